Context: an optimization exercise on an open-source flow, tuned for small area, a short achievable clock period and few clock cycles per item. The choices shown serve that exercise and are no tape-out recipe.
Where RTL was checked, it was by simulation tests only, not by an equivalence proof against the original.
The runs stand in the order in which they began. Some may have run side by side, so a run need not build on the results above it, and the first need not be the original design.
Some runs may be left out. An edit can pass the tests and still lose a function that they never use.
No functional check of the RTL was part of runs 1 and 2.

==> design/flow/design.v <==
module tc_norm16 (
    input  wire [15:0] x,
    output wire [15:0] xn,
    output wire [3:0]  lz
);
    wire [15:0] s3 = (x[15:8]  == 8'd0) ? {x[7:0], 8'd0}   : x;
    wire [15:0] s2 = (s3[15:12] == 4'd0) ? {s3[11:0], 4'd0} : s3;
    wire [15:0] s1 = (s2[15:14] == 2'd0) ? {s2[13:0], 2'd0} : s2;
    wire [15:0] s0 = (s1[15] == 1'b0)    ? {s1[14:0], 1'b0} : s1;
    assign xn = s0;
    assign lz = {x[15:8] == 8'd0, s3[15:12] == 4'd0, s2[15:14] == 2'd0, s1[15] == 1'b0};
endmodule
module tc_norm23 (
    input  wire [22:0] x,
    output wire [22:0] xn,
    output wire [4:0]  lz
);
    wire [22:0] s4 = (x[22:7]   == 16'd0) ? {x[6:0], 16'd0}  : x;
    wire [22:0] s3 = (s4[22:15] == 8'd0)  ? {s4[14:0], 8'd0} : s4;
    wire [22:0] s2 = (s3[22:19] == 4'd0)  ? {s3[18:0], 4'd0} : s3;
    wire [22:0] s1 = (s2[22:21] == 2'd0)  ? {s2[20:0], 2'd0} : s2;
    wire [22:0] s0 = (s1[22] == 1'b0)     ? {s1[21:0], 1'b0} : s1;
    assign xn = s0;
    assign lz = {x[22:7] == 16'd0, s4[22:15] == 8'd0, s3[22:19] == 4'd0,
                 s2[22:21] == 2'd0, s1[22] == 1'b0};
endmodule
module tc_abs16 (
    input  wire [15:0] x,
    output wire [15:0] m
);
    wire [15:0] low;
    genvar i;
    generate for (i = 0; i < 16; i = i + 1) begin : g_low
        if (i == 0) begin : g0
            assign low[i] = 1'b0;
        end else begin : gi
            assign low[i] = |x[i-1:0];
        end
    end endgenerate
    assign m = x ^ ({16{x[15]}} & low);
endmodule
module tc_add #(parameter integer N = 16) (
    input  wire [N-1:0] a,
    input  wire [N-1:0] b,
    output wire [N-1:0] s
);
    localparam integer TOPD = (N > 64) ? 32 : (N > 32) ? 16 : (N > 16) ? 8 : (N > 8) ? 4 : (N > 4) ? 2 : 1;
    wire [N-1:0] g0 = a & b;
    wire [N-1:0] p0 = a ^ b;
    reg  [N-1:0] G, P;
    integer i, d;
    always @(*) begin
        G = g0;
        P = p0;
        for (d = 1; d < N; d = d * 2)
            for (i = 2*d - 1; i < N; i = i + 2*d) begin
                G[i] = G[i] | (P[i] & G[i-d]);
                P[i] = P[i] & P[i-d];
            end
        for (d = TOPD; d >= 1; d = d / 2)
            for (i = 3*d - 1; i < N; i = i + 2*d) begin
                G[i] = G[i] | (P[i] & G[i-d]);
                P[i] = P[i] & P[i-d];
            end
    end
    assign s = p0 ^ {G[N-2:0], 1'b0};
endmodule
module tc_eac20 (
    input  wire [19:0] a,
    input  wire [19:0] b,
    output wire [19:0] s
);
    localparam integer N = 20;
    wire [N-1:0] g0 = a & b;
    wire [N-1:0] p0 = a ^ b;
    reg  [N-1:0] G, P;
    integer i, d;
    always @(*) begin
        G = g0;
        P = p0;
        for (d = 1; d < N; d = d * 2)
            for (i = 2*d - 1; i < N; i = i + 2*d) begin
                G[i] = G[i] | (P[i] & G[i-d]);
                P[i] = P[i] & P[i-d];
            end
        for (d = 8; d >= 1; d = d / 2)
            for (i = 3*d - 1; i < N; i = i + 2*d) begin
                G[i] = G[i] | (P[i] & G[i-d]);
                P[i] = P[i] & P[i-d];
            end
    end
    wire         wrap = G[N-1] | P[N-1];
    wire [N-1:0] c    = {G[N-2:0], 1'b0} | ({P[N-2:0], 1'b1} & {N{wrap}});
    assign s = p0 ^ c;
endmodule
module tc_inc #(parameter integer N = 16) (
    input  wire [N-1:0] a,
    input  wire         cin,
    output wire [N-1:0] s
);
    wire [N-1:0] c;
    genvar i;
    generate for (i = 0; i < N; i = i + 1) begin : g_c
        if (i == 0) begin : g0
            assign c[i] = cin;
        end else begin : gi
            assign c[i] = cin & (&a[i-1:0]);
        end
    end endgenerate
    assign s = a ^ c;
endmodule
module tc_mod31 (
    input  wire [16:0] x,
    output wire [4:0]  m
);
    wire [6:0] s = {2'd0, x[4:0]} + {2'd0, x[9:5]} + {2'd0, x[14:10]} + {5'd0, x[16:15]};
    wire [5:0] t = {1'b0, s[4:0]} + {4'd0, s[6:5]};
    assign m = t[4:0] + {4'd0, t[5]};
endmodule
module tc_mod15 (
    input  wire [16:0] x,
    output wire [3:0]  m
);
    wire [5:0] s = {2'd0, x[3:0]} + {2'd0, x[7:4]} + {2'd0, x[11:8]} + {2'd0, x[15:12]} + {5'd0, x[16]};
    wire [4:0] t = {1'b0, s[3:0]} + {3'd0, s[5:4]};
    assign m = t[3:0] + {3'd0, t[4]};
endmodule
module tc_int (
    input  wire        clk,
    input  wire [15:0] x,
    output wire [63:0] f
);
    parameter integer E0  = 0;
    parameter integer SGN = 0;
    wire [15:0] m;
    generate if (SGN) begin : g_s
        tc_abs16 u_a (.x(x), .m(m));
    end else begin : g_u
        assign m = x;
    end endgenerate
    reg  [15:0] m1;
    reg         sg1;
    always @(posedge clk) begin
        m1  <= m;
        sg1 <= (SGN != 0) & x[15];
    end
    wire [15:0] mn;
    wire [3:0]  lz;
    tc_norm16 u_n (.x(m1), .xn(mn), .lz(lz));
    reg  [15:0] mn2;
    reg  [3:0]  lz2;
    reg         sg2;
    always @(posedge clk) begin
        mn2 <= mn;
        lz2 <= lz;
        sg2 <= sg1;
    end
    wire [10:0] ex = 11'd1038 + E0 - {7'd0, lz2};
    assign f = {sg2, ex & {11{mn2[15]}}, mn2[14:0], 37'd0};
endmodule
module tc_f32 (
    input  wire        clk,
    input  wire [31:0] x,
    output wire [63:0] f
);
    reg  [31:0] w;
    always @(posedge clk) w <= x;
    wire        s  = w[31];
    wire [7:0]  e  = w[30:23];
    wire [22:0] fr = w[22:0];
    wire [22:0] fn;
    wire [4:0]  lz;
    tc_norm23 u_n (.x(fr), .xn(fn), .lz(lz));
    wire        sub = (e == 8'd0);
    wire [10:0] ex  = sub ? (11'd896 - {6'd0, lz}) : ({3'd0, e} + 11'd896);
    reg  [63:0] r;
    always @(*) begin
        if (e == 8'hFF)       r = {s, 11'h7FF, fr, 29'd0};
        else if (!sub)        r = {s, ex, fr, 29'd0};
        else if (fn[22])      r = {s, ex, fn[21:0], 30'd0};
        else                  r = {s, 63'd0};
    end
    reg  [34:0] r2;
    always @(posedge clk) r2 <= r[63:29];
    assign f = {r2, 29'd0};
endmodule
module tc_div155 (
    input  wire        clk,
    input  wire [15:0] x,
    output wire [63:0] f
);
    parameter integer E0 = 0;
    function [4:0] t_b31(input [4:0] v);
        reg [159:0] t;
        begin
            t = {
                5'h0,
                5'h6,
                5'hc,
                5'h12,
                5'h18,
                5'h1e,
                5'h5,
                5'hb,
                5'h11,
                5'h17,
                5'h1d,
                5'h4,
                5'ha,
                5'h10,
                5'h16,
                5'h1c,
                5'h3,
                5'h9,
                5'hf,
                5'h15,
                5'h1b,
                5'h2,
                5'h8,
                5'he,
                5'h14,
                5'h1a,
                5'h1,
                5'h7,
                5'hd,
                5'h13,
                5'h19,
                5'h0};
            t_b31 = t[5*v +: 5];
        end
    endfunction
    function [3:0] t_n5(input [3:0] v);
        reg [63:0] t;
        begin
            t = {
                4'h0,
                4'hc,
                4'h9,
                4'h6,
                4'h3,
                4'h0,
                4'hc,
                4'h9,
                4'h6,
                4'h3,
                4'h0,
                4'hc,
                4'h9,
                4'h6,
                4'h3,
                4'h0};
            t_n5 = t[4*v +: 4];
        end
    endfunction
    wire [15:0] xn;
    wire [3:0]  lz;
    tc_norm16 u_n (.x(x), .xn(xn), .lz(lz));
    wire        hi = xn >= 16'd39680;
    reg  [16:0] xd1;
    reg  [3:0]  lz1;
    reg         hi1, nz1;
    always @(posedge clk) begin
        xd1 <= hi ? {1'b0, xn} : {xn, 1'b0};
        lz1 <= lz; hi1 <= hi; nz1 <= xn[15];
    end
    wire [4:0]  c31;
    wire [3:0]  c15;
    tc_mod31 u_m31 (.x(xd1), .m(c31));
    tc_mod15 u_m15 (.x(xd1), .m(c15));
    wire [4:0]  b = t_b31(c31);
    wire [3:0]  n = t_n5(c15);
    wire [19:0] w;
    tc_eac20 u_w (.a({n, n, n, n, n}), .b({b, b, b, b}), .s(w));
    reg  [19:0] w2;
    reg  [7:0]  xl2;
    reg  [3:0]  lz2;
    reg         hi2, nz2;
    always @(posedge clk) begin
        w2 <= w; xl2 <= xd1[7:0]; lz2 <= lz1; hi2 <= hi1; nz2 <= nz1;
    end
    wire [7:0]  q = w2[7:0] - xl2 + {xl2[5:0], 2'd0} + {xl2[3:0], 4'd0} + {xl2[0], 7'd0};
    wire [23:0] tl;
    tc_inc #(.N(24)) u_r (.a({w2, w2[19:16]}), .cin(w2[15]), .s(tl));
    wire [10:0] ex = 11'd1030 + E0 + {10'd0, hi2} - {7'd0, lz2};
    assign f = {1'b0, ex & {11{nz2}}, q, w2, tl};
endmodule
module tc_div100 (
    input  wire        clk,
    input  wire [15:0] x,
    output wire [63:0] f
);
    wire [15:0] m;
    tc_abs16 u_a (.x(x), .m(m));
    wire [15:0] xn;
    wire [3:0]  lz;
    tc_norm16 u_n (.x(m), .xn(xn), .lz(lz));
    wire        hi = xn >= 16'd51200;
    reg  [16:0] xd1;
    reg  [3:0]  lz1;
    reg         hi1, nz1, sg1;
    always @(posedge clk) begin
        xd1 <= hi ? {1'b0, xn} : {xn, 1'b0};
        lz1 <= lz; hi1 <= hi; nz1 <= xn[15]; sg1 <= x[15];
    end
    wire [19:0] x0  = {3'd0, xd1};
    wire [19:0] t0  = ~x0;
    wire [19:0] t1  = ~{x0[16:0], x0[19:17]};
    wire [19:0] t2  = ~{x0[14:0], x0[19:15]};
    wire [19:0] t3  = {x0[9:0], x0[19:10]};
    wire [19:0] t4  = {x0[6:0], x0[19:7]};
    wire [19:0] t5  = {x0[4:0], x0[19:5]};
    wire [19:0] a1  = t0 ^ t1 ^ t2;
    wire [19:0] b1m = (t0 & t1) | (t0 & t2) | (t1 & t2);
    wire [19:0] b1  = {b1m[18:0], b1m[19]};
    wire [19:0] a2  = t3 ^ t4 ^ t5;
    wire [19:0] b2m = (t3 & t4) | (t3 & t5) | (t4 & t5);
    wire [19:0] b2  = {b2m[18:0], b2m[19]};
    wire [19:0] a3  = a1 ^ b1 ^ a2;
    wire [19:0] b3m = (a1 & b1) | (a1 & a2) | (b1 & a2);
    wire [19:0] b3  = {b3m[18:0], b3m[19]};
    wire [19:0] a4  = a3 ^ b3 ^ b2;
    wire [19:0] b4m = (a3 & b3) | (a3 & b2) | (b3 & b2);
    wire [19:0] b4  = {b4m[18:0], b4m[19]};
    wire [19:0] w;
    tc_eac20 u_w (.a(a4), .b(b4), .s(w));
    wire [10:0] q = w[10:0] + xd1[10:0] + {xd1[7:0], 3'd0} + {xd1[5:0], 5'd0} + {xd1[0], 10'd0};
    reg  [19:0] w2;
    reg  [10:0] q2;
    reg  [3:0]  lz2;
    reg         hi2, nz2, sg2;
    always @(posedge clk) begin
        w2 <= w; q2 <= q; lz2 <= lz1; hi2 <= hi1; nz2 <= nz1; sg2 <= sg1;
    end
    wire [20:0] tl;
    tc_inc #(.N(21)) u_r (.a({w2, w2[19]}), .cin(w2[18]), .s(tl));
    wire [10:0] ex = 11'd1031 + {10'd0, hi2} - {7'd0, lz2};
    assign f = {sg2, ex & {11{nz2}}, q2, w2, tl};
endmodule
module tc_div31 (
    input  wire        clk,
    input  wire [15:0] x,
    input  wire        sgn,
    output wire [63:0] f
);
    function [4:0] t_w31(input [4:0] v);
        reg [159:0] t;
        begin
            t = {
                5'h0,
                5'h1a,
                5'h15,
                5'h10,
                5'hb,
                5'h6,
                5'h1,
                5'h1b,
                5'h16,
                5'h11,
                5'hc,
                5'h7,
                5'h2,
                5'h1c,
                5'h17,
                5'h12,
                5'hd,
                5'h8,
                5'h3,
                5'h1d,
                5'h18,
                5'h13,
                5'he,
                5'h9,
                5'h4,
                5'h1e,
                5'h19,
                5'h14,
                5'hf,
                5'ha,
                5'h5,
                5'h0};
            t_w31 = t[5*v +: 5];
        end
    endfunction
    function [3:0] t_r31(input [4:0] v);
        reg [127:0] t;
        begin
            t = {
                4'h0,
                4'hd,
                4'hb,
                4'h8,
                4'h6,
                4'h3,
                4'h1,
                4'he,
                4'hb,
                4'h9,
                4'h6,
                4'h4,
                4'h1,
                4'he,
                4'hc,
                4'h9,
                4'h7,
                4'h4,
                4'h2,
                4'hf,
                4'hc,
                4'ha,
                4'h7,
                4'h5,
                4'h2,
                4'hf,
                4'hd,
                4'ha,
                4'h8,
                4'h5,
                4'h3,
                4'h0};
            t_r31 = t[4*v +: 4];
        end
    endfunction
    wire [15:0] xn;
    wire [3:0]  lz;
    tc_norm16 u_n (.x(x), .xn(xn), .lz(lz));
    wire        hi = xn >= 16'd50791;
    reg  [16:0] xd1;
    reg  [3:0]  lz1;
    reg         hi1, nz1, sg1;
    always @(posedge clk) begin
        xd1 <= hi ? {1'b0, xn} : {xn, 1'b0};
        lz1 <= lz; hi1 <= hi; nz1 <= xn[15]; sg1 <= sgn;
    end
    wire [4:0]  c31;
    tc_mod31 u_m31 (.x(xd1), .m(c31));
    wire [12:0] xl1 = xd1[12:0];
    wire [4:0]  w  = t_w31(c31);
    wire [3:0]  wr = t_r31(c31);    
    wire [12:0] q  = {w[2:0], w, w} - (xl1 + {xl1[10:0], 2'd0} + {xl1[7:0], 5'd0}
                     + {xl1[5:0], 7'd0} + {xl1[2:0], 10'd0} + {xl1[0], 12'd0});
    reg  [12:0] q2;
    reg  [4:0]  w2;
    reg  [3:0]  wr2, lz2;
    reg         hi2, nz2, sg2;
    always @(posedge clk) begin
        q2 <= q; w2 <= w; wr2 <= wr; lz2 <= lz1; hi2 <= hi1; nz2 <= nz1; sg2 <= sg1;
    end
    wire [10:0] ex = 11'd1036 + {10'd0, hi2} - {7'd0, lz2};
    assign f = {sg2, ex & {11{nz2}}, q2, w2, w2, w2, w2, w2, w2, w2, wr2};
endmodule
module tc_q125 (
    input  wire [8:0]  s,
    input  wire [1:0]  c,        
    input  wire [16:0] qp,
    output wire [51:0] fr
);
    function [40:0] t_f0(input [2:0] v);
        reg [327:0] t;
        begin
            t = {
                41'h1cac083147,
                41'h189374bc8a,
                41'h147ae147ce,
                41'h10624dd312,
                41'hc49ba5e55,
                41'h83126e999,
                41'h4189374dc,
                41'h20};
            t_f0 = t[41*v +: 41];
        end
    endfunction
    function [40:0] t_f1(input [2:0] v);
        reg [327:0] t;
        begin
            t = {
                41'he560418937,
                41'hc49ba5e354,
                41'ha3d70a3d71,
                41'h83126e978d,
                41'h624dd2f1aa,
                41'h4189374bc7,
                41'h20c49ba5e3,
                41'h0};
            t_f1 = t[41*v +: 41];
        end
    endfunction
    function [40:0] t_f2(input [2:0] v);
        reg [327:0] t;
        begin
            t = {
                41'h12b020c49ba,
                41'h24dd2f1aa0,
                41'h11eb851eb85,
                41'h189374bc6a,
                41'h1126e978d50,
                41'hc49ba5e35,
                41'h10624dd2f1b,
                41'h0};
            t_f2 = t[41*v +: 41];
        end
    endfunction
    function [16:0] t_q0(input [2:0] v);
        reg [135:0] t;
        begin
            t = {
                17'h1b22d,
                17'h12b02,
                17'ha3d7,
                17'h1cac,
                17'h19581,
                17'h10e56,
                17'h872b,
                17'h0};
            t_q0 = t[17*v +: 17];
        end
    endfunction
    function [16:0] t_q1(input [2:0] v);
        reg [135:0] t;
        begin
            t = {
                17'h19168,
                17'h15810,
                17'h11eb8,
                17'he560,
                17'hac08,
                17'h72b0,
                17'h3958,
                17'h0};
            t_q1 = t[17*v +: 17];
        end
    endfunction
    function [16:0] t_q2(input [2:0] v);
        reg [135:0] t;
        begin
            t = {
                17'h8b40,
                17'hc080,
                17'hf5c0,
                17'h12b00,
                17'h16040,
                17'h19580,
                17'h1cac0,
                17'h0};
            t_q2 = t[17*v +: 17];
        end
    endfunction
    wire [40:0] f0 = t_f0(s[2:0]);
    wire [40:0] f1 = t_f1(s[5:3]);
    wire [40:0] f2 = t_f2(s[8:6]);
    wire [40:0] fa = f0 ^ f1 ^ f2;
    wire [40:0] fb = {(f0[39:0] & f1[39:0]) | (f0[39:0] & f2[39:0]) | (f1[39:0] & f2[39:0]), 1'b0};
    wire [40:0] fs;
    tc_add #(.N(41)) u_f (.a(fa), .b(fb), .s(fs));
    wire [16:0] q = qp + t_q0(s[2:0]) + t_q1(s[5:3]) + t_q2(s[8:6]) + {15'd0, c};
    assign fr = {q, fs[40:6]};
endmodule
module tc_mag (
    input  wire        clk,
    input  wire [15:0] x,
    output wire [63:0] f
);
    wire [15:0] m;
    tc_abs16 u_a (.x(x), .m(m));
    wire [15:0] xn;
    wire [3:0]  lz;
    tc_norm16 u_n (.x(m), .xn(xn), .lz(lz));
    wire        hi = xn >= 16'd55919;
    reg  [16:0] xd1;
    reg  [3:0]  lz1;
    reg         hi1, nz1, sg1;
    always @(posedge clk) begin
        xd1 <= hi ? {1'b0, xn} : {xn, 1'b0};
        lz1 <= lz; hi1 <= hi; nz1 <= xn[15]; sg1 <= x[15];
    end
    wire [6:0]  e0 = xd1[6:0];
    wire [6:0]  e1 = xd1[13:7];
    wire [2:0]  e2 = xd1[16:14];
    wire [12:0] sy = {1'b0, e0, 5'd0} + {3'd0, e0, 3'd0} + {4'd0, e0, 2'd0} - {6'd0, e0}
                   + {4'd0, e1, 2'd0} + {7'd0, e2, 3'd0} + {8'd0, e2, 2'd0};
    wire [8:0]  s  = {2'd0, sy[6:0]} + {3'd0, sy[12:7]} + {2'd0, sy[12:7], 1'b0};
    wire [1:0]  c  = {1'b0, s >= 9'd125} + {1'b0, s >= 9'd250};
    wire [16:0] qp = xd1 + {xd1[13:0], 3'd0} - {xd1[10:0], 6'd0} - {xd1[6:0], 10'd0}
                   + {xd1[4:0], 12'd0} + {xd1[2:0], 14'd0} + {xd1[0], 16'd0};
    reg  [8:0]  s2;
    reg  [1:0]  c2;
    reg  [16:0] qp2;
    reg  [3:0]  lz2;
    reg         hi2, nz2, sg2;
    always @(posedge clk) begin
        s2 <= s; c2 <= c; qp2 <= qp; lz2 <= lz1; hi2 <= hi1; nz2 <= nz1; sg2 <= sg1;
    end
    wire [51:0] fr;
    tc_q125 u_q (.s(s2), .c(c2), .qp(qp2), .fr(fr));
    wire [10:0] ex = 11'd1035 + {10'd0, hi2} - {7'd0, lz2};
    assign f = {sg2, ex & {11{nz2}}, fr};
endmodule
module tc_kpa (
    input  wire        clk,
    input  wire [31:0] x,
    output wire [63:0] f
);
    wire        s  = x[31];
    wire [7:0]  e  = x[30:23];
    wire [22:0] fr = x[22:0];
    wire [22:0] fn;
    wire [4:0]  lz;
    tc_norm23 u_n (.x(fr), .xn(fn), .lz(lz));
    wire        sub = (e == 8'd0);
    wire [23:0] m   = sub ? {fn, 1'b0} : {1'b1, fr};
    wire        hi  = m >= 24'd16384000;
    wire [10:0] ex  = (sub ? (11'd886 - {6'd0, lz}) : ({3'd0, e} + 11'd886)) + {10'd0, hi};
    reg  [24:0] y1;
    reg  [10:0] ex1;
    reg         s1, inf1, nan1, zer1;
    always @(posedge clk) begin
        y1   <= hi ? {1'b0, m} : {m, 1'b0};
        ex1  <= ex;
        s1   <= s;
        inf1 <= (e == 8'hFF);
        nan1 <= (fr != 23'd0);
        zer1 <= sub & ~fn[22];
    end
    wire [11:0] sy = {5'd0, y1[6:0]} + {5'd0, y1[13:7]} + {4'd0, y1[13:7], 1'b0}
                   + {5'd0, y1[20:14]} + {2'd0, y1[20:14], 3'd0}
                   + {3'd0, y1[24:21], 5'd0} - {6'd0, y1[24:21], 2'd0} - {8'd0, y1[24:21]};
    wire [7:0]  sr = {1'b0, sy[6:0]} + {3'd0, sy[11:7]} + {2'd0, sy[11:7], 1'b0};
    wire [16:0] yl = y1[16:0];
    wire [16:0] qp = yl + {yl[14:0], 2'd0} + {yl[12:0], 4'd0} - {yl[10:0], 6'd0}
                   + {yl[8:0], 8'd0} - {yl[5:0], 11'd0} - {yl[1:0], 15'd0};
    reg  [7:0]  s2;
    reg         c2;
    reg  [16:0] qp2;
    reg  [10:0] ex2;
    reg         sg2, inf2, nan2, zer2;
    always @(posedge clk) begin
        s2 <= sr; c2 <= sr >= 8'd125; qp2 <= qp; ex2 <= ex1;
        sg2 <= s1; inf2 <= inf1; nan2 <= nan1; zer2 <= zer1;
    end
    wire [51:0] fq;
    tc_q125 u_q (.s({1'b0, s2}), .c({1'b0, c2}), .qp(qp2), .fr(fq));
    assign f = inf2 ? {sg2, 11'h7FF, nan2, 51'd0}
             : zer2 ? {sg2, 63'd0}
             :        {sg2, ex2, fq};
endmodule
module tslfs_convert (
    input  wire          clk,
    input  wire          rst,           
    input  wire          in_valid,
    output wire          in_ready,
    input  wire [511:0]  in_record,     
    output reg           out_valid,     
    output wire [1535:0] out_phys       
);
    assign in_ready = 1'b1;
    reg v1;
    always @(posedge clk) begin
        v1        <= in_valid & ~rst;
        out_valid <= v1 & ~rst;
    end
    wire [511:0] r = in_record;
    tc_div155 #(.E0(-1)) u0 (.clk(clk), .x(r[8*2 +: 16]), .f(out_phys[64*0 +: 64]));
    tc_div155 #(.E0(0))  u1 (.clk(clk), .x(r[8*4 +: 16]), .f(out_phys[64*1 +: 64]));
    tc_div155 #(.E0(-1)) u2 (.clk(clk), .x(r[8*6 +: 16]), .f(out_phys[64*2 +: 64]));
    tc_div155 #(.E0(-1)) u3 (.clk(clk), .x(r[8*8 +: 16]), .f(out_phys[64*3 +: 64]));
    tc_div31 u4 (.clk(clk), .x(r[8*10 +: 16]), .sgn(1'b0), .f(out_phys[64*4 +: 64]));
    wire [15:0] at     = r[8*12 +: 16];
    wire        at_neg = at < 16'd155;
    wire [15:0] at_mag = at_neg ? {8'd0, 8'd155 - at[7:0]} : at - 16'd155;
    tc_div31 u5 (.clk(clk), .x(at_mag), .sgn(at_neg), .f(out_phys[64*5 +: 64]));
    tc_f32 u6  (.clk(clk), .x(r[8*40 +: 32]), .f(out_phys[64*6  +: 64]));
    tc_f32 u9  (.clk(clk), .x(r[8*48 +: 32]), .f(out_phys[64*9  +: 64]));
    tc_kpa u10 (.clk(clk), .x(r[8*52 +: 32]), .f(out_phys[64*10 +: 64]));
    tc_f32 u11 (.clk(clk), .x(r[8*56 +: 32]), .f(out_phys[64*11 +: 64]));
    tc_f32 u12 (.clk(clk), .x(r[8*44 +: 32]), .f(out_phys[64*12 +: 64]));
    tc_int #(.E0(-1)) u7 (.clk(clk), .x({7'd0, r[8*14 +: 8], r[8*15 +: 8] != 8'd0}),
                          .f(out_phys[64*7 +: 64]));
    tc_div100 u8 (.clk(clk), .x(r[8*16 +: 16]), .f(out_phys[64*8 +: 64]));
    tc_int u13 (.clk(clk), .x(r[8*36 +: 16]), .f(out_phys[64*13 +: 64]));
    tc_int u14 (.clk(clk), .x(r[8*38 +: 16]), .f(out_phys[64*14 +: 64]));
    tc_int #(.SGN(1)) u15 (.clk(clk), .x(r[8*18 +: 16]), .f(out_phys[64*15 +: 64]));
    tc_int #(.SGN(1)) u16 (.clk(clk), .x(r[8*20 +: 16]), .f(out_phys[64*16 +: 64]));
    tc_int #(.SGN(1)) u17 (.clk(clk), .x(r[8*22 +: 16]), .f(out_phys[64*17 +: 64]));
    tc_int #(.SGN(1)) u18 (.clk(clk), .x(r[8*24 +: 16]), .f(out_phys[64*18 +: 64]));
    tc_int #(.SGN(1)) u19 (.clk(clk), .x(r[8*26 +: 16]), .f(out_phys[64*19 +: 64]));
    tc_int #(.SGN(1)) u20 (.clk(clk), .x(r[8*28 +: 16]), .f(out_phys[64*20 +: 64]));
    tc_mag u21 (.clk(clk), .x(r[8*30 +: 16]), .f(out_phys[64*21 +: 64]));
    tc_mag u22 (.clk(clk), .x(r[8*32 +: 16]), .f(out_phys[64*22 +: 64]));
    tc_mag u23 (.clk(clk), .x(r[8*34 +: 16]), .f(out_phys[64*23 +: 64]));
endmodule
==> design/flow/run.sh <==
#!/bin/bash
# synth_recipe.tcl (not shown) runs the flow's synth.tcl, then flattens the netlist and writes it again
# the make line also repeats each setting of config.mk as NAME=value (left out here)
make -C /OpenROAD-flow-scripts/flow DESIGN_CONFIG=/design/flow/config.mk WORK_HOME=/design/flow/orfs CLKGATE_MAP_FILE= SYNTH_SCRIPT=/design/flow/synth_recipe.tcl finish
==> design/flow/config.mk <==
export PLATFORM = sky130hd
export DESIGN_NAME = tslfs_convert
export DESIGN_NICKNAME = tslfs_convert
export VERILOG_FILES = /design/flow/design.v
export SDC_FILE = /design/flow/constraint.sdc
export NUM_CORES = 4
export LEC_CHECK = 0
export CAP_MARGIN = 20
export CORE_AREA = 10 10 750 750
export DIE_AREA = 0 0 760 760
export SLEW_MARGIN = 20
==> design/flow/constraint.sdc <==
create_clock -name core_clock -period 12.0 [get_ports {clk}]
set_input_delay 2.4000 -clock core_clock [delete_from_list [all_inputs] [get_ports {clk}]]
set_output_delay 2.4000 -clock core_clock [all_outputs]
set_load 0.01 [all_outputs]
==> results.py, run 1 <==
metrics = {
    "run_status": {
        "status": "timing/DRC/antenna clean",
    },
    "finish": {
        "nets": 16400,
        "fin_area_um2": 137000,
        "area_delta_synth_final_pct": 23.8,
        "drive_gt1_share_pct": 5.05,
        "fillers": 58900,
    },
    "setup_path": {
        "crit_type": "flip-flop to primary output",
        "crit_top_cell": "inv_1",
        "max_stage_delay_ns": 0.72,
        "cp-end-kind": "primary output",
        "crit_buf_inv": 5,
        "critPathLaunchType": "flip-flop",
        "critPathTopFamily": "compound AO/OA/AOI/OAI gates",
        "required_ns": 9.60,
        "path_cells": "inv_1 -> ha_1 -> inv_1 -> fa_1 -> inv_1 -> ha_1 -> a2111oi_0 -> a32oi_1 -> nand4_1 -> a21boi_0 -> o21ai_0 -> a21bo_2 -> a41oi_1 -> nor3_1 -> a2111oi_0 -> fa_1 -> inv_1 -> clkdlybuf4s50_1",
        "r2r_start": "u0.xd1[5]",
        "slowest_stage": "dfxtp_1",
        "cp_max_fo": 9,
        "crit_arrival_ns": 7.97,
        "crit_start": "u23.s2[0]",
    },
    "drt": {
        "drtAntennaViolNets": 0,
        "wl_per_cell_um": 20.1,
        "wirelength_mm": 432,
        "vias": 92400,
        "routed_via_density": 4.30,
        "drt_iter0_markers": 5941,
        "first_pass_iters": 6,
        "drc": 0,
    },
    "sta": {
        "rsz0062_at_grt": "no",
        "setup_tns_ns": 0,
        "setup_viol": 0,
        "final-max-slew-violation-count": 0,
        "skew_ns": 0.0622,
        "period_share_pct": 86.4,
        "max_freq_mhz": 96.5,
        "worst_slew_pin_slew_ns": 1.31,
        "relSlewSlack_pct": 11.9,
        "period_needed_ns": 10.37,
        "hold_viol_final": 0,
    },
    "grt": {
        "grtUsageTotal_pct": 14.2,
        "grt-ovfl-total": 0,
        "antenna_found_initial": 108,
        "grt_pass1_vias": 92100,
        "grt_pass1_wl_mm": 624,
        "grt_max_degree": 50,
    },
    "min_path": {
        "hp-start": "u11.w[31]",
        "min_path_type": "flip-flop to flip-flop",
    },
    "yosys": {
        "synth-seq-cells": 1247,
        "synth-edff-count": 0,
        "avgSynthCellArea_um2": 8.66,
        "syn_area_um2": 111000,
        "synth_area_leader_cell": "dfxtp_1",
        "yosysMostFrequentCell": "inv_1",
        "synthArstFlopShare_pct": 0,
        "yosysWarnings": 14,
        "synthTopCellsByCount": "inv_1 (1457), dfxtp_1 (1247), ha_1 (1146), nand2_1 (875), a21oi_1 (837)",
        "synthTopCellsByArea": "dfxtp_1 (23%), ha_1 (13%), fa_1 (12%)",
        "synth_top_area_share_pct": 22.5,
        "synth_cell_types": 121,
        "ys.flop_type": "dfxtp_1",
        "seq_area_frac_synth_pct": 22.5,
        "syn_inst": 12800,
    },
    "clock_network": {
        "cts_tree": "done",
        "cts.clk_slew.worst_paths_ns": 0.07,
        "clock-root-buffer": "clkbuf_16",
        "htree_levels": 4,
        "cts_resized": 0,
        "clock-sinks": 1247,
        "cts_setup_buffers": 0,
        "clk_path_buf_depth": 4,
        "cts_inserted_buffers": 161,
        "insertion_delay_ns": 0.90,
        "postCtsHoldBufs": 0,
    },
    "floorplanning": {
        "dieArea_um2": 578000,
        "core_area_um2": 545000,
        "start_util_pct": 20.3,
        "die_w_um": 760,
        "pin_count": 2053,
        "rows": 271,
        "die_h_um": 760,
    },
    "job": {
        "drv_cap": 0,
    },
    "placed_design": {
        "portBuffers": 1546,
        "placed_cell_area_um2": 131000,
        "gp_congestion": 0.932,
        "hpwl_mm": 371,
    },
}
worst register-to-register path: cells and delay by family, from the launching register on:
| family | cells | cell delay [ns] |
|---|---|---|
| DFF | 1 | 0.34 |
| buffers and inverters | 4 | 0.26 |
| AOI/OAI and AO/OA | 18 | 4.34 |
| adders and majority gates | 10 | 3.20 |
| xor gates and xnor gates | 3 | 0.93 |
| and+or+nand+nor | 4 | 0.95 |
placed cells by master, fill, tap and decap left out, types with 123 or more instances in the layout:
cell type and count:
conb_1 469, xnor2_1 603, a21oi_1 834, clkbuf_16 162
nor3_1 155, buf_4 123, o21ai_0 651, nand2b_1 125
and2_1 142, fa_1 684, nor2_1 820, nand2_1 874
nand3_1 201, mux2i_1 402, inv_1 1457, dfxtp_1 1246
ha_1 1146, clkdlybuf4s50_1 1535, nor2b_1 168, xor2_1 257
a21o_1 266
cell type report:
class | count | area (um^2) | share of cell area (%)
timing repair buffer | 1667 | 16300 | 11.9
tap | 7234 | 9050 | 6.60
antenna | 115 | 288 | 0.210
inverter | 1489 | 5590 | 4.08
clock inverter | 91 | 1330 | 0.970
multi-input combinational | 9459 | 75100 | 54.8
clock buffer | 200 | 4390 | 3.20
sequential | 1247 | 25000 | 18.2
metrics by stage:
step,std cells,util [%],setup slack [ns],hold WS [ns]
CTS,21400,25.1,1.46,0.312
floorplan,13300,-,3.57,0.310
finish,21500,25.1,1.63,0.307
global route,21500,25.1,0.911,0.314
detailed placement,21100,24.0,2.08,0.312
global placement,21100,24.0,1.95,0.310
metal layers:
| metal | part of all wire (%) | GRT usage [%] |
|---|---|---|
| met1 | 45 | 18.9 |
| met2 | 42 | 21.6 |
| met3 | 8.2 | 4.06 |
| met4 | 4.1 | 5.47 |
| met5 | 0.039 | 0 |
logic make-up after synthesis:
| group | synth area share (%) |
|---|---|
| and+or+nand+nor | 12.7 |
| xor gates and xnor gates | 6.91 |
| other | 0.00678 |
| DFF | 22.5 |
| adders and majority gates | 25.4 |
| buffers and inverters | 11.3 |
| muxes | 5.08 |
| AOI/OAI and AO/OA | 16.0 |
flip-flops by register name (all words and copies together), names as in the netlist, 25 cells and up:
| name | count |
|---|---|
| u11.r2 | 34 |
| u12.r2 | 34 |
| u6.r2 | 34 |
| u9.r2 | 34 |
| u11.w | 32 |
| u12.w | 32 |
| u6.w | 32 |
| u9.w | 32 |
| u10.y1 | 25 |
worst paths after layout:
check / to / slack (ns) / depth (start not counted)
worst max-delay path: out_phys[1502] / 1.63 / 18
worst min-delay path: u11.r2[34] / 0.31 / 0
worst max register to register: u0.w2[11] / 1.90 / 39
worst min register to register: u11.r2[34] / 0.31 / 0
Power of run 1 is left out: the tool's default activity adds up to more than one toggle a clock period on the data nets, which glitch-free logic cannot reach.
==> run 2: changes to the inputs <==
--- a/design/flow/design.v
+++ b/design/flow/design.v
@@ -127,2 +127,35 @@
 endmodule
+module tc_mod31x (
+    input  wire [15:0] x,
+    output wire [4:0]  m
+);
+    wire [6:0] s = {2'd0, x[4:0]} + {2'd0, x[9:5]} + {2'd0, x[14:10]} + {6'd0, x[15]};
+    wire [5:0] t = {1'b0, s[4:0]} + {4'd0, s[6:5]};
+    assign m = t[4:0] + {4'd0, t[5]};
+endmodule
+module tc_mod15x (
+    input  wire [15:0] x,
+    output wire [3:0]  m
+);
+    wire [5:0] s = {2'd0, x[3:0]} + {2'd0, x[7:4]} + {2'd0, x[11:8]} + {2'd0, x[15:12]};
+    wire [4:0] t = {1'b0, s[3:0]} + {3'd0, s[5:4]};
+    assign m = t[3:0] + {3'd0, t[4]};
+endmodule
+module tc_rot31 (
+    input  wire [4:0] v,
+    input  wire [4:0] k,
+    output reg  [4:0] r
+);
+    reg [2:0] m;
+    always @(*) begin
+        m = k % 5;
+        case (m)
+            3'd1:    r = {v[3:0], v[4]};
+            3'd2:    r = {v[2:0], v[4:3]};
+            3'd3:    r = {v[1:0], v[4:2]};
+            3'd4:    r = {v[0], v[4:1]};
+            default: r = v;
+        endcase
+    end
+endmodule
 module tc_int (
@@ -149,12 +182,11 @@
     tc_norm16 u_n (.x(m1), .xn(mn), .lz(lz));
-    reg  [15:0] mn2;
-    reg  [3:0]  lz2;
-    reg         sg2;
+    reg  [15:0] mn2, mn3;
+    reg  [3:0]  lz2, lz3;
+    reg         sg2, sg3;
     always @(posedge clk) begin
-        mn2 <= mn;
-        lz2 <= lz;
-        sg2 <= sg1;
+        mn2 <= mn;  lz2 <= lz;  sg2 <= sg1;
+        mn3 <= mn2; lz3 <= lz2; sg3 <= sg2;
     end
-    wire [10:0] ex = 11'd1038 + E0 - {7'd0, lz2};
-    assign f = {sg2, ex & {11{mn2[15]}}, mn2[14:0], 37'd0};
+    wire [10:0] ex = 11'd1038 + E0 - {7'd0, lz3};
+    assign f = {sg3, ex & {11{mn3[15]}}, mn3[14:0], 37'd0};
 endmodule
@@ -165,4 +197,7 @@
 );
-    reg  [31:0] w;
-    always @(posedge clk) w <= x;
+    reg  [31:0] w1, w;
+    always @(posedge clk) begin
+        w1 <= x;
+        w  <= w1;
+    end
     wire        s  = w[31];
@@ -182,5 +217,5 @@
     end
-    reg  [34:0] r2;
-    always @(posedge clk) r2 <= r[63:29];
-    assign f = {r2, 29'd0};
+    reg  [34:0] r3;
+    always @(posedge clk) r3 <= r[63:29];
+    assign f = {r3, 29'd0};
 endmodule
@@ -258,29 +293,43 @@
     wire        hi = xn >= 16'd39680;
-    reg  [16:0] xd1;
-    reg  [3:0]  lz1;
+    wire [16:0] xd = hi ? {1'b0, xn} : {xn, 1'b0};
+    wire [4:0]  sh = {1'b0, lz} + {4'd0, ~hi};
+    wire [4:0]  m31, c31;
+    wire [3:0]  m15;
+    tc_mod31x u_m31 (.x(x), .m(m31));
+    tc_mod15x u_m15 (.x(x), .m(m15));
+    tc_rot31  u_r31 (.v(m31), .k(sh), .r(c31));
+    reg  [3:0]  c15;
+    always @(*) begin
+        case (sh[1:0])
+            2'd1:    c15 = {m15[2:0], m15[3]};
+            2'd2:    c15 = {m15[1:0], m15[3:2]};
+            2'd3:    c15 = {m15[0], m15[3:1]};
+            default: c15 = m15;
+        endcase
+    end
+    reg  [7:0]  xl1;
+    reg  [4:0]  c31_1;
+    reg  [3:0]  c15_1, lz1;
     reg         hi1, nz1;
     always @(posedge clk) begin
-        xd1 <= hi ? {1'b0, xn} : {xn, 1'b0};
+        xl1 <= xd[7:0]; c31_1 <= c31; c15_1 <= c15;
         lz1 <= lz; hi1 <= hi; nz1 <= xn[15];
     end
-    wire [4:0]  c31;
-    wire [3:0]  c15;
-    tc_mod31 u_m31 (.x(xd1), .m(c31));
-    tc_mod15 u_m15 (.x(xd1), .m(c15));
-    wire [4:0]  b = t_b31(c31);
-    wire [3:0]  n = t_n5(c15);
+    wire [4:0]  b = t_b31(c31_1);
+    wire [3:0]  n = t_n5(c15_1);
     wire [19:0] w;
     tc_eac20 u_w (.a({n, n, n, n, n}), .b({b, b, b, b}), .s(w));
-    reg  [19:0] w2;
-    reg  [7:0]  xl2;
-    reg  [3:0]  lz2;
-    reg         hi2, nz2;
+    wire [7:0]  q = w[7:0] - xl1 + {xl1[5:0], 2'd0} + {xl1[3:0], 4'd0} + {xl1[0], 7'd0};
+    reg  [19:0] w2, w3;
+    reg  [7:0]  q2, q3;
+    reg  [3:0]  lz2, lz3;
+    reg         hi2, nz2, hi3, nz3;
     always @(posedge clk) begin
-        w2 <= w; xl2 <= xd1[7:0]; lz2 <= lz1; hi2 <= hi1; nz2 <= nz1;
+        w2 <= w;  q2 <= q;  lz2 <= lz1; hi2 <= hi1; nz2 <= nz1;
+        w3 <= w2; q3 <= q2; lz3 <= lz2; hi3 <= hi2; nz3 <= nz2;
     end
-    wire [7:0]  q = w2[7:0] - xl2 + {xl2[5:0], 2'd0} + {xl2[3:0], 4'd0} + {xl2[0], 7'd0};
     wire [23:0] tl;
-    tc_inc #(.N(24)) u_r (.a({w2, w2[19:16]}), .cin(w2[15]), .s(tl));
-    wire [10:0] ex = 11'd1030 + E0 + {10'd0, hi2} - {7'd0, lz2};
-    assign f = {1'b0, ex & {11{nz2}}, q, w2, tl};
+    tc_inc #(.N(24)) u_r (.a({w3, w3[19:16]}), .cin(w3[15]), .s(tl));
+    wire [10:0] ex = 11'd1030 + E0 + {10'd0, hi3} - {7'd0, lz3};
+    assign f = {1'b0, ex & {11{nz3}}, q3, w3, tl};
 endmodule
@@ -325,14 +374,16 @@
     tc_eac20 u_w (.a(a4), .b(b4), .s(w));
-    wire [10:0] q = w[10:0] + xd1[10:0] + {xd1[7:0], 3'd0} + {xd1[5:0], 5'd0} + {xd1[0], 10'd0};
-    reg  [19:0] w2;
-    reg  [10:0] q2;
-    reg  [3:0]  lz2;
-    reg         hi2, nz2, sg2;
+    wire [10:0] xq = xd1[10:0] + {xd1[7:0], 3'd0} + {xd1[5:0], 5'd0} + {xd1[0], 10'd0};
+    wire [10:0] q  = w[10:0] + xq;
+    reg  [19:0] w2, w3;
+    reg  [10:0] q2, q3;
+    reg  [3:0]  lz2, lz3;
+    reg         hi2, nz2, sg2, hi3, nz3, sg3;
     always @(posedge clk) begin
-        w2 <= w; q2 <= q; lz2 <= lz1; hi2 <= hi1; nz2 <= nz1; sg2 <= sg1;
+        w2 <= w;  q2 <= q;  lz2 <= lz1; hi2 <= hi1; nz2 <= nz1; sg2 <= sg1;
+        w3 <= w2; q3 <= q2; lz3 <= lz2; hi3 <= hi2; nz3 <= nz2; sg3 <= sg2;
     end
     wire [20:0] tl;
-    tc_inc #(.N(21)) u_r (.a({w2, w2[19]}), .cin(w2[18]), .s(tl));
-    wire [10:0] ex = 11'd1031 + {10'd0, hi2} - {7'd0, lz2};
-    assign f = {sg2, ex & {11{nz2}}, q2, w2, tl};
+    tc_inc #(.N(21)) u_r (.a({w3, w3[19]}), .cin(w3[18]), .s(tl));
+    wire [10:0] ex = 11'd1031 + {10'd0, hi3} - {7'd0, lz3};
+    assign f = {sg3, ex & {11{nz3}}, q3, w3, tl};
 endmodule
@@ -426,3 +477,9 @@
     wire        hi = xn >= 16'd50791;
-    reg  [16:0] xd1;
+    wire [16:0] xd = hi ? {1'b0, xn} : {xn, 1'b0};
+    wire [4:0]  sh = {1'b0, lz} + {4'd0, ~hi};
+    wire [4:0]  m31, c31;
+    tc_mod31x u_m31 (.x(x), .m(m31));
+    tc_rot31  u_r31 (.v(m31), .k(sh), .r(c31));
+    reg  [12:0] xl1;
+    reg  [4:0]  c31_1;
     reg  [3:0]  lz1;
@@ -430,21 +487,20 @@
     always @(posedge clk) begin
-        xd1 <= hi ? {1'b0, xn} : {xn, 1'b0};
+        xl1 <= xd[12:0]; c31_1 <= c31;
         lz1 <= lz; hi1 <= hi; nz1 <= xn[15]; sg1 <= sgn;
     end
-    wire [4:0]  c31;
-    tc_mod31 u_m31 (.x(xd1), .m(c31));
-    wire [12:0] xl1 = xd1[12:0];
-    wire [4:0]  w  = t_w31(c31);
-    wire [3:0]  wr = t_r31(c31);    
-    wire [12:0] q  = {w[2:0], w, w} - (xl1 + {xl1[10:0], 2'd0} + {xl1[7:0], 5'd0}
-                     + {xl1[5:0], 7'd0} + {xl1[2:0], 10'd0} + {xl1[0], 12'd0});
-    reg  [12:0] q2;
-    reg  [4:0]  w2;
-    reg  [3:0]  wr2, lz2;
-    reg         hi2, nz2, sg2;
+    wire [4:0]  w  = t_w31(c31_1);
+    wire [3:0]  wr = t_r31(c31_1);    
+    wire [12:0] xq = xl1 + {xl1[10:0], 2'd0} + {xl1[7:0], 5'd0}
+                   + {xl1[5:0], 7'd0} + {xl1[2:0], 10'd0} + {xl1[0], 12'd0};
+    wire [12:0] q  = {w[2:0], w, w} - xq;
+    reg  [12:0] q2, q3;
+    reg  [4:0]  w2, w3;
+    reg  [3:0]  wr2, lz2, wr3, lz3;
+    reg         hi2, nz2, sg2, hi3, nz3, sg3;
     always @(posedge clk) begin
-        q2 <= q; w2 <= w; wr2 <= wr; lz2 <= lz1; hi2 <= hi1; nz2 <= nz1; sg2 <= sg1;
+        q2 <= q;  w2 <= w;  wr2 <= wr;  lz2 <= lz1; hi2 <= hi1; nz2 <= nz1; sg2 <= sg1;
+        q3 <= q2; w3 <= w2; wr3 <= wr2; lz3 <= lz2; hi3 <= hi2; nz3 <= nz2; sg3 <= sg2;
     end
-    wire [10:0] ex = 11'd1036 + {10'd0, hi2} - {7'd0, lz2};
-    assign f = {sg2, ex & {11{nz2}}, q2, w2, w2, w2, w2, w2, w2, w2, wr2};
+    wire [10:0] ex = 11'd1036 + {10'd0, hi3} - {7'd0, lz3};
+    assign f = {sg3, ex & {11{nz3}}, q3, w3, w3, w3, w3, w3, w3, w3, wr3};
 endmodule
@@ -593,4 +649,10 @@
     tc_q125 u_q (.s(s2), .c(c2), .qp(qp2), .fr(fr));
-    wire [10:0] ex = 11'd1035 + {10'd0, hi2} - {7'd0, lz2};
-    assign f = {sg2, ex & {11{nz2}}, fr};
+    reg  [51:0] fr3;
+    reg  [3:0]  lz3;
+    reg         hi3, nz3, sg3;
+    always @(posedge clk) begin
+        fr3 <= fr; lz3 <= lz2; hi3 <= hi2; nz3 <= nz2; sg3 <= sg2;
+    end
+    wire [10:0] ex = 11'd1035 + {10'd0, hi3} - {7'd0, lz3};
+    assign f = {sg3, ex & {11{nz3}}, fr3};
 endmodule
@@ -640,5 +702,9 @@
     tc_q125 u_q (.s({1'b0, s2}), .c({1'b0, c2}), .qp(qp2), .fr(fq));
-    assign f = inf2 ? {sg2, 11'h7FF, nan2, 51'd0}
-             : zer2 ? {sg2, 63'd0}
-             :        {sg2, ex2, fq};
+    reg  [62:0] r3;
+    reg         sg3;
+    always @(posedge clk) begin
+        sg3 <= sg2;
+        r3  <= inf2 ? {11'h7FF, nan2, 51'd0} : zer2 ? 63'd0 : {ex2, fq};
+    end
+    assign f = {sg3, r3};
 endmodule
@@ -654,6 +720,7 @@
     assign in_ready = 1'b1;
-    reg v1;
+    reg v1, v2;
     always @(posedge clk) begin
         v1        <= in_valid & ~rst;
-        out_valid <= v1 & ~rst;
+        v2        <= v1 & ~rst;
+        out_valid <= v2 & ~rst;
     end
--- a/design/flow/config.mk
+++ b/design/flow/config.mk
@@ -8,4 +8,4 @@
 export CAP_MARGIN = 20
-export CORE_AREA = 10 10 750 750
-export DIE_AREA = 0 0 760 760
+export CORE_AREA = 10 10 590 590
+export DIE_AREA = 0 0 600 600
 export SLEW_MARGIN = 20
==> run 2 against run 1 <==
  * Cell area grew 12%
  * Clock-buffer cell count grew 87
  * Critical path depth grew 23
  * First-iteration DRC count grew 20%
  * Register-to-register slack gained 1.9 ns
  * Flip-flop and latch count grew 789
  * Via count grew 7.6%
  * Global-route usage grew 7.1 points
  * Core utilization grew 21 points
  * Clock skew shrank 0.012 ns
  * Final cell count shrank 7.9%
  * Critical endpoint is now u5.c31_1[1]
  * Highest routed layer unchanged
==> results.py, run 2 <==
metrics = {
    "sta": {
        "hold_viol_final": 0,
        "relSlewSlack_pct": 27.3,
        "period_needed_ns": 10.90,
        "skew_ns": 0.0502,
        "max_freq_mhz": 91.8,
        "period_share_pct": 90.8,
        "setup_tns_ns": 0,
        "final-max-slew-violation-count": 0,
        "worst_slew_pin_slew_ns": 1.08,
        "rsz0062_at_grt": "no",
        "setup_viol": 0,
    },
    "grt": {
        "grt_max_degree": 52,
        "antenna_found_initial": 80,
        "grt_pass1_wl_mm": 603,
        "grt-ovfl-total": 0,
        "grt_pass1_vias": 96600,
        "grtUsageTotal_pct": 21.3,
    },
    "setup_path": {
        "required_ns": 12.77,
        "max_stage_delay_ns": 0.78,
        "crit_buf_inv": 7,
        "critPathLaunchType": "input port",
        "crit_type": "input port to flip-flop",
        "cp-end-kind": "flip-flop",
        "crit_top_cell": "ha_1",
        "critPathTopFamily": "simple AND/OR/NAND/NOR gates",
        "cp_max_fo": 7,
        "crit_arrival_ns": 11.66,
        "path_depth": 41,
        "reg2regPathDepth": 32,
        "slowest_stage": "or4_1",
    },
    "finish": {
        "largest_register": "u10.r3",
        "largest_reg_flops": 63,
        "drive_gt1_share_pct": 5.36,
        "fin_area_um2": 153000,
        "area_delta_synth_final_pct": 19.5,
        "final_common_cell": "dfxtp_1",
        "nets": 17500,
        "final_cell_mix": "dfxtp_1 (2036), clkdlybuf4s50_1 (1546), inv_1 (1326)",
    },
    "clock_network": {
        "cts_setup_buffers": 0,
        "clock-root-buffer": "clkbuf_16",
        "cts_inserted_buffers": 225,
        "cts.clk_slew.worst_paths_ns": 0.06,
        "insertion_delay_ns": 0.93,
        "cts_tree": "done",
        "clk_path_buf_depth": 4,
        "postCtsHoldBufs": 0,
        "cts_resized": 0,
        "clock-sinks": 2036,
        "htree_levels": 4,
    },
    "yosys": {
        "synthArstFlopShare_pct": 0,
        "synth-seq-cells": 2036,
        "synth_fa_ha_area_share_pct": 21.9,
        "synthSimpleGateAreaFrac_pct": 11.6,
        "synth_compound_area_share_pct": 14.5,
        "ys.flop_type": "dfxtp_1",
        "synthTopCellsByArea": "dfxtp_1 (32%), ha_1 (11%), fa_1 (11%)",
        "synthXorXnorAreaFrac_pct": 6.07,
        "synth_cell_types": 117,
        "muxShareOfSynthArea_pct": 4.67,
        "synth_comb_area_leader": "adder cells",
        "syn_inst": 13900,
        "syn_area_um2": 128000,
        "synth_top_area_share_pct": 31.8,
        "synth_area_leader_cell": "dfxtp_1",
        "yosysMostFrequentCell": "dfxtp_1",
        "synthTopCellsByCount": "dfxtp_1 (2036), inv_1 (1326), ha_1 (1154), nand2_1 (1022), a21oi_1 (875)",
        "synth-edff-count": 0,
        "avgSynthCellArea_um2": 9.24,
        "seq_area_frac_synth_pct": 31.8,
        "yosysWarnings": 15,
    },
    "drt": {
        "vias": 99500,
        "drt_iter0_markers": 7149,
        "drtAntennaViolNets": 0,
        "drc": 0,
        "routed_via_density": 5.02,
        "wl_per_cell_um": 20.5,
        "first_pass_iters": 6,
        "wirelength_mm": 407,
    },
    "floorplanning": {
        "rows": 212,
        "pin_count": 2053,
        "core_area_um2": 334000,
        "dieArea_um2": 360000,
        "start_util_pct": 38.4,
        "die_w_um": 600,
        "die_h_um": 600,
    },
    "run_status": {
        "status": "timing/DRC/antenna clean",
    },
    "job": {
        "drv_cap": 0,
    },
    "placed_design": {
        "placed_cell_area_um2": 145000,
        "gp_congestion": 0.970,
        "portBuffers": 1546,
        "hpwl_mm": 337,
    },
    "min_path": {
        "min_path_type": "flip-flop to flip-flop",
        "min_path_cells": 0,
    },
}
==> run 2: changes by cell type in the layout (fill, tap and decap cells not counted), moves of 20 or more <==
| cell | before | now |
|---|---|---|
| mux2_2 | 102 | 80 |
| o21ai_0 | 651 | 701 |
| nand3_1 | 201 | 229 |
| a21oi_1 | 834 | 872 |
| inv_1 | 1457 | 1326 |
| xor2_1 | 257 | 282 |
| clkbuf_16 | 162 | 226 |
| buf_4 | 123 | 143 |
| diode_2 | 115 | 54 |
| nor2_1 | 820 | 862 |
| nand2_1 | 874 | 1022 |
| a21o_1 | 266 | 291 |
| dfxtp_1 | 1246 | 2036 |
| mux2i_1 | 402 | 436 |
==> run 2: path summary, 6_finish.rpt <==
kind,from,endpoint,slack [ns]
worst min register to register,u8.lz1[1],u8.lz2[1],0.28
worst max-delay path,in_record[107],u5.c31_1[1],1.10
worst max register to register,u8.xd1[6],u8.q2[10],3.83
worst min-delay path,u8.lz1[1],u8.lz2[1],0.28
==> run 2: layer usage <==
| layer | vias up | wire length (um) | GRT usage (%) |
|---|---|---|---|
| li1 | 48700 | - | - |
| met1 | 47100 | 179000 | 28.4 |
| met2 | 3064 | 187000 | 34.6 |
| met3 | 571 | 28300 | 4.38 |
| met4 | 16 | 12600 | 6.99 |
| met5 | - | 104 | 0 |
==> run 2: per-stage QoR <==
step | util (%) | setup WS, ns | std cells | hold slack [ns]
after global placement | 43.4 | 0.346 | 19300 | 0.310
final | 45.9 | 1.10 | 19800 | 0.279
after CTS | 45.8 | 1.30 | 19700 | 0.257
after global routing | 45.8 | 0.393 | 19800 | 0.268
after detailed placement | 43.4 | 0.325 | 19300 | 0.312
after floorplan | - | 1.13 | 14300 | 0.310
==> run 2: logic make-up (layout without fill, tap and decap cells) <==
| family | after synthesis | after routing |
|---|---|---|
| simple gates | 3165 | 3165 |
| compound gates | 2948 | 2948 |
| buf+inv | 2448 | 3471 |
| flops | 2036 | 2036 |
| fa+ha+maj | 1840 | 1840 |
| xor+xnor | 886 | 886 |
| mux | 549 | 549 |
| other cells | 2 | 523 |
==> run 2: cell type report <==
type                       instances  area (um^2)
antenna                           54          135
fill                           32100       181000
tap                             4387         5490
timing repair buffer            1692        16600
inverter                        1364         5120
sequential                      2036        40800
clock buffer                     287         6170
clock inverter                   128         1730
multi-input combinational       9857        77300
Power of run 2 is left out for the same reason.
==> run 3: changes to the inputs <==
--- a/design/flow/design.v
+++ b/design/flow/design.v
@@ -127,35 +127,2 @@
 endmodule
-module tc_mod31x (
-    input  wire [15:0] x,
-    output wire [4:0]  m
-);
-    wire [6:0] s = {2'd0, x[4:0]} + {2'd0, x[9:5]} + {2'd0, x[14:10]} + {6'd0, x[15]};
-    wire [5:0] t = {1'b0, s[4:0]} + {4'd0, s[6:5]};
-    assign m = t[4:0] + {4'd0, t[5]};
-endmodule
-module tc_mod15x (
-    input  wire [15:0] x,
-    output wire [3:0]  m
-);
-    wire [5:0] s = {2'd0, x[3:0]} + {2'd0, x[7:4]} + {2'd0, x[11:8]} + {2'd0, x[15:12]};
-    wire [4:0] t = {1'b0, s[3:0]} + {3'd0, s[5:4]};
-    assign m = t[3:0] + {3'd0, t[4]};
-endmodule
-module tc_rot31 (
-    input  wire [4:0] v,
-    input  wire [4:0] k,
-    output reg  [4:0] r
-);
-    reg [2:0] m;
-    always @(*) begin
-        m = k % 5;
-        case (m)
-            3'd1:    r = {v[3:0], v[4]};
-            3'd2:    r = {v[2:0], v[4:3]};
-            3'd3:    r = {v[1:0], v[4:2]};
-            3'd4:    r = {v[0], v[4:1]};
-            default: r = v;
-        endcase
-    end
-endmodule
 module tc_int (
@@ -293,38 +260,30 @@
     wire        hi = xn >= 16'd39680;
-    wire [16:0] xd = hi ? {1'b0, xn} : {xn, 1'b0};
-    wire [4:0]  sh = {1'b0, lz} + {4'd0, ~hi};
-    wire [4:0]  m31, c31;
-    wire [3:0]  m15;
-    tc_mod31x u_m31 (.x(x), .m(m31));
-    tc_mod15x u_m15 (.x(x), .m(m15));
-    tc_rot31  u_r31 (.v(m31), .k(sh), .r(c31));
-    reg  [3:0]  c15;
-    always @(*) begin
-        case (sh[1:0])
-            2'd1:    c15 = {m15[2:0], m15[3]};
-            2'd2:    c15 = {m15[1:0], m15[3:2]};
-            2'd3:    c15 = {m15[0], m15[3:1]};
-            default: c15 = m15;
-        endcase
-    end
-    reg  [7:0]  xl1;
-    reg  [4:0]  c31_1;
-    reg  [3:0]  c15_1, lz1;
+    reg  [16:0] xd1;
+    reg  [3:0]  lz1;
     reg         hi1, nz1;
     always @(posedge clk) begin
-        xl1 <= xd[7:0]; c31_1 <= c31; c15_1 <= c15;
+        xd1 <= hi ? {1'b0, xn} : {xn, 1'b0};
         lz1 <= lz; hi1 <= hi; nz1 <= xn[15];
     end
-    wire [4:0]  b = t_b31(c31_1);
-    wire [3:0]  n = t_n5(c15_1);
+    wire [4:0]  c31;
+    wire [3:0]  c15;
+    tc_mod31 u_m31 (.x(xd1), .m(c31));
+    tc_mod15 u_m15 (.x(xd1), .m(c15));
+    reg  [4:0]  b2;
+    reg  [3:0]  n2, lz2;
+    reg  [7:0]  xl2;
+    reg         hi2, nz2;
+    always @(posedge clk) begin
+        b2 <= t_b31(c31); n2 <= t_n5(c15);
+        xl2 <= xd1[7:0]; lz2 <= lz1; hi2 <= hi1; nz2 <= nz1;
+    end
     wire [19:0] w;
-    tc_eac20 u_w (.a({n, n, n, n, n}), .b({b, b, b, b}), .s(w));
-    wire [7:0]  q = w[7:0] - xl1 + {xl1[5:0], 2'd0} + {xl1[3:0], 4'd0} + {xl1[0], 7'd0};
-    reg  [19:0] w2, w3;
-    reg  [7:0]  q2, q3;
-    reg  [3:0]  lz2, lz3;
-    reg         hi2, nz2, hi3, nz3;
+    tc_eac20 u_w (.a({n2, n2, n2, n2, n2}), .b({b2, b2, b2, b2}), .s(w));
+    wire [7:0]  q = w[7:0] - xl2 + {xl2[5:0], 2'd0} + {xl2[3:0], 4'd0} + {xl2[0], 7'd0};
+    reg  [19:0] w3;
+    reg  [7:0]  q3;
+    reg  [3:0]  lz3;
+    reg         hi3, nz3;
     always @(posedge clk) begin
-        w2 <= w;  q2 <= q;  lz2 <= lz1; hi2 <= hi1; nz2 <= nz1;
-        w3 <= w2; q3 <= q2; lz3 <= lz2; hi3 <= hi2; nz3 <= nz2;
+        w3 <= w; q3 <= q; lz3 <= lz2; hi3 <= hi2; nz3 <= nz2;
     end
@@ -375,5 +334,4 @@
     wire [10:0] xq = xd1[10:0] + {xd1[7:0], 3'd0} + {xd1[5:0], 5'd0} + {xd1[0], 10'd0};
-    wire [10:0] q  = w[10:0] + xq;
     reg  [19:0] w2, w3;
-    reg  [10:0] q2, q3;
+    reg  [10:0] xq2, q3;
     reg  [3:0]  lz2, lz3;
@@ -381,4 +339,4 @@
     always @(posedge clk) begin
-        w2 <= w;  q2 <= q;  lz2 <= lz1; hi2 <= hi1; nz2 <= nz1; sg2 <= sg1;
-        w3 <= w2; q3 <= q2; lz3 <= lz2; hi3 <= hi2; nz3 <= nz2; sg3 <= sg2;
+        w2 <= w;  xq2 <= xq; lz2 <= lz1; hi2 <= hi1; nz2 <= nz1; sg2 <= sg1;
+        w3 <= w2; q3 <= w2[10:0] + xq2; lz3 <= lz2; hi3 <= hi2; nz3 <= nz2; sg3 <= sg2;
     end
@@ -477,9 +435,3 @@
     wire        hi = xn >= 16'd50791;
-    wire [16:0] xd = hi ? {1'b0, xn} : {xn, 1'b0};
-    wire [4:0]  sh = {1'b0, lz} + {4'd0, ~hi};
-    wire [4:0]  m31, c31;
-    tc_mod31x u_m31 (.x(x), .m(m31));
-    tc_rot31  u_r31 (.v(m31), .k(sh), .r(c31));
-    reg  [12:0] xl1;
-    reg  [4:0]  c31_1;
+    reg  [16:0] xd1;
     reg  [3:0]  lz1;
@@ -487,17 +439,25 @@
     always @(posedge clk) begin
-        xl1 <= xd[12:0]; c31_1 <= c31;
+        xd1 <= hi ? {1'b0, xn} : {xn, 1'b0};
         lz1 <= lz; hi1 <= hi; nz1 <= xn[15]; sg1 <= sgn;
     end
-    wire [4:0]  w  = t_w31(c31_1);
-    wire [3:0]  wr = t_r31(c31_1);    
-    wire [12:0] xq = xl1 + {xl1[10:0], 2'd0} + {xl1[7:0], 5'd0}
-                   + {xl1[5:0], 7'd0} + {xl1[2:0], 10'd0} + {xl1[0], 12'd0};
-    wire [12:0] q  = {w[2:0], w, w} - xq;
-    reg  [12:0] q2, q3;
-    reg  [4:0]  w2, w3;
-    reg  [3:0]  wr2, lz2, wr3, lz3;
-    reg         hi2, nz2, sg2, hi3, nz3, sg3;
+    wire [4:0]  c31;
+    tc_mod31 u_m31 (.x(xd1), .m(c31));
+    wire [12:0] xl1 = xd1[12:0];
+    wire [12:0] xq  = xl1 + {xl1[10:0], 2'd0} + {xl1[7:0], 5'd0}
+                    + {xl1[5:0], 7'd0} + {xl1[2:0], 10'd0} + {xl1[0], 12'd0};
+    reg  [12:0] xq2;
+    reg  [4:0]  w2;
+    reg  [3:0]  wr2, lz2;
+    reg         hi2, nz2, sg2;
+    always @(posedge clk) begin
+        xq2 <= xq; w2 <= t_w31(c31); wr2 <= t_r31(c31);    
+        lz2 <= lz1; hi2 <= hi1; nz2 <= nz1; sg2 <= sg1;
+    end
+    reg  [12:0] q3;
+    reg  [4:0]  w3;
+    reg  [3:0]  wr3, lz3;
+    reg         hi3, nz3, sg3;
     always @(posedge clk) begin
-        q2 <= q;  w2 <= w;  wr2 <= wr;  lz2 <= lz1; hi2 <= hi1; nz2 <= nz1; sg2 <= sg1;
-        q3 <= q2; w3 <= w2; wr3 <= wr2; lz3 <= lz2; hi3 <= hi2; nz3 <= nz2; sg3 <= sg2;
+        q3 <= {w2[2:0], w2, w2} - xq2; w3 <= w2; wr3 <= wr2;
+        lz3 <= lz2; hi3 <= hi2; nz3 <= nz2; sg3 <= sg2;
     end
==> run 3 against run 2 <==
  * Die area unchanged
  * Critical path depth decreased by 17
  * Synthesized cell count decreased by 3.2%
  * Cell area decreased by 2.3%
  * Maximum frequency increased by 33%
  * Register-to-register slack improved by 1.2 ns
  * Via count decreased by 3.2%
  * Non-clock buffer count decreased by 60
  * Core utilization decreased by 1.0 points
  * Sequential share of layout area about the same
  * Synthesized area decreased by 2.3%
  * Final cell count decreased by 2.7%
==> results.py, run 3 <==
metrics = {
    "yosys": {
        "avgSynthCellArea_um2": 9.33,
        "synth-edff-count": 0,
        "ys.flop_type": "dfxtp_1",
        "syn_area_um2": 125000,
        "synthArstFlopShare_pct": 0,
        "syn_inst": 13400,
        "synthTopCellsByArea": "dfxtp_1 (32%), ha_1 (12%), fa_1 (10%)",
        "synth_top_area_share_pct": 31.8,
        "yosysMostFrequentCell": "dfxtp_1",
        "seq_area_frac_synth_pct": 31.8,
        "synthTopCellsByCount": "dfxtp_1 (1990), inv_1 (1323), ha_1 (1161), nand2_1 (891), a21oi_1 (852)",
        "synth_area_leader_cell": "dfxtp_1",
        "synth_cell_types": 113,
        "synth-seq-cells": 1990,
        "yosysWarnings": 14,
    },
    "grt": {
        "grt_pass1_wl_mm": 593,
        "grtUsageTotal_pct": 21.2,
        "antenna_found_initial": 90,
        "grt_pass1_vias": 93300,
        "grt_max_degree": 49,
        "grt-ovfl-total": 0,
    },
    "setup_path": {
        "required_ns": 12.77,
        "slowest_stage": "nor4_2",
        "crit_type": "input port to flip-flop",
        "crit_top_cell": "buf_4",
        "r2r-end": "u23.c2[0]",
        "crit_arrival_ns": 8.99,
        "cp-end-kind": "flip-flop",
        "path_cells": "clkdlybuf4s50_1 -> nor4_2 -> nand4_1 -> nor3_1 -> a211oi_2 -> buf_4 -> o41a_1 -> nor3_4 -> buf_4 -> inv_1 -> o21ai_1 -> buf_4 -> inv_1 -> mux2i_1 -> o21ai_0 -> nand2_1 -> a2111o_1 -> buf_4 -> inv_1 -> ha_1 -> and3_1 -> nand2_1 -> or4_1 -> maj3_1",
        "r2r_start": "u23.xd1[0]",
        "critPathLaunchType": "input port",
        "endpoint": "u10.ex1[9]",
        "reg2regPathDepth": 23,
        "rrSetupSlack_ns": 4.99,
        "crit_start": "in_record[431]",
        "cp_max_fo": 24,
        "max_stage_delay_ns": 0.71,
    },
    "floorplanning": {
        "rows": 212,
        "start_util_pct": 37.5,
        "core_area_um2": 334000,
        "dieArea_um2": 360000,
        "die_h_um": 600,
        "die_w_um": 600,
        "pin_count": 2053,
    },
    "sta": {
        "skew_ns": 0.0912,
        "hold_viol_final": 0,
        "relSlewSlack_pct": 27.3,
        "period_needed_ns": 8.22,
        "hold_slack_ns": 0.277,
        "final-max-slew-violation-count": 0,
        "setup_tns_ns": 0,
        "period_share_pct": 68.5,
        "rsz0062_at_grt": "no",
        "setup_viol": 0,
        "max_freq_mhz": 122,
        "worst_slew_pin_slew_ns": 1.09,
    },
    "clock_network": {
        "cts_setup_buffers": 0,
        "cts_resized": 0,
        "clk_path_buf_depth": 4,
        "cts_tree": "done",
        "postCtsHoldBufs": 0,
        "htree_levels": 4,
        "clock-sinks": 1990,
        "cts.clk_slew.worst_paths_ns": 0.06,
        "clock-root-buffer": "clkbuf_16",
        "cts_inserted_buffers": 222,
        "insertion_delay_ns": 0.94,
    },
    "placed_design": {
        "gp_congestion": 0.975,
        "hpwl_mm": 339,
        "dp.cells": 18800,
        "portBuffers": 1546,
    },
    "drt": {
        "wl_per_cell_um": 21.1,
        "wirelength_mm": 406,
        "routed_via_density": 5.00,
        "first_pass_iters": 7,
        "drt_iter0_markers": 7282,
        "drc": 0,
        "drtAntennaViolNets": 0,
        "vias": 96300,
    },
    "min_path": {
        "min_path_type": "flip-flop to flip-flop",
    },
    "run_status": {
        "status": "timing/DRC/antenna clean",
    },
    "finish": {
        "final_cells": 19300,
        "largest_reg_flops": 63,
        "final_common_cell": "dfxtp_1",
        "final_cell_mix": "dfxtp_1 (1990), clkdlybuf4s50_1 (1546), inv_1 (1323)",
        "area_delta_synth_final_pct": 19.5,
        "final_util_pct": 44.8,
        "nets": 17000,
        "largest_register": "u10.r3",
        "drive_gt1_share_pct": 5.30,
    },
    "job": {
        "drv_cap": 0,
    },
}
run 3: changes by cell type in the layout (fill, tap and decap cells not counted), sizes merged, moves of 18 or more:
cell    before   now
a21oi      883   854
a31o        15    35
and3       102    83
buf        146    86
clkbuf     287   269
dfxtp     2036  1990
diode       54    33
fa         678   654
nand2     1023   891
nand3      231   249
nor2       864   760
o21ai      740   683
or2         92    67
xnor2      603   624
run 3: final cells by class:
type,instances,area (um^2)
sequential,1990,39800
multi-input combinational,9473,75300
fill,32300,184000
inverter,1358,5100
tap,4387,5490
antenna,33,82.6
timing repair buffer,1632,16100
clock buffer,269,6010
clock inverter,134,1810
run 3: kinds of logic after synthesis:
| group | Yosys count | synth area share (%) |
|---|---|---|
| mux | 560 | 4.89 |
| xor+xnor | 894 | 6.29 |
| flops | 1990 | 31.8 |
| simple gates | 2925 | 11.1 |
| compound gates | 2804 | 14.2 |
| fa+ha+maj | 1821 | 22.1 |
| other cells | 2 | 0.00599 |
| buf+inv | 2438 | 9.62 |
run 3: per-layer routing:
layer | track usage, % | routed length [um] | share of wire (%) | up-vias
li1 | - | - | - | 47100
met1 | 28.2 | 178000 | 44 | 45500
met2 | 32.7 | 176000 | 43 | 3033
met3 | 6.76 | 37500 | 9.2 | 653
met4 | 7.08 | 14900 | 3.7 | 20
met5 | 0 | 134 | 0.033 | -
run 3: worst min-delay path by stage:
stage,startpoint,endpoint,cells after the start
finish,u2.hi1,u2.hi2,0
global route,u2.hi1,u2.hi2,0
global placement,u12.w1[1],u12.w[1],0
detailed placement,u5.hi2,u5.hi3,0
CTS,u2.hi1,u2.hi2,0
floorplan,u0.hi1,u0.hi2,0
run 3: per-stage QoR:
stage / cell area (um^2) / setup slack [ns]
CTS: 150000 / 3.94
global route: 150000 / 3.31
floorplan: 127000 / 4.89
finish: 150000 / 3.78
global placement: 142000 / 2.96
detailed placement: 142000 / 2.92
run 3: critical path, delay by kind of cell:
family / cells / cell delay (ns)
buf+inv: 8 / 2.23
mux: 1 / 0.22
simple gates: 8 / 2.56
fa+ha+maj: 2 / 0.53
compound gates: 5 / 1.00
Testbench counts for the RTL of run 3, summed over its fixed seeds: cycles 824, items 800.
Power of run 3 is left out for the same reason.
==> run 4: changes to the inputs <==
--- a/design/flow/design.v
+++ b/design/flow/design.v
@@ -259,14 +259,14 @@
     tc_norm16 u_n (.x(x), .xn(xn), .lz(lz));
-    wire        hi = xn >= 16'd39680;
-    reg  [16:0] xd1;
+    reg  [15:0] xn1;
     reg  [3:0]  lz1;
-    reg         hi1, nz1;
     always @(posedge clk) begin
-        xd1 <= hi ? {1'b0, xn} : {xn, 1'b0};
-        lz1 <= lz; hi1 <= hi; nz1 <= xn[15];
+        xn1 <= xn; lz1 <= lz;
     end
-    wire [4:0]  c31;
-    wire [3:0]  c15;
-    tc_mod31 u_m31 (.x(xd1), .m(c31));
-    tc_mod15 u_m15 (.x(xd1), .m(c15));
+    wire        hi = xn1 >= 16'd39680;
+    wire [4:0]  m31;
+    wire [3:0]  m15;
+    tc_mod31 u_m31 (.x({1'b0, xn1}), .m(m31));
+    tc_mod15 u_m15 (.x({1'b0, xn1}), .m(m15));
+    wire [4:0]  c31 = hi ? m31 : {m31[3:0], m31[4]};
+    wire [3:0]  c15 = hi ? m15 : {m15[2:0], m15[3]};
     reg  [4:0]  b2;
@@ -277,3 +277,4 @@
         b2 <= t_b31(c31); n2 <= t_n5(c15);
-        xl2 <= xd1[7:0]; lz2 <= lz1; hi2 <= hi1; nz2 <= nz1;
+        xl2 <= hi ? xn1[7:0] : {xn1[6:0], 1'b0};
+        lz2 <= lz1; hi2 <= hi; nz2 <= xn1[15];
     end
@@ -304,11 +305,10 @@
     tc_norm16 u_n (.x(m), .xn(xn), .lz(lz));
-    wire        hi = xn >= 16'd51200;
-    reg  [16:0] xd1;
+    reg  [15:0] xn1;
     reg  [3:0]  lz1;
-    reg         hi1, nz1, sg1;
+    reg         sg1;
     always @(posedge clk) begin
-        xd1 <= hi ? {1'b0, xn} : {xn, 1'b0};
-        lz1 <= lz; hi1 <= hi; nz1 <= xn[15]; sg1 <= x[15];
+        xn1 <= xn; lz1 <= lz; sg1 <= x[15];
     end
-    wire [19:0] x0  = {3'd0, xd1};
+    wire        hi  = xn1 >= 16'd51200;
+    wire [19:0] x0  = {4'd0, xn1};
     wire [19:0] t0  = ~x0;
@@ -331,5 +331,7 @@
     wire [19:0] b4  = {b4m[18:0], b4m[19]};
-    wire [19:0] w;
-    tc_eac20 u_w (.a(a4), .b(b4), .s(w));
-    wire [10:0] xq = xd1[10:0] + {xd1[7:0], 3'd0} + {xd1[5:0], 5'd0} + {xd1[0], 10'd0};
+    wire [19:0] wn;
+    tc_eac20 u_w (.a(a4), .b(b4), .s(wn));
+    wire [19:0] w   = hi ? wn : {wn[18:0], wn[19]};
+    wire [10:0] xs  = xn1[10:0] + {xn1[7:0], 3'd0} + {xn1[5:0], 5'd0} + {xn1[0], 10'd0};
+    wire [10:0] xq  = hi ? xs : {xs[9:0], 1'b0};
     reg  [19:0] w2, w3;
@@ -339,3 +341,3 @@
     always @(posedge clk) begin
-        w2 <= w;  xq2 <= xq; lz2 <= lz1; hi2 <= hi1; nz2 <= nz1; sg2 <= sg1;
+        w2 <= w;  xq2 <= xq; lz2 <= lz1; hi2 <= hi; nz2 <= xn1[15]; sg2 <= sg1;
         w3 <= w2; q3 <= w2[10:0] + xq2; lz3 <= lz2; hi3 <= hi2; nz3 <= nz2; sg3 <= sg2;
@@ -434,15 +436,16 @@
     tc_norm16 u_n (.x(x), .xn(xn), .lz(lz));
-    wire        hi = xn >= 16'd50791;
-    reg  [16:0] xd1;
+    reg  [15:0] xn1;
     reg  [3:0]  lz1;
-    reg         hi1, nz1, sg1;
+    reg         sg1;
     always @(posedge clk) begin
-        xd1 <= hi ? {1'b0, xn} : {xn, 1'b0};
-        lz1 <= lz; hi1 <= hi; nz1 <= xn[15]; sg1 <= sgn;
+        xn1 <= xn; lz1 <= lz; sg1 <= sgn;
     end
-    wire [4:0]  c31;
-    tc_mod31 u_m31 (.x(xd1), .m(c31));
-    wire [12:0] xl1 = xd1[12:0];
-    wire [12:0] xq  = xl1 + {xl1[10:0], 2'd0} + {xl1[7:0], 5'd0}
-                    + {xl1[5:0], 7'd0} + {xl1[2:0], 10'd0} + {xl1[0], 12'd0};
+    wire        hi  = xn1 >= 16'd50791;
+    wire [4:0]  m31;
+    tc_mod31 u_m31 (.x({1'b0, xn1}), .m(m31));
+    wire [4:0]  c31 = hi ? m31 : {m31[3:0], m31[4]};
+    wire [12:0] xl  = xn1[12:0];
+    wire [12:0] xs  = xl + {xl[10:0], 2'd0} + {xl[7:0], 5'd0}
+                    + {xl[5:0], 7'd0} + {xl[2:0], 10'd0} + {xl[0], 12'd0};
+    wire [12:0] xq  = hi ? xs : {xs[11:0], 1'b0};
     reg  [12:0] xq2;
@@ -453,3 +456,3 @@
         xq2 <= xq; w2 <= t_w31(c31); wr2 <= t_r31(c31);    
-        lz2 <= lz1; hi2 <= hi1; nz2 <= nz1; sg2 <= sg1;
+        lz2 <= lz1; hi2 <= hi; nz2 <= xn1[15]; sg2 <= sg1;
     end
@@ -467,4 +470,4 @@
 module tc_q125 (
-    input  wire [8:0]  s,
-    input  wire [1:0]  c,        
+    input  wire [9:0]  s,
+    input  wire [2:0]  c,        
     input  wire [16:0] qp,
@@ -472,45 +475,53 @@
 );
-    function [40:0] t_f0(input [2:0] v);
-        reg [327:0] t;
+    function [42:0] t_f0(input [2:0] v);
+        reg [343:0] t;
         begin
             t = {
-                41'h1cac083147,
-                41'h189374bc8a,
-                41'h147ae147ce,
-                41'h10624dd312,
-                41'hc49ba5e55,
-                41'h83126e999,
-                41'h4189374dc,
-                41'h20};
-            t_f0 = t[41*v +: 41];
+                43'h72b020c51c,
+                43'h624dd2f22a,
+                43'h51eb851f38,
+                43'h4189374c47,
+                43'h3126e97955,
+                43'h20c49ba663,
+                43'h10624dd372,
+                43'h80};
+            t_f0 = t[43*v +: 43];
         end
     endfunction
-    function [40:0] t_f1(input [2:0] v);
-        reg [327:0] t;
+    function [42:0] t_f1(input [2:0] v);
+        reg [343:0] t;
         begin
             t = {
-                41'he560418937,
-                41'hc49ba5e354,
-                41'ha3d70a3d71,
-                41'h83126e978d,
-                41'h624dd2f1aa,
-                41'h4189374bc7,
-                41'h20c49ba5e3,
-                41'h0};
-            t_f1 = t[41*v +: 41];
+                43'h395810624dd,
+                43'h3126e978d50,
+                43'h28f5c28f5c3,
+                43'h20c49ba5e35,
+                43'h189374bc6a8,
+                43'h10624dd2f1b,
+                43'h83126e978d,
+                43'h0};
+            t_f1 = t[43*v +: 43];
         end
     endfunction
-    function [40:0] t_f2(input [2:0] v);
-        reg [327:0] t;
+    function [42:0] t_f2(input [3:0] v);
+        reg [687:0] t;
         begin
             t = {
-                41'h12b020c49ba,
-                41'h24dd2f1aa0,
-                41'h11eb851eb85,
-                41'h189374bc6a,
-                41'h1126e978d50,
-                41'hc49ba5e35,
-                41'h10624dd2f1b,
-                41'h0};
-            t_f2 = t[41*v +: 41];
+                43'h570a3d70a3d,
+                43'h15810624dd3,
+                43'h53f7ced9168,
+                43'h126e978d4fe,
+                43'h50e56041893,
+                43'hf5c28f5c29,
+                43'h4dd2f1a9fbe,
+                43'hc49ba5e354,
+                43'h4ac083126e9,
+                43'h9374bc6a7f,
+                43'h47ae147ae14,
+                43'h624dd2f1aa,
+                43'h449ba5e353f,
+                43'h3126e978d5,
+                43'h4189374bc6a,
+                43'h0};
+            t_f2 = t[43*v +: 43];
         end
@@ -547,6 +558,14 @@
     endfunction
-    function [16:0] t_q2(input [2:0] v);
-        reg [135:0] t;
+    function [16:0] t_q2(input [3:0] v);
+        reg [271:0] t;
         begin
             t = {
+                17'he140,
+                17'h11680,
+                17'h14bc0,
+                17'h18100,
+                17'h1b640,
+                17'h1eb80,
+                17'h20c0,
+                17'h5600,
                 17'h8b40,
@@ -562,11 +581,11 @@
     endfunction
-    wire [40:0] f0 = t_f0(s[2:0]);
-    wire [40:0] f1 = t_f1(s[5:3]);
-    wire [40:0] f2 = t_f2(s[8:6]);
-    wire [40:0] fa = f0 ^ f1 ^ f2;
-    wire [40:0] fb = {(f0[39:0] & f1[39:0]) | (f0[39:0] & f2[39:0]) | (f1[39:0] & f2[39:0]), 1'b0};
-    wire [40:0] fs;
-    tc_add #(.N(41)) u_f (.a(fa), .b(fb), .s(fs));
-    wire [16:0] q = qp + t_q0(s[2:0]) + t_q1(s[5:3]) + t_q2(s[8:6]) + {15'd0, c};
-    assign fr = {q, fs[40:6]};
+    wire [42:0] f0 = t_f0(s[2:0]);
+    wire [42:0] f1 = t_f1(s[5:3]);
+    wire [42:0] f2 = t_f2(s[9:6]);
+    wire [42:0] fa = f0 ^ f1 ^ f2;
+    wire [42:0] fb = {(f0[41:0] & f1[41:0]) | (f0[41:0] & f2[41:0]) | (f1[41:0] & f2[41:0]), 1'b0};
+    wire [42:0] fs;
+    tc_add #(.N(43)) u_f (.a(fa), .b(fb), .s(fs));
+    wire [16:0] q = qp + t_q0(s[2:0]) + t_q1(s[5:3]) + t_q2(s[9:6]) + {14'd0, c};
+    assign fr = {q, fs[42:8]};
 endmodule
@@ -608,3 +627,3 @@
     wire [51:0] fr;
-    tc_q125 u_q (.s(s2), .c(c2), .qp(qp2), .fr(fr));
+    tc_q125 u_q (.s({1'b0, s2}), .c({1'b0, c2}), .qp(qp2), .fr(fr));
     reg  [51:0] fr3;
@@ -630,6 +649,4 @@
     wire        sub = (e == 8'd0);
-    wire [23:0] m   = sub ? {fn, 1'b0} : {1'b1, fr};
-    wire        hi  = m >= 24'd16384000;
-    wire [10:0] ex  = (sub ? (11'd886 - {6'd0, lz}) : ({3'd0, e} + 11'd886)) + {10'd0, hi};
-    reg  [24:0] y1;
+    wire [10:0] ex  = sub ? (11'd886 - {6'd0, lz}) : ({3'd0, e} + 11'd886);
+    reg  [23:0] m1;
     reg  [10:0] ex1;
@@ -637,3 +654,3 @@
     always @(posedge clk) begin
-        y1   <= hi ? {1'b0, m} : {m, 1'b0};
+        m1   <= sub ? {fn, 1'b0} : {1'b1, fr};
         ex1  <= ex;
@@ -644,11 +661,21 @@
     end
-    wire [11:0] sy = {5'd0, y1[6:0]} + {5'd0, y1[13:7]} + {4'd0, y1[13:7], 1'b0}
-                   + {5'd0, y1[20:14]} + {2'd0, y1[20:14], 3'd0}
-                   + {3'd0, y1[24:21], 5'd0} - {6'd0, y1[24:21], 2'd0} - {8'd0, y1[24:21]};
+    wire        hi = m1 >= 24'd16384000;
+    wire [2:0]  d3 = m1[23:21];
+    reg  [7:0]  d3w;
+    always @(*) begin
+        case (d3)      
+            3'd1: d3w = 8'd27;  3'd2: d3w = 8'd54;  3'd3: d3w = 8'd81;
+            3'd4: d3w = 8'd108; 3'd5: d3w = 8'd135; 3'd6: d3w = 8'd162;
+            3'd7: d3w = 8'd189; default: d3w = 8'd0;
+        endcase
+    end
+    wire [11:0] sy = {5'd0, m1[6:0]} + {5'd0, m1[13:7]} + {4'd0, m1[13:7], 1'b0}
+                   + {5'd0, m1[20:14]} + {2'd0, m1[20:14], 3'd0} + {4'd0, d3w};
     wire [7:0]  sr = {1'b0, sy[6:0]} + {3'd0, sy[11:7]} + {2'd0, sy[11:7], 1'b0};
-    wire [16:0] yl = y1[16:0];
-    wire [16:0] qp = yl + {yl[14:0], 2'd0} + {yl[12:0], 4'd0} - {yl[10:0], 6'd0}
+    wire [8:0]  sd = hi ? {1'b0, sr} : {sr, 1'b0};
+    wire [16:0] yl = m1[16:0];
+    wire [16:0] qm = yl + {yl[14:0], 2'd0} + {yl[12:0], 4'd0} - {yl[10:0], 6'd0}
                    + {yl[8:0], 8'd0} - {yl[5:0], 11'd0} - {yl[1:0], 15'd0};
-    reg  [7:0]  s2;
-    reg         c2;
+    reg  [9:0]  s2;
+    reg  [2:0]  c2;
     reg  [16:0] qp2;
@@ -657,3 +684,6 @@
     always @(posedge clk) begin
-        s2 <= sr; c2 <= sr >= 8'd125; qp2 <= qp; ex2 <= ex1;
+        s2  <= {1'b0, sd};
+        c2  <= {2'b0, sd >= 9'd125} + {2'b0, sd >= 9'd250};
+        qp2 <= hi ? qm : {qm[15:0], 1'b0};
+        ex2 <= ex1 + {10'd0, hi};
         sg2 <= s1; inf2 <= inf1; nan2 <= nan1; zer2 <= zer1;
@@ -661,3 +691,3 @@
     wire [51:0] fq;
-    tc_q125 u_q (.s({1'b0, s2}), .c({1'b0, c2}), .qp(qp2), .fr(fq));
+    tc_q125 u_q (.s(s2), .c(c2), .qp(qp2), .fr(fq));
     reg  [62:0] r3;
==> run 4 against run 3 <==
  * Final cell count is essentially flat
  * Via count shrank 0.80%
  * Critical path depth shrank 10
  * Worst setup slack gained 0.38 ns
  * Still clean
  * Non-clock buffer count grew 21
==> results.py, run 4 <==
metrics = {
    "run_status": {
        "status": "timing/DRC/antenna clean",
    },
    "yosys": {
        "synth_area_leader_cell": "dfxtp_1",
        "avgSynthCellArea_um2": 9.23,
        "synth-edff-count": 0,
        "yosysMostFrequentCell": "dfxtp_1",
        "synthTopCellsByCount": "dfxtp_1 (1970), inv_1 (1301), ha_1 (1138), nand2_1 (1098), a21oi_1 (843)",
        "ys.flop_type": "dfxtp_1",
        "yosysWarnings": 14,
        "synth-seq-cells": 1970,
        "synthArstFlopShare_pct": 0,
        "syn_area_um2": 123000,
        "synth_top_area_share_pct": 32.0,
        "seq_area_frac_synth_pct": 32.0,
        "synth_cell_types": 101,
        "syn_inst": 13400,
        "synthTopCellsByArea": "dfxtp_1 (32%), ha_1 (12%), fa_1 (11%)",
    },
    "placed_design": {
        "hpwl_mm": 368,
        "portBuffers": 1546,
        "gp_congestion": 0.970,
    },
    "setup_path": {
        "slowest_stage": "a21oi_2",
        "crit_arrival_ns": 8.64,
        "max_stage_delay_ns": 0.85,
        "path_cells": "clkdlybuf4s50_1 -> or4_1 -> o31ai_1 -> o31a_1 -> inv_2 -> a31oi_1 -> o21ai_1 -> inv_2 -> a21oi_1 -> a21oi_2 -> mux2i_1 -> o21ai_1 -> a21oi_2 -> mux2_2",
        "cp-end-kind": "flip-flop",
        "crit_type": "input port to flip-flop",
        "crit_buf_inv": 3,
        "critPathLaunchType": "input port",
        "critPathTopFamily": "compound AO/OA/AOI/OAI gates",
        "cp_max_fo": 24,
        "required_ns": 12.80,
    },
    "drt": {
        "drc": 0,
        "vias": 95500,
        "first_pass_iters": 7,
        "wl_per_cell_um": 22.5,
        "drt_iter0_markers": 6940,
        "routed_via_density": 4.96,
        "wirelength_mm": 434,
        "drtAntennaViolNets": 0,
    },
    "clock_network": {
        "cts.clk_slew.worst_paths_ns": 0.06,
        "clock-sinks": 1970,
        "cts_tree": "done",
        "insertion_delay_ns": 0.95,
        "cts_inserted_buffers": 221,
        "clock-root-buffer": "clkbuf_16",
        "htree_levels": 4,
        "clk_path_buf_depth": 4,
        "postCtsHoldBufs": 0,
        "cts_setup_buffers": 0,
        "cts_resized": 0,
    },
    "job": {
        "drv_cap": 0,
    },
    "finish": {
        "final_cell_mix": "dfxtp_1 (1969), clkdlybuf4s50_1 (1546), inv_1 (1301)",
        "area_delta_synth_final_pct": 19.9,
        "nets": 16900,
        "largest_reg_flops": 63,
        "largest_register": "u10.r3",
        "drive_gt1_share_pct": 5.10,
        "final_common_cell": "dfxtp_1",
        "fillers": 32500,
    },
    "grt": {
        "grt_pass1_wl_mm": 620,
        "grt-ovfl-total": 0,
        "grtUsageTotal_pct": 22.8,
        "antenna_found_initial": 106,
        "grt_pass1_vias": 92300,
        "grt_max_degree": 50,
    },
    "floorplanning": {
        "rows": 212,
        "die_h_um": 600,
        "core_area_um2": 334000,
        "dieArea_um2": 360000,
        "die_w_um": 600,
        "pin_count": 2053,
        "start_util_pct": 36.9,
    },
    "sta": {
        "final-max-slew-violation-count": 0,
        "max_freq_mhz": 128,
        "setup_viol": 0,
        "hold_viol_final": 0,
        "skew_ns": 0.100,
        "worst_slew_pin_slew_ns": 1.32,
        "relSlewSlack_pct": 11.1,
        "setup_tns_ns": 0,
        "period_needed_ns": 7.84,
        "period_share_pct": 65.3,
        "rsz0062_at_grt": "no",
    },
    "min_path": {
        "min_path_type": "flip-flop to flip-flop",
    },
}
run 4: logic make-up (layout without fill, tap and decap cells):
kind of cell / count (synthesis) / count (layout) / share of synthesized area [%]
multiplexers: 525 / 525 / 4.62
other: 2 / 544 / 0.00609
XOR/XNOR: 873 / 873 / 6.20
AND/OR/NAND/NOR: 3014 / 3014 / 11.3
adder cells (fa/ha/maj): 1798 / 1798 / 22.2
AO/OA/AOI/OAI: 2785 / 2785 / 14.1
flip-flops: 1970 / 1970 / 32.0
buffers and inverters: 2401 / 3378 / 9.58
run 4: final timing paths:
path | start | slack (ns) | cells past startpoint | endpoint
worst max-delay path | in_record[240] | 4.16 | 14 | u21.xd1[5]
worst min-delay path | u17.mn2[6] | 0.29 | 0 | u17.mn3[6]
worst max register to register | u10.m1[1] | 4.70 | 27 | u10.c2[0]
worst min register to register | u17.mn2[6] | 0.29 | 0 | u17.mn3[6]
run 4: metrics by stage:
step	cell area (um^2)	hold WS, ns	utilization, %	setup WS [ns]	cells
floorplan	125000	0.310	-	5.25	13800
global placement	140000	0.310	41.9	3.24	18800
detailed placement	140000	0.312	41.9	3.26	18800
CTS	148000	0.285	44.2	4.25	19200
global route	148000	0.297	44.2	3.62	19200
finish	148000	0.289	44.2	4.16	19300
run 4: worst register-to-register path, stage by stage (launching register included):
cell and delay (ns):
dfxtp_1 0.70, ha_1 0.34, a21o_1 0.15, a21oi_1 0.22, o21bai_1 0.09, a21oi_1 0.23
xnor2_1 0.17, fa_1 0.46, fa_1 0.49, inv_1 0.05, fa_1 0.47, inv_1 0.04
ha_1 0.31, a21oi_1 0.23, o21bai_1 0.09, a21oi_1 0.22, xnor2_1 0.22, inv_1 0.10
fa_1 0.44, ha_1 0.23, fa_1 0.45, a21o_1 0.20, a21oi_1 0.22, o21bai_1 0.09
a21oi_1 0.27, o21ai_0 0.15, a41o_1 0.29, ha_1 0.27
run 4: layer usage:
metal	track usage (%)	part of all wire, %	vias up
met2	34.2	43	3126
li1	-	-	46600
met5	0	0.066	-
met3	7.09	9.0	600
met1	30.9	45	45200
met4	7.99	3.8	36
run 4: area by class of cell:
cell class / count / area (um^2) / share of cell area [%]
Timing Repair Buffer: 1653 / 16300 / 11.0
Clock inverter: 116 / 1410 / 0.950
Sequential cell: 1970 / 39400 / 26.7
Inverter: 1326 / 4980 / 3.37
Multi-Input combinational cell: 9464 / 74000 / 50.0
Clock buffer: 283 / 6150 / 4.16
Antenna cell: 75 / 188 / 0.127
Tap cell: 4387 / 5490 / 3.71
Testbench counts for the RTL of run 4, summed over its fixed seeds: cycles 824, items 800.
Power of run 4 is left out for the same reason.
==> run 5: changes to the inputs <==
==> design/flow/flow/run.sh (new file) <==
#!/bin/bash
# The standard layout (standard.sh: ORFS from the standard synthesis to
# the final layout), except that the ports are buffered with the small
# sky130_fd_sc_hd__buf_1 instead of the resizer's default buffer.
set -e
export BUFFER_PORTS_ARGS="-buffer_cell sky130_fd_sc_hd__buf_1"
bash standard.sh > standard.log 2>&1
==> design/flow/standard.sh (new file) <==
#!/bin/bash
# synth_recipe.tcl (not shown) runs the flow's synth.tcl, then flattens the netlist and writes it again
# the make line also repeats each setting of config.mk as NAME=value (left out here)
make -C /OpenROAD-flow-scripts/flow DESIGN_CONFIG=/design/flow/config.mk WORK_HOME=/design/flow/orfs CLKGATE_MAP_FILE= SYNTH_SCRIPT=/design/flow/synth_recipe.tcl "${@:-finish}"
removed: design/flow/run.sh
==> run 5 against run 4 <==
  * Core utilization shrank 2.8 points
  * Synthesized area is the same
  * Clock-buffer cell count shrank 10
  * Final cell count grew 0.33%
  * Critical path type unchanged
==> results.py, run 5 <==
metrics = {
    "finish": {
        "fillers": 33300,
        "nets": 16900,
        "final_cell_mix": "dfxtp_1 (1970), buf_1 (1542), inv_1 (1301)",
        "largest_register": "u10.r3",
        "final_util_pct": 41.5,
        "area_delta_synth_final_pct": 12.4,
        "drive_gt1_share_pct": 5.08,
        "fin_area_um2": 139000,
        "final_common_cell": "dfxtp_1",
        "largest_reg_flops": 63,
    },
    "yosys": {
        "synthArstFlopShare_pct": 0,
        "synth_top_area_share_pct": 32.0,
        "synth-edff-count": 0,
        "synth_area_leader_cell": "dfxtp_1",
        "yosysWarnings": 14,
        "synth_comb_area_leader": "adder cells",
        "avgSynthCellArea_um2": 9.23,
        "syn_inst": 13400,
        "synth_cell_types": 101,
        "synthSimpleGateAreaFrac_pct": 11.3,
        "yosysMostFrequentCell": "dfxtp_1",
        "muxShareOfSynthArea_pct": 4.62,
        "synth_compound_area_share_pct": 14.1,
        "syn_area_um2": 123000,
        "synth_fa_ha_area_share_pct": 22.2,
        "synth-seq-cells": 1970,
        "ys.flop_type": "dfxtp_1",
        "synthTopCellsByCount": "dfxtp_1 (1970), inv_1 (1301), ha_1 (1138), nand2_1 (1098), a21oi_1 (843)",
        "seq_area_frac_synth_pct": 32.0,
        "synthXorXnorAreaFrac_pct": 6.20,
        "synthTopCellsByArea": "dfxtp_1 (32%), ha_1 (12%), fa_1 (11%)",
    },
    "sta": {
        "setup_tns_ns": 0,
        "worst_slew_pin_slew_ns": 1.25,
        "setup_viol": 0,
        "skew_ns": 0.0891,
        "max_freq_mhz": 133,
        "hold_viol_final": 0,
        "rsz0062_at_grt": "no",
        "relSlewSlack_pct": 15.7,
        "period_needed_ns": 7.50,
        "final-max-slew-violation-count": 0,
        "period_share_pct": 62.5,
    },
    "placed_design": {
        "portBuffers": 1546,
        "gp_congestion": 0.986,
        "placed_cell_area_um2": 130000,
        "hpwl_mm": 361,
    },
    "grt": {
        "grt_pass1_vias": 92500,
        "grt-ovfl-total": 0,
        "antenna_found_initial": 119,
        "grt_pass1_wl_mm": 612,
        "grt_max_degree": 50,
        "grtUsageTotal_pct": 22.4,
    },
    "setup_path": {
        "rrSetupSlack_ns": 4.59,
        "critPathTopFamily": "compound AO/OA/AOI/OAI gates",
        "cp-end-kind": "flip-flop",
        "crit_type": "input port to flip-flop",
        "r2r_start": "u10.m1[0]",
        "crit_buf_inv": 3,
        "path_cells": "buf_1 -> or4_1 -> o31ai_1 -> o31a_1 -> inv_2 -> a31oi_1 -> o21ai_1 -> inv_2 -> a21oi_1 -> a21oi_2 -> mux2i_1 -> o21ai_1 -> a21oi_2 -> mux2_2",
        "cp_max_fo": 24,
        "reg2regPathDepth": 27,
        "max_stage_delay_ns": 0.82,
        "crit_arrival_ns": 8.27,
        "critPathLaunchType": "input port",
        "required_ns": 12.77,
        "slowest_stage": "a21oi_2",
        "r2r-end": "u10.c2[0]",
    },
    "drt": {
        "wirelength_mm": 427,
        "drc": 0,
        "drtAntennaViolNets": 0,
        "first_pass_iters": 6,
        "wl_per_cell_um": 22.1,
        "routed_via_density": 4.97,
        "drt_iter0_markers": 8092,
        "vias": 96100,
    },
    "min_path": {
        "min_path_type": "flip-flop to flip-flop",
        "hp-start": "u17.mn2[14]",
        "hold_path_end": "u17.mn3[14]",
        "min_path_cells": 0,
    },
    "floorplanning": {
        "die_w_um": 600,
        "pin_count": 2053,
        "die_h_um": 600,
        "start_util_pct": 36.9,
        "dieArea_um2": 360000,
        "core_area_um2": 334000,
        "rows": 212,
    },
    "clock_network": {
        "cts_tree": "done",
        "insertion_delay_ns": 0.95,
        "clock-sinks": 1970,
        "htree_levels": 4,
        "cts_setup_buffers": 0,
        "cts.clk_slew.worst_paths_ns": 0.06,
        "cts_resized": 0,
        "cts_inserted_buffers": 220,
        "clk_path_buf_depth": 4,
        "clock-root-buffer": "clkbuf_16",
        "postCtsHoldBufs": 0,
    },
    "run_status": {
        "status": "timing/DRC/antenna clean",
    },
    "job": {
        "drv_cap": 0,
    },
}
-- run 5: cell counts after synthesis --
Identical to the previous run, type by type.
-- run 5: worst register-to-register path: cells and delay by family (launching register included) --
| family | cells | cell delay (ns) |
|---|---|---|
| flops | 1 | 0.45 |
| compound gates | 12 | 2.38 |
| buf+inv | 3 | 0.20 |
| xor+xnor | 2 | 0.39 |
| fa+ha+maj | 10 | 3.84 |
-- run 5: final cells by class --
type                            count  area (um^2)  share of cell area [%]
Multi-Input combinational cell   9464        73900                    53.3
Sequential cell                  1970        39400                    28.4
Timing Repair Buffer             1644         6550                    4.72
Clock buffer                      273         6030                    4.35
Tap cell                         4387         5490                    3.96
Inverter                         1326         4980                    3.59
Clock inverter                    130         1900                    1.37
Antenna cell                      144          360                   0.260
-- run 5: per-stage QoR --
step,hold slack [ns],cells,worst slack [ns]
after floorplan,0.310,13800,5.25
after global placement,0.310,18800,3.65
after detailed placement,0.312,18800,3.59
after CTS,0.305,19200,4.57
after global routing,0.299,19200,3.96
final,0.290,19300,4.50
-- run 5: routing by layer --
| layer | vias up | GRT usage (%) | part of all wire [%] |
|---|---|---|---|
| li1 | 46600 | - | - |
| met1 | 45500 | 30.2 | 44 |
| met2 | 3350 | 33.3 | 42 |
| met3 | 578 | 7.90 | 10 |
| met4 | 32 | 7.42 | 3.4 |
| met5 | - | 0 | 0.059 |
-- run 5: kinds of logic after synthesis --
kind of cell             Yosys count
AND/OR/NAND/NOR                 3014
multiplexers                     525
XOR/XNOR                         873
adder cells (fa/ha/maj)         1798
other                              2
buffers and inverters           2401
AO/OA/AOI/OAI                   2785
flip-flops                      1970
-- run 5: worst max path at each step --
stage                   start    endpoint  slack, ns  depth (start not counted)
2_1_floorplan  in_record[244]  u21.xd1[4]       5.25                         15
5_1_grt        in_record[240]  u21.xd1[5]       3.96                         15
6_report       in_record[240]  u21.xd1[5]       4.50                         14
3_5_place_dp   in_record[240]  u21.xd1[5]       3.59                         14
3_3_place_gp   in_record[240]  u21.xd1[4]       3.65                         14
4_1_cts             u10.m1[0]   u10.c2[0]       4.57                         27
Power of run 5 is left out for the same reason.
==> run 6: changes to the inputs <==
--- a/design/flow/design.v
+++ b/design/flow/design.v
@@ -470,3 +470,4 @@
 module tc_q125 (
-    input  wire [9:0]  s,
+    input  wire [8:0]  s,
+    input  wire        hi,
     input  wire [2:0]  c,        
@@ -475,4 +476,4 @@
 );
-    function [42:0] t_f0(input [2:0] v);
-        reg [343:0] t;
+    function [42:0] t_f0(input [3:0] v);
+        reg [687:0] t;
         begin
@@ -486,2 +487,10 @@
                 43'h10624dd372,
+                43'h80,
+                43'he5604189b7,
+                43'hc49ba5e3d4,
+                43'ha3d70a3df1,
+                43'h83126e980d,
+                43'h624dd2f22a,
+                43'h4189374c47,
+                43'h20c49ba663,
                 43'h80};
@@ -490,4 +499,4 @@
     endfunction
-    function [42:0] t_f1(input [2:0] v);
-        reg [343:0] t;
+    function [42:0] t_f1(input [3:0] v);
+        reg [687:0] t;
         begin
@@ -501,2 +510,10 @@
                 43'h83126e978d,
+                43'h0,
+                43'h72b020c49ba,
+                43'h624dd2f1aa0,
+                43'h51eb851eb85,
+                43'h4189374bc6a,
+                43'h3126e978d50,
+                43'h20c49ba5e35,
+                43'h10624dd2f1b,
                 43'h0};
@@ -509,10 +526,2 @@
             t = {
-                43'h570a3d70a3d,
-                43'h15810624dd3,
-                43'h53f7ced9168,
-                43'h126e978d4fe,
-                43'h50e56041893,
-                43'hf5c28f5c29,
-                43'h4dd2f1a9fbe,
-                43'hc49ba5e354,
                 43'h4ac083126e9,
@@ -524,2 +533,10 @@
                 43'h4189374bc6a,
+                43'h0,
+                43'h15810624dd3,
+                43'h126e978d4fe,
+                43'hf5c28f5c29,
+                43'hc49ba5e354,
+                43'h9374bc6a7f,
+                43'h624dd2f1aa,
+                43'h3126e978d5,
                 43'h0};
@@ -528,4 +545,4 @@
     endfunction
-    function [16:0] t_q0(input [2:0] v);
-        reg [135:0] t;
+    function [16:0] t_q0(input [3:0] v);
+        reg [271:0] t;
         begin
@@ -539,2 +556,10 @@
                 17'h872b,
+                17'h0,
+                17'h1645a,
+                17'h5604,
+                17'h147ae,
+                17'h3958,
+                17'h12b02,
+                17'h1cac,
+                17'h10e56,
                 17'h0};
@@ -543,4 +568,4 @@
     endfunction
-    function [16:0] t_q1(input [2:0] v);
-        reg [135:0] t;
+    function [16:0] t_q1(input [3:0] v);
+        reg [271:0] t;
         begin
@@ -554,2 +579,10 @@
                 17'h3958,
+                17'h0,
+                17'h122d0,
+                17'hb020,
+                17'h3d70,
+                17'h1cac0,
+                17'h15810,
+                17'he560,
+                17'h72b0,
                 17'h0};
@@ -562,10 +595,2 @@
             t = {
-                17'he140,
-                17'h11680,
-                17'h14bc0,
-                17'h18100,
-                17'h1b640,
-                17'h1eb80,
-                17'h20c0,
-                17'h5600,
                 17'h8b40,
@@ -577,2 +602,10 @@
                 17'h1cac0,
+                17'h0,
+                17'h11680,
+                17'h18100,
+                17'h1eb80,
+                17'h5600,
+                17'hc080,
+                17'h12b00,
+                17'h19580,
                 17'h0};
@@ -581,5 +614,5 @@
     endfunction
-    wire [42:0] f0 = t_f0(s[2:0]);
-    wire [42:0] f1 = t_f1(s[5:3]);
-    wire [42:0] f2 = t_f2(s[9:6]);
+    wire [42:0] f0 = t_f0({hi, s[2:0]});
+    wire [42:0] f1 = t_f1({hi, s[5:3]});
+    wire [42:0] f2 = t_f2({hi, s[8:6]});
     wire [42:0] fa = f0 ^ f1 ^ f2;
@@ -588,5 +621,14 @@
     tc_add #(.N(43)) u_f (.a(fa), .b(fb), .s(fs));
-    wire [16:0] q = qp + t_q0(s[2:0]) + t_q1(s[5:3]) + t_q2(s[9:6]) + {14'd0, c};
+    wire [16:0] q = qp + t_q0({hi, s[2:0]}) + t_q1({hi, s[5:3]}) + t_q2({hi, s[8:6]}) + {14'd0, c};
     assign fr = {q, fs[42:8]};
 endmodule
+module tc_c125 (
+    input  wire [8:0] s,
+    input  wire       hi,
+    output wire [2:0] c
+);
+    wire a63 = s >= 9'd63, a125 = s >= 9'd125, a188 = s >= 9'd188, a250 = s >= 9'd250;
+    assign c = hi ? {1'b0, a250, a125 & ~a250}
+                  : {a250, a125 & ~a250, (a63 & ~a125) | (a188 & ~a250)};
+endmodule
 module tc_mag (
@@ -601,21 +643,22 @@
     tc_norm16 u_n (.x(m), .xn(xn), .lz(lz));
-    wire        hi = xn >= 16'd55919;
-    reg  [16:0] xd1;
+    reg  [15:0] xn1;
     reg  [3:0]  lz1;
-    reg         hi1, nz1, sg1;
+    reg         sg1;
     always @(posedge clk) begin
-        xd1 <= hi ? {1'b0, xn} : {xn, 1'b0};
-        lz1 <= lz; hi1 <= hi; nz1 <= xn[15]; sg1 <= x[15];
+        xn1 <= xn; lz1 <= lz; sg1 <= x[15];
     end
-    wire [6:0]  e0 = xd1[6:0];
-    wire [6:0]  e1 = xd1[13:7];
-    wire [2:0]  e2 = xd1[16:14];
+    wire        hi = xn1 >= 16'd55919;
+    wire [6:0]  e0 = xn1[6:0];
+    wire [6:0]  e1 = xn1[13:7];
+    wire [1:0]  e2 = xn1[15:14];
     wire [12:0] sy = {1'b0, e0, 5'd0} + {3'd0, e0, 3'd0} + {4'd0, e0, 2'd0} - {6'd0, e0}
-                   + {4'd0, e1, 2'd0} + {7'd0, e2, 3'd0} + {8'd0, e2, 2'd0};
-    wire [8:0]  s  = {2'd0, sy[6:0]} + {3'd0, sy[12:7]} + {2'd0, sy[12:7], 1'b0};
-    wire [1:0]  c  = {1'b0, s >= 9'd125} + {1'b0, s >= 9'd250};
-    wire [16:0] qp = xd1 + {xd1[13:0], 3'd0} - {xd1[10:0], 6'd0} - {xd1[6:0], 10'd0}
-                   + {xd1[4:0], 12'd0} + {xd1[2:0], 14'd0} + {xd1[0], 16'd0};
+                   + {4'd0, e1, 2'd0} + {8'd0, e2, 3'd0} + {9'd0, e2, 2'd0};
+    wire [8:0]  sr = {2'd0, sy[6:0]} + {3'd0, sy[12:7]} + {2'd0, sy[12:7], 1'b0};
+    wire [2:0]  c;
+    tc_c125 u_c (.s(sr), .hi(hi), .c(c));
+    wire [16:0] xq = {1'b0, xn1};
+    wire [16:0] qm = xq + {xq[13:0], 3'd0} - {xq[10:0], 6'd0} - {xq[6:0], 10'd0}
+                   + {xq[4:0], 12'd0} + {xq[2:0], 14'd0} + {xq[0], 16'd0};
     reg  [8:0]  s2;
-    reg  [1:0]  c2;
+    reg  [2:0]  c2;
     reg  [16:0] qp2;
@@ -624,6 +667,9 @@
     always @(posedge clk) begin
-        s2 <= s; c2 <= c; qp2 <= qp; lz2 <= lz1; hi2 <= hi1; nz2 <= nz1; sg2 <= sg1;
+        s2  <= sr;
+        c2  <= c;
+        qp2 <= hi ? qm : {qm[15:0], 1'b0};
+        lz2 <= lz1; hi2 <= hi; nz2 <= xn1[15]; sg2 <= sg1;
     end
     wire [51:0] fr;
-    tc_q125 u_q (.s({1'b0, s2}), .c({1'b0, c2}), .qp(qp2), .fr(fr));
+    tc_q125 u_q (.s(s2), .hi(hi2), .c(c2), .qp(qp2), .fr(fr));
     reg  [51:0] fr3;
@@ -674,3 +720,4 @@
     wire [7:0]  sr = {1'b0, sy[6:0]} + {3'd0, sy[11:7]} + {2'd0, sy[11:7], 1'b0};
-    wire [8:0]  sd = hi ? {1'b0, sr} : {sr, 1'b0};
+    wire [2:0]  c;
+    tc_c125 u_c (.s({1'b0, sr}), .hi(hi), .c(c));
     wire [16:0] yl = m1[16:0];
@@ -678,4 +725,5 @@
                    + {yl[8:0], 8'd0} - {yl[5:0], 11'd0} - {yl[1:0], 15'd0};
-    reg  [9:0]  s2;
+    reg  [7:0]  s2;
     reg  [2:0]  c2;
+    reg         hi2;
     reg  [16:0] qp2;
@@ -684,4 +732,5 @@
     always @(posedge clk) begin
-        s2  <= {1'b0, sd};
-        c2  <= {2'b0, sd >= 9'd125} + {2'b0, sd >= 9'd250};
+        s2  <= sr;
+        c2  <= c;
+        hi2 <= hi;
         qp2 <= hi ? qm : {qm[15:0], 1'b0};
@@ -691,3 +740,3 @@
     wire [51:0] fq;
-    tc_q125 u_q (.s(s2), .c(c2), .qp(qp2), .fr(fq));
+    tc_q125 u_q (.s({1'b0, s2}), .hi(hi2), .c(c2), .qp(qp2), .fr(fq));
     reg  [62:0] r3;
==> design/flow/run.sh (new file) <==
#!/bin/bash
# synth_recipe.tcl (not shown) runs the flow's synth.tcl, then flattens the netlist and writes it again
# the make line also repeats each setting of config.mk as NAME=value (left out here)
make -C /OpenROAD-flow-scripts/flow DESIGN_CONFIG=/design/flow/config.mk WORK_HOME=/design/flow/orfs CLKGATE_MAP_FILE= SYNTH_SCRIPT=/design/flow/synth_recipe.tcl finish
--- a/design/flow/config.mk
+++ b/design/flow/config.mk
@@ -10,2 +10,3 @@
 export DIE_AREA = 0 0 600 600
+export SETUP_SLACK_MARGIN = 5
 export SLEW_MARGIN = 20
removed: design/flow/flow/run.sh
removed: design/flow/standard.sh
==> run 6 against run 5 <==
  * Still clean
  * Clock skew grew 0.012 ns
  * Synthesized area grew 5.0%
  * Synthesized cell count grew 8.3%
  * First-iteration DRC count grew 3.7%
  * Critical endpoint is now out_phys[532]
==> results.py, run 6 <==
metrics = {
    "min_path": {
        "hp-start": "u19.sg1",
        "min_path_cells": 0,
        "min_path_type": "flip-flop to flip-flop",
    },
    "sta": {
        "hold_viol_final": 0,
        "setup_viol": 0,
        "relSlewSlack_pct": 22.6,
        "period_share_pct": 57.0,
        "skew_ns": 0.101,
        "max_freq_mhz": 146,
        "fin_ws_ns": 5.16,
        "period_needed_ns": 6.84,
        "worst_slew_pin_slew_ns": 1.16,
        "setup_tns_ns": 0,
        "rsz0062_at_grt": "yes",
        "final-max-slew-violation-count": 0,
    },
    "floorplanning": {
        "pin_count": 2053,
        "dieArea_um2": 360000,
        "die_h_um": 600,
        "core_area_um2": 334000,
        "die_w_um": 600,
        "rows": 212,
        "start_util_pct": 38.8,
    },
    "yosys": {
        "syn_inst": 14500,
        "synthTopCellsByCount": "dfxtp_1 (1965), inv_1 (1351), nand2_1 (1229), ha_1 (1159), nor2_1 (1024)",
        "yosysWarnings": 14,
        "synthTopCellsByArea": "dfxtp_1 (30%), ha_1 (11%), fa_1 (10%)",
        "yosysMostFrequentCell": "dfxtp_1",
        "synth_area_leader_cell": "dfxtp_1",
        "avgSynthCellArea_um2": 8.95,
        "synth_top_area_share_pct": 30.4,
        "synthArstFlopShare_pct": 0,
        "syn_area_um2": 130000,
        "seq_area_frac_synth_pct": 30.4,
        "synth_cell_types": 118,
        "synth-edff-count": 0,
        "synth-seq-cells": 1965,
        "ys.flop_type": "dfxtp_1",
    },
    "grt": {
        "grt_pass1_wl_mm": 662,
        "grt_pass1_vias": 99800,
        "grt-ovfl-total": 0,
        "antenna_found_initial": 73,
        "grt_max_degree": 96,
        "grtUsageTotal_pct": 24.2,
    },
    "setup_path": {
        "crit_start": "u8.w3[7]",
        "cp_max_fo": 4,
        "critPathTopFamily": "simple AND/OR/NAND/NOR gates",
        "crit_buf_inv": 1,
        "path_depth": 8,
        "required_ns": 9.60,
        "max_stage_delay_ns": 0.94,
        "slowest_stage": "dfxtp_1",
        "critPathLaunchType": "flip-flop",
        "path_cells": "and3_1 -> nand3_1 -> or4_1 -> nor3_1 -> and3_1 -> nand3_1 -> xnor2_1 -> clkdlybuf4s50_1",
        "crit_type": "flip-flop to primary output",
        "cp-end-kind": "primary output",
        "crit_arrival_ns": 4.44,
        "r2r_start": "u10.m1[0]",
        "reg2regPathDepth": 32,
    },
    "clock_network": {
        "clock-root-buffer": "clkbuf_16",
        "cts_tree": "done",
        "insertion_delay_ns": 0.96,
        "clock-sinks": 1965,
        "cts_inserted_buffers": 221,
        "htree_levels": 4,
        "clk_path_buf_depth": 4,
        "cts.clk_slew.worst_paths_ns": 0.06,
    },
    "drt": {
        "routed_via_density": 5.09,
        "drt_iter0_markers": 8389,
        "wirelength_mm": 460,
        "drc": 0,
        "drtAntennaViolNets": 0,
        "first_pass_iters": 6,
        "vias": 103000,
        "wl_per_cell_um": 22.6,
    },
    "finish": {
        "nets": 18000,
        "fin_area_um2": 154000,
        "fillers": 32400,
        "largest_reg_flops": 63,
        "area_delta_synth_final_pct": 18.9,
        "final_cell_mix": "dfxtp_1 (1945), clkdlybuf4s50_1 (1543), inv_1 (1348)",
        "seqCellArea_um2": 39400,
        "final_common_cell": "dfxtp_1",
        "largest_register": "u10.r3",
        "multi_input_area_um2": 79800,
        "drive_gt1_share_pct": 5.88,
        "final_util_pct": 46.1,
    },
    "placed_design": {
        "hpwl_mm": 387,
        "portBuffers": 1546,
        "gp_congestion": 0.993,
        "placed_cell_area_um2": 146000,
        "preCtsSetupSlack_ns": 4.48,
    },
    "job": {
        "drv_cap": 0,
    },
    "run_status": {
        "status": "timing/DRC/antenna clean",
    },
}
[run 6: layout make-up]
class / instances / area share [%]
Multi-Input combinational cell: 10400 / 51.8
Sequential cell: 1965 / 25.6
Timing Repair Buffer: 1672 / 10.7
Clock buffer: 269 / 3.92
Tap cell: 4387 / 3.56
Inverter: 1378 / 3.37
Clock inverter: 137 / 1.02
Antenna cell: 61 / 0.0991
[run 6: final timing paths]
path / endpoint / slack (ns)
worst max-delay path: out_phys[532] / 5.16
worst min-delay path: u19.sg2 / 0.24
worst max register to register: u10.c2[0] / 5.25
worst min register to register: u19.sg2 / 0.24
[run 6: per-stage QoR]
stage,std cells,hold WS (ns)
floorplan,14900,0.310
global placement,19800,0.310
detailed placement,19800,0.312
CTS,20200,0.245
global route,20300,0.253
finish,20300,0.240
[run 6: metal layers]
metal  global-route usage (%)  vias to the layer above  routed length (um)
met1                     31.2                    48900              195000
li1                         -                    50400                   -
met2                     37.6                     3395              202000
met4                     8.72                       38               17500
met3                     8.03                      679               44600
met5                        0                        -                 255
[run 6: logic make-up (layout without fill, tap and decap cells)]
kind of cell	count (synthesis)	after routing	synth area share, %
AND/OR/NAND/NOR	3565	3565	12.7
AO/OA/AOI/OAI	3083	3083	14.6
buffers and inverters	2536	3456	9.56
flip-flops	1965	1965	30.4
adder cells (fa/ha/maj)	1829	1829	21.5
XOR/XNOR	861	861	5.85
multiplexers	637	637	5.38
other	2	530	0.00580
[run 6: repair_timing]
| item | CTS | global route |
|---|---|---|
| gates resized for setup | 15 | 40 |
| hold buffers | 0 | 0 |
| hold endpoints to repair | 0 | 0 |
| endpoints found under the setup margin | 12 | 23 |
| setup buffers | 0 | 18 |
| pin swaps | 0 | 11 |
Testbench counts for the RTL of run 6, summed over its fixed seeds: cycles 824, items 800.
Power of run 6 is left out for the same reason.
==> run 7: changes to the inputs <==
==> design/flow/flow/run.sh (new file) <==
#!/bin/bash
# The standard layout (standard.sh: ORFS from the standard synthesis to
# the final layout), except that the ports are buffered with the small
# sky130_fd_sc_hd__buf_1 instead of the resizer's default buffer.
set -e
export BUFFER_PORTS_ARGS="-buffer_cell sky130_fd_sc_hd__buf_1"
bash standard.sh > standard.log 2>&1
==> design/flow/standard.sh (new file) <==
#!/bin/bash
# synth_recipe.tcl (not shown) runs the flow's synth.tcl, then flattens the netlist and writes it again
# the make line also repeats each setting of config.mk as NAME=value (left out here)
make -C /OpenROAD-flow-scripts/flow DESIGN_CONFIG=/design/flow/config.mk WORK_HOME=/design/flow/orfs CLKGATE_MAP_FILE= SYNTH_SCRIPT=/design/flow/synth_recipe.tcl "${@:-finish}"
removed: design/flow/run.sh
==> run 7 against run 6 <==
  * Still clean
  * Clock-buffer cell count increased by 6
  * Non-clock buffer count decreased by 12
  * Sequential share of layout area increased by 1.7 points
  * Via count increased by 0.59%
  * Clock skew decreased by 0.042 ns
  * Synthesized area unchanged
  * Worst setup slack improved by 0.041 ns
  * Synthesized cell count unchanged
  * Hold slack improved by 0.059 ns
  * Critical endpoint is now u10.c2[0]
==> results.py, run 7 <==
metrics = {
    "grt": {
        "grtUsageTotal_pct": 23.8,
        "grt-ovfl-total": 0,
        "grt_pass1_vias": 99700,
        "grt_max_degree": 97,
        "antenna_found_initial": 87,
        "grt_pass1_wl_mm": 654,
    },
    "drt": {
        "wl_per_cell_um": 22.2,
        "routed_via_density": 5.11,
        "wirelength_mm": 453,
        "drt_iter0_markers": 8713,
        "wl_met1_mm": 195,
        "top_layer": "met5",
        "vias": 104000,
        "wl_met3_mm": 42.6,
        "met2_length_mm": 197,
        "drtAntennaViolNets": 0,
        "first_pass_iters": 6,
        "drc": 0,
    },
    "finish": {
        "final_util_pct": 43.2,
        "fin_area_um2": 144000,
        "largest_register": "u10.r3",
        "final_cell_mix": "dfxtp_1 (1944), buf_1 (1538), inv_1 (1350)",
        "area_delta_synth_final_pct": 11.5,
        "final_common_cell": "dfxtp_1",
        "drive_gt1_share_pct": 5.82,
        "largest_reg_flops": 63,
        "nets": 18000,
    },
    "placed_design": {
        "hpwl_mm": 381,
        "preCtsSetupSlack_ns": 4.77,
        "portBuffers": 1546,
        "placed_cell_area_um2": 136000,
        "gp_congestion": 1.01,
    },
    "clock_network": {
        "clock-sinks": 1965,
        "postCtsHoldBufs": 0,
        "cts.clk_slew.worst_paths_ns": 0.06,
        "clock-root-buffer": "clkbuf_16",
        "clk_path_buf_depth": 4,
        "insertion_delay_ns": 0.93,
        "cts_inserted_buffers": 219,
        "cts_tree": "done",
        "htree_levels": 4,
    },
    "yosys": {
        "avgSynthCellArea_um2": 8.95,
        "synth_comb_area_leader": "adder cells",
        "synth-seq-cells": 1965,
        "synthXorXnorAreaFrac_pct": 5.85,
        "synthTopCellsByArea": "dfxtp_1 (30%), ha_1 (11%), fa_1 (10%)",
        "synth_top_area_share_pct": 30.4,
        "synthTopCellsByCount": "dfxtp_1 (1965), inv_1 (1351), nand2_1 (1229), ha_1 (1159), nor2_1 (1024)",
        "synthSimpleGateAreaFrac_pct": 12.7,
        "synth_fa_ha_area_share_pct": 21.5,
        "synth_compound_area_share_pct": 14.6,
        "synthArstFlopShare_pct": 0,
        "ys.flop_type": "dfxtp_1",
        "syn_area_um2": 130000,
        "syn_inst": 14500,
        "yosysMostFrequentCell": "dfxtp_1",
        "synth-edff-count": 0,
        "seq_area_frac_synth_pct": 30.4,
        "synth_cell_types": 118,
        "synth_area_leader_cell": "dfxtp_1",
        "yosysWarnings": 14,
        "muxShareOfSynthArea_pct": 5.38,
    },
    "sta": {
        "final-max-slew-violation-count": 0,
        "hold_viol_final": 0,
        "relSlewSlack_pct": 12.0,
        "max_freq_mhz": 147,
        "skew_ns": 0.0586,
        "rsz0062_at_grt": "yes",
        "worst_slew_pin_slew_ns": 1.32,
        "period_needed_ns": 6.79,
        "setup_tns_ns": 0,
        "period_share_pct": 56.6,
        "fin_ws_ns": 5.21,
        "setup_viol": 0,
    },
    "floorplanning": {
        "pin_count": 2053,
        "dieArea_um2": 360000,
        "die_h_um": 600,
        "die_w_um": 600,
        "start_util_pct": 38.8,
        "rows": 212,
        "core_area_um2": 334000,
    },
    "job": {
        "drv_cap": 0,
    },
    "setup_path": {
        "critPathLaunchType": "flip-flop",
        "cp-end-kind": "flip-flop",
        "slowest_stage": "fa_1",
        "crit_arrival_ns": 7.58,
        "required_ns": 12.78,
        "max_stage_delay_ns": 0.54,
        "cp_max_fo": 9,
        "crit_type": "flip-flop to flip-flop",
    },
    "run_status": {
        "status": "timing/DRC/antenna clean",
    },
    "min_path": {
        "min_path_type": "flip-flop to flip-flop",
    },
}
-- run 7: cell types whose count changed in the layout (fill, tap and decap cells not counted), moves of 5 or more --
cell | previous run | this run
clkdlybuf4s50_1 | 1543 | 0
buf_1 | 0 | 1538
diode_2 | 61 | 127
clkinv_2 | 45 | 32
clkinvlp_4 | 28 | 18
clkinv_4 | 17 | 25
buf_4 | 124 | 117
inv_6 | 13 | 19
clkbuf_8 | 28 | 33
-- run 7: layout make-up --
class,count,area [um^2]
fillers,33300,190000
multi-input cells,10400,79800
flip-flops and latches,1965,39400
repair buffers,1660,6680
clock buffers,275,6080
well taps,4387,5490
inverters,1378,5180
clock inverters,125,1530
diodes,127,318
-- run 7: per-layer routing --
| metal | GRT usage, % | vias to the layer above |
|---|---|---|
| li1 | - | 50400 |
| met5 | 0 | - |
| met1 | 31.7 | 49100 |
| met2 | 36.4 | 3754 |
| met3 | 6.95 | 687 |
| met4 | 8.82 | 40 |
-- run 7: per-stage QoR --
stage                     hold WS, ns  instances
after floorplan                 0.310      14900
after global placement          0.310      19800
after detailed placement        0.312      19800
after CTS                       0.305      20200
after global routing            0.309      20300
final                           0.300      20400
-- run 7: kinds of logic after synthesis --
family / count (synthesis)
flip-flops: 1965
AO/OA/AOI/OAI: 3083
XOR/XNOR: 861
buffers and inverters: 2536
adder cells (fa/ha/maj): 1829
other: 2
multiplexers: 637
AND/OR/NAND/NOR: 3565
-- run 7: worst max-delay path, delay by kind of cell, from the launching register on --
kind                     cells  cell delay (ns)
adder cells (fa/ha/maj)      9             3.50
AO/OA/AOI/OAI               11             1.75
AND/OR/NAND/NOR              5             0.51
flip-flops                   1             0.39
XOR/XNOR                     2             0.32
buffers and inverters        4             0.25
-- run 7: what timing repair did --
item	CTS	global route
pin swaps	0	4
setup endpoints to repair	11	20
setup buffers	0	5
gates resized for setup	11	42
-- run 7: worst paths after layout --
path,startpoint,to,slack [ns],cells after the start
min reg2reg,u17.lz2[3],u17.lz3[3],0.30,0
max,u10.m1[0],u10.c2[0],5.21,31
max reg2reg,u10.m1[0],u10.c2[0],5.21,31
min,u17.lz2[3],u17.lz3[3],0.30,0
Power of run 7 is left out for the same reason.
==> run 8: changes to the inputs <==
--- a/design/flow/design.v
+++ b/design/flow/design.v
@@ -338,12 +338,13 @@
     reg  [10:0] xq2, q3;
+    reg  [20:0] tl3;
     reg  [3:0]  lz2, lz3;
     reg         hi2, nz2, sg2, hi3, nz3, sg3;
+    wire [20:0] tl;
+    tc_inc #(.N(21)) u_r (.a({w2, w2[19]}), .cin(w2[18]), .s(tl));
     always @(posedge clk) begin
         w2 <= w;  xq2 <= xq; lz2 <= lz1; hi2 <= hi; nz2 <= xn1[15]; sg2 <= sg1;
-        w3 <= w2; q3 <= w2[10:0] + xq2; lz3 <= lz2; hi3 <= hi2; nz3 <= nz2; sg3 <= sg2;
+        w3 <= w2; q3 <= w2[10:0] + xq2; tl3 <= tl; lz3 <= lz2; hi3 <= hi2; nz3 <= nz2; sg3 <= sg2;
     end
-    wire [20:0] tl;
-    tc_inc #(.N(21)) u_r (.a({w3, w3[19]}), .cin(w3[18]), .s(tl));
     wire [10:0] ex = 11'd1031 + {10'd0, hi3} - {7'd0, lz3};
-    assign f = {sg3, ex & {11{nz3}}, q3, w3, tl};
+    assign f = {sg3, ex & {11{nz3}}, q3, w3, tl3};
 endmodule
@@ -472,3 +473,2 @@
     input  wire        hi,
-    input  wire [2:0]  c,        
     input  wire [16:0] qp,
@@ -621,2 +621,4 @@
     tc_add #(.N(43)) u_f (.a(fa), .b(fb), .s(fs));
+    wire [2:0]  c;
+    tc_c125 u_c (.s(s), .hi(hi), .c(c));
     wire [16:0] q = qp + t_q0({hi, s[2:0]}) + t_q1({hi, s[5:3]}) + t_q2({hi, s[8:6]}) + {14'd0, c};
@@ -656,4 +658,2 @@
     wire [8:0]  sr = {2'd0, sy[6:0]} + {3'd0, sy[12:7]} + {2'd0, sy[12:7], 1'b0};
-    wire [2:0]  c;
-    tc_c125 u_c (.s(sr), .hi(hi), .c(c));
     wire [16:0] xq = {1'b0, xn1};
@@ -662,3 +662,2 @@
     reg  [8:0]  s2;
-    reg  [2:0]  c2;
     reg  [16:0] qp2;
@@ -668,3 +667,2 @@
         s2  <= sr;
-        c2  <= c;
         qp2 <= hi ? qm : {qm[15:0], 1'b0};
@@ -673,3 +671,3 @@
     wire [51:0] fr;
-    tc_q125 u_q (.s(s2), .hi(hi2), .c(c2), .qp(qp2), .fr(fr));
+    tc_q125 u_q (.s(s2), .hi(hi2), .qp(qp2), .fr(fr));
     reg  [51:0] fr3;
@@ -720,4 +718,2 @@
     wire [7:0]  sr = {1'b0, sy[6:0]} + {3'd0, sy[11:7]} + {2'd0, sy[11:7], 1'b0};
-    wire [2:0]  c;
-    tc_c125 u_c (.s({1'b0, sr}), .hi(hi), .c(c));
     wire [16:0] yl = m1[16:0];
@@ -726,3 +722,2 @@
     reg  [7:0]  s2;
-    reg  [2:0]  c2;
     reg         hi2;
@@ -733,3 +728,2 @@
         s2  <= sr;
-        c2  <= c;
         hi2 <= hi;
@@ -740,3 +734,3 @@
     wire [51:0] fq;
-    tc_q125 u_q (.s({1'b0, s2}), .hi(hi2), .c(c2), .qp(qp2), .fr(fq));
+    tc_q125 u_q (.s({1'b0, s2}), .hi(hi2), .qp(qp2), .fr(fq));
     reg  [62:0] r3;
==> run 8 against run 7 <==
  * Still clean on timing, DRC and antenna
  * Cell area decreased by 0.31%
  * Synthesized area fell by 0.45%
  * Wire length rose by 0.65%
  * Flip-flop and latch count grew 9
  * Maximum frequency is 2.6% higher
  * Die area stayed put
  * Via count fell by 0.50%
  * Worst setup slack better by 0.17 ns
  * Sequential share of layout area grew 0.19 points
  * Global-route usage increased by 0.11 points
  * Critical path type is now flip-flop to primary output
  * Largest cell class unchanged
  * Highest routed layer unchanged
==> results.py, run 8 <==
metrics = {
    "placed_design": {
        "dp.cells": 19700,
        "preCtsSetupSlack_ns": 4.60,
        "hpwl_mm": 384,
        "portBuffers": 1546,
        "gp_congestion": 1.03,
    },
    "yosys": {
        "synth_area_leader_cell": "dfxtp_1",
        "avgSynthCellArea_um2": 8.97,
        "synthTopCellsByArea": "dfxtp_1 (31%), ha_1 (11%), fa_1 (10%)",
        "ys.flop_type": "dfxtp_1",
        "yosysMostFrequentCell": "dfxtp_1",
        "syn_area_um2": 129000,
        "synthArstFlopShare_pct": 0,
        "synth-edff-count": 0,
        "syn_inst": 14400,
        "synth_top_area_share_pct": 30.6,
        "synth-seq-cells": 1974,
        "seq_area_frac_synth_pct": 30.6,
        "synth_cell_types": 115,
        "yosysWarnings": 14,
        "synthTopCellsByCount": "dfxtp_1 (1974), inv_1 (1378), nand2_1 (1211), ha_1 (1178), a21oi_1 (979)",
    },
    "floorplanning": {
        "die_h_um": 600,
        "core_area_um2": 334000,
        "die_w_um": 600,
        "dieArea_um2": 360000,
        "pin_count": 2053,
        "start_util_pct": 38.6,
        "rows": 212,
    },
    "finish": {
        "seqCellArea_um2": 39500,
        "final_common_cell": "dfxtp_1",
        "final_cells": 20400,
        "fillers": 33300,
        "largest_register": "u10.r3",
        "drive_gt1_share_pct": 5.09,
        "final_util_pct": 43.1,
        "multi_input_area_um2": 78800,
        "area_delta_synth_final_pct": 11.7,
        "final_cell_mix": "dfxtp_1 (1965), buf_1 (1538), inv_1 (1377)",
        "nets": 17900,
        "largest_reg_flops": 63,
    },
    "clock_network": {
        "clock-sinks": 1974,
        "insertion_delay_ns": 0.91,
        "cts_resized": 0,
        "cts_inserted_buffers": 215,
        "cts_setup_buffers": 0,
        "clock-root-buffer": "clkbuf_16",
        "cts_tree": "done",
        "postCtsHoldBufs": 0,
        "htree_levels": 4,
        "cts.clk_slew.worst_paths_ns": 0.06,
        "clk_path_buf_depth": 4,
    },
    "sta": {
        "rsz0062_at_grt": "no",
        "setup_viol": 0,
        "fin_ws_ns": 5.38,
        "skew_ns": 0.0730,
        "relSlewSlack_pct": 9.67,
        "period_needed_ns": 6.62,
        "hold_viol_final": 0,
        "period_share_pct": 55.2,
        "final-max-slew-violation-count": 0,
        "worst_slew_pin_slew_ns": 1.35,
        "max_freq_mhz": 151,
        "setup_tns_ns": 0,
    },
    "setup_path": {
        "cp-end-kind": "primary output",
        "critPathTopFamily": "simple AND/OR/NAND/NOR gates",
        "crit_top_cell": "nand3_1",
        "crit_buf_inv": 2,
        "crit_type": "flip-flop to primary output",
        "required_ns": 9.60,
        "cp_max_fo": 5,
        "slowest_stage": "nor3_1",
        "path_cells": "nand3_1 -> nor2_1 -> buf_4 -> nand3_1 -> nor3_1 -> nand3_1 -> nor2_1 -> nor2b_1 -> buf_1",
        "max_stage_delay_ns": 0.73,
        "crit_arrival_ns": 4.22,
        "critPathLaunchType": "flip-flop",
    },
    "run_status": {
        "status": "timing/DRC/antenna clean",
    },
    "drt": {
        "wl_per_cell_um": 22.3,
        "drc": 0,
        "drtAntennaViolNets": 0,
        "drt_iter0_markers": 8578,
        "first_pass_iters": 7,
        "vias": 104000,
        "routed_via_density": 5.08,
        "wirelength_mm": 456,
    },
    "grt": {
        "global_route.usage.met2_pct": 37.8,
        "antenna_found_initial": 132,
        "grtUsageTotal_pct": 23.9,
        "grt_max_degree": 100,
        "grt.busiest_layer": "met2",
        "grt_util_met1_pct": 30.4,
        "grt-ovfl-total": 0,
        "use_met3_pct": 5.69,
        "grt_pass1_vias": 98600,
        "grt_pass1_wl_mm": 652,
    },
    "min_path": {
        "min_path_type": "flip-flop to flip-flop",
    },
    "job": {
        "drv_cap": 0,
    },
}
[run 8: changes by cell type after synthesis, sizes merged, moves of 26 or more]
cell / previous run / this run
xnor2: 568 / 595
nor2: 1026 / 953
mux2i: 447 / 411
buf: 828 / 856
a21oi: 941 / 988
a21o: 284 / 331
nor3: 187 / 140
nor4: 76 / 50
mux2: 159 / 113
o21bai: 91 / 133
[run 8: final timing paths]
| path | startpoint | cells past startpoint | endpoint | slack (ns) |
|---|---|---|---|---|
| max | u3.w3[15] | 9 | out_phys[213] | 5.38 |
| min | u11.w1[17] | 0 | u11.w[17] | 0.29 |
| max reg2reg | u23.s2[6] | 21 | u23.fr3[33] | 5.45 |
| min reg2reg | u11.w1[17] | 0 | u11.w[17] | 0.29 |
[run 8: worst register-to-register path: stages, from the launching register on]
cell	delay [ns]
dfxtp_1	0.69
inv_1	0.24
ha_1	0.45
nand2_1	0.12
o21a_1	0.15
nand2b_1	0.23
a21boi_0	0.23
fa_1	0.54
inv_1	0.04
ha_1	0.28
and3b_1	0.19
a221oi_1	0.25
o211ai_1	0.26
or4_1	0.63
a31o_2	0.29
o41ai_2	0.56
a21o_1	0.23
o21ai_1	0.12
a31oi_1	0.31
inv_1	0.10
fa_1	0.38
xor2_1	0.16
[run 8: area by class of cell]
type                            count  area share (%)
Clock inverter                    125            1.27
Timing Repair Buffer             1623            4.45
Multi-Input combinational cell  10300            54.7
Antenna cell                      319           0.554
Clock buffer                      269            4.11
Sequential cell                  1974            27.5
Inverter                         1400            3.65
Tap cell                         4387            3.81
[run 8: logic make-up after synthesis]
kind of cell | after synthesis | share of synthesized area (%)
AND/OR/NAND/NOR | 3347 | 11.9
AO/OA/AOI/OAI | 3201 | 15.2
buffers and inverters | 2576 | 9.74
flip-flops | 1974 | 30.6
adder cells (fa/ha/maj) | 1844 | 21.8
XOR/XNOR | 885 | 6.02
multiplexers | 552 | 4.67
other | 2 | 0.00582
[run 8: per-layer routing]
layer | vias to the layer above | part of all wire [%] | wire (um)
met5 | - | 0.028 | 126
met4 | 18 | 5.1 | 23200
met3 | 752 | 8.2 | 37400
met2 | 3892 | 45 | 206000
met1 | 48800 | 42 | 189000
li1 | 50000 | - | -
[run 8: metrics by stage]
step,hold WS (ns),area [um^2]
after floorplan,0.310,131000
after global placement,0.310,135000
after detailed placement,0.312,135000
after CTS,0.300,143000
after global routing,0.307,144000
final,0.288,144000
Testbench counts for the RTL of run 8, summed over its fixed seeds: cycles 824, items 800.
Power of run 8 is left out for the same reason.
==> run 9: changes to the inputs <==
==> design/flow/flow/run.sh (replaced) <==
#!/bin/bash
# The standard layout (standard.sh: ORFS from the standard synthesis to
# the final layout), except that the ports are buffered with the small
# sky130_fd_sc_hd__buf_1 instead of the resizer's default buffer, and timing
# repair aims for 6 ns of setup slack margin.
set -e
export BUFFER_PORTS_ARGS="-buffer_cell sky130_fd_sc_hd__buf_1"
export SETUP_SLACK_MARGIN=6
bash standard.sh > standard.log 2>&1
--- a/design/flow/config.mk
+++ b/design/flow/config.mk
@@ -8,5 +8,4 @@
 export CAP_MARGIN = 20
-export CORE_AREA = 10 10 590 590
-export DIE_AREA = 0 0 600 600
-export SETUP_SLACK_MARGIN = 5
+export CORE_AREA = 10 10 550 550
+export DIE_AREA = 0 0 560 560
 export SLEW_MARGIN = 20
==> run 9 against run 8 <==
  * The flow now stops in I/O pin placement (3_2_place_iop)
  * Synthesized area did not move
  * Synthesized cell count unchanged
==> results.py, run 9 <==
metrics = {
    "run_status": {
        "status": "aborted with a tool error",
        "haltStage": "I/O pin placement (3_2_place_iop)",
        "error": "[ERROR PPL-0024] Number of IO pins (2053) exceeds maximum number of available positions (2030). Increase the die perimeter from 2240.00um to 2792.08um.",
    },
    "floorplanning": {
        "die_w_um": 560,
        "start_util_pct": 44.4,
        "die_h_um": 560,
        "rows": 198,
    },
    "yosys": {
        "ys.flop_type": "dfxtp_1",
        "synthSimpleGateAreaFrac_pct": 11.9,
        "synth-edff-count": 0,
        "synth-seq-cells": 1974,
        "synth_compound_area_share_pct": 15.2,
        "synth_top_area_share_pct": 30.6,
        "synth_area_leader_cell": "dfxtp_1",
        "synth_cell_types": 115,
        "yosysMostFrequentCell": "dfxtp_1",
        "yosysWarnings": 14,
        "synthArstFlopShare_pct": 0,
        "synthTopCellsByArea": "dfxtp_1 (31%), ha_1 (11%), fa_1 (10%)",
        "muxShareOfSynthArea_pct": 4.67,
        "seq_area_frac_synth_pct": 30.6,
        "avgSynthCellArea_um2": 8.97,
        "synth_fa_ha_area_share_pct": 21.8,
        "synthTopCellsByCount": "dfxtp_1 (1974), inv_1 (1378), nand2_1 (1211), ha_1 (1178), a21oi_1 (979)",
        "synthXorXnorAreaFrac_pct": 6.02,
        "synth_comb_area_leader": "adder cells",
        "syn_area_um2": 129000,
        "syn_inst": 14400,
    },
}
[run 9: kinds of logic after synthesis]
family | Yosys count
AO/OA/AOI/OAI | 3201
XOR/XNOR | 885
buffers and inverters | 2576
other | 2
multiplexers | 552
adder cells (fa/ha/maj) | 1844
AND/OR/NAND/NOR | 3347
flip-flops | 1974
==> run 10: changes to the inputs <==
--- a/design/flow/design.v
+++ b/design/flow/design.v
@@ -134,23 +134,21 @@
     parameter integer SGN = 0;
+    reg  [15:0] x1, x2;
+    always @(posedge clk) begin
+        x1 <= x;
+        x2 <= x1;
+    end
     wire [15:0] m;
     generate if (SGN) begin : g_s
-        tc_abs16 u_a (.x(x), .m(m));
+        tc_abs16 u_a (.x(x2), .m(m));
     end else begin : g_u
-        assign m = x;
+        assign m = x2;
     end endgenerate
-    reg  [15:0] m1;
-    reg         sg1;
-    always @(posedge clk) begin
-        m1  <= m;
-        sg1 <= (SGN != 0) & x[15];
-    end
     wire [15:0] mn;
     wire [3:0]  lz;
-    tc_norm16 u_n (.x(m1), .xn(mn), .lz(lz));
-    reg  [15:0] mn2, mn3;
-    reg  [3:0]  lz2, lz3;
-    reg         sg2, sg3;
+    tc_norm16 u_n (.x(m), .xn(mn), .lz(lz));
+    reg  [15:0] mn3;
+    reg  [3:0]  lz3;
+    reg         sg3;
     always @(posedge clk) begin
-        mn2 <= mn;  lz2 <= lz;  sg2 <= sg1;
-        mn3 <= mn2; lz3 <= lz2; sg3 <= sg2;
+        mn3 <= mn; lz3 <= lz; sg3 <= (SGN != 0) & x2[15];
     end
==> design/flow/flow/run.sh (replaced) <==
#!/bin/bash
# The standard layout (standard.sh: ORFS from the standard synthesis to
# the final layout), except that the ports are buffered with the small
# sky130_fd_sc_hd__buf_1 instead of the resizer's default buffer.
set -e
export BUFFER_PORTS_ARGS="-buffer_cell sky130_fd_sc_hd__buf_1"
bash standard.sh > standard.log 2>&1
--- a/design/flow/config.mk
+++ b/design/flow/config.mk
@@ -8,4 +8,5 @@
 export CAP_MARGIN = 20
-export CORE_AREA = 10 10 550 550
-export DIE_AREA = 0 0 560 560
+export CORE_AREA = 10 10 590 590
+export DIE_AREA = 0 0 600 600
+export SETUP_SLACK_MARGIN = 5
 export SLEW_MARGIN = 20
==> run 10 against run 9 <==
  * Synthesized cell count is 2.0% higher
  * Synthesized area grew 0.68%
  * Now clean on timing, DRC and antenna
==> results.py, run 10 <==
metrics = {
    "sta": {
        "worst_slew_pin_slew_ns": 1.20,
        "setup_viol": 0,
        "max_freq_mhz": 148,
        "skew_ns": 0.0618,
        "final-max-slew-violation-count": 0,
        "hold_slack_ns": 0.299,
        "rsz0062_at_grt": "no",
        "setup_tns_ns": 0,
        "hold_viol_final": 0,
        "relSlewSlack_pct": 19.4,
        "period_needed_ns": 6.75,
        "period_share_pct": 56.2,
    },
    "clock_network": {
        "htree_levels": 4,
        "clk_path_buf_depth": 4,
        "cts_resized": 0,
        "insertion_delay_ns": 0.94,
        "cts_setup_buffers": 0,
        "cts_tree": "done",
        "postCtsHoldBufs": 0,
        "clock-sinks": 1919,
        "clock-root-buffer": "clkbuf_16",
        "cts_inserted_buffers": 213,
        "cts.clk_slew.worst_paths_ns": 0.06,
    },
    "floorplanning": {
        "die_w_um": 600,
        "rows": 212,
        "pin_count": 2053,
        "core_area_um2": 334000,
        "start_util_pct": 38.8,
        "die_h_um": 600,
        "dieArea_um2": 360000,
    },
    "setup_path": {
        "crit_start": "u23.s2[7]",
        "required_ns": 12.73,
        "r2r_start": "u23.s2[7]",
        "crit_type": "flip-flop to flip-flop",
        "critPathLaunchType": "flip-flop",
        "crit_arrival_ns": 7.48,
        "cp_max_fo": 10,
        "cp-end-kind": "flip-flop",
    },
    "finish": {
        "area_delta_synth_final_pct": 11.1,
        "largest_register": "u10.r3",
        "fillers": 33300,
        "final_cell_mix": "dfxtp_1 (1912), buf_1 (1545), inv_1 (1458)",
        "multi_input_area_um2": 80400,
        "seqCellArea_um2": 38400,
        "largest_reg_flops": 63,
        "drive_gt1_share_pct": 5.04,
        "nets": 18100,
        "final_common_cell": "dfxtp_1",
    },
    "drt": {
        "routed_via_density": 5.20,
        "wirelength_mm": 459,
        "drtAntennaViolNets": 0,
        "drc": 0,
        "wl_per_cell_um": 22.5,
        "vias": 106000,
        "first_pass_iters": 7,
        "drt_iter0_markers": 9668,
    },
    "yosys": {
        "synth_cell_types": 108,
        "synthArstFlopShare_pct": 0,
        "yosysMostFrequentCell": "dfxtp_1",
        "yosysWarnings": 14,
        "avgSynthCellArea_um2": 8.85,
        "synthTopCellsByCount": "dfxtp_1 (1919), inv_1 (1458), nand2_1 (1205), ha_1 (1170), a21oi_1 (982)",
        "synth-seq-cells": 1919,
        "syn_area_um2": 130000,
        "synth_top_area_share_pct": 29.6,
        "synthTopCellsByArea": "dfxtp_1 (30%), ha_1 (11%), fa_1 (10%)",
        "synth_area_leader_cell": "dfxtp_1",
        "synth-edff-count": 0,
        "ys.flop_type": "dfxtp_1",
        "syn_inst": 14700,
        "seq_area_frac_synth_pct": 29.6,
    },
    "grt": {
        "grt_util_met1_pct": 34.5,
        "use_met3_pct": 5.95,
        "grt_pass1_wl_mm": 662,
        "global_route.usage.met2_pct": 35.3,
        "grtUsageTotal_pct": 24.0,
        "grt.busiest_layer": "met2",
        "antenna_found_initial": 119,
        "grt_max_degree": 94,
        "grt-ovfl-total": 0,
        "grt_pass1_vias": 101000,
    },
    "min_path": {
        "hp-start": "u21.lz2[3]",
        "min_path_type": "flip-flop to flip-flop",
    },
    "placed_design": {
        "portBuffers": 1546,
        "gp_congestion": 0.988,
        "hpwl_mm": 384,
    },
    "job": {
        "drv_cap": 0,
    },
    "run_status": {
        "status": "timing/DRC/antenna clean",
    },
}
run 10: changes by cell type after synthesis, sizes merged, moves of 24 or more:
cell    before   now
a21boi      78    54
o21ai      934   844
nor2b      108   132
clkbuf     320   375
nor4        50    81
nor3       140   183
inv       1390  1466
dfxtp     1974  1919
o211ai      56    81
run 10: final timing paths:
| path | slack (ns) | cells past startpoint | endpoint |
|---|---|---|---|
| hold / removal | 0.30 | 0 | u21.lz3[3] |
| hold reg to reg | 0.30 | 0 | u21.lz3[3] |
| setup / recovery | 5.25 | 18 | u23.fr3[22] |
| setup reg to reg | 5.25 | 18 | u23.fr3[22] |
run 10: worst max-delay path: stages (launching register included):
cell and delay [ns]:
dfxtp_1 0.70, inv_1 0.28, ha_1 0.55, nand2_1 0.18, o21ai_0 0.36, o21ai_0 0.45, fa_1 0.69, inv_1 0.06
ha_1 0.29, nand3b_1 0.09, o41ai_1 1.04, a21oi_1 0.26, o21bai_1 0.37, nand2_1 0.14, a21oi_1 0.17, nand2b_1 0.18
a21o_1 0.13, a21o_1 0.13, fa_1 0.48
run 10: cells by family (layout without fill, tap and decap cells):
group | Yosys count | in the layout | synth area share, %
adders and majority gates | 1841 | 1841 | 21.6
DFF | 1919 | 1919 | 29.6
muxes | 574 | 574 | 4.79
other | 2 | 549 | 0.00578
AOI/OAI and AO/OA | 3248 | 3248 | 15.6
and+or+nand+nor | 3507 | 3507 | 12.5
xor gates and xnor gates | 877 | 877 | 5.93
buffers and inverters | 2697 | 3510 | 9.98
run 10: routing by layer:
metal | vias to the layer above | routed length (um)
met5 | - | 343
met4 | 54 | 14800
met3 | 709 | 42800
met2 | 4147 | 191000
met1 | 50200 | 210000
li1 | 51000 | -
run 10: final cells by class:
| class | count | area share [%] |
|---|---|---|
| antenna | 74 | 0.128 |
| timing repair buffer | 1641 | 4.52 |
| multi-input combinational | 10500 | 55.7 |
| tap | 4387 | 3.81 |
| clock inverter | 104 | 1.09 |
| clock buffer | 285 | 4.21 |
| inverter | 1480 | 3.85 |
| sequential | 1919 | 26.7 |
run 10: metrics by stage:
step / instance area (um^2) / util [%] / std cells / worst slack, ns
after floorplan: 132000 / - / 15100 / 5.91
after global placement: 136000 / 40.8 / 19900 / 4.13
after CTS: 144000 / 43.1 / 20300 / 5.15
after detailed placement: 136000 / 40.8 / 19900 / 4.16
final: 144000 / 43.1 / 20400 / 5.25
after global routing: 144000 / 43.1 / 20400 / 5.01
Testbench counts for the RTL of run 10, summed over its fixed seeds: cycles 824, items 800.
Power of run 10 is left out for the same reason.
==> run 11: changes to the inputs <==
==> design/flow/flow/run.sh (replaced) <==
#!/bin/bash
# The standard layout (standard.sh: ORFS from the standard synthesis to
# the final layout), except that the ports are buffered with the small
# sky130_fd_sc_hd__buf_1 instead of the resizer's default buffer, and timing
# repair aims for 6 ns of setup slack margin.
set -e
export BUFFER_PORTS_ARGS="-buffer_cell sky130_fd_sc_hd__buf_1"
export SETUP_SLACK_MARGIN=6
bash standard.sh > standard.log 2>&1
--- a/design/flow/config.mk
+++ b/design/flow/config.mk
@@ -10,3 +10,2 @@
 export DIE_AREA = 0 0 600 600
-export SETUP_SLACK_MARGIN = 5
 export SLEW_MARGIN = 20
==> run 11 against run 10 <==
  * Hold slack better by 0.023 ns
  * Sequential share of layout area shrank 0.19 points
  * Synthesized cell count unchanged
  * Synthesized area unchanged
  * First-iteration DRC count down 6.1%
  * Worst setup slack improved by 0.83 ns
  * Critical path type unchanged
  * Largest cell class unchanged
  * Highest routed layer unchanged
==> results.py, run 11 <==
metrics = {
    "clock_network": {
        "clock-sinks": 1919,
        "cts_tree": "done",
        "cts_inserted_buffers": 214,
        "cts.clk_slew.worst_paths_ns": 0.07,
        "clock-root-buffer": "clkbuf_16",
        "htree_levels": 4,
        "insertion_delay_ns": 0.93,
        "clk_path_buf_depth": 4,
    },
    "sta": {
        "worst_slew_pin_slew_ns": 1.26,
        "relSlewSlack_pct": 15.5,
        "hold_slack_ns": 0.322,
        "skew_ns": 0.0539,
        "period_needed_ns": 5.92,
        "period_share_pct": 49.3,
        "hold_viol_final": 0,
        "final-max-slew-violation-count": 0,
        "max_freq_mhz": 169,
        "setup_viol": 0,
        "rsz0062_at_grt": "yes",
        "setup_tns_ns": 0,
    },
    "placed_design": {
        "placed_cell_area_um2": 136000,
        "portBuffers": 1546,
        "gp_congestion": 0.984,
        "hpwl_mm": 380,
    },
    "yosys": {
        "synth-seq-cells": 1919,
        "syn_inst": 14700,
        "syn_area_um2": 130000,
        "avgSynthCellArea_um2": 8.85,
        "synth-edff-count": 0,
        "yosysWarnings": 14,
        "yosysMostFrequentCell": "dfxtp_1",
        "synth_cell_types": 108,
        "synth_area_leader_cell": "dfxtp_1",
        "synth_top_area_share_pct": 29.6,
        "synthArstFlopShare_pct": 0,
        "synthTopCellsByCount": "dfxtp_1 (1919), inv_1 (1458), nand2_1 (1205), ha_1 (1170), a21oi_1 (982)",
        "synthTopCellsByArea": "dfxtp_1 (30%), ha_1 (11%), fa_1 (10%)",
        "ys.flop_type": "dfxtp_1",
        "seq_area_frac_synth_pct": 29.6,
    },
    "setup_path": {
        "cp-end-kind": "flip-flop",
        "crit_type": "flip-flop to flip-flop",
        "cp_max_fo": 3,
        "reg2regPathDepth": 27,
        "max_stage_delay_ns": 0.53,
        "slowest_stage": "fa_1",
        "critPathLaunchType": "flip-flop",
        "required_ns": 12.77,
        "crit_arrival_ns": 6.69,
    },
    "grt": {
        "grt_pass1_vias": 101000,
        "grtUsageTotal_pct": 23.9,
        "grt_pass1_wl_mm": 660,
        "grt-ovfl-total": 0,
        "grt_max_degree": 93,
        "antenna_found_initial": 113,
    },
    "floorplanning": {
        "core_area_um2": 334000,
        "die_h_um": 600,
        "pin_count": 2053,
        "rows": 212,
        "start_util_pct": 38.8,
        "die_w_um": 600,
        "dieArea_um2": 360000,
    },
    "drt": {
        "routed_via_density": 5.16,
        "drc": 0,
        "vias": 106000,
        "drt_iter0_markers": 9081,
        "wirelength_mm": 457,
        "first_pass_iters": 8,
        "drtAntennaViolNets": 0,
        "wl_per_cell_um": 22.3,
    },
    "finish": {
        "largest_register": "u10.r3",
        "final_cell_mix": "dfxtp_1 (1860), buf_1 (1544), inv_1 (1439)",
        "fin_area_um2": 146000,
        "drive_gt1_share_pct": 6.74,
        "nets": 18200,
        "final_common_cell": "dfxtp_1",
        "area_delta_synth_final_pct": 12.2,
        "largest_reg_flops": 63,
    },
    "job": {
        "drv_cap": 0,
    },
    "min_path": {
        "min_path_cells": 0,
        "min_path_type": "flip-flop to flip-flop",
    },
    "run_status": {
        "status": "timing/DRC/antenna clean",
    },
}
==> run 11: cell families after synthesis <==
family,after synthesis,share of synthesized area [%]
buf+inv,2697,9.98
xor+xnor,877,5.93
other cells,2,0.00578
simple gates,3507,12.5
compound gates,3248,15.6
mux,574,4.79
flops,1919,29.6
fa+ha+maj,1841,21.6
==> run 11: critical path, delay by kind of cell (launching register included) <==
family          cells  cell delay (ns)
buf+inv             4             0.29
simple gates        2             0.13
xor+xnor            2             0.24
fa+ha+maj           8             3.09
flops               1             0.36
compound gates     11             1.70
==> run 11: what timing repair did <==
item	CTS	global route
hold buffers	0	0
endpoints found under the setup margin	87	166
resized for setup	79	181
gates cloned	0	1
setup buffers	9	55
pin swaps	9	30
==> run 11: metal layers <==
| layer | part of all wire [%] | vias to the layer above | wire [um] | global-route usage [%] |
|---|---|---|---|---|
| met1 | 45 | 50100 | 204000 | 32.9 |
| met4 | 3.8 | 58 | 17500 | 8.16 |
| met2 | 43 | 3862 | 196000 | 36.4 |
| met5 | 0.086 | - | 391 | 0 |
| li1 | - | 51100 | - | - |
| met3 | 8.6 | 729 | 39200 | 6.00 |
==> run 11: stage by stage <==
step | setup slack [ns] | util [%] | cells
after floorplan | 6.02 | - | 15100
after global placement | 4.31 | 40.8 | 20000
after detailed placement | 4.40 | 40.8 | 20000
after CTS | 6.01 | 43.2 | 20400
after global routing | 5.87 | 43.5 | 20400
final | 6.08 | 43.6 | 20500
==> run 11: area by class of cell <==
class	instances	area, um^2
diodes	70	175
clock buffers	265	5860
clock inverters	130	1760
fillers	33200	189000
inverters	1480	5610
multi-input cells	10500	81100
flip-flops and latches	1919	38500
well taps	4387	5490
repair buffers	1714	7160
repair inverters	1	5.00
==> run 11: final timing paths <==
kind | from | endpoint | slack [ns]
setup / recovery | u10.m1[0] | u10.s2[7] | 6.08
setup reg to reg | u10.m1[0] | u10.s2[7] | 6.08
hold reg to reg | u17.x1[13] | u17.x2[13] | 0.32
hold / removal | u17.x1[13] | u17.x2[13] | 0.32
Power of run 11 is left out for the same reason.
==> run 12: changes to the inputs <==
==> design/flow/flow/run.sh (replaced) <==
#!/bin/bash
# The standard layout (standard.sh: ORFS from the standard synthesis to
# the final layout), except that the ports are buffered with the small
# sky130_fd_sc_hd__buf_1 instead of the resizer's default buffer, and timing
# repair aims for 7 ns of setup slack margin.
set -e
export BUFFER_PORTS_ARGS="-buffer_cell sky130_fd_sc_hd__buf_1"
export SETUP_SLACK_MARGIN=7
bash standard.sh > standard.log 2>&1
==> run 12 against run 11 <==
  * Now fails the layout checks on antenna rules
  * Non-clock buffer count grew 534
  * Critical path depth down 1
  * Global-route usage rose by 1.7 points
  * Synthesized area unchanged
  * Final cell count up 3.1%
  * Clock skew rose by 0.0072 ns
  * Sequential share of layout area decreased by 1.6 points
  * Cell area increased by 7.6%
==> results.py, run 12 <==
metrics = {
    "run_status": {
        "status": "failed layout checks",
        "failed_checks": "antenna rules",
    },
    "drt": {
        "first_pass_iters": 9,
        "vias": 110000,
        "drtAntennaViolNets": 1,
        "wirelength_mm": 496,
        "routed_via_density": 5.19,
        "drt_iter0_markers": 9384,
        "drc": 0,
        "wl_per_cell_um": 23.5,
    },
    "yosys": {
        "yosysMostFrequentCell": "dfxtp_1",
        "synth_comb_area_leader": "adder cells",
        "synthTopCellsByCount": "dfxtp_1 (1919), inv_1 (1458), nand2_1 (1205), ha_1 (1170), a21oi_1 (982)",
        "avgSynthCellArea_um2": 8.85,
        "synth_compound_area_share_pct": 15.6,
        "synth-seq-cells": 1919,
        "yosysWarnings": 14,
        "synth-edff-count": 0,
        "synthTopCellsByArea": "dfxtp_1 (30%), ha_1 (11%), fa_1 (10%)",
        "synthArstFlopShare_pct": 0,
        "seq_area_frac_synth_pct": 29.6,
        "syn_area_um2": 130000,
        "synthSimpleGateAreaFrac_pct": 12.5,
        "ys.flop_type": "dfxtp_1",
        "synthXorXnorAreaFrac_pct": 5.93,
        "synth_cell_types": 108,
        "muxShareOfSynthArea_pct": 4.79,
        "syn_inst": 14700,
        "synth_fa_ha_area_share_pct": 21.6,
        "synth_top_area_share_pct": 29.6,
        "synth_area_leader_cell": "dfxtp_1",
    },
    "floorplanning": {
        "die_w_um": 600,
        "core_area_um2": 334000,
        "rows": 212,
        "die_h_um": 600,
        "dieArea_um2": 360000,
        "pin_count": 2053,
        "start_util_pct": 38.8,
    },
    "clock_network": {
        "clock-sinks": 1919,
        "postCtsHoldBufs": 0,
        "insertion_delay_ns": 0.92,
        "clock-root-buffer": "clkbuf_16",
        "cts_tree": "done",
        "cts.clk_slew.worst_paths_ns": 0.06,
        "clk_path_buf_depth": 4,
        "htree_levels": 4,
        "cts_inserted_buffers": 217,
    },
    "setup_path": {
        "max_stage_delay_ns": 0.51,
        "crit_arrival_ns": 6.65,
        "cp-end-kind": "flip-flop",
        "required_ns": 12.77,
        "critPathTopFamily": "adder cells",
        "cp_max_fo": 2,
        "crit_type": "flip-flop to flip-flop",
        "crit_top_cell": "fa_1",
        "critPathLaunchType": "flip-flop",
        "crit_buf_inv": 4,
        "slowest_stage": "fa_1",
    },
    "sta": {
        "period_share_pct": 48.9,
        "final-max-slew-violation-count": 0,
        "rsz0062_at_grt": "yes",
        "max_freq_mhz": 170,
        "worst_slew_pin_slew_ns": 1.19,
        "period_needed_ns": 5.87,
        "setup_viol": 0,
        "relSlewSlack_pct": 19.6,
        "setup_tns_ns": 0,
        "hold_viol_final": 0,
        "skew_ns": 0.0611,
    },
    "finish": {
        "largest_reg_flops": 63,
        "final_cell_mix": "dfxtp_1 (1750), buf_1 (1502), inv_1 (1333)",
        "final_cells": 21100,
        "area_delta_synth_final_pct": 20.7,
        "drive_gt1_share_pct": 16.5,
        "final_common_cell": "dfxtp_1",
        "largest_register": "u10.r3",
        "nets": 18700,
        "fillers": 32000,
    },
    "placed_design": {
        "gp_congestion": 1.00,
        "hpwl_mm": 406,
        "dp.cells": 19900,
        "portBuffers": 1546,
    },
    "grt": {
        "grt-ovfl-total": 0,
        "antenna_found_initial": 146,
        "grt_pass1_vias": 104000,
        "grt_max_degree": 81,
        "grt_pass1_wl_mm": 695,
        "grtUsageTotal_pct": 25.6,
    },
    "min_path": {
        "min_path_type": "flip-flop to flip-flop",
    },
    "job": {
        "drv_cap": 0,
    },
}
==> run 12: cell types whose count changed in the layout (fill, tap and decap cells not counted), sizes merged, moves of 8 or more <==
cell / previous run / this run
buf: 1710 / 2221
bufinv: 29 / 17
clkbuf: 269 / 299
clkinv: 63 / 71
clkinvlp: 39 / 48
diode: 70 / 167
==> run 12: area by class of cell <==
cell class / count / area (um^2) / share of cell area, %
diodes: 167 / 418 / 0.267
repair buffers: 2248 / 11800 / 7.52
clock inverters: 129 / 1390 / 0.887
clock buffers: 275 / 6120 / 3.90
inverters: 1480 / 5750 / 3.67
flip-flops and latches: 1919 / 38900 / 24.8
multi-input cells: 10500 / 86900 / 55.4
well taps: 4387 / 5490 / 3.50
repair inverters: 1 / 5.00 / 0.00319
==> run 12: final timing paths <==
path | slack (ns) | start | depth (start not counted) | to
max | 6.13 | u10.m1[7] | 26 | u10.s2[7]
min | 0.30 | u20.x1[12] | 0 | u20.x2[12]
max reg2reg | 6.13 | u10.m1[7] | 26 | u10.s2[7]
min reg2reg | 0.30 | u20.x1[12] | 0 | u20.x2[12]
==> run 12: logic make-up (layout without fill, tap and decap cells) <==
logic type,Yosys count,in the layout
adders and majority gates,1841,1841
muxes,574,574
xor gates and xnor gates,877,877
other,2,642
DFF,1919,1919
buffers and inverters,2697,4133
AOI/OAI and AO/OA,3248,3248
and+or+nand+nor,3507,3508
==> run 12: through the flow <==
stage,area [um^2],util (%),hold slack (ns),worst slack [ns]
3_5_place_dp,137000,41.1,0.312,4.97
5_1_grt,156000,46.8,0.319,5.90
3_3_place_gp,137000,41.1,0.310,4.88
2_1_floorplan,133000,-,0.310,6.42
4_1_cts,151000,45.1,0.299,6.23
6_report,157000,46.9,0.295,6.13
==> run 12: what timing repair did <==
action                                  in CTS  in global routing
pin swaps                                  294                520
gates resized for setup                    851                755
setup buffers                              311                288
gates cloned                                 4                  7
endpoints found under the setup margin     422                392
==> run 12: per-layer routing <==
metal / wire (um) / vias up / global-route usage [%]
li1: - / 52400 / -
met1: 213000 / 52000 / 34.5
met2: 212000 / 4430 / 38.8
met3: 49300 / 930 / 7.38
met4: 21900 / 64 / 9.64
met5: 457 / - / 0
Power of run 12 is left out for the same reason.

## what the ideal ports hide
Ports are ideal in the flow. The routed layouts listed here were re-timed in OpenROAD. Step 1 assumes that a clkbuf_16 drives the clock port and a buf_2 every other input. Step 2 moves the port delays by t, midway between the first and last clock arrival at a register: inputs arrive t later, outputs are due t later. That takes back most of the time a late clock gives input paths. Slacks: no drivers / after step 1 / after step 2; pairs: no drivers / after step 1.
run	t (ns)	setup WS [ns]	cell pins on the clock port's net
run 1	0.959	1.634 / 1.536 / 1.897	1
run 2	0.998	1.102 / 1.177 / 0.179	1
run 3	0.989	3.778 / 3.806 / 2.818	1
run 4	1.025	4.160 / 4.173 / 3.148	1
run 5	1.026	4.500 / 4.496 / 3.471	1
run 6	1.018	5.165 / 5.052 / 4.447	1
run 7	1.006	5.205 / 5.118 / 4.787	1
run 8	0.980	5.378 / 5.266 / 4.413	1
run 10	1.007	5.250 / 5.250 / 4.292	1
run 11	1.010	6.079 / 6.079 / 5.169	1
run 12	0.992	6.129 / 6.129 / 6.057	1
The setup slack of run 5, which loses most, moves by -0.004 ns with the drivers and by -1.029 ns with both steps.
